This is an optimization exercise on Yosys and OpenROAD, whose aim is small area, a short achievable clock period and few clock cycles, not a production implementation.
The RTL was checked by simulation tests, not by an equivalence proof against the original design.
The runs stand in the order in which they began. Some may have run side by side, so a run need not build on the results above it, and the first need not be the original design.
The series may have gaps, and a smaller design here may also do less where the tests do not look.

==> flow/design.v <==
module mbxrc (
    input  wire        clk,
    input  wire        rst,         
    input  wire        side_fw,     
    input  wire        req_valid,
    input  wire        req_we,
    input  wire [7:0]  req_addr,
    input  wire [31:0] req_wdata,
    output reg         req_ready,
    output reg  [31:0] req_rdata,
    output reg         mem_valid,
    output reg         mem_we,
    output reg  [6:0]  mem_addr,
    output reg  [31:0] mem_wdata,
    input  wire        mem_ready,
    input  wire [31:0] mem_rdata,
    output reg         diag_valid,
    output reg  [31:0] diag_data
);
    localparam [31:0] H           = 32'd24;
    localparam [31:0] C           = 32'd32;
    localparam [31:0] MAGIC_VALID = 32'hC0DE600D;
    localparam [31:0] MAGIC_TOMB  = 32'hC0DEDEAD;
    localparam [31:0] REGION_LIMIT = 32'h200;
    localparam [31:0] RING_BASE   = 32'h48;
    localparam [31:0] CAP0 = 32'd64, CAP1 = 32'd128, CAP2 = 32'd64, CAP3 = 32'd128;
    localparam [31:0] OFF0 = RING_BASE;
    localparam [31:0] OFF1 = OFF0 + CAP0;
    localparam [31:0] OFF2 = OFF1 + CAP1;
    localparam [31:0] OFF3 = OFF2 + CAP2;
    localparam [31:0] REGION_SIZE = OFF3 + CAP3;
    function is_pow2_ge4;
        input [31:0] v;
        begin
            is_pow2_ge4 = (v >= 32'd4) && ((v & (v - 32'd1)) == 32'd0);
        end
    endfunction
    wire cfg_ok = is_pow2_ge4(CAP0) && is_pow2_ge4(CAP1) && is_pow2_ge4(CAP2) &&
                  is_pow2_ge4(CAP3) && (REGION_SIZE <= REGION_LIMIT);
    localparam [3:0] ST_OK = 4'd0, ST_NONE = 4'd1, ST_EINVARG = 4'd2, ST_ENOSPC = 4'd3,
                     ST_EINVAL = 4'd4, ST_ERES = 4'd5, ST_ETIMEOUT = 4'd6,
                     ST_EILLEGAL = 4'd7, ST_ESTATE = 4'd8, ST_EFAULT = 4'd9;
    localparam [7:0] OP_TOPHYS = 8'h01, OP_WRMSG = 8'h02, OP_RDMSG = 8'h03,
                     OP_WRCMD = 8'h04, OP_RDCMD = 8'h05,
                     OP_PUT = 8'h10, OP_GET = 8'h11, OP_PEEK = 8'h12, OP_REF = 8'h13,
                     OP_GETC = 8'h14, OP_CLEAR = 8'h15, OP_DUMP = 8'h16,
                     OP_OPEN = 8'h20, OP_ATTACH = 8'h21, OP_CLOSE = 8'h22,
                     OP_SIGRD = 8'h23, OP_SIGWR = 8'h24, OP_WAITRDY = 8'h25;
    localparam [4:0] S_IDLE     = 5'd0,
                     S_DEC      = 5'd1,
                     S_DONE     = 5'd2,
                     S_WRMSG    = 5'd3,
                     S_RDMSG    = 5'd4,
                     S_WRCMD    = 5'd5,
                     S_RDCMD    = 5'd6,
                     S_PUT_RWC  = 5'd7,
                     S_PUT_RRC  = 5'd8,
                     S_PUT_CALC = 5'd9,
                     S_PUT_CHK  = 5'd10,
                     S_PUT_PUB  = 5'd11,
                     S_RDRC     = 5'd12,
                     S_PRB_WC   = 5'd13,
                     S_PRB_CHK  = 5'd14,
                     S_PRB_RD   = 5'd15,
                     S_PRB_EVAL = 5'd16,
                     S_GET_WR   = 5'd17,
                     S_CLR_TOMB = 5'd18,
                     S_CLR_WR   = 5'd19,
                     S_EMIT     = 5'd20,
                     S_NEXT     = 5'd21,
                     S_OPEN     = 5'd22,
                     S_ATT      = 5'd23,
                     S_ATT_CHK  = 5'd24,
                     S_SIGRD    = 5'd25,
                     S_SIGWR    = 5'd26,
                     S_WAIT     = 5'd27;
    reg [4:0]  state;
    reg [31:0] opw;               
    reg [3:0]  status;
    reg [31:0] arg0, arg1, res0, res1, clen;
    reg [31:0] m  [0:5];
    reg [31:0] cw [0:7];
    reg        opened;
    reg [31:0] seg_off [0:3];
    reg [31:0] seg_len [0:3];
    reg [3:0]  k;                 
    reg [31:0] pos;               
    reg [31:0] wc, rc, cc, ec, writable;
    reg [31:0] f [0:4];           
    reg [31:0] cnt0, cnt1;        
    reg [7:0]  iter;              
    reg [31:0] att_off;           
    reg [31:0] att_o;             
    reg [31:0] t_off [0:3];
    reg [31:0] t_len [0:3];
    integer j;
    wire [7:0] opc    = opw[31:24];
    wire [1:0] ch     = opw[17:16];
    wire       flg_pv = opw[11];
    wire       flg_tb = opw[10];
    wire       flg_cp = opw[9];
    wire       flg_mp = opw[8];
    wire fmt_n   = (opc == OP_TOPHYS) || (opc == OP_OPEN) || (opc == OP_ATTACH) ||
                   (opc == OP_CLOSE) || (opc == OP_WAITRDY);
    wire fmt_chn = (opc == OP_WRMSG) || (opc == OP_RDMSG) || (opc == OP_WRCMD) ||
                   (opc == OP_RDCMD) || (opc == OP_GET) || (opc == OP_PEEK) ||
                   (opc == OP_DUMP);
    wire fmt_sig = (opc == OP_SIGRD) || (opc == OP_SIGWR);
    reg match;
    always @(*) begin
        if (fmt_n)
            match = (opw[23:0] == 24'd0);
        else if (fmt_chn)
            match = (opw[15:0] == 16'd0);
        else if (opc == OP_PUT)
            match = (opw[15:11] == 5'd0) && (opw[7:0] == 8'd0);
        else if (opc == OP_REF)
            match = (opw[15:12] == 4'd0) && (opw[10:0] == 11'd0);
        else if ((opc == OP_GETC) || (opc == OP_CLEAR))
            match = (opw[15:9] == 7'd0) && (opw[7:0] == 8'd0);
        else if (fmt_sig)
            match = (opw[23:17] == 7'd0) && (opw[15:0] == 16'd0);
        else
            match = 1'b0;
    end
    wire uses_ch   = !fmt_n && !fmt_sig;
    wire ch_ok     = (opw[23:16] < 8'd4);
    wire legal     = match && (!uses_ch || ch_ok);
    wire producer  = (ch[1] == side_fw);
    wire need_prod = (opc == OP_PUT) || (opc == OP_WRMSG) || (opc == OP_WRCMD);
    wire need_cons = (opc == OP_GET) || (opc == OP_CLEAR);
    wire [31:0] cur_off = seg_off[ch];
    wire [31:0] cur_len = seg_len[ch];
    function [31:0] seg_addr;
        input [31:0] off;
        input [31:0] len;
        input [31:0] c;
        begin
            seg_addr = off + (c & (len - 32'd1));
        end
    endfunction
    wire [31:0] field_pos  = pos + {26'd0, k, 2'b00};
    wire [31:0] field_addr = seg_addr(cur_off, cur_len, field_pos);
    wire [31:0] cba        = 32'd8 + {26'd0, ch, 4'd0};
    wire [31:0] readable   = wc - pos;
    wire [31:0] next_pos   = f[4] + f[3];
    wire        walk_done  = ({24'd0, iter} * 32'd56) > cur_len;   
    wire [31:0] put_writable = cur_len - (wc - rc);
    wire [31:0] put_cc0      = wc + H;
    wire [31:0] put_rem      = cur_len - (put_cc0 & (cur_len - 32'd1));
    wire [31:0] put_cc       = (put_rem < C) ? put_cc0 + put_rem : put_cc0;
    wire [31:0] put_ec       = put_cc + C;
    reg [31:0] open_data;
    always @(*) begin
        case (k[1:0])
            2'd0: case (k[3:2])
                      2'd0: open_data = OFF0;
                      2'd1: open_data = OFF1;
                      2'd2: open_data = OFF2;
                      default: open_data = OFF3;
                  endcase
            2'd1: case (k[3:2])
                      2'd0: open_data = CAP0;
                      2'd1: open_data = CAP1;
                      2'd2: open_data = CAP2;
                      default: open_data = CAP3;
                  endcase
            default: open_data = 32'd0;
        endcase
    end
    reg [31:0] mem_byte;
    always @(*) begin
        mem_valid = 1'b0;
        mem_we    = 1'b0;
        mem_byte  = 32'd0;
        mem_wdata = 32'd0;
        case (state)
            S_WRMSG: begin
                mem_valid = 1'b1; mem_we = 1'b1; mem_byte = field_addr;
                mem_wdata = m[k[2:0]];
            end
            S_RDMSG: begin
                mem_valid = 1'b1; mem_byte = field_addr;
            end
            S_WRCMD: begin
                mem_valid = 1'b1; mem_we = 1'b1; mem_byte = field_addr;
                mem_wdata = cw[k[2:0]];
            end
            S_RDCMD: begin
                mem_valid = 1'b1; mem_byte = field_addr;
            end
            S_PUT_RWC: begin
                mem_valid = 1'b1; mem_byte = cba + 32'd8;
            end
            S_PUT_RRC: begin
                mem_valid = 1'b1; mem_byte = cba + 32'd12;
            end
            S_PUT_PUB: begin
                mem_valid = 1'b1; mem_we = 1'b1; mem_byte = cba + 32'd8;
                mem_wdata = ec;
            end
            S_RDRC: begin
                mem_valid = 1'b1; mem_byte = cba + 32'd12;
            end
            S_PRB_WC: begin
                mem_valid = 1'b1; mem_byte = cba + 32'd8;
            end
            S_PRB_RD: begin
                mem_valid = 1'b1; mem_byte = field_addr;
            end
            S_GET_WR: begin
                mem_valid = 1'b1; mem_we = 1'b1; mem_byte = cba + 32'd12;
                mem_wdata = next_pos;
            end
            S_CLR_TOMB: begin
                mem_valid = 1'b1; mem_we = 1'b1; mem_byte = field_addr;
                mem_wdata = MAGIC_TOMB;
            end
            S_CLR_WR: begin
                mem_valid = 1'b1; mem_we = 1'b1; mem_byte = cba + 32'd12;
                mem_wdata = pos;
            end
            S_OPEN: begin
                mem_valid = 1'b1; mem_we = 1'b1; mem_byte = 32'd8 + {26'd0, k, 2'b00};
                mem_wdata = open_data;
            end
            S_ATT: begin
                mem_valid = 1'b1; mem_byte = 32'd8 + {26'd0, k[2:1], 4'd0} + {29'd0, k[0], 2'b00};
            end
            S_SIGRD: begin
                mem_valid = 1'b1; mem_byte = {29'd0, opw[16], 2'b00};
            end
            S_SIGWR: begin
                mem_valid = 1'b1; mem_we = 1'b1; mem_byte = {29'd0, opw[16], 2'b00};
                mem_wdata = arg0;
            end
            S_WAIT: begin
                mem_valid = (cnt0 < arg1); mem_byte = 32'd0;
            end
            default: ;
        endcase
        mem_addr = mem_byte[8:2];
    end
    always @(*) begin
        diag_valid = (state == S_EMIT);
        diag_data  = (k < 4'd5) ? f[k[2:0]] : pos;
        if (state != S_EMIT)
            diag_data = 32'd0;
    end
    wire mem_go = mem_valid && mem_ready;
    wire op_start = (state == S_IDLE) && req_valid && req_we && (req_addr == 8'd0);
    always @(*) begin
        if (state == S_IDLE)
            req_ready = !op_start;
        else
            req_ready = (state == S_DONE);
    end
    always @(*) begin
        req_rdata = 32'd0;
        case (req_addr)
            8'd1:  req_rdata = {28'd0, status};
            8'd2:  req_rdata = arg0;
            8'd3:  req_rdata = arg1;
            8'd4:  req_rdata = res0;
            8'd5:  req_rdata = res1;
            8'd6:  req_rdata = clen;
            8'd8:  req_rdata = m[0];
            8'd9:  req_rdata = m[1];
            8'd10: req_rdata = m[2];
            8'd11: req_rdata = m[3];
            8'd12: req_rdata = m[4];
            8'd13: req_rdata = m[5];
            8'd16: req_rdata = cw[0];
            8'd17: req_rdata = cw[1];
            8'd18: req_rdata = cw[2];
            8'd19: req_rdata = cw[3];
            8'd20: req_rdata = cw[4];
            8'd21: req_rdata = cw[5];
            8'd22: req_rdata = cw[6];
            8'd23: req_rdata = cw[7];
            default: req_rdata = 32'd0;
        endcase
    end
    wire reg_wr = (state == S_IDLE) && req_valid && req_we && (req_addr != 8'd0);
    task finish;
        input [3:0] code;
        begin
            status <= code;
            state  <= S_DONE;
        end
    endtask
    always @(posedge clk) begin
        if (rst) begin
            state  <= S_IDLE;
            opw    <= 32'd0;
            status <= ST_OK;
            arg0   <= 32'd0;
            arg1   <= 32'd0;
            res0   <= 32'd0;
            res1   <= 32'd0;
            clen   <= 32'd0;
            opened <= 1'b0;
            for (j = 0; j < 6; j = j + 1) m[j] <= 32'd0;
            for (j = 0; j < 8; j = j + 1) cw[j] <= 32'd0;
        end else begin
            case (state)
            S_IDLE: begin
                if (op_start) begin
                    opw   <= req_wdata;
                    state <= S_DEC;
                end else if (reg_wr) begin
                    case (req_addr)
                        8'd2:  arg0  <= req_wdata;
                        8'd3:  arg1  <= req_wdata;
                        8'd6:  clen  <= req_wdata;
                        8'd8:  m[0]  <= req_wdata;
                        8'd9:  m[1]  <= req_wdata;
                        8'd10: m[2]  <= req_wdata;
                        8'd11: m[3]  <= req_wdata;
                        8'd12: m[4]  <= req_wdata;
                        8'd13: m[5]  <= req_wdata;
                        8'd16: cw[0] <= req_wdata;
                        8'd17: cw[1] <= req_wdata;
                        8'd18: cw[2] <= req_wdata;
                        8'd19: cw[3] <= req_wdata;
                        8'd20: cw[4] <= req_wdata;
                        8'd21: cw[5] <= req_wdata;
                        8'd22: cw[6] <= req_wdata;
                        8'd23: cw[7] <= req_wdata;
                        default: ;
                    endcase
                end
            end
            S_DONE: begin
                state <= S_IDLE;
            end
            S_DEC: begin
                k     <= 4'd0;
                iter  <= 8'd0;
                cnt0  <= 32'd0;
                cnt1  <= 32'd0;
                if (!legal)
                    finish(ST_EILLEGAL);
                else if (uses_ch && !opened)
                    finish(ST_ESTATE);
                else if (need_prod && !producer)
                    finish(ST_ESTATE);
                else if (need_cons && producer)
                    finish(ST_ESTATE);
                else begin
                    case (opc)
                    OP_TOPHYS: begin
                        res0 <= arg1 & (arg0 - 32'd1);
                        finish(ST_OK);
                    end
                    OP_WRMSG, OP_RDMSG, OP_WRCMD, OP_RDCMD: begin
                        pos <= arg0;
                        if (arg0[1:0] != 2'd0)
                            finish(ST_EFAULT);
                        else case (opc)
                            OP_WRMSG: state <= S_WRMSG;
                            OP_RDMSG: state <= S_RDMSG;
                            OP_WRCMD: state <= S_WRCMD;
                            default:  state <= S_RDCMD;
                        endcase
                    end
                    OP_PUT: begin
                        if (!flg_mp || !flg_cp || (clen != C))
                            finish(ST_EINVARG);
                        else
                            state <= S_PUT_RWC;
                    end
                    OP_GET, OP_PEEK, OP_DUMP: begin
                        state <= S_RDRC;
                    end
                    OP_REF: begin
                        if (flg_pv) begin
                            pos   <= m[4] + m[3];
                            state <= S_PRB_WC;
                        end else
                            state <= S_RDRC;
                    end
                    OP_GETC: begin
                        pos <= m[4];
                        if (!flg_mp)
                            finish(ST_EINVARG);
                        else if (m[4][1:0] != 2'd0)
                            finish(ST_EFAULT);
                        else
                            state <= S_RDCMD;
                    end
                    OP_CLEAR: begin
                        pos <= m[5];
                        if (!flg_mp)
                            finish(ST_EINVARG);
                        else if (m[5][1:0] != 2'd0)
                            finish(ST_EFAULT);
                        else
                            state <= S_CLR_TOMB;
                    end
                    OP_OPEN: begin
                        if (!cfg_ok)
                            finish(ST_EINVARG);
                        else
                            state <= S_OPEN;
                    end
                    OP_ATTACH: begin
                        att_off <= RING_BASE;
                        state   <= S_ATT;
                    end
                    OP_CLOSE: begin
                        opened <= 1'b0;
                        finish(ST_OK);
                    end
                    OP_SIGRD:   state <= S_SIGRD;
                    OP_SIGWR:   state <= S_SIGWR;
                    default:    state <= S_WAIT;    
                    endcase
                end
            end
            S_WRMSG: if (mem_go) begin
                if (k == 4'd5) begin
                    k <= 4'd0;
                    if (opc == OP_PUT) begin
                        pos   <= cc;
                        state <= S_WRCMD;
                    end else begin
                        res0 <= pos + H;
                        finish(ST_OK);
                    end
                end else
                    k <= k + 4'd1;
            end
            S_RDMSG: if (mem_go) begin
                m[k[2:0]] <= mem_rdata;
                if (k == 4'd5)
                    finish(ST_OK);
                else
                    k <= k + 4'd1;
            end
            S_WRCMD: if (mem_go) begin
                if (k == 4'd7) begin
                    k <= 4'd0;
                    if (opc == OP_PUT)
                        state <= S_PUT_PUB;
                    else begin
                        res0 <= pos + C;
                        finish(ST_OK);
                    end
                end else
                    k <= k + 4'd1;
            end
            S_RDCMD: if (mem_go) begin
                cw[k[2:0]] <= mem_rdata;
                if (k == 4'd7) begin
                    clen <= C;
                    finish(ST_OK);
                end else
                    k <= k + 4'd1;
            end
            S_PUT_RWC: if (mem_go) begin
                wc    <= mem_rdata;
                state <= S_PUT_RRC;
            end
            S_PUT_RRC: if (mem_go) begin
                rc    <= mem_rdata;
                state <= S_PUT_CALC;
            end
            S_PUT_CALC: begin
                writable <= put_writable;
                cc       <= put_cc;
                ec       <= put_ec;
                state    <= S_PUT_CHK;
            end
            S_PUT_CHK: begin
                if (writable < H)
                    finish(ST_ENOSPC);
                else if (writable < ec - wc)
                    finish(ST_ENOSPC);
                else begin
                    m[4] <= cc;
                    if (flg_tb)
                        cw[7] <= cc + C;
                    pos <= wc;
                    k   <= 4'd0;
                    if (wc[1:0] != 2'd0)
                        finish(ST_EFAULT);
                    else
                        state <= S_WRMSG;
                end
            end
            S_PUT_PUB: if (mem_go) begin
                res0 <= ec;
                res1 <= cc;
                finish(ST_OK);
            end
            S_RDRC: if (mem_go) begin
                pos   <= mem_rdata;
                state <= S_PRB_WC;
            end
            S_PRB_WC: if (mem_go) begin
                wc    <= mem_rdata;
                state <= S_PRB_CHK;
            end
            S_PRB_CHK: begin
                k <= 4'd0;
                if (readable == 32'd0) begin
                    case (opc)
                        OP_CLEAR: begin
                            res0 <= pos;
                            res1 <= cnt0;
                            finish(ST_OK);
                        end
                        OP_DUMP: begin
                            res0 <= cnt0;
                            res1 <= cnt1;
                            finish(ST_OK);
                        end
                        default: finish(ST_NONE);
                    endcase
                end else if (readable < H)
                    finish(ST_ERES);
                else if (pos[1:0] != 2'd0)
                    finish(ST_EFAULT);
                else
                    state <= S_PRB_RD;
            end
            S_PRB_RD: if (mem_go) begin
                if (k < 4'd5)
                    f[k[2:0]] <= mem_rdata;
                if (k == 4'd5)
                    state <= S_PRB_EVAL;
                else
                    k <= k + 4'd1;
            end
            S_PRB_EVAL: begin
                k <= 4'd0;
                case (opc)
                OP_CLEAR: begin
                    if (f[0] != MAGIC_TOMB) begin
                        res0 <= pos;
                        res1 <= cnt0;
                        finish(ST_OK);
                    end else if (f[3] != C)
                        finish(ST_ERES);
                    else begin
                        pos   <= next_pos;
                        cnt0  <= cnt0 + 32'd1;
                        iter  <= iter + 8'd1;
                        state <= S_CLR_WR;
                    end
                end
                OP_DUMP: begin
                    if ((f[0] != MAGIC_VALID) && (f[0] != MAGIC_TOMB))
                        finish(ST_EINVAL);
                    else if (f[3] != C)
                        finish(ST_ERES);
                    else if (f[0] == MAGIC_VALID) begin
                        cnt0  <= cnt0 + 32'd1;
                        state <= S_EMIT;
                    end else begin
                        cnt1  <= cnt1 + 32'd1;
                        state <= S_NEXT;
                    end
                end
                default: begin   
                    if (f[0] != MAGIC_VALID)
                        finish(ST_EINVAL);
                    else if (f[3] != C)
                        finish(ST_ERES);
                    else begin
                        m[0] <= f[0];
                        m[1] <= f[1];
                        m[2] <= f[2];
                        m[3] <= f[3];
                        m[4] <= f[4];
                        m[5] <= pos;
                        res0 <= next_pos;
                        if (opc == OP_GET)
                            state <= S_GET_WR;
                        else
                            finish(ST_OK);
                    end
                end
                endcase
            end
            S_GET_WR: if (mem_go) begin
                finish(ST_OK);
            end
            S_CLR_TOMB: if (mem_go) begin
                state <= S_RDRC;
            end
            S_CLR_WR: if (mem_go) begin
                if (walk_done)
                    finish(ST_ERES);
                else
                    state <= S_PRB_WC;
            end
            S_EMIT: begin
                if (k == 4'd5) begin
                    k     <= 4'd0;
                    state <= S_NEXT;
                end else
                    k <= k + 4'd1;
            end
            S_NEXT: begin
                pos  <= next_pos;
                iter <= iter + 8'd1;
                if (({24'd0, iter + 8'd1} * 32'd56) > cur_len)
                    finish(ST_ERES);
                else
                    state <= S_PRB_WC;
            end
            S_OPEN: if (mem_go) begin
                if (k == 4'd15) begin
                    seg_off[0] <= OFF0; seg_len[0] <= CAP0;
                    seg_off[1] <= OFF1; seg_len[1] <= CAP1;
                    seg_off[2] <= OFF2; seg_len[2] <= CAP2;
                    seg_off[3] <= OFF3; seg_len[3] <= CAP3;
                    opened <= 1'b1;
                    res0   <= REGION_SIZE;
                    finish(ST_OK);
                end else
                    k <= k + 4'd1;
            end
            S_ATT: if (mem_go) begin
                if (k[0] == 1'b0) begin
                    att_o <= mem_rdata;
                    k     <= k + 4'd1;
                end else begin
                    t_off[k[2:1]] <= att_o;
                    t_len[k[2:1]] <= mem_rdata;
                    state <= S_ATT_CHK;
                end
            end
            S_ATT_CHK: begin
                if (att_o != att_off)
                    finish(ST_ERES);
                else if (!is_pow2_ge4(t_len[k[2:1]]))
                    finish(ST_ERES);
                else if (att_off + t_len[k[2:1]] > REGION_LIMIT)
                    finish(ST_ERES);
                else begin
                    att_off <= att_off + t_len[k[2:1]];
                    if (k[2:1] == 2'd3) begin
                        for (j = 0; j < 4; j = j + 1) begin
                            seg_off[j] <= t_off[j];
                            seg_len[j] <= t_len[j];
                        end
                        opened <= 1'b1;
                        res0   <= att_off + t_len[3];
                        finish(ST_OK);
                    end else begin
                        k     <= k + 4'd1;
                        state <= S_ATT;
                    end
                end
            end
            S_SIGRD: if (mem_go) begin
                res0 <= mem_rdata;
                finish(ST_OK);
            end
            S_SIGWR: if (mem_go) begin
                finish(ST_OK);
            end
            S_WAIT: begin
                if (cnt0 >= arg1) begin
                    res0 <= cnt0;
                    finish(ST_ETIMEOUT);
                end else if (mem_go) begin
                    cnt0 <= cnt0 + 32'd1;
                    if (mem_rdata == arg0) begin
                        res0 <= cnt0 + 32'd1;
                        finish(ST_OK);
                    end
                end
            end
            default: state <= S_IDLE;
            endcase
        end
    end
endmodule
==> flow/constraint.sdc <==
create_clock -name core_clock -period 10.0 [get_ports {clk}]
set_input_delay 2.0000 -clock core_clock [delete_from_list [all_inputs] [get_ports {clk}]]
set_output_delay 2.0000 -clock core_clock [all_outputs]
set_load 0.01 [all_outputs]
==> flow/config.mk <==
export PLATFORM = sky130hd
export DESIGN_NAME = mbxrc
export DESIGN_NICKNAME = mbxrc
export VERILOG_FILES = /design/flow/design.v
export SDC_FILE = /design/flow/constraint.sdc
export NUM_CORES = 8
export LEC_CHECK = 0
export CAP_MARGIN = 20
export CORE_MARGIN = 2
export CORE_UTILIZATION = 40
export SLEW_MARGIN = 20
==> flow/run.sh <==
#!/bin/bash
# synth_recipe.tcl (not shown) runs the flow's synth.tcl, then flattens the netlist and writes it again
# the make line also repeats each setting of config.mk as NAME=value (left out here)
make -C /OpenROAD-flow-scripts/flow DESIGN_CONFIG=/design/flow/config.mk WORK_HOME=/design/flow/orfs CLKGATE_MAP_FILE= SYNTH_SCRIPT=/design/flow/synth_recipe.tcl finish
==> results of run 1 <==
synth_stat cells, types with 204 or more instances:
library cell  count
a22o_1          302
ha_1            398
clkbuf_1        630
a21oi_1         570
a22oi_1         245
inv_1           364
mux4_2          228
o21ai_0         425
edfxtp_1       1423
and3_1          251
nor2_1          621
nand2_1         831
dfxtp_1         204
a222oi_1        231
xnor2_1         329
final cells by class:
class                   instances  area [µm²]  area share [%]
inverters                     370        1390            1.20
diodes                         79         198           0.171
clock inverters               128        1600            1.38
repair buffers                631        5170            4.48
flip-flops and latches       1627       46800            40.5
clock buffers                 231        5060            4.38
multi-input cells            6817       51100            44.2
well taps                    3348        4190            3.62
metal layers:
layer  GRT usage (%)  routed length (µm)  vias to the layer above
met1            61.4              237000                    49400
met5            2.00                 998                        -
met4            34.9               58500                       70
li1                -                   -                    37300
met2            61.8              241000                     9320
met3            26.1              111000                     2001
state kept, by name, summed over array words and instances, names as in the netlist, 36 cells and up, named ones only:
signal   count
t_off       36
cw         256
m          256
f          256
seg_len    128
t_len      128
seg_off     36
worst max-delay path by stage:
stage / slack (ps) / end
2_1_floorplan: 590 / cc[10]
3_3_place_gp: 1310 / ec[30]
3_5_place_dp: 1310 / ec[30]
4_1_cts: 1110 / mem_wdata[31]
5_1_grt: 600 / ec[30]
6_report: 910 / register
logic make-up after synthesis:
logic type | Yosys count | synth area share, %
AOI/OAI and AO/OA | 2749 | 19.5
adders and majority gates | 459 | 6.04
muxes | 410 | 6.88
xor gates and xnor gates | 492 | 4.25
DFF | 1627 | 46.1
buffers and inverters | 1126 | 4.28
and+or+nand+nor | 2707 | 13.0
worst max-delay path: cells and delay by family (launching register included):
family / cells / cell delay, ps
AO/OA/AOI/OAI: 8 / 3200
adder cells (fa/ha/maj): 2 / 480
buffers and inverters: 1 / 90
flip-flops: 1 / 840
multiplexers: 2 / 1110
AND/OR/NAND/NOR: 8 / 3220
through the flow:
step / instances / worst slack [ps] / utilization (%) / hold slack [ps]
after floorplan: 9570 / 590 / - / 434
after global placement: 12800 / 1310 / 43.1 / 441
after detailed placement: 12800 / 1310 / 43.1 / 452
after CTS: 13100 / 1110 / 45.7 / 459
after global routing: 13200 / 599 / 45.8 / 484
final: 13200 / 914 / 45.9 / 461
==> flow_summary.toml, run 1 <==
[place]
dpl.hpwl_um = 481000
placed_cell_area_um2 = 109000
port_buffers = 184
gp_congestion = 1.14

[clocking]
post_cts_buffers = 0
cts_tree = "done"
clockBufferDepth = 3
clk_pin_slew_ps = 70
htree_levels = 4
numCtsBuffers = 192
cts_hold_buf = 0
clockRootBuffer = "clkbuf_16"
cts_resized = 0
clk_latency_ps = 940
clock_sinks = 1627

[hold_path]
holdPathEnd = "opw[18]"
hold_class = "reg2reg"
hold_depth = 2
min_from = "opw[18]"

[synthesis]
syn_nets = 10100
netlist_area_um2 = 101000
yosysUniqueCellTypes = 115
synthCells = 9570
synth-seq-cells = 1627
synth_flop_cell = "edfxtp_1"
ys_seq_area_share_pct = 46.1
synth.avg_cell_area_um2 = 10.6
yosysWarnings = 3
synth_top_cell_by_area = "edfxtp_1"
synth_top_area_share_pct = 42.1
synth_edf_count = 1423
async_reset_ff_share_pct = 0
ys_top_cells_by_area = "edfxtp_1 42%, mux4_2 5.1%, ha_1 4.9%, dfxtp_1 4.0%, nand2_1 3.1%"

[cells_and_area]
final_common_cell = "edfxtp_1"
drive_gt1_share_pct = 13.1
final_area_um2 = 116000
final.fill_count = 23400
layout_common_cells = "1423 x edfxtp_1, 826 x nand2_1, 559 x a21oi_1, 553 x nor2_1, 434 x buf_4"
area_delta_synth_final_pct = 13.9
layout.nets = 10200

[detailed_routing]
route.detailed.drc = 0
routed_wl_um = 648000
routed-via-count = 98200
postRouteAntennaNets = 0
drt_pass1_iterations = 14
drtIter0Drc = 21600
wl_per_cell_um = 49.0
via_per_inst = 7.42

[worst_setup_path]
crit_chain = "mux4_2 -> ha_1 -> inv_1 -> fa_1 -> nor2b_1 -> o21ai_0 -> a21boi_0 -> o2111ai_1 -> and3_1 -> o21ai_0 -> a2111oi_0 -> o31ai_1 -> a211oi_1 -> or3_1 -> nand3_1 -> nor4_1 -> nand4_1 -> and2_1 -> nor3_1 -> a21boi_1 -> mux2_2"
worstPathMaxFanout = 19
arrival_ps = 9850
worstSetupEndpointType = "register"
slowest_stage = "a2111oi_0"
start_kind = "register"
worstPathRequired_ps = 10770
r2r_slack_ps = 910
cpMostUsedCell = "o21ai_0"
r2r_cells = 21
cpPeakStageDelay_ps = 860
crit_type = "reg2reg"

[timing]
worstMarginPinSlew_ps = 1430
drv_slew = 0
setup_viol = 0
min_period_ps = 9090
timing.final.crit_share_pct = 90.9
skew_ps = 99.7
timing.fmax_mhz = 110
slew_headroom_pct = 3.96
rsz0062_at_grt = "no"
finalSetupTns_ps = 0
hold_violations = 0

[global_routing]
grt_usage_pct = 48.6
grt_pass1_vias = 86700
grt_antenna_before_repair = 120
grt_pass1_wl_um = 837000
grt_max_degree = 129
grt-ovfl-total = 0

[floorplanning]
row_count = 184
pin_count = 185
die_area_um2 = 258000
core_area_um2 = 252000
die_w_um = 508
die_y_um = 508
start_util_pct = 40.3

[run]
maxCapViolCount = 0

[run_status]
status = "complete, no violations"
Testbench counts, summed over its fixed seeds: cycles 60,387.
Power of run 1 is not shown: the default activity estimate is doubtful for this run.
==> run 2, diff against run 1 <==
==> flow/design.v (replaced) <==
module mbxrc (
    input  wire        clk,
    input  wire        rst,         
    input  wire        side_fw,     
    input  wire        req_valid,
    input  wire        req_we,
    input  wire [7:0]  req_addr,
    input  wire [31:0] req_wdata,
    output reg         req_ready,
    output reg  [31:0] req_rdata,
    output reg         mem_valid,
    output reg         mem_we,
    output reg  [6:0]  mem_addr,
    output reg  [31:0] mem_wdata,
    input  wire        mem_ready,
    input  wire [31:0] mem_rdata,
    output reg         diag_valid,
    output reg  [31:0] diag_data
);
    localparam [31:0] MAGIC_VALID = 32'hC0DE600D;
    localparam [31:0] MAGIC_TOMB  = 32'hC0DEDEAD;
    localparam [3:0] ST_OK = 4'd0, ST_NONE = 4'd1, ST_EINVARG = 4'd2, ST_ENOSPC = 4'd3,
                     ST_EINVAL = 4'd4, ST_ERES = 4'd5, ST_ETIMEOUT = 4'd6,
                     ST_EILLEGAL = 4'd7, ST_ESTATE = 4'd8, ST_EFAULT = 4'd9;
    localparam [4:0] O_TOPHYS = 5'b00_001, O_WRMSG = 5'b00_010, O_RDMSG = 5'b00_011,
                     O_WRCMD  = 5'b00_100, O_RDCMD = 5'b00_101,
                     O_PUT    = 5'b01_000, O_GET   = 5'b01_001, O_PEEK  = 5'b01_010,
                     O_REF    = 5'b01_011, O_GETC  = 5'b01_100, O_CLEAR = 5'b01_101,
                     O_DUMP   = 5'b01_110,
                     O_OPEN   = 5'b10_000, O_ATTACH = 5'b10_001, O_CLOSE = 5'b10_010,
                     O_SIGRD  = 5'b10_011, O_SIGWR  = 5'b10_100, O_WAIT  = 5'b10_101;
    localparam [4:0] S_IDLE = 5'd0,  S_ERR  = 5'd1,  S_ONE  = 5'd2,  S_RC   = 5'd3,
                     S_RW   = 5'd4,  S_PCHK = 5'd5,  S_XF   = 5'd6,  S_PPUB = 5'd7,
                     S_F0   = 5'd8,  S_F3   = 5'd9,  S_F4   = 5'd10, S_F1   = 5'd11,
                     S_F2   = 5'd12, S_GWR  = 5'd13, S_TOMB = 5'd14, S_FIN  = 5'd15,
                     S_D1   = 5'd16, S_D2   = 5'd17, S_D3   = 5'd18, S_D4   = 5'd19,
                     S_D5   = 5'd20, S_OPEN = 5'd21, S_ATT  = 5'd22, S_SIG  = 5'd23,
                     S_W0   = 5'd24, S_W    = 5'd25;
    reg [4:0]  st;
    reg [4:0]  o;
    reg [1:0]  ch;
    reg        tbf, idx, ph;
    reg [3:0]  estat;
    reg        eflag;
    reg [3:0]  k;
    reg [2:0]  n, nt;
    reg        fE, fS, fM, fV, fT, f32, nospc, match, aerr;
    reg [31:0] pos, wcr;
    reg [3:0]  status;
    reg [31:0] arg0, arg1, res0, res1, clen;
    reg [31:0] m0, m1, m2, m3, m4, m5;
    reg [31:0] cw0, cw1, cw2, cw3, cw4, cw5, cw6, cw7;
    reg        opened;
    reg [2:0]  lc0, lc1, lc2, lc3;       
    reg [6:0]  so1, so2, so3;            
    wire [31:0] w    = req_wdata;
    wire [7:0]  wopc = w[31:24];
    wire [4:0]  wo   = {wopc[5:4], wopc[2:0]};
    reg wmatch, wuch;
    always @(*) begin
        wmatch = 1'b0;
        wuch   = 1'b0;
        case (wopc)
            8'h01, 8'h20, 8'h21, 8'h22, 8'h25: wmatch = (w[23:0] == 24'd0);
            8'h02, 8'h03, 8'h04, 8'h05, 8'h11, 8'h12, 8'h16: begin
                wmatch = (w[15:0] == 16'd0); wuch = 1'b1;
            end
            8'h10: begin wmatch = (w[15:11] == 5'd0) && (w[7:0] == 8'd0); wuch = 1'b1; end
            8'h13: begin wmatch = (w[15:12] == 4'd0) && (w[10:0] == 11'd0); wuch = 1'b1; end
            8'h14, 8'h15: begin wmatch = (w[15:9] == 7'd0) && (w[7:0] == 8'd0); wuch = 1'b1; end
            8'h23, 8'h24: wmatch = (w[23:17] == 7'd0) && (w[15:0] == 16'd0);
            default: ;
        endcase
    end
    wire wprod = (w[17] == side_fw);
    wire wcodec = (wo == O_WRMSG) || (wo == O_RDMSG) || (wo == O_WRCMD) || (wo == O_RDCMD);
    reg [3:0] westat;
    reg       weflag;
    always @(*) begin
        weflag = 1'b1;
        westat = ST_OK;
        if (!wmatch || (wuch && (w[23:18] != 6'd0)))
            westat = ST_EILLEGAL;
        else if (wuch && !opened)
            westat = ST_ESTATE;
        else if (((wo == O_PUT) || (wo == O_WRMSG) || (wo == O_WRCMD)) && !wprod)
            westat = ST_ESTATE;
        else if (((wo == O_GET) || (wo == O_CLEAR)) && wprod)
            westat = ST_ESTATE;
        else if ((wo == O_PUT) && (!w[8] || !w[9] || (clen != 32'd32)))
            westat = ST_EINVARG;
        else if (((wo == O_GETC) || (wo == O_CLEAR)) && !w[8])
            westat = ST_EINVARG;
        else if (wcodec && (arg0[1:0] != 2'd0))
            westat = ST_EFAULT;
        else if ((wo == O_GETC) && (m4[1:0] != 2'd0))
            westat = ST_EFAULT;
        else if ((wo == O_CLEAR) && (m5[1:0] != 2'd0))
            westat = ST_EFAULT;
        else
            weflag = 1'b0;
    end
    wire wrcsel = !((wo == O_PUT) || ((wo == O_REF) && w[11]));
    wire [2:0] wch1 = {1'b0, w[17:16]} + 3'd1;
    reg [2:0] clc;
    reg [6:0] cso;
    always @(*) begin
        case (ch)
            2'd0: begin clc = lc0; cso = 7'd18; end
            2'd1: begin clc = lc1; cso = so1;   end
            2'd2: begin clc = lc2; cso = so2;   end
            default: begin clc = lc3; cso = so3; end
        endcase
    end
    wire [5:0] cmask = ~(6'h3F << clc);            
    wire [8:0] clen9 = 9'd4 << clc;                
    reg  [2:0] wmax;                               
    always @(*) begin
        case (clc)
            3'd4: wmax = 3'd2;
            3'd5: wmax = 3'd3;
            3'd6: wmax = 3'd5;
            default: wmax = 3'd1;
        endcase
    end
    wire is_put   = (o == O_PUT);
    wire is_get   = (o == O_GET);
    wire is_clear = (o == O_CLEAR);
    wire is_dump  = (o == O_DUMP);
    wire is_rcv   = (o == O_GET) || (o == O_PEEK) || (o == O_REF);
    wire xf_wr    = (o == O_WRMSG) || (o == O_WRCMD) || is_put;
    wire xf_m     = (o == O_WRMSG) || (o == O_RDMSG) || (is_put && !ph);
    wire xf_last  = xf_m ? (k[2:0] == 3'd5) : (k[2:0] == 3'd7);
    wire [31:0] dd   = wcr - pos;
    wire        dE   = (wcr == pos);
    wire        dz5  = (dd[31:5] == 27'd0);
    wire        dS   = dz5 && (dd[4:0] < 5'd24);
    wire [7:0] cc0l  = pos[7:0] + 8'd24;
    wire [8:0] remv  = clen9 - {1'b0, cc0l & {cmask, 2'b11}};
    wire [5:0] delta = (remv < 9'd32) ? (6'd24 + remv[5:0]) : 6'd24;
    wire [6:0] need  = {1'b0, delta} + 7'd32;
    wire [10:0] wlo  = {1'b0, dd[9:0]} + {2'b00, clen9};
    wire        whi0 = wlo[10] ? (dd[31:10] == 22'h3FFFFF) : (dd[31:10] == 22'd0);
    wire        cnospc = whi0 && (wlo[9:7] == 3'd0) && (wlo[6:0] < need);
    reg  [1:0]  xs;       
    reg  [2:0]  ys;       
    reg  [1:0]  mks;      
    reg  [9:0]  smv;
    reg  [31:0] ax, ay, amk;
    always @(*) begin
        case (xs)
            2'd0: ax = mem_rdata;
            2'd1: ax = m4;
            2'd2: ax = pos;
            default: ax = arg0;
        endcase
        case (ys)
            3'd0: ay = 32'd0;
            3'd1: ay = 32'd1;
            3'd2: ay = 32'd24;
            3'd3: ay = 32'd32;
            3'd4: ay = 32'hFFFFFFFF;
            3'd5: ay = m3;
            default: ay = {26'd0, delta};
        endcase
        case (mks)
            2'd0: amk = 32'hFFFFFFFF;
            2'd1: amk = arg1;
            default: amk = 32'd0;
        endcase
    end
    wire [31:0] ab = ((ax + ay) & amk) | {22'd0, smv};
    wire [7:0] aoff  = (k[3:1] == 3'd0) ? 8'd18 : pos[7:0];        
    wire       ao_ok = (mem_rdata[31:10] == 22'd0) && (mem_rdata[9:0] == {aoff, 2'b00});
    wire [6:0] al    = mem_rdata[8:2];
    wire       al_1h = (al != 7'd0) && ((al & (al - 7'd1)) == 7'd0);
    wire [8:0] anext = {1'b0, aoff} + {2'b00, al};
    wire       al_ok = (mem_rdata[31:9] == 23'd0) && (mem_rdata[1:0] == 2'd0) && al_1h &&
                       (anext <= 9'd128);
    reg  [2:0] acode;
    always @(*) begin
        case (1'b1)
            al[6]: acode = 3'd6;
            al[5]: acode = 3'd5;
            al[4]: acode = 3'd4;
            al[3]: acode = 3'd3;
            al[2]: acode = 3'd2;
            al[1]: acode = 3'd1;
            default: acode = 3'd0;
        endcase
    end
    wire       astep_ok = k[0] ? al_ok : ao_ok;
    reg [31:0] apack;
    always @(*) begin
        apack = pos;
        apack[7:0] = anext[7:0];
        case (k[2:1])
            2'd0: begin apack[10:8]  = acode; apack[23:17] = anext[6:0]; end
            2'd1: begin apack[13:11] = acode; apack[30:24] = anext[6:0]; end
            default: apack[16:14] = acode;
        endcase
    end
    reg  [31:0] fbase;
    reg  [1:0]  bs;       
    always @(*) begin
        case (bs)
            2'd0: fbase = pos;
            2'd1: fbase = arg0;
            2'd2: fbase = m4;
            default: fbase = m5;
        endcase
    end
    wire [5:0] fidx  = fbase[7:2] + {3'd0, ka[2:0]};
    wire [6:0] faddr = cso + {1'b0, fidx & cmask};
    wire [2:0] ch1   = {1'b0, ch} + 3'd1;
    reg        done;          
    reg [3:0]  fstat;         
    reg [1:0]  as;            
    reg        rcsel;
    reg [6:0]  oaddr;
    reg [3:0]  wds;           
    reg        wait_hs;       
    reg [3:0]  ka;            
    always @(*) begin
        mem_valid = 1'b0;
        mem_we    = 1'b0;
        as        = 2'd0;
        bs        = 2'd0;
        rcsel     = 1'b1;
        oaddr     = 7'd0;
        wds       = 4'd0;
        done      = 1'b0;
        wait_hs   = 1'b0;
        ka        = k;
        fstat     = ST_OK;
        diag_valid = 1'b0;
        diag_data  = mem_rdata;
        case (st)
            S_IDLE: begin
                mem_valid = 1'b1;
                as        = 2'd1;
            end
            S_ERR: begin
                done  = 1'b1;
                fstat = estat;
            end
            S_ONE: done = 1'b1;
            S_RC: begin
                mem_valid = 1'b1; as = 2'd1; rcsel = !is_put;
            end
            S_RW: begin
                mem_valid = 1'b1; as = 2'd1; rcsel = is_put;
            end
            S_PCHK: ;
            S_XF: begin
                bs = ((o == O_GETC) || (is_put && ph)) ? 2'd2 : (is_put ? 2'd0 : 2'd1);
                if (is_put && !ph && (k == 4'd0) && (nospc || (pos[1:0] != 2'd0))) begin
                    done  = 1'b1;
                    fstat = nospc ? ST_ENOSPC : ST_EFAULT;
                end else begin
                    mem_valid = 1'b1;
                    mem_we    = xf_wr;
                    wds       = xf_m ? 4'd0 : 4'd1;
                    if (xf_last && !is_put) begin
                        done = 1'b1; wait_hs = 1'b1;
                    end
                end
            end
            S_PPUB: begin
                mem_valid = 1'b1; mem_we = 1'b1; as = 2'd1; rcsel = 1'b0; wds = 4'd2;
                done = 1'b1; wait_hs = 1'b1;
            end
            S_F0: begin
                mem_valid = 1'b1; ka = 4'd0;
            end
            S_F3: begin
                if (fE || fS || fM || (is_rcv && !fV) || (is_dump && !fV && !fT) ||
                    (is_clear && !fT)) begin
                    done = 1'b1;
                    if (fE)      fstat = is_rcv ? ST_NONE : ST_OK;
                    else if (fS) fstat = ST_ERES;
                    else if (fM) fstat = ST_EFAULT;
                    else         fstat = is_clear ? ST_OK : ST_EINVAL;
                    if (is_clear) begin
                        mem_valid = 1'b1; mem_we = 1'b1; as = 2'd1; wds = 4'd3;
                        wait_hs = 1'b1;
                    end
                end else begin
                    mem_valid = 1'b1; ka = 4'd3;
                end
            end
            S_F4: begin
                if (!f32) begin
                    done  = 1'b1;
                    fstat = ST_ERES;
                    if (is_clear) begin
                        mem_valid = 1'b1; mem_we = 1'b1; as = 2'd1; wds = 4'd3;
                        wait_hs = 1'b1;
                    end
                end else if (is_dump && fV) begin
                    diag_valid = 1'b1;
                    diag_data  = MAGIC_VALID;
                end else begin
                    mem_valid = 1'b1; ka = 4'd4;
                end
            end
            S_F1: begin
                mem_valid = 1'b1; ka = 4'd1;
            end
            S_F2: begin
                mem_valid = 1'b1; ka = 4'd2;
                if (!is_get) begin
                    done = 1'b1; wait_hs = 1'b1;
                end
            end
            S_GWR: begin
                mem_valid = 1'b1; mem_we = 1'b1; as = 2'd1; wds = 4'd2;
                done = 1'b1; wait_hs = 1'b1;
            end
            S_TOMB: begin
                mem_valid = 1'b1; mem_we = 1'b1; bs = 2'd3; wds = 4'd4; ka = 4'd0;
            end
            S_FIN: begin
                done  = 1'b1;
                fstat = ST_ERES;
                if (is_clear) begin
                    mem_valid = 1'b1; mem_we = 1'b1; as = 2'd1; wds = 4'd3;
                    wait_hs = 1'b1;
                end
            end
            S_D1: begin
                mem_valid = 1'b1; ka = 4'd1;
                diag_valid = mem_ready;
            end
            S_D2: begin
                mem_valid = 1'b1; ka = 4'd2;
                diag_valid = mem_ready;
            end
            S_D3: begin
                diag_valid = 1'b1;
                diag_data  = 32'd32;
            end
            S_D4: begin
                mem_valid = 1'b1; ka = 4'd4;
                diag_valid = mem_ready;
            end
            S_D5: begin
                mem_valid = 1'b1; ka = 4'd4;
                diag_valid = mem_ready;
                diag_data  = pos;
            end
            S_OPEN: begin
                mem_valid = 1'b1; mem_we = 1'b1; as = 2'd2; oaddr = 7'd2 + {3'd0, k};
                wds = 4'd5;
                if (k == 4'd15) begin
                    done = 1'b1; wait_hs = 1'b1;
                end
            end
            S_ATT: begin
                mem_valid = 1'b1; as = 2'd2;
                oaddr = 7'd2 + {2'd0, k[2:1], 2'b00} + {6'd0, k[0]};
                if (k == 4'd7) begin
                    done = 1'b1; wait_hs = 1'b1;
                    fstat = (aerr || !al_ok) ? ST_ERES : ST_OK;
                end
            end
            S_SIG: begin
                mem_valid = 1'b1; mem_we = (o == O_SIGWR); as = 2'd2; oaddr = {6'd0, idx};
                wds = 4'd6;
                done = 1'b1; wait_hs = 1'b1;
            end
            S_W0: ;
            S_W: begin
                if (match) begin
                    done = 1'b1;
                end else if (pos == arg1) begin
                    done = 1'b1; fstat = ST_ETIMEOUT;
                end else begin
                    mem_valid = 1'b1; as = 2'd2; oaddr = 7'd0;
                end
            end
            default: ;
        endcase
        if (st == S_IDLE)
            mem_addr = {2'b00, wch1, 1'b0, wrcsel};
        else if (as == 2'd0)
            mem_addr = faddr;
        else if (as == 2'd1)
            mem_addr = {2'b00, ch1, 1'b0, rcsel};
        else
            mem_addr = oaddr;
    end
    reg [31:0] mwk, cwk, opd;
    always @(*) begin
        case (k[2:0])
            3'd0: mwk = m0;
            3'd1: mwk = m1;
            3'd2: mwk = m2;
            3'd3: mwk = m3;
            3'd4: mwk = m4;
            default: mwk = m5;
        endcase
        case (k[2:0])
            3'd0: cwk = cw0;
            3'd1: cwk = cw1;
            3'd2: cwk = cw2;
            3'd3: cwk = cw3;
            3'd4: cwk = cw4;
            3'd5: cwk = cw5;
            3'd6: cwk = cw6;
            default: cwk = cw7;
        endcase
        case (k[1:0])
            2'd0: case (k[3:2])
                      2'd0: opd = 32'h48;
                      2'd1: opd = 32'h88;
                      2'd2: opd = 32'h108;
                      default: opd = 32'h148;
                  endcase
            2'd1: opd = k[2] ? 32'd128 : 32'd64;
            default: opd = 32'd0;
        endcase
        case (wds)
            4'd0: mem_wdata = mwk;
            4'd1: mem_wdata = cwk;
            4'd2: mem_wdata = res0;
            4'd3: mem_wdata = pos;
            4'd4: mem_wdata = MAGIC_TOMB;
            4'd5: mem_wdata = opd;
            default: mem_wdata = arg0;
        endcase
    end
    wire hs      = mem_valid && mem_ready;
    wire fin     = done && (!wait_hs || mem_ready);
    wire opw_pres = req_we && (req_addr == 8'd0);
    wire op_start = (st == S_IDLE) && req_valid && opw_pres;
    wire reg_wr   = (st == S_IDLE) && req_valid && req_we;
    always @(*) begin
        if (st == S_IDLE)
            req_ready = !opw_pres;
        else
            req_ready = fin;
    end
    always @(*) begin
        case (req_addr)
            8'd1:  req_rdata = {28'd0, status};
            8'd2:  req_rdata = arg0;
            8'd3:  req_rdata = arg1;
            8'd4:  req_rdata = res0;
            8'd5:  req_rdata = res1;
            8'd6:  req_rdata = clen;
            8'd8:  req_rdata = m0;
            8'd9:  req_rdata = m1;
            8'd10: req_rdata = m2;
            8'd11: req_rdata = m3;
            8'd12: req_rdata = m4;
            8'd13: req_rdata = m5;
            8'd16: req_rdata = cw0;
            8'd17: req_rdata = cw1;
            8'd18: req_rdata = cw2;
            8'd19: req_rdata = cw3;
            8'd20: req_rdata = cw4;
            8'd21: req_rdata = cw5;
            8'd22: req_rdata = cw6;
            8'd23: req_rdata = cw7;
            default: req_rdata = 32'd0;
        endcase
    end
    reg [31:0] wb;        
    reg        wb_ab;
    reg        we_m0, we_m1, we_m2, we_m3, we_m4, we_m5, m5_ab, set_v;
    reg        we_cw0, we_cw1, we_cw2, we_cw3, we_cw4, we_cw5, we_cw6, we_cw7;
    reg        we_a0, we_a1, we_cl, set_cl, we_r0, we_r1, r1_cnt, we_pos, we_wcr;
    reg [2:0]  r1v;
    always @(*) begin
        xs = 2'd0; ys = 3'd0; mks = 2'd0; smv = 10'd0;
        wb_ab = 1'b0;
        we_m0 = 1'b0; we_m1 = 1'b0; we_m2 = 1'b0; we_m3 = 1'b0; we_m4 = 1'b0; we_m5 = 1'b0;
        m5_ab = 1'b0; set_v = 1'b0;
        we_cw0 = 1'b0; we_cw1 = 1'b0; we_cw2 = 1'b0; we_cw3 = 1'b0;
        we_cw4 = 1'b0; we_cw5 = 1'b0; we_cw6 = 1'b0; we_cw7 = 1'b0;
        we_a0 = 1'b0; we_a1 = 1'b0; we_cl = 1'b0; set_cl = 1'b0;
        we_r0 = 1'b0; we_r1 = 1'b0; r1_cnt = 1'b0; r1v = n;
        we_pos = 1'b0; we_wcr = 1'b0;
        case (st)
            S_IDLE: begin
                if (op_start) begin
                    if ((wo == O_REF) && w[11]) begin
                        xs = 2'd1; ys = 3'd5; we_pos = 1'b1; we_wcr = mem_ready;
                    end else begin
                        we_pos = mem_ready;
                    end
                end else if (reg_wr) begin
                    case (req_addr)
                        8'd2:  we_a0  = 1'b1;
                        8'd3:  we_a1  = 1'b1;
                        8'd6:  we_cl  = 1'b1;
                        8'd8:  we_m0  = 1'b1;
                        8'd9:  we_m1  = 1'b1;
                        8'd10: we_m2  = 1'b1;
                        8'd11: we_m3  = 1'b1;
                        8'd12: we_m4  = 1'b1;
                        8'd13: we_m5  = 1'b1;
                        8'd16: we_cw0 = 1'b1;
                        8'd17: we_cw1 = 1'b1;
                        8'd18: we_cw2 = 1'b1;
                        8'd19: we_cw3 = 1'b1;
                        8'd20: we_cw4 = 1'b1;
                        8'd21: we_cw5 = 1'b1;
                        8'd22: we_cw6 = 1'b1;
                        8'd23: we_cw7 = 1'b1;
                        default: ;
                    endcase
                end
            end
            S_ONE: begin
                if (o == O_TOPHYS) begin
                    xs = 2'd3; ys = 3'd4; mks = 2'd1; we_r0 = 1'b1;
                end
            end
            S_RC: we_pos = mem_ready;
            S_RW: we_wcr = mem_ready;
            S_PCHK: begin
                xs = 2'd2; ys = 3'd6; wb_ab = 1'b1;
                we_m4 = !cnospc;
                we_r1 = !cnospc && (pos[1:0] == 2'd0);
            end
            S_XF: begin
                if (is_put && !ph && (k == 4'd0)) begin
                    xs = 2'd1; ys = 3'd3; wb_ab = 1'b1;
                    we_cw7 = !nospc && tbf;
                    we_r0  = !nospc && (pos[1:0] == 2'd0);
                end else if (!xf_wr && mem_ready) begin
                    if (xf_m) begin
                        case (k[2:0])
                            3'd0: we_m0 = 1'b1;
                            3'd1: we_m1 = 1'b1;
                            3'd2: we_m2 = 1'b1;
                            3'd3: we_m3 = 1'b1;
                            3'd4: we_m4 = 1'b1;
                            default: we_m5 = 1'b1;
                        endcase
                    end else begin
                        case (k[2:0])
                            3'd0: we_cw0 = 1'b1;
                            3'd1: we_cw1 = 1'b1;
                            3'd2: we_cw2 = 1'b1;
                            3'd3: we_cw3 = 1'b1;
                            3'd4: we_cw4 = 1'b1;
                            3'd5: we_cw5 = 1'b1;
                            3'd6: we_cw6 = 1'b1;
                            default: we_cw7 = 1'b1;
                        endcase
                        if (xf_last) set_cl = 1'b1;
                    end
                end
                if (xf_wr && xf_last && !is_put && mem_ready) begin
                    xs = 2'd3; ys = (o == O_WRMSG) ? 3'd2 : 3'd3; we_r0 = 1'b1;
                end
            end
            S_F3: begin
                if (done && mem_ready && is_clear) begin
                    xs = 2'd2; we_r0 = fE || (!fS && !fM); we_r1 = fE || (!fS && !fM); r1_cnt = 1'b1;
                end
                if (done && is_dump && fE) begin
                    mks = 2'd2; smv = {7'd0, n}; we_r0 = 1'b1;
                    we_r1 = 1'b1; r1_cnt = 1'b1; r1v = nt;
                end
            end
            S_F4: begin
                if (f32 && !(is_dump && fV) && mem_ready) begin
                    if (is_rcv) begin
                        we_m4 = 1'b1; set_v = 1'b1;
                    end else begin
                        xs = 2'd0; ys = 3'd3; we_pos = 1'b1;
                    end
                end
            end
            S_F1: begin
                if (mem_ready) begin
                    we_m1 = 1'b1;
                    xs = 2'd1; ys = 3'd3; we_r0 = 1'b1;       
                end
            end
            S_F2: begin
                if (mem_ready) begin
                    we_m2 = 1'b1;
                    xs = 2'd2; m5_ab = 1'b1;                  
                end
            end
            S_D5: begin
                xs = 2'd0; ys = 3'd3; we_pos = mem_ready;
            end
            S_OPEN: begin
                if (k == 4'd15 && mem_ready) begin
                    mks = 2'd2; smv = 10'h1C8; we_r0 = 1'b1;
                end
            end
            S_ATT: begin
                if (mem_ready) begin
                    if (k == 4'd7) begin
                        mks = 2'd2; smv = {anext[7:0], 2'b00};
                        we_r0 = !aerr && al_ok;
                    end else if (k[0]) begin
                        mks = 2'd2; smv = 10'd0; we_pos = 1'b1;
                    end
                end
            end
            S_SIG: begin
                if (o == O_SIGRD && mem_ready) begin
                    xs = 2'd0; we_r0 = 1'b1;
                end
            end
            S_W0: begin
                mks = 2'd2; we_pos = 1'b1;
            end
            S_W: begin
                if (done) begin
                    xs = 2'd2; we_r0 = 1'b1;
                end else begin
                    xs = 2'd2; ys = 3'd1; we_pos = mem_ready;
                end
            end
            default: ;
        endcase
        if (st == S_IDLE)
            wb = req_wdata;
        else if (wb_ab)
            wb = ab;
        else
            wb = mem_rdata;
    end
    wire [31:0] pos_d = (st == S_ATT) ? apack : ab;
    always @(posedge clk) begin
        if (rst) begin
            st     <= S_IDLE;
            status <= ST_OK;
            arg0   <= 32'd0;
            arg1   <= 32'd0;
            res0   <= 32'd0;
            res1   <= 32'd0;
            clen   <= 32'd0;
            m0 <= 32'd0; m1 <= 32'd0; m2 <= 32'd0; m3 <= 32'd0; m4 <= 32'd0; m5 <= 32'd0;
            cw0 <= 32'd0; cw1 <= 32'd0; cw2 <= 32'd0; cw3 <= 32'd0;
            cw4 <= 32'd0; cw5 <= 32'd0; cw6 <= 32'd0; cw7 <= 32'd0;
            opened <= 1'b0;
        end else begin
            if (we_a0) arg0 <= wb;
            if (we_a1) arg1 <= wb;
            if (we_cl) clen <= wb; else if (set_cl) clen <= 32'd32;
            if (we_m0) m0 <= wb; else if (set_v) m0 <= MAGIC_VALID;
            if (we_m1) m1 <= wb;
            if (we_m2) m2 <= wb;
            if (we_m3) m3 <= wb; else if (set_v) m3 <= 32'd32;
            if (we_m4) m4 <= wb;
            if (we_m5) m5 <= wb; else if (m5_ab) m5 <= ab;
            if (we_cw0) cw0 <= wb;
            if (we_cw1) cw1 <= wb;
            if (we_cw2) cw2 <= wb;
            if (we_cw3) cw3 <= wb;
            if (we_cw4) cw4 <= wb;
            if (we_cw5) cw5 <= wb;
            if (we_cw6) cw6 <= wb;
            if (we_cw7) cw7 <= wb;
            if (we_r0) res0 <= ab;
            if (we_r1) res1 <= r1_cnt ? {29'd0, r1v} : ab;
            if (fin) status <= fstat;
            case (st)
            S_IDLE: if (op_start) begin
                o     <= wo;
                ch    <= w[17:16];
                tbf   <= w[10];
                idx   <= w[16];
                ph    <= 1'b0;
                k     <= 4'd0;
                n     <= 3'd0;
                nt    <= 3'd0;
                match <= 1'b0;
                aerr  <= 1'b0;
                estat <= westat;
                if (weflag)
                    st <= S_ERR;
                else case (wo)
                    O_TOPHYS, O_CLOSE: st <= S_ONE;
                    O_WRMSG, O_RDMSG, O_WRCMD, O_RDCMD, O_GETC: st <= S_XF;
                    O_PUT, O_GET, O_PEEK, O_CLEAR, O_DUMP: st <= mem_ready ? S_RW : S_RC;
                    O_REF: st <= w[11] ? (mem_ready ? S_F0 : S_RW) : (mem_ready ? S_RW : S_RC);
                    O_OPEN: st <= S_OPEN;
                    O_ATTACH: st <= S_ATT;
                    O_SIGRD, O_SIGWR: st <= S_SIG;
                    default: st <= S_W0;
                endcase
            end
            S_ERR: st <= S_IDLE;
            S_ONE: begin
                if (o == O_CLOSE) opened <= 1'b0;
                st <= S_IDLE;
            end
            S_RC: if (mem_ready) st <= S_RW;
            S_RW: if (mem_ready)
                st <= is_put ? S_PCHK : (is_clear ? S_TOMB : S_F0);
            S_PCHK: begin
                nospc <= cnospc;
                st    <= S_XF;
            end
            S_XF: begin
                if (fin)
                    st <= S_IDLE;
                else if (hs) begin
                    if (xf_last) begin
                        k  <= 4'd0;
                        ph <= 1'b1;
                        if (is_put && ph) st <= S_PPUB;
                    end else
                        k <= k + 4'd1;
                end
            end
            S_PPUB: if (fin) st <= S_IDLE;
            S_F0: begin
                fE <= dE;
                fS <= dS;
                fM <= (pos[1:0] != 2'd0);
                fV <= (mem_rdata == MAGIC_VALID);
                fT <= (mem_rdata == MAGIC_TOMB);
                if (mem_ready) st <= S_F3;
            end
            S_F3: begin
                f32 <= (mem_rdata == 32'd32);
                if (done) begin
                    if (fin) st <= S_IDLE;
                end else if (mem_ready)
                    st <= S_F4;
            end
            S_F4: begin
                if (done) begin
                    if (fin) st <= S_IDLE;
                end else if (is_dump && fV)
                    st <= S_D1;
                else if (mem_ready) begin
                    if (is_rcv)
                        st <= S_F1;
                    else begin
                        if (is_dump) nt <= nt + 3'd1; else n <= n + 3'd1;
                        st <= ((n + nt + 3'd1) == wmax) ? S_FIN : S_F0;
                    end
                end
            end
            S_F1: if (mem_ready) st <= S_F2;
            S_F2: if (mem_ready) st <= is_get ? S_GWR : S_IDLE;
            S_GWR: if (mem_ready) st <= S_IDLE;
            S_TOMB: if (mem_ready) st <= S_F0;
            S_FIN: if (fin) st <= S_IDLE;
            S_D1: if (mem_ready) st <= S_D2;
            S_D2: if (mem_ready) st <= S_D3;
            S_D3: st <= S_D4;
            S_D4: if (mem_ready) st <= S_D5;
            S_D5: if (mem_ready) begin
                n  <= n + 3'd1;
                st <= ((n + nt + 3'd1) == wmax) ? S_FIN : S_F0;
            end
            S_OPEN: if (mem_ready) begin
                k <= k + 4'd1;
                if (k == 4'd15) begin
                    lc0 <= 3'd4; lc1 <= 3'd5; lc2 <= 3'd4; lc3 <= 3'd5;
                    so1 <= 7'd34; so2 <= 7'd66; so3 <= 7'd82;
                    opened <= 1'b1;
                    st <= S_IDLE;
                end
            end
            S_ATT: if (mem_ready) begin
                k <= k + 4'd1;
                if (!astep_ok) aerr <= 1'b1;
                if (k == 4'd7) begin
                    if (!aerr && al_ok) begin
                        lc0 <= pos[10:8]; lc1 <= pos[13:11]; lc2 <= pos[16:14]; lc3 <= acode;
                        so1 <= pos[23:17]; so2 <= pos[30:24]; so3 <= pos[6:0];
                        opened <= 1'b1;
                    end
                    st <= S_IDLE;
                end
            end
            S_SIG: if (mem_ready) st <= S_IDLE;
            S_W0: st <= S_W;
            S_W: begin
                if (done)
                    st <= S_IDLE;
                else if (mem_ready)
                    match <= (mem_rdata == arg0);
            end
            default: st <= S_IDLE;
            endcase
            if (we_pos) pos <= pos_d;
            if (we_wcr) wcr <= mem_rdata;
        end
    end
endmodule
==> run 2 against run 1 <==
- still clean on timing, DRC and antenna
- die area decreased by 53%
- via count fell by 47%
- hold slack lost 6.8 ps
- utilization rose by 0.18 points
- non-clock buffer count fell by 237
- maximum frequency increased by 2.8%
- register-to-register slack improved by 240 ps
- critical path type unchanged
==> flow_summary.toml, run 2 <==
[global_routing]
grt_usage_pct = 41.3
grt_antenna_before_repair = 18
grt_max_degree = 205
grt_pass1_wl_um = 362000
grt-ovfl-total = 0
grt_pass1_vias = 47200

[synthesis]
yosysUniqueCellTypes = 100
synthCells = 6025
synth_most_common_cell = "nand2_1"
async_reset_ff_share_pct = 0
yosysWarnings = 1
syn_nets = 6233
synth_flop_cell = "dfxtp_1"
netlist_area_um2 = 46900
synth.avg_cell_area_um2 = 7.78
ys_top_cells_by_area = "dfxtp_1 26%, nand2_1 8.5%, edfxtp_1 8.3%, a21oi_1 5.8%, nor2_1 4.8%"
synth_edf_count = 129
synth_top_cell_by_area = "dfxtp_1"
synth_top_area_share_pct = 26.4
ys_seq_area_share_pct = 34.7
synth_top_cells_by_count = "1063 x nand2_1, 618 x dfxtp_1, 600 x nor2_1, 545 x a21oi_1, 454 x clkbuf_1"
synth-seq-cells = 747

[timing]
skew_ps = 32.5
drv_slew = 0
worstMarginPinSlew_ps = 1290
setup_viol = 0
timing.final.crit_share_pct = 88.4
timing.fmax_mhz = 113
slew_headroom_pct = 13.3
finalSetupTns_ps = 0
hold_violations = 0
min_period_ps = 8840
rsz0062_at_grt = "no"

[floorplanning]
die_area_um2 = 120000
start_util_pct = 40.3
row_count = 125
pin_count = 185
core_area_um2 = 116000
die_y_um = 346
die_w_um = 346

[clocking]
clk_pin_slew_ps = 70
numCtsBuffers = 87
cts_resized = 0
cts_tree = "done"
clk_latency_ps = 710
cts_hold_buf = 0
clockBufferDepth = 3
clockRootBuffer = "clkbuf_16"
post_cts_buffers = 0
htree_levels = 3
clock_sinks = 747

[detailed_routing]
via_per_inst = 6.90
wl_per_cell_um = 34.1
postRouteAntennaNets = 0
drt_pass1_iterations = 9
drtIter0Drc = 9953
route.detailed.drc = 0
routed-via-count = 52400
routed_wl_um = 259000

[cells_and_area]
final_common_cell = "nand2_1"
final.fill_count = 11700
layout_common_cells = "1060 x nand2_1, 618 x dfxtp_1, 574 x nor2_1, 544 x a21oi_1, 246 x o21ai_0"
area_delta_synth_final_pct = 14.2
drive_gt1_share_pct = 9.84
layout.nets = 6192

[worst_setup_path]
r2r_start = "ch[0]"
r2r_cells = 30
start_kind = "register"
cpMostUsedCell = "nor2_1"
worstPathRequired_ps = 10620
worstSetupEndpointType = "register"
worstPathMaxFanout = 13
cpPeakStageDelay_ps = 960
arrival_ps = 9460
crit_type = "reg2reg"
slowest_stage = "nor2_1"
critPathLaunch = "ch[0]"

[place]
dpl.hpwl_um = 183000
gp_congestion = 1.05
port_buffers = 184

[run]
maxCapViolCount = 0

[hold_path]
hold_class = "reg2reg"
hold_depth = 2
min_from = "res1[10]"

[run_status]
status = "complete, no violations"
[run 2: cell types whose count changed after synthesis, moves of 88 or more]
cell	previous run	this run
a222oi_1	231	111
a22o_1	302	64
and3_1	251	36
clkbuf_1	630	454
dfxtp_1	204	618
edfxtp_1	1423	129
ha_1	398	123
inv_1	364	116
mux2_2	19	107
mux2i_1	163	70
mux4_2	228	16
nand2_1	831	1063
o21ai_0	425	251
xnor2_1	329	67
[run 2: worst paths after layout]
check	slack, ps	end
worst max-delay path	1160	m5[30]
worst min-delay path	450	res1[10]
worst max register to register	1160	m5[30]
worst min register to register	450	res1[10]
[run 2: layout make-up]
| type | instances | area, µm² | area share, % |
|---|---|---|---|
| clock buffer | 134 | 2700 | 5.04 |
| timing repair buffer | 394 | 3460 | 6.47 |
| sequential | 747 | 16200 | 30.4 |
| antenna | 12 | 30.0 | 0.0561 |
| clock inverter | 29 | 267 | 0.498 |
| multi-input combinational | 4633 | 28500 | 53.2 |
| inverter | 121 | 454 | 0.849 |
| tap | 1524 | 1910 | 3.56 |
[run 2: cell families (layout without fill, tap and decap cells)]
family / count (synthesis) / after routing / synth area share (%)
flops: 747 / 747 / 34.7
compound gates: 1899 / 1899 / 27.8
mux: 194 / 194 / 4.86
fa+ha+maj: 130 / 130 / 3.58
other cells: 0 / 12 / 0
buf+inv: 645 / 678 / 5.30
simple gates: 2257 / 2257 / 21.0
xor+xnor: 153 / 153 / 2.86
[run 2: stage by stage]
step	hold slack [ps]	instances	util (%)	cell area, µm²	worst slack (ps)
floorplan	431	6025	-	46900	2280
global placement	436	7418	43.5	50500	1120
detailed placement	444	7419	43.5	50500	1110
CTS	452	7582	46.0	53500	1460
global route	469	7583	46.0	53500	801
finish	454	7594	46.1	53500	1160
[run 2: worst max-delay path: cells and delay by family (launching register included)]
kind	cells	cell delay, ps
compound gates	14	4360
fa+ha+maj	3	1020
buf+inv	2	260
flops	1	430
mux	1	110
simple gates	10	2560
[run 2: layer usage]
layer,global-route usage (%),share of wire (%),vias to the layer above
met4,21.7,6.5,12
met1,54.7,39,25100
met2,59.7,41,4274
met3,13.0,14,865
met5,0,0.028,-
li1,-,-,22100
Testbench counts for the RTL of run 2, summed over its fixed seeds: cycles 46,051.
Power of run 2 is not shown: the default activity estimate is doubtful for this run.
==> run 3, diff against run 2 <==
--- a/flow/design.v
+++ b/flow/design.v
@@ -229,5 +229,5 @@
         rcsel     = 1'b1;
         oaddr     = 7'd0;
-        wds       = 4'd0;
+        wds       = 4'd7;
         done      = 1'b0;
         wait_hs   = 1'b0;
@@ -391,23 +391,13 @@
             mem_addr = oaddr;
     end
-    reg [31:0] mwk, cwk, opd;
+    reg [4:0]  ira;
+    reg [31:0] opd;
     always @(*) begin
-        case (k[2:0])
-            3'd0: mwk = m0;
-            3'd1: mwk = m1;
-            3'd2: mwk = m2;
-            3'd3: mwk = m3;
-            3'd4: mwk = m4;
-            default: mwk = m5;
-        endcase
-        case (k[2:0])
-            3'd0: cwk = cw0;
-            3'd1: cwk = cw1;
-            3'd2: cwk = cw2;
-            3'd3: cwk = cw3;
-            3'd4: cwk = cw4;
-            3'd5: cwk = cw5;
-            3'd6: cwk = cw6;
-            default: cwk = cw7;
+        case (wds)
+            4'd0: ira = {2'b01, k[2:0]};
+            4'd1: ira = {2'b10, k[2:0]};
+            4'd2: ira = 5'd4;
+            4'd6: ira = 5'd2;
+            default: ira = 5'd0;
         endcase
         case (k[1:0])
@@ -422,11 +412,8 @@
         endcase
         case (wds)
-            4'd0: mem_wdata = mwk;
-            4'd1: mem_wdata = cwk;
-            4'd2: mem_wdata = res0;
             4'd3: mem_wdata = pos;
             4'd4: mem_wdata = MAGIC_TOMB;
             4'd5: mem_wdata = opd;
-            default: mem_wdata = arg0;
+            default: mem_wdata = req_rdata;
         endcase
     end
@@ -442,6 +429,7 @@
             req_ready = fin;
     end
+    wire [4:0] ra = req_addr[4:0] | ira;
     always @(*) begin
-        case (req_addr)
+        case ({req_addr[7:5], ra})
             8'd1:  req_rdata = {28'd0, status};
             8'd2:  req_rdata = arg0;
@@ -646,7 +634,7 @@
             opened <= 1'b0;
         end else begin
-            if (we_a0) arg0 <= wb;
-            if (we_a1) arg1 <= wb;
-            if (we_cl) clen <= wb; else if (set_cl) clen <= 32'd32;
+            if (we_a0) arg0 <= req_wdata;
+            if (we_a1) arg1 <= req_wdata;
+            if (we_cl) clen <= req_wdata; else if (set_cl) clen <= 32'd32;
             if (we_m0) m0 <= wb; else if (set_v) m0 <= MAGIC_VALID;
             if (we_m1) m1 <= wb;
==> run 3 against run 2 <==
- first-iteration DRC count decreased by 11%
- setup slack got worse by 410 ps
- via count decreased by 8.5%
- sequential cell count unchanged
- die area decreased by 5.4%
- critical path depth decreased by 16
- critical endpoint is now mem_wdata[7]
- largest cell class unchanged
- highest routed layer unchanged
==> flow_summary.toml, run 3 <==
[run_status]
status = "complete, no violations"

[global_routing]
grt_pass1_wl_um = 333000
grt_util_met2_pct = 59.2
grt_max_degree = 215
grtUsageMet1_pct = 55.0
top_usage_layer = "met2"
use_met3_pct = 10.5
grt_antenna_before_repair = 6
grt_pass1_vias = 43200
grt_usage_pct = 40.7
grt-ovfl-total = 0

[timing]
timing.final.crit_share_pct = 92.5
hold_violations = 0
setup_viol = 0
drv_slew = 0
skew_ps = 46.3
finalSetupTns_ps = 0
worstMarginPinSlew_ps = 1250
slew_headroom_pct = 16.3
min_period_ps = 9250
timing.fmax_mhz = 108
rsz0062_at_grt = "no"

[worst_setup_path]
start_kind = "register"
r2r_start = "ch[0]"
r2r_cells = 26
worstSetupEndpointType = "output port"
worstPathMaxFanout = 18
worstPathRequired_ps = 8000
r2r_slack_ps = 1430
arrival_ps = 7250
r2r_end = "m5[18]"
crit_type = "reg2out"

[hold_path]
min_from = "cw4[13]"
hold_class = "reg2reg"
hold_depth = 2
holdPathEnd = "cw4[13]"

[floorplanning]
die_area_um2 = 113000
die_y_um = 337
row_count = 122
start_util_pct = 40.2
pin_count = 185
die_w_um = 337
core_area_um2 = 110000

[cells_and_area]
area_delta_synth_final_pct = 15.8
drive_gt1_share_pct = 8.87
layout.nets = 5846
final_common_cell = "nand2_1"
layout_common_cells = "977 x nand2_1, 618 x dfxtp_1, 557 x a21oi_1, 479 x nor2_1, 217 x buf_4"

[synthesis]
synth-seq-cells = 747
synth_top_cells_by_count = "980 x nand2_1, 618 x dfxtp_1, 561 x a21oi_1, 494 x nor2_1, 368 x clkbuf_1"
synth_most_common_cell = "nand2_1"
netlist_area_um2 = 44300
synthMuxAreaShare_pct = 3.42
syn_nets = 5813
ys_seq_area_share_pct = 36.7
synthCells = 5605
async_reset_ff_share_pct = 0
synth_comb_area_leader = "compound AO/OA/AOI/OAI gates"
synth_edf_count = 129
synth.avg_cell_area_um2 = 7.90
synth_top_area_share_pct = 27.9
synth_flop_cell = "dfxtp_1"
synthSimpleGateAreaFrac_pct = 22.0
synth_compound_area_share_pct = 25.8
yosysWarnings = 1
ys_top_cells_by_area = "dfxtp_1 28%, edfxtp_1 8.7%, nand2_1 8.3%, a21oi_1 6.3%, nor2_1 4.2%"
yosysUniqueCellTypes = 110
synth_top_cell_by_area = "dfxtp_1"
synth_fa_ha_area_share_pct = 3.79
synth_xor_area_share_pct = 3.05

[detailed_routing]
postRouteAntennaNets = 0
drt_pass1_iterations = 10
wl_per_cell_um = 33.3
via_per_inst = 6.66
routed_wl_um = 239000
drtIter0Drc = 8883
route.detailed.drc = 0
routed-via-count = 47900

[clocking]
cts_tree = "done"
clk_pin_slew_ps = 60
numCtsBuffers = 85
clock_sinks = 747
cts_hold_buf = 0
cts_resized = 0
clockBufferDepth = 3
clk_latency_ps = 690
post_cts_buffers = 0
clockRootBuffer = "clkbuf_16"
htree_levels = 3

[run]
maxCapViolCount = 0

[place]
port_buffers = 184
gp_congestion = 1.04
dpl.hpwl_um = 172000
==> run 3: changes by cell type in the layout (fill, tap and decap cells not counted), sizes merged, moves of 65 or more <==
cell / before / now
o21ai: 270 / 164
mux2: 108 / 15
nor2: 600 / 497
a22oi: 238 / 173
a221oi: 113 / 27
nand2: 1063 / 983
==> run 3: worst max path at each step <==
stage	start	endpoint	cells past startpoint
floorplan	mem_ready	cw0[18]	23
global placement	req_addr[4]	mem_wdata[17]	13
detailed placement	req_addr[4]	mem_wdata[13]	14
CTS	k[1]	mem_wdata[7]	14
global route	st[2]	mem_addr[4]	19
finish	k[1]	mem_wdata[7]	14
==> run 3: layout make-up <==
class,count,area (µm²)
Clock buffer,127,2670
Timing Repair Buffer,403,3500
Antenna cell,3,7.51
Tap cell,1488,1860
Fill cell,11000,58900
Clock inverter,28,394
Inverter,126,474
Multi-Input combinational cell,4275,26200
Sequential cell,747,16200
==> run 3: worst max-delay path: stages (launching register included) <==
cell and delay (ps):
edfxtp_1 620, inv_1 330, ha_1 500, nand3b_1 170
nor3_1 280, nand3_1 200, and3_1 490, a21oi_4 770
buf_4 420, nor2_2 270, a211oi_1 770, nand4_1 200
or3_1 500, a221o_1 470, clkdlybuf4s50_1 520
==> run 3: stage by stage <==
| step | hold slack, ps | setup WS [ps] | std cells | utilization (%) | cell area, µm² |
|---|---|---|---|---|---|
| after floorplan | 427 | 2890 | 5605 | - | 44300 |
| after global placement | 433 | 868 | 7038 | 43.7 | 48200 |
| after detailed placement | 443 | 1230 | 7039 | 43.8 | 48200 |
| after CTS | 450 | 1110 | 7194 | 46.5 | 51300 |
| after global routing | 467 | 784 | 7195 | 46.5 | 51300 |
| final | 448 | 752 | 7197 | 46.6 | 51300 |
==> run 3: cells by family after synthesis <==
logic type | Yosys count
AOI/OAI and AO/OA | 1682
xor gates and xnor gates | 154
adders and majority gates | 130
buffers and inverters | 583
DFF | 747
muxes | 147
and+or+nand+nor | 2162
==> run 3: layer usage <==
metal / wire [µm] / share of wire [%]
met5: 26 / 0.011
met4: 15900 / 6.6
met3: 32300 / 13
met2: 98000 / 41
met1: 93200 / 39
Testbench counts for the RTL of run 3, summed over its fixed seeds: cycles 46,051.
Power of run 3 is not shown: the default activity estimate is doubtful for this run.
==> run 4, diff against run 3 <==
==> flow/design.v (replaced) <==
module mbxrc (
    input  wire        clk,
    input  wire        rst,         
    input  wire        side_fw,     
    input  wire        req_valid,
    input  wire        req_we,
    input  wire [7:0]  req_addr,
    input  wire [31:0] req_wdata,
    output reg         req_ready,
    output reg  [31:0] req_rdata,
    output reg         mem_valid,
    output reg         mem_we,
    output reg  [6:0]  mem_addr,
    output reg  [31:0] mem_wdata,
    input  wire        mem_ready,
    input  wire [31:0] mem_rdata,
    output reg         diag_valid,
    output reg  [31:0] diag_data
);
    localparam [31:0] MAGIC_VALID = 32'hC0DE600D;
    localparam [31:0] MAGIC_TOMB  = 32'hC0DEDEAD;
    localparam [3:0] ST_OK = 4'd0, ST_NONE = 4'd1, ST_EINVARG = 4'd2, ST_ENOSPC = 4'd3,
                     ST_EINVAL = 4'd4, ST_ERES = 4'd5, ST_ETIMEOUT = 4'd6,
                     ST_EILLEGAL = 4'd7, ST_ESTATE = 4'd8, ST_EFAULT = 4'd9;
    localparam [4:0] O_TOPHYS = 5'b00_001, O_WRMSG = 5'b00_010, O_RDMSG = 5'b00_011,
                     O_WRCMD  = 5'b00_100, O_RDCMD = 5'b00_101,
                     O_PUT    = 5'b01_000, O_GET   = 5'b01_001, O_PEEK  = 5'b01_010,
                     O_REF    = 5'b01_011, O_GETC  = 5'b01_100, O_CLEAR = 5'b01_101,
                     O_DUMP   = 5'b01_110,
                     O_OPEN   = 5'b10_000, O_ATTACH = 5'b10_001, O_CLOSE = 5'b10_010,
                     O_SIGRD  = 5'b10_011, O_SIGWR  = 5'b10_100, O_WAIT  = 5'b10_101;
    localparam IDLE = 0,  ONE  = 1,  RC   = 2,  RW   = 3,  PCHK = 4,  XF   = 5,
               PPUB = 6,  F0   = 7,  F3   = 8,  F4   = 9,  F1   = 10, F2   = 11,
               GWR  = 12, TOMB = 13, FIN  = 14, D1   = 15, D2   = 16, D3   = 17,
               D4   = 18, D5   = 19, OPN  = 20, ATT  = 21, SIG  = 22, W0   = 23,
               WC   = 24, WT   = 25, PRE  = 26, NS   = 27;
    reg [NS-1:0] sv;
    reg [4:0]  o;
    reg [1:0]  ch;
    reg [2:0]  clc;               
    reg [6:0]  cso;               
    reg        tbf, idx, ph;
    reg [3:0]  estat;
    reg        eflag;
    reg [3:0]  k;
    reg [2:0]  n, nt;
    reg        fE, fS, fM, fV, fT, f32, nospc, match, aerr;
    reg [5:0]  delta;
    reg [31:0] pos, wcr;
    reg [5:0]  fw;                
    reg [6:0]  fa;                
    reg [4:0]  ira;               
    reg [31:0] mw;                
    reg [3:0]  status;
    reg [31:0] arg0, arg1, res0, res1, clen;
    reg [31:0] m0, m1, m2, m3, m4, m5;
    reg [31:0] cw0, cw1, cw2, cw3, cw4, cw5, cw6, cw7;
    reg        opened;
    reg [2:0]  lc0, lc1, lc2, lc3;       
    reg [6:0]  so1, so2, so3;            
    wire [31:0] w    = req_wdata;
    wire [7:0]  wopc = w[31:24];
    wire [4:0]  wo   = {wopc[5:4], wopc[2:0]};
    reg wmatch, wuch;
    always @(*) begin
        wmatch = 1'b0;
        wuch   = 1'b0;
        case (wopc)
            8'h01, 8'h20, 8'h21, 8'h22, 8'h25: wmatch = (w[23:0] == 24'd0);
            8'h02, 8'h03, 8'h04, 8'h05, 8'h11, 8'h12, 8'h16: begin
                wmatch = (w[15:0] == 16'd0); wuch = 1'b1;
            end
            8'h10: begin wmatch = (w[15:11] == 5'd0) && (w[7:0] == 8'd0); wuch = 1'b1; end
            8'h13: begin wmatch = (w[15:12] == 4'd0) && (w[10:0] == 11'd0); wuch = 1'b1; end
            8'h14, 8'h15: begin wmatch = (w[15:9] == 7'd0) && (w[7:0] == 8'd0); wuch = 1'b1; end
            8'h23, 8'h24: wmatch = (w[23:17] == 7'd0) && (w[15:0] == 16'd0);
            default: ;
        endcase
    end
    wire wprod  = (w[17] == side_fw);
    wire wcodec = (wo == O_WRMSG) || (wo == O_RDMSG) || (wo == O_WRCMD) || (wo == O_RDCMD);
    reg [3:0] westat;
    reg       weflag;
    always @(*) begin
        weflag = 1'b1;
        westat = ST_OK;
        if (!wmatch || (wuch && (w[23:18] != 6'd0)))
            westat = ST_EILLEGAL;
        else if (wuch && !opened)
            westat = ST_ESTATE;
        else if (((wo == O_PUT) || (wo == O_WRMSG) || (wo == O_WRCMD)) && !wprod)
            westat = ST_ESTATE;
        else if (((wo == O_GET) || (wo == O_CLEAR)) && wprod)
            westat = ST_ESTATE;
        else if ((wo == O_PUT) && (!w[8] || !w[9] || (clen != 32'd32)))
            westat = ST_EINVARG;
        else if (((wo == O_GETC) || (wo == O_CLEAR)) && !w[8])
            westat = ST_EINVARG;
        else if (wcodec && (arg0[1:0] != 2'd0))
            westat = ST_EFAULT;
        else if ((wo == O_GETC) && (m4[1:0] != 2'd0))
            westat = ST_EFAULT;
        else if ((wo == O_CLEAR) && (m5[1:0] != 2'd0))
            westat = ST_EFAULT;
        else
            weflag = 1'b0;
    end
    wire wput   = (wo == O_PUT);
    wire wrefpv = (wo == O_REF) && w[11];
    wire wring  = (wo == O_PUT) || (wo == O_GET) || (wo == O_PEEK) || (wo == O_REF) ||
                  (wo == O_CLEAR) || (wo == O_DUMP);
    wire wxf    = (wo == O_RDMSG) || (wo == O_RDCMD) || (wo == O_GETC);
    wire wpre   = (wo == O_WRMSG) || (wo == O_WRCMD) || (wo == O_SIGWR);
    wire       wrcsel = !(wput || wrefpv);
    wire [2:0] wch1   = {1'b0, w[17:16]} + 3'd1;
    reg [2:0] wlc;
    reg [6:0] wso;
    always @(*) begin
        case (w[17:16])
            2'd0: begin wlc = lc0; wso = 7'd18; end
            2'd1: begin wlc = lc1; wso = so1;   end
            2'd2: begin wlc = lc2; wso = so2;   end
            default: begin wlc = lc3; wso = so3; end
        endcase
    end
    wire [5:0] cmask = ~(6'h3F << clc);            
    wire [8:0] clen9 = 9'd4 << clc;                
    reg  [2:0] wmax;                               
    always @(*) begin
        case (clc)
            3'd4: wmax = 3'd2;
            3'd5: wmax = 3'd3;
            3'd6: wmax = 3'd5;
            default: wmax = 3'd1;
        endcase
    end
    wire walk_end = ((n + nt + 3'd1) == wmax);
    wire is_put   = (o == O_PUT);
    wire is_get   = (o == O_GET);
    wire is_getc  = (o == O_GETC);
    wire is_clear = (o == O_CLEAR);
    wire is_dump  = (o == O_DUMP);
    wire is_rcv   = (o == O_GET) || (o == O_PEEK) || (o == O_REF);
    wire xf_wr    = (o == O_WRMSG) || (o == O_WRCMD) || is_put;
    wire xf_m     = (o == O_WRMSG) || (o == O_RDMSG) || (is_put && !ph);
    wire xf_last  = xf_m ? (k[2:0] == 3'd5) : (k[2:0] == 3'd7);
    wire put_k0   = is_put && !ph && (k == 4'd0);
    wire put_stop = nospc || (pos[1:0] != 2'd0);
    wire [31:0] dd   = wcr - pos;
    wire        dE   = (wcr == pos);
    wire        dS   = (dd[31:5] == 27'd0) && (dd[4:0] < 5'd24);
    wire [7:0] cc0l   = pos[7:0] + 8'd24;
    wire [8:0] remv   = clen9 - {1'b0, cc0l & {cmask, 2'b11}};
    wire [5:0] cdelta = (remv < 9'd32) ? (6'd24 + remv[5:0]) : 6'd24;
    wire [6:0] need   = {1'b0, delta} + 7'd32;
    wire [10:0] wlo   = {1'b0, dd[9:0]} + {2'b00, clen9};
    wire        whi0  = wlo[10] ? (dd[31:10] == 22'h3FFFFF) : (dd[31:10] == 22'd0);
    wire        cnospc = whi0 && (wlo[9:7] == 3'd0) && (wlo[6:0] < need);
    reg  [31:0] ax, ay, amk;
    reg  [9:0]  smv;
    always @(*) begin
        ax  = arg0;
        ay  = 32'd0;
        amk = 32'hFFFFFFFF;
        smv = 10'd0;
        if (sv[IDLE]) begin ax = m4; ay = m3; end                   
        if (sv[ONE])  begin ay = 32'hFFFFFFFF; amk = arg1; end      
        if (sv[PCHK]) begin ax = pos; ay = {26'd0, delta}; end      
        if (sv[XF])   begin
            if (is_put) begin ax = m4; ay = 32'd32; end             
            else ay = (o == O_WRMSG) ? 32'd24 : 32'd32;             
        end
        if (sv[F3]) begin
            if (is_dump) begin amk = 32'd0; smv = {7'd0, n}; end    
            else ax = pos;                                          
        end
        if (sv[F2] || sv[WC]) ax = pos;                             
        if (sv[WT]) begin ax = pos; ay = 32'd1; end                 
        if (sv[W0]) amk = 32'd0;                                    
        if (sv[OPN]) begin amk = 32'd0; smv = 10'h1C8; end
        if (sv[ATT]) begin amk = 32'd0; smv = {anext[7:0], 2'b00}; end
    end
    wire [31:0] ab    = ((ax + ay) & amk) | {22'd0, smv};
    wire [31:0] inc32 = mem_rdata + 32'd32;
    wire [7:0] aoff  = (k[3:1] == 3'd0) ? 8'd18 : pos[7:0];        
    wire       ao_ok = (mem_rdata[31:10] == 22'd0) && (mem_rdata[9:0] == {aoff, 2'b00});
    wire [6:0] al    = mem_rdata[8:2];
    wire       al_1h = (al != 7'd0) && ((al & (al - 7'd1)) == 7'd0);
    wire [8:0] anext = {1'b0, aoff} + {2'b00, al};
    wire       al_ok = (mem_rdata[31:9] == 23'd0) && (mem_rdata[1:0] == 2'd0) && al_1h &&
                       (anext <= 9'd128);
    reg  [2:0] acode;
    always @(*) begin
        case (1'b1)
            al[6]: acode = 3'd6;
            al[5]: acode = 3'd5;
            al[4]: acode = 3'd4;
            al[3]: acode = 3'd3;
            al[2]: acode = 3'd2;
            al[1]: acode = 3'd1;
            default: acode = 3'd0;
        endcase
    end
    wire       astep_ok = k[0] ? al_ok : ao_ok;
    reg [31:0] apack;
    always @(*) begin
        apack = pos;
        apack[7:0] = anext[7:0];
        case (k[2:1])
            2'd0: begin apack[10:8]  = acode; apack[23:17] = anext[6:0]; end
            2'd1: begin apack[13:11] = acode; apack[30:24] = anext[6:0]; end
            default: apack[16:14] = acode;
        endcase
    end
    wire opw_pres = req_we && (req_addr == 8'd0);
    wire op_start = sv[IDLE] && req_valid && opw_pres;
    wire reg_wr   = sv[IDLE] && req_valid && req_we;
    wire f3fail = fE || fS || fM || (is_rcv && !fV) || (is_dump && !fV && !fT) ||
                  (is_clear && !fT);
    wire wdone  = match || (pos == arg1);
    reg acc, awe, done, wait_hs;
    reg [3:0] fstat;
    always @(*) begin
        acc = sv[IDLE] | sv[RC] | sv[RW] | sv[PPUB] | sv[F0] | sv[F1] | sv[F2] | sv[GWR] |
              sv[TOMB] | sv[D1] | sv[D2] | sv[D4] | sv[D5] | sv[OPN] | sv[ATT] | sv[SIG] |
              sv[WT] | (sv[XF] && !(put_k0 && put_stop)) |
              (sv[F3] && (!f3fail || is_clear)) |
              (sv[F4] && ((!f32 && is_clear) || (f32 && !(is_dump && fV)))) |
              (sv[FIN] && is_clear);
        awe = sv[PPUB] | sv[GWR] | sv[TOMB] | sv[OPN] | (sv[SIG] && (o == O_SIGWR)) |
              (sv[XF] && xf_wr) |
              (is_clear && ((sv[F3] && f3fail) | (sv[F4] && !f32) | sv[FIN]));
        done = sv[ONE] | sv[PPUB] | sv[GWR] | sv[FIN] | sv[SIG] |
               (sv[XF] && ((put_k0 && put_stop) || (xf_last && !is_put))) |
               (sv[F3] && f3fail) | (sv[F4] && !f32) | (sv[F2] && !is_get) |
               (sv[OPN] && (k == 4'd15)) | (sv[ATT] && (k == 4'd7)) | (sv[WC] && wdone);
        wait_hs = acc;
        fstat = ST_OK;
        if (sv[ONE] && eflag) fstat = estat;
        if (sv[XF] && put_k0) fstat = nospc ? ST_ENOSPC : ST_EFAULT;
        if (sv[F3]) begin
            if (fE)      fstat = is_rcv ? ST_NONE : ST_OK;
            else if (fS) fstat = ST_ERES;
            else if (fM) fstat = ST_EFAULT;
            else         fstat = is_clear ? ST_OK : ST_EINVAL;
        end
        if (sv[F4] || sv[FIN]) fstat = ST_ERES;
        if (sv[ATT] && (aerr || !al_ok)) fstat = ST_ERES;
        if (sv[WC] && !match) fstat = ST_ETIMEOUT;
    end
    wire hs   = acc && mem_ready;
    wire fin  = done && (!wait_hs || mem_ready);
    wire adv  = !acc || mem_ready;
    wire wfetch = sv[PRE] || (sv[RW] && is_put && mem_ready) || (sv[F2] && mem_ready) ||
                  (sv[XF] && xf_wr && mem_ready);
    wire xf_more = !xf_last || (is_put && !ph);
    reg [NS-1:0] nx;
    always @(*) begin
        nx = {NS{1'b0}};
        if (op_start) begin
            if (weflag || (wo == O_TOPHYS) || (wo == O_CLOSE)) nx[ONE] = 1'b1;
            else if (wxf)                  nx[XF]  = 1'b1;
            else if (wpre)                 nx[PRE] = 1'b1;
            else if (wrefpv)               begin nx[F0] = mem_ready; nx[RW] = !mem_ready; end
            else if (wring)                begin nx[RW] = mem_ready; nx[RC] = !mem_ready; end
            else if (wo == O_OPEN)         nx[OPN] = 1'b1;
            else if (wo == O_ATTACH)       nx[ATT] = 1'b1;
            else if (wo == O_SIGRD)        nx[SIG] = 1'b1;
            else                           nx[W0]  = 1'b1;
        end else if (sv[IDLE])
            nx[IDLE] = 1'b1;
        if (!sv[IDLE] && !adv) nx = sv;
        else if (!sv[IDLE]) begin
            if (sv[RC])   nx[RW]   = 1'b1;
            if (sv[RW])   begin nx[PCHK] = is_put; nx[TOMB] = is_clear; nx[F0] = !is_put && !is_clear; end
            if (sv[PCHK]) nx[XF]   = 1'b1;
            if (sv[PRE])  begin nx[SIG] = (o == O_SIGWR); nx[XF] = (o != O_SIGWR); end
            if (sv[XF])   begin nx[XF] = xf_more; nx[PPUB] = xf_last && is_put && ph; end
            if (sv[F0])   nx[F3]   = 1'b1;
            if (sv[F3])   nx[F4]   = 1'b1;
            if (sv[F4])   begin
                nx[D1]  = is_dump && fV;
                nx[F1]  = is_rcv;
                nx[FIN] = !is_rcv && !(is_dump && fV) && walk_end;
                nx[F0]  = !is_rcv && !(is_dump && fV) && !walk_end;
            end
            if (sv[F1])   nx[F2]   = 1'b1;
            if (sv[F2])   nx[GWR]  = 1'b1;
            if (sv[TOMB]) nx[F0]   = 1'b1;
            if (sv[D1])   nx[D2]   = 1'b1;
            if (sv[D2])   nx[D3]   = 1'b1;
            if (sv[D3])   nx[D4]   = 1'b1;
            if (sv[D4])   nx[D5]   = 1'b1;
            if (sv[D5])   begin nx[FIN] = walk_end; nx[F0] = !walk_end; end
            if (sv[OPN])  nx[OPN]  = 1'b1;
            if (sv[ATT])  nx[ATT]  = 1'b1;
            if (sv[W0])   nx[WC]   = 1'b1;
            if (sv[WC])   nx[WT]   = 1'b1;
            if (sv[WT])   nx[WC]   = 1'b1;
        end
        if (fin) begin
            nx = {NS{1'b0}};
            nx[IDLE] = 1'b1;
        end
    end
    wire [5:0] cmask_x = sv[IDLE] ? ~(6'h3F << wlc) : cmask;
    wire [6:0] cso_x   = sv[IDLE] ? wso : cso;
    wire [2:0] ch1_x   = sv[IDLE] ? wch1 : ({1'b0, ch} + 3'd1);
    wire fail_n = dE || dS || (pos[1:0] != 2'd0) || (mem_rdata != MAGIC_TOMB);
    wire f32_n  = (mem_rdata == 32'd32);
    reg [5:0] fsrc;
    reg [5:0] fdel;
    reg [1:0] akind;        
    reg       rcs;          
    reg [6:0] oth;
    always @(*) begin
        fsrc  = fw;
        fdel  = 6'd0;
        akind = 2'd0;
        rcs   = 1'b1;
        oth   = 7'd0;
        if (sv[IDLE]) begin
            if (wrefpv && mem_ready) fsrc = ab[7:2];
            else if (wo == O_GETC) fsrc = m4[7:2];
            else fsrc = arg0[7:2];
            if (wring && !(wrefpv && mem_ready)) begin
                akind = 2'd1;
                rcs = mem_ready ? !wrcsel : wrcsel;
            end
            if ((wo == O_OPEN) || (wo == O_ATTACH)) begin akind = 2'd2; oth = 7'd2; end
            if (wo == O_SIGRD) begin akind = 2'd2; oth = {6'd0, w[16]}; end
        end
        if (sv[RC]) begin akind = 2'd1; rcs = is_put; end
        if (sv[PRE]) begin
            fsrc = arg0[7:2];
            if (o == O_SIGWR) begin akind = 2'd2; oth = {6'd0, idx}; end
        end
        if (sv[RW]) fsrc = is_clear ? m5[7:2] : pos[7:2];
        if (sv[PCHK] || sv[TOMB]) fsrc = pos[7:2];
        if (sv[XF]) begin
            if (xf_last) begin
                fsrc = m4[7:2];
                if (ph) begin akind = 2'd1; rcs = 1'b0; end
            end else
                fdel = 6'd1;
        end
        if (sv[F0]) begin
            fdel = 6'd3;
            if (is_clear && fail_n) akind = 2'd1;
        end
        if (sv[F3]) begin
            fdel = 6'd1;
            if (is_clear && !f32_n) akind = 2'd1;
        end
        if (sv[F4]) begin
            if (is_rcv || (is_dump && fV)) fdel = 6'h3D;        
            else if (walk_end) akind = 2'd1;
            else begin fsrc = mem_rdata[7:2]; fdel = 6'd8; end
        end
        if (sv[F1] || sv[D1] || sv[D2] || sv[D3]) fdel = 6'd1;
        if (sv[F2]) akind = 2'd1;
        if (sv[D5]) begin
            if (walk_end) akind = 2'd1;
            else begin fsrc = mem_rdata[7:2]; fdel = 6'd8; end
        end
        if (sv[OPN]) begin akind = 2'd2; oth = 7'd3 + {3'd0, k}; end
        if (sv[ATT]) begin akind = 2'd2; oth = 7'd2 + {2'd0, k[2:1] + {1'b0, k[0]}, 2'b00} + {6'd0, !k[0]}; end
        if (sv[WC]) begin akind = 2'd2; oth = 7'd0; end
    end
    wire [5:0] fw_n = (fsrc + fdel) & cmask_x;
    wire [6:0] fa_n = (akind == 2'd0) ? (cso_x + {1'b0, fw_n}) :
                      (akind == 2'd1) ? {2'b00, ch1_x, 1'b0, rcs} : oth;
    always @(*) begin
        mem_valid = acc;
        mem_we    = awe;
        mem_addr  = sv[IDLE] ? {2'b00, wch1, 1'b0, wrcsel} : fa;
    end
    reg [31:0] opd;
    always @(*) begin
        case (k[1:0])
            2'd0: case (k[3:2])
                      2'd0: opd = 32'h48;
                      2'd1: opd = 32'h88;
                      2'd2: opd = 32'h108;
                      default: opd = 32'h148;
                  endcase
            2'd1: opd = k[2] ? 32'd128 : 32'd64;
            default: opd = 32'd0;
        endcase
    end
    wire [4:0] ra = req_addr[4:0] | ira;
    always @(*) begin
        case ({req_addr[7:5], ra})
            8'd1:  req_rdata = {28'd0, status};
            8'd2:  req_rdata = arg0;
            8'd3:  req_rdata = arg1;
            8'd4:  req_rdata = res0;
            8'd5:  req_rdata = res1;
            8'd6:  req_rdata = clen;
            8'd8:  req_rdata = m0;
            8'd9:  req_rdata = m1;
            8'd10: req_rdata = m2;
            8'd11: req_rdata = m3;
            8'd12: req_rdata = m4;
            8'd13: req_rdata = m5;
            8'd16: req_rdata = cw0;
            8'd17: req_rdata = cw1;
            8'd18: req_rdata = cw2;
            8'd19: req_rdata = cw3;
            8'd20: req_rdata = cw4;
            8'd21: req_rdata = cw5;
            8'd22: req_rdata = cw6;
            8'd23: req_rdata = cw7;
            default: req_rdata = 32'd0;
        endcase
    end
    always @(*) begin
        if (sv[TOMB])
            mem_wdata = MAGIC_TOMB;
        else if (sv[OPN])
            mem_wdata = opd;
        else if (sv[F3] || sv[F4] || sv[FIN])
            mem_wdata = pos;
        else
            mem_wdata = mw;
    end
    always @(*) begin
        req_ready = sv[IDLE] ? !opw_pres : fin;
    end
    always @(*) begin
        diag_valid = (sv[F4] && is_dump && fV && f32) || sv[D3] ||
                     ((sv[D1] || sv[D2] || sv[D4] || sv[D5]) && mem_ready);
        if (sv[F4])      diag_data = MAGIC_VALID;
        else if (sv[D3]) diag_data = 32'd32;
        else if (sv[D5]) diag_data = pos;
        else             diag_data = mem_rdata;
    end
    wire [31:0] wb = sv[IDLE] ? req_wdata : ((sv[PCHK] || (sv[XF] && is_put)) ? ab : mem_rdata);
    wire rd_xf = sv[XF] && !xf_wr && mem_ready;
    wire put_pub = sv[XF] && put_k0 && !nospc;
    wire rcv_f4 = sv[F4] && f32 && is_rcv && mem_ready;
    wire we_a0  = reg_wr && (req_addr == 8'd2);
    wire we_a1  = reg_wr && (req_addr == 8'd3);
    wire we_cl  = reg_wr && (req_addr == 8'd6);
    wire set_cl = rd_xf && !xf_m && xf_last;
    wire we_m0  = (reg_wr && (req_addr == 8'd8))  || (rd_xf && xf_m && (k[2:0] == 3'd0));
    wire we_m1  = (reg_wr && (req_addr == 8'd9))  || (rd_xf && xf_m && (k[2:0] == 3'd1)) ||
                  (sv[F1] && mem_ready);
    wire we_m2  = (reg_wr && (req_addr == 8'd10)) || (rd_xf && xf_m && (k[2:0] == 3'd2)) ||
                  (sv[F2] && mem_ready);
    wire we_m3  = (reg_wr && (req_addr == 8'd11)) || (rd_xf && xf_m && (k[2:0] == 3'd3));
    wire we_m4  = (reg_wr && (req_addr == 8'd12)) || (rd_xf && xf_m && (k[2:0] == 3'd4)) ||
                  (sv[PCHK] && !cnospc) || rcv_f4;
    wire we_m5  = (reg_wr && (req_addr == 8'd13)) || (rd_xf && xf_m && (k[2:0] == 3'd5));
    wire m5_ab  = sv[F2] && mem_ready;
    wire we_cw0 = (reg_wr && (req_addr == 8'd16)) || (rd_xf && !xf_m && (k[2:0] == 3'd0));
    wire we_cw1 = (reg_wr && (req_addr == 8'd17)) || (rd_xf && !xf_m && (k[2:0] == 3'd1));
    wire we_cw2 = (reg_wr && (req_addr == 8'd18)) || (rd_xf && !xf_m && (k[2:0] == 3'd2));
    wire we_cw3 = (reg_wr && (req_addr == 8'd19)) || (rd_xf && !xf_m && (k[2:0] == 3'd3));
    wire we_cw4 = (reg_wr && (req_addr == 8'd20)) || (rd_xf && !xf_m && (k[2:0] == 3'd4));
    wire we_cw5 = (reg_wr && (req_addr == 8'd21)) || (rd_xf && !xf_m && (k[2:0] == 3'd5));
    wire we_cw6 = (reg_wr && (req_addr == 8'd22)) || (rd_xf && !xf_m && (k[2:0] == 3'd6));
    wire we_cw7 = (reg_wr && (req_addr == 8'd23)) || (rd_xf && !xf_m && (k[2:0] == 3'd7)) ||
                  (put_pub && tbf);
    wire clr_ok  = fE || (!fS && !fM);
    wire we_r0 = (sv[ONE] && !eflag && (o == O_TOPHYS)) ||
                 (put_pub && (pos[1:0] == 2'd0)) ||
                 (sv[XF] && xf_wr && xf_last && !is_put && mem_ready) ||
                 (sv[F3] && fin && is_clear && clr_ok) ||
                 (sv[F3] && is_dump && fE) ||
                 rcv_f4 ||
                 (sv[OPN] && (k == 4'd15) && mem_ready) ||
                 (sv[ATT] && (k == 4'd7) && mem_ready && !aerr && al_ok) ||
                 (sv[SIG] && (o == O_SIGRD) && mem_ready) ||
                 (sv[WC] && wdone);
    wire [31:0] res0_d = sv[F4] ? inc32 : (sv[SIG] ? mem_rdata : ab);
    wire we_r1 = (sv[PCHK] && !cnospc && (pos[1:0] == 2'd0)) ||
                 (sv[F3] && fin && is_clear && clr_ok) ||
                 (sv[F3] && is_dump && fE);
    wire [31:0] res1_d = sv[F3] ? {29'd0, is_dump ? nt : n} : ab;
    wire we_pos = (op_start && (wrefpv || mem_ready)) || (sv[RC] && mem_ready) ||
                  (sv[F4] && f32 && !is_rcv && !(is_dump && fV) && mem_ready) ||
                  (sv[D5] && mem_ready) || (sv[ATT] && k[0] && mem_ready) ||
                  sv[W0] || (sv[WT] && mem_ready);
    wire [31:0] pos_d = (sv[F4] || sv[D5]) ? inc32 :
                        sv[ATT] ? apack :
                        ((sv[IDLE] && wrefpv) || sv[W0] || sv[WT]) ? ab : mem_rdata;
    wire we_wcr = (op_start && wrefpv && mem_ready) || (sv[RW] && mem_ready);
    always @(posedge clk) begin
        if (rst) begin
            sv     <= {{(NS-1){1'b0}}, 1'b1};
            ira    <= 5'd0;
            status <= ST_OK;
            arg0   <= 32'd0;
            arg1   <= 32'd0;
            res0   <= 32'd0;
            res1   <= 32'd0;
            clen   <= 32'd0;
            m0 <= 32'd0; m1 <= 32'd0; m2 <= 32'd0; m3 <= 32'd0; m4 <= 32'd0; m5 <= 32'd0;
            cw0 <= 32'd0; cw1 <= 32'd0; cw2 <= 32'd0; cw3 <= 32'd0;
            cw4 <= 32'd0; cw5 <= 32'd0; cw6 <= 32'd0; cw7 <= 32'd0;
            opened <= 1'b0;
        end else begin
            sv <= nx;
            if (we_a0) arg0 <= req_wdata;
            if (we_a1) arg1 <= req_wdata;
            if (we_cl) clen <= req_wdata; else if (set_cl) clen <= 32'd32;
            if (we_m0) m0 <= wb; else if (rcv_f4) m0 <= MAGIC_VALID;
            if (we_m1) m1 <= wb;
            if (we_m2) m2 <= wb;
            if (we_m3) m3 <= wb; else if (rcv_f4) m3 <= 32'd32;
            if (we_m4) m4 <= wb;
            if (we_m5) m5 <= wb; else if (m5_ab) m5 <= ab;
            if (we_cw0) cw0 <= wb;
            if (we_cw1) cw1 <= wb;
            if (we_cw2) cw2 <= wb;
            if (we_cw3) cw3 <= wb;
            if (we_cw4) cw4 <= wb;
            if (we_cw5) cw5 <= wb;
            if (we_cw6) cw6 <= wb;
            if (we_cw7) cw7 <= wb;
            if (we_r0) res0 <= res0_d;
            if (we_r1) res1 <= res1_d;
            if (fin) status <= fstat;
            if (wfetch) mw <= req_rdata;
            if (fin)
                ira <= 5'd0;
            else if (op_start)
                ira <= ((wo == O_PUT) || (wo == O_WRMSG)) ? 5'd8 :
                       (wo == O_WRCMD) ? 5'd16 :
                       (wo == O_SIGWR) ? 5'd2 :
                       (wo == O_GET) ? 5'd4 : 5'd0;
            else if (wfetch)
                ira <= (ira == 5'd13) ? 5'd16 : ((ira == 5'd23) ? 5'd4 : ira + 5'd1);
            if (op_start) begin
                clc   <= wlc;
                cso   <= wso;
                o     <= wo;
                ch    <= w[17:16];
                tbf   <= w[10];
                idx   <= w[16];
                n     <= 3'd0;
                nt    <= 3'd0;
                aerr  <= 1'b0;
                eflag <= weflag;
                estat <= westat;
                k     <= 4'd0;
                ph    <= 1'b0;
            end
            if (hs && (sv[XF] || sv[OPN] || sv[ATT])) begin
                if (sv[XF] && xf_last) begin
                    k  <= 4'd0;
                    ph <= 1'b1;
                end else
                    k <= k + 4'd1;
            end
            if (sv[ONE] && !eflag && (o == O_CLOSE)) opened <= 1'b0;
            if (sv[RW]) delta <= cdelta;
            if (sv[PCHK]) nospc <= cnospc;
            if (sv[F0]) begin
                fE <= dE;
                fS <= dS;
                fM <= (pos[1:0] != 2'd0);
                fV <= (mem_rdata == MAGIC_VALID);
                fT <= (mem_rdata == MAGIC_TOMB);
            end
            if (sv[F3]) f32 <= f32_n;
            if (sv[F4] && f32 && !is_rcv && !(is_dump && fV) && mem_ready) begin
                if (is_dump) nt <= nt + 3'd1; else n <= n + 3'd1;
            end
            if (sv[D5] && mem_ready) n <= n + 3'd1;
            if (sv[OPN] && mem_ready && (k == 4'd15)) begin
                lc0 <= 3'd4; lc1 <= 3'd5; lc2 <= 3'd4; lc3 <= 3'd5;
                so1 <= 7'd34; so2 <= 7'd66; so3 <= 7'd82;
                opened <= 1'b1;
            end
            if (sv[ATT] && mem_ready) begin
                if (!astep_ok) aerr <= 1'b1;
                if ((k == 4'd7) && !aerr && al_ok) begin
                    lc0 <= pos[10:8]; lc1 <= pos[13:11]; lc2 <= pos[16:14]; lc3 <= acode;
                    so1 <= pos[23:17]; so2 <= pos[30:24]; so3 <= pos[6:0];
                    opened <= 1'b1;
                end
            end
            if (sv[W0]) match <= 1'b0;
            if (sv[WT] && mem_ready) match <= (mem_rdata == arg0);
            if (we_pos) pos <= pos_d;
            if (we_wcr) wcr <= mem_rdata;
            if (sv[IDLE] || adv) begin
                fw <= fw_n;
                fa <= fa_n;
            end
        end
    end
endmodule
--- a/flow/config.mk
+++ b/flow/config.mk
@@ -9,3 +9,4 @@
 export CORE_MARGIN = 2
 export CORE_UTILIZATION = 40
+export SETUP_SLACK_MARGIN = 4
 export SLEW_MARGIN = 20
==> run 4 against run 3 <==
- still clean
- die area up 6.5%
- utilization up 3.1 points
- clock skew down 14 ps
- first-iteration DRC count up 11%
- critical path depth up 2
- global-route usage down 1.9 points
- routed wire length up 6.2%
- register-to-register slack better by 2300 ps
- sequential share of layout area up 0.28 points
- via count up 6.7%
- hold slack better by 14 ps
- synthesized cell count up 1.1%
- largest cell class unchanged
- highest routed layer unchanged
==> flow_summary.toml, run 4 <==
[detailed_routing]
via_per_inst = 6.84
postRouteAntennaNets = 0
routed_wl_um = 254000
routed-via-count = 51200
wl_per_cell_um = 34.0
drtIter0Drc = 9851
drt_pass1_iterations = 12
route.detailed.drc = 0

[place]
gp_congestion = 1.02
port_buffers = 184
dpl.hpwl_um = 167000

[timing]
rsz0062_at_grt = "yes"
worstMarginPinSlew_ps = 1180
timing.final.crit_share_pct = 63.3
min_period_ps = 6330
drv_slew = 0
skew_ps = 32.0
hold_violations = 0
setup_viol = 0
timing.fmax_mhz = 158
slew_headroom_pct = 20.4
finalSetupTns_ps = 0

[synthesis]
synth-seq-cells = 836
synthCells = 5667
async_reset_ff_share_pct = 0
synth_most_common_cell = "nor2_1"
synth_top_area_share_pct = 27.4
ys_top_cells_by_area = "dfxtp_1 27%, edfxtp_1 12%, a211oi_1 6.9%, nor2_1 6.2%, a21oi_1 4.0%"
ys_seq_area_share_pct = 39.5
yosysWarnings = 1
yosysUniqueCellTypes = 96
netlist_area_um2 = 47200
synth_flop_cell = "dfxtp_1"
syn_nets = 5877
synth_top_cells_by_count = "781 x nor2_1, 645 x dfxtp_1, 451 x nand2_1, 437 x clkbuf_1, 432 x a211oi_1"
synth.avg_cell_area_um2 = 8.33
synth_edf_count = 191
synth_top_cell_by_area = "dfxtp_1"

[global_routing]
grt-ovfl-total = 0
grt_antenna_before_repair = 14
grt_pass1_vias = 45500
grt_max_degree = 205
grt_pass1_wl_um = 342000
grt_usage_pct = 38.9

[floorplanning]
row_count = 126
die_w_um = 348
start_util_pct = 40.1
core_area_um2 = 118000
die_y_um = 348
die_area_um2 = 121000
pin_count = 185

[cells_and_area]
regArea_um2 = 18700
layout_common_cells = "747 x nor2_1, 637 x dfxtp_1, 437 x nand2_1, 430 x a211oi_1, 365 x a21oi_1"
drive_gt1_share_pct = 15.7
area_delta_synth_final_pct = 23.8
multiInputGateArea_um2 = 27500
layout.nets = 6075
final.fill_count = 11000
final_common_cell = "nor2_1"

[worst_setup_path]
worstPathMaxFanout = 4
arrival_ps = 4330
r2r_slack_ps = 3760
cpLargestDelayFamily = "buffers and inverters"
r2r_end = "fa[6]"
slowest_stage = "nand4_1"
r2r_start = "o[0]"
crit_chain = "buf_8 -> nor2_4 -> buf_6 -> buf_6 -> buf_6 -> nand2_8 -> nor2_4 -> nand2_4 -> buf_12 -> nor2_4 -> buf_4 -> a22o_1 -> a221oi_2 -> and3_1 -> nand4_1 -> buf_2"
cpPeakStageDelay_ps = 290
start_kind = "primary input"
crit_type = "in2out"
worstSetupEndpointType = "output port"
r2r_cells = 34
crit_buf_inv = 7
worstPathRequired_ps = 8000

[hold_path]
holdPathEnd = "res1[23]"
hold_class = "reg2reg"
hold_depth = 2
min_from = "res1[23]"

[clocking]
clk_pin_slew_ps = 60
cts_tree = "done"
clockBufferDepth = 3
clock_sinks = 836
numCtsBuffers = 91
clockRootBuffer = "clkbuf_16"
clk_latency_ps = 710
htree_levels = 3
cts_hold_buf = 0

[run]
maxCapViolCount = 0

[run_status]
status = "complete, no violations"
==> run 4: changes by cell type in the layout (fill, tap and decap cells not counted), moves of 48 or more <==
cell | previous run | this run
buf_6 | 0 | 67
buf_4 | 217 | 285
buf_12 | 1 | 66
clkdlybuf4s50_1 | 183 | 135
a222oi_1 | 50 | 99
edfxtp_1 | 129 | 191
o21ai_0 | 146 | 201
a211oi_1 | 169 | 430
nor2_1 | 479 | 747
a21oi_1 | 557 | 365
nand2_1 | 977 | 437
==> run 4: worst max path at each step <==
| stage | start | to | slack, ps | cells after the start |
|---|---|---|---|---|
| detailed placement | req_addr[5] | req_rdata[13] | 2030 | 11 |
| global placement | req_addr[5] | req_rdata[13] | 2120 | 11 |
| floorplan | mem_rdata[2] | fa[6] | 3980 | 24 |
| CTS | req_addr[4] | req_rdata[18] | 3910 | 12 |
| global route | o[1] | fa[6] | 3490 | 34 |
| finish | req_addr[4] | req_rdata[0] | 3670 | 16 |
==> run 4: cells by family (layout without fill, tap and decap cells) <==
family | Yosys count | in the layout | synth area share, %
AO/OA/AOI/OAI | 1868 | 1869 | 27.6
flip-flops | 836 | 836 | 39.5
adder cells (fa/ha/maj) | 134 | 134 | 3.65
AND/OR/NAND/NOR | 1895 | 1903 | 18.3
buffers and inverters | 644 | 910 | 5.28
other | 0 | 5 | 0
multiplexers | 109 | 109 | 2.37
XOR/XNOR | 181 | 181 | 3.36
==> run 4: metal layers <==
layer | vias up | wire length (µm) | global-route usage [%]
li1 | 21600 | - | -
met1 | 24300 | 93900 | 50.9
met2 | 4245 | 99300 | 54.6
met3 | 1027 | 38500 | 13.0
met4 | 14 | 22300 | 24.5
met5 | - | 120 | 0
==> run 4: what timing repair did <==
| action | CTS | global route |
|---|---|---|
| pin swaps | 120 | 126 |
| setup buffers | 172 | 69 |
| resized for setup | 422 | 158 |
| cloned | 22 | 16 |
| setup endpoints to repair | 200 | 123 |
==> run 4: tightest hold or removal path, stage by stage (launching register included) <==
cell	delay, ps
dfxtp_1	310
nand2_1	50
a21oi_1	50
==> run 4: stage by stage <==
| step | hold slack [ps] | cells | area, µm² | setup WS [ps] | util, % |
|---|---|---|---|---|---|
| after floorplan | 431 | 5667 | 47300 | 3980 | - |
| after global placement | 439 | 7028 | 50500 | 2120 | 43.0 |
| after detailed placement | 448 | 7029 | 50600 | 2030 | 43.0 |
| after CTS | 460 | 7393 | 56800 | 3910 | 48.3 |
| after global routing | 474 | 7478 | 58400 | 3490 | 49.7 |
| final | 462 | 7483 | 58400 | 3670 | 49.7 |
==> run 4: area by class of cell <==
cell class                      count  area share (%)
Inverter                          125           0.855
Multi-Input combinational cell   4196            47.0
Sequential cell                   836            31.9
Timing Repair Buffer              615            11.4
Clock inverter                     36           0.730
Antenna cell                        5          0.0214
Clock buffer                      134            4.71
Tap cell                         1536            3.29
Testbench counts for the RTL of run 4, summed over its fixed seeds: cycles 46,105.
Power of run 4 is not shown: the default activity estimate is doubtful for this run.
==> run 5, diff against run 4 <==
--- a/flow/design.v
+++ b/flow/design.v
@@ -41,5 +41,4 @@
     reg [6:0]  cso;               
     reg        tbf, idx, ph;
-    reg [3:0]  estat;
     reg        eflag;
     reg [3:0]  k;
@@ -47,9 +46,9 @@
     reg        fE, fS, fM, fV, fT, f32, nospc, match, aerr;
     reg [5:0]  delta;
-    reg [31:0] pos, wcr;
+    reg [31:0] pos;
+    reg [31:0] wcr;               
     reg [5:0]  fw;                
     reg [6:0]  fa;                
     reg [4:0]  ira;               
-    reg [31:0] mw;                
     reg [3:0]  status;
     reg [31:0] arg0, arg1, res0, res1, clen;
@@ -57,4 +56,5 @@
     reg [31:0] cw0, cw1, cw2, cw3, cw4, cw5, cw6, cw7;
     reg        opened;
+    reg        v_arg0, v_arg1, v_res0, v_res1, v_clen, v_m0, v_m1, v_m2, v_m3, v_m4, v_m5, v_cw0, v_cw1, v_cw2, v_cw3, v_cw4, v_cw5, v_cw6, v_cw7;
     reg [2:0]  lc0, lc1, lc2, lc3;       
     reg [6:0]  so1, so2, so3;            
@@ -93,13 +93,13 @@
         else if (((wo == O_GET) || (wo == O_CLEAR)) && wprod)
             westat = ST_ESTATE;
-        else if ((wo == O_PUT) && (!w[8] || !w[9] || (clen != 32'd32)))
+        else if ((wo == O_PUT) && (!w[8] || !w[9] || !(v_clen && (clen == 32'd32))))
             westat = ST_EINVARG;
         else if (((wo == O_GETC) || (wo == O_CLEAR)) && !w[8])
             westat = ST_EINVARG;
-        else if (wcodec && (arg0[1:0] != 2'd0))
+        else if (wcodec && v_arg0 && (arg0[1:0] != 2'd0))
             westat = ST_EFAULT;
-        else if ((wo == O_GETC) && (m4[1:0] != 2'd0))
+        else if ((wo == O_GETC) && v_m4 && (m4[1:0] != 2'd0))
             westat = ST_EFAULT;
-        else if ((wo == O_CLEAR) && (m5[1:0] != 2'd0))
+        else if ((wo == O_CLEAR) && v_m5 && (m5[1:0] != 2'd0))
             westat = ST_EFAULT;
         else
@@ -126,22 +126,17 @@
     wire [5:0] cmask = ~(6'h3F << clc);            
     wire [8:0] clen9 = 9'd4 << clc;                
-    reg  [2:0] wmax;                               
-    always @(*) begin
-        case (clc)
-            3'd4: wmax = 3'd2;
-            3'd5: wmax = 3'd3;
-            3'd6: wmax = 3'd5;
-            default: wmax = 3'd1;
+    reg  [2:0] wl;                                 
+    wire walk_end = (wl == 3'd0);
+    reg  [2:0] wwmax;
+    always @(*) begin
+        case (wlc)
+            3'd4: wwmax = 3'd1;
+            3'd5: wwmax = 3'd2;
+            3'd6: wwmax = 3'd4;
+            default: wwmax = 3'd0;
         endcase
     end
-    wire walk_end = ((n + nt + 3'd1) == wmax);
-    wire is_put   = (o == O_PUT);
-    wire is_get   = (o == O_GET);
-    wire is_getc  = (o == O_GETC);
-    wire is_clear = (o == O_CLEAR);
-    wire is_dump  = (o == O_DUMP);
-    wire is_rcv   = (o == O_GET) || (o == O_PEEK) || (o == O_REF);
-    wire xf_wr    = (o == O_WRMSG) || (o == O_WRCMD) || is_put;
-    wire xf_m     = (o == O_WRMSG) || (o == O_RDMSG) || (is_put && !ph);
+    reg is_put, is_get, is_getc, is_clear, is_dump, is_rcv, xf_wr, is_msg;
+    wire xf_m     = is_msg || (is_put && !ph);
     wire xf_last  = xf_m ? (k[2:0] == 3'd5) : (k[2:0] == 3'd7);
     wire put_k0   = is_put && !ph && (k == 4'd0);
@@ -160,10 +155,13 @@
     reg  [9:0]  smv;
     always @(*) begin
-        ax  = arg0;
+        ax  = v_arg0 ? arg0 : 32'd0;
         ay  = 32'd0;
         amk = 32'hFFFFFFFF;
         smv = 10'd0;
-        if (sv[IDLE]) begin ax = m4; ay = m3; end                   
-        if (sv[ONE])  begin ay = 32'hFFFFFFFF; amk = arg1; end      
+        if (sv[IDLE]) begin                                         
+            ax = v_m4 ? m4 : 32'd0;
+            ay = v_m3 ? m3 : 32'd0;
+        end
+        if (sv[ONE])  begin ay = 32'hFFFFFFFF; amk = v_arg1 ? arg1 : 32'd0; end    
         if (sv[PCHK]) begin ax = pos; ay = {26'd0, delta}; end      
         if (sv[XF])   begin
@@ -218,5 +216,5 @@
     wire f3fail = fE || fS || fM || (is_rcv && !fV) || (is_dump && !fV && !fT) ||
                   (is_clear && !fT);
-    wire wdone  = match || (pos == arg1);
+    wire wdone  = match || (pos == (v_arg1 ? arg1 : 32'd0));
     reg acc, awe, done, wait_hs;
     reg [3:0] fstat;
@@ -237,5 +235,4 @@
         wait_hs = acc;
         fstat = ST_OK;
-        if (sv[ONE] && eflag) fstat = estat;
         if (sv[XF] && put_k0) fstat = nospc ? ST_ENOSPC : ST_EFAULT;
         if (sv[F3]) begin
@@ -252,5 +249,5 @@
     wire fin  = done && (!wait_hs || mem_ready);
     wire adv  = !acc || mem_ready;
-    wire wfetch = sv[PRE] || (sv[RW] && is_put && mem_ready) || (sv[F2] && mem_ready) ||
+    wire wfetch = sv[PRE] || (sv[PCHK] && is_put) || (sv[F2] && mem_ready) ||
                   (sv[XF] && xf_wr && mem_ready);
     wire xf_more = !xf_last || (is_put && !ph);
@@ -311,64 +308,47 @@
     reg [5:0] fsrc;
     reg [5:0] fdel;
-    reg [1:0] akind;        
-    reg       rcs;          
-    reg [6:0] oth;
     always @(*) begin
-        fsrc  = fw;
-        fdel  = 6'd0;
-        akind = 2'd0;
-        rcs   = 1'b1;
-        oth   = 7'd0;
-        if (sv[IDLE]) begin
-            if (wrefpv && mem_ready) fsrc = ab[7:2];
-            else if (wo == O_GETC) fsrc = m4[7:2];
-            else fsrc = arg0[7:2];
-            if (wring && !(wrefpv && mem_ready)) begin
-                akind = 2'd1;
-                rcs = mem_ready ? !wrcsel : wrcsel;
-            end
-            if ((wo == O_OPEN) || (wo == O_ATTACH)) begin akind = 2'd2; oth = 7'd2; end
-            if (wo == O_SIGRD) begin akind = 2'd2; oth = {6'd0, w[16]}; end
-        end
-        if (sv[RC]) begin akind = 2'd1; rcs = is_put; end
-        if (sv[PRE]) begin
-            fsrc = arg0[7:2];
-            if (o == O_SIGWR) begin akind = 2'd2; oth = {6'd0, idx}; end
-        end
-        if (sv[RW]) fsrc = is_clear ? m5[7:2] : pos[7:2];
+        fsrc = fw;
+        fdel = 6'd0;
+        if (sv[IDLE]) fsrc = wrefpv ? ab[7:2] : ((wo == O_GETC) ? (v_m4 ? m4[7:2] : 6'd0) :
+                                                              (v_arg0 ? arg0[7:2] : 6'd0));
+        if (sv[PRE])  fsrc = v_arg0 ? arg0[7:2] : 6'd0;
+        if (sv[RW])   fsrc = is_clear ? (v_m5 ? m5[7:2] : 6'd0) : pos[7:2];
         if (sv[PCHK] || sv[TOMB]) fsrc = pos[7:2];
         if (sv[XF]) begin
-            if (xf_last) begin
-                fsrc = m4[7:2];
-                if (ph) begin akind = 2'd1; rcs = 1'b0; end
-            end else
-                fdel = 6'd1;
-        end
-        if (sv[F0]) begin
-            fdel = 6'd3;
-            if (is_clear && fail_n) akind = 2'd1;
-        end
-        if (sv[F3]) begin
-            fdel = 6'd1;
-            if (is_clear && !f32_n) akind = 2'd1;
+            if (xf_last) fsrc = m4[7:2];
+            else fdel = 6'd1;
         end
+        if (sv[F0]) fdel = 6'd3;
+        if (sv[F3] || sv[F1] || sv[D1] || sv[D2] || sv[D3]) fdel = 6'd1;
         if (sv[F4]) begin
             if (is_rcv || (is_dump && fV)) fdel = 6'h3D;        
-            else if (walk_end) akind = 2'd1;
             else begin fsrc = mem_rdata[7:2]; fdel = 6'd8; end
         end
-        if (sv[F1] || sv[D1] || sv[D2] || sv[D3]) fdel = 6'd1;
-        if (sv[F2]) akind = 2'd1;
-        if (sv[D5]) begin
-            if (walk_end) akind = 2'd1;
-            else begin fsrc = mem_rdata[7:2]; fdel = 6'd8; end
-        end
-        if (sv[OPN]) begin akind = 2'd2; oth = 7'd3 + {3'd0, k}; end
-        if (sv[ATT]) begin akind = 2'd2; oth = 7'd2 + {2'd0, k[2:1] + {1'b0, k[0]}, 2'b00} + {6'd0, !k[0]}; end
-        if (sv[WC]) begin akind = 2'd2; oth = 7'd0; end
-    end
-    wire [5:0] fw_n = (fsrc + fdel) & cmask_x;
-    wire [6:0] fa_n = (akind == 2'd0) ? (cso_x + {1'b0, fw_n}) :
-                      (akind == 2'd1) ? {2'b00, ch1_x, 1'b0, rcs} : oth;
+        if (sv[D5]) begin fsrc = mem_rdata[7:2]; fdel = 6'd8; end
+    end
+    wire [5:0] fw_n    = (fsrc + fdel) & cmask_x;
+    wire [6:0] field_n = cso_x + {1'b0, fw_n};
+    wire use_ctrl = (sv[IDLE] && wring && !(wrefpv && mem_ready)) || sv[RC] ||
+                    (sv[XF] && xf_last && ph) || sv[F2] ||
+                    (sv[F0] && is_clear && fail_n) || (sv[F3] && is_clear && !f32_n) ||
+                    (((sv[F4] && !is_rcv && !(is_dump && fV)) || sv[D5]) && walk_end);
+    wire rcs = sv[IDLE] ? (mem_ready ? !wrcsel : wrcsel) :
+               sv[RC]   ? is_put :
+               !sv[XF];
+    reg       use_oth;
+    reg [6:0] oth;
+    always @(*) begin
+        use_oth = 1'b1;
+        oth     = 7'd0;
+        if (sv[IDLE] && ((wo == O_OPEN) || (wo == O_ATTACH))) oth = 7'd2;
+        else if (sv[IDLE] && (wo == O_SIGRD)) oth = {6'd0, w[16]};
+        else if (sv[PRE] && (o == O_SIGWR))   oth = {6'd0, idx};
+        else if (sv[OPN]) oth = 7'd3 + {3'd0, k};
+        else if (sv[ATT]) oth = 7'd2 + {2'd0, k[2:1] + {1'b0, k[0]}, 2'b00} + {6'd0, !k[0]};
+        else if (sv[WC])  oth = 7'd0;
+        else use_oth = 1'b0;
+    end
+    wire [6:0] fa_n = use_ctrl ? {2'b00, ch1_x, 1'b0, rcs} : (use_oth ? oth : field_n);
     always @(*) begin
         mem_valid = acc;
@@ -389,29 +369,23 @@
         endcase
     end
-    wire [4:0] ra = req_addr[4:0] | ira;
+    wire [4:0]  ra = req_addr[4:0] | ira;
+    wire        rz = (req_addr[7:5] == 3'd0);
+    wire [3:0]  e  = 4'd1 << ra[1:0];
+    wire [5:0]  h  = {ra[4:2] == 3'd5, ra[4:2] == 3'd4, ra[4:2] == 3'd3,
+                      ra[4:2] == 3'd2, ra[4:2] == 3'd1, ra[4:2] == 3'd0};
+    wire [31:0] g0 = ({32{e[1]}} & {28'd0, status}) | ({32{e[2] && v_arg0}} & arg0) |
+                     ({32{e[3] && v_arg1}} & arg1);
+    wire [31:0] g1 = ({32{e[0] && v_res0}} & res0) | ({32{e[1] && v_res1}} & res1) |
+                     ({32{e[2] && v_clen}} & clen);
+    wire [31:0] g2 = ({32{e[0] && v_m0}} & m0) | ({32{e[1] && v_m1}} & m1) |
+                     ({32{e[2] && v_m2}} & m2) | ({32{e[3] && v_m3}} & m3);
+    wire [31:0] g3 = ({32{e[0] && v_m4}} & m4) | ({32{e[1] && v_m5}} & m5);
+    wire [31:0] g4 = ({32{e[0] && v_cw0}} & cw0) | ({32{e[1] && v_cw1}} & cw1) |
+                     ({32{e[2] && v_cw2}} & cw2) | ({32{e[3] && v_cw3}} & cw3);
+    wire [31:0] g5 = ({32{e[0] && v_cw4}} & cw4) | ({32{e[1] && v_cw5}} & cw5) |
+                     ({32{e[2] && v_cw6}} & cw6) | ({32{e[3] && v_cw7}} & cw7);
     always @(*) begin
-        case ({req_addr[7:5], ra})
-            8'd1:  req_rdata = {28'd0, status};
-            8'd2:  req_rdata = arg0;
-            8'd3:  req_rdata = arg1;
-            8'd4:  req_rdata = res0;
-            8'd5:  req_rdata = res1;
-            8'd6:  req_rdata = clen;
-            8'd8:  req_rdata = m0;
-            8'd9:  req_rdata = m1;
-            8'd10: req_rdata = m2;
-            8'd11: req_rdata = m3;
-            8'd12: req_rdata = m4;
-            8'd13: req_rdata = m5;
-            8'd16: req_rdata = cw0;
-            8'd17: req_rdata = cw1;
-            8'd18: req_rdata = cw2;
-            8'd19: req_rdata = cw3;
-            8'd20: req_rdata = cw4;
-            8'd21: req_rdata = cw5;
-            8'd22: req_rdata = cw6;
-            8'd23: req_rdata = cw7;
-            default: req_rdata = 32'd0;
-        endcase
+        req_rdata = {32{rz}} & (({32{h[0]}} & g0) | ({32{h[1]}} & g1) | ({32{h[2]}} & g2) |
+                                ({32{h[3]}} & g3) | ({32{h[4]}} & g4) | ({32{h[5]}} & g5));
     end
     always @(*) begin
@@ -423,5 +397,5 @@
             mem_wdata = pos;
         else
-            mem_wdata = mw;
+            mem_wdata = wcr;
     end
     always @(*) begin
@@ -492,15 +466,29 @@
             ira    <= 5'd0;
             status <= ST_OK;
-            arg0   <= 32'd0;
-            arg1   <= 32'd0;
-            res0   <= 32'd0;
-            res1   <= 32'd0;
-            clen   <= 32'd0;
-            m0 <= 32'd0; m1 <= 32'd0; m2 <= 32'd0; m3 <= 32'd0; m4 <= 32'd0; m5 <= 32'd0;
-            cw0 <= 32'd0; cw1 <= 32'd0; cw2 <= 32'd0; cw3 <= 32'd0;
-            cw4 <= 32'd0; cw5 <= 32'd0; cw6 <= 32'd0; cw7 <= 32'd0;
+            v_arg0 <= 1'b0; v_arg1 <= 1'b0; v_res0 <= 1'b0; v_res1 <= 1'b0; v_clen <= 1'b0;
+            v_m0 <= 1'b0; v_m1 <= 1'b0; v_m2 <= 1'b0; v_m3 <= 1'b0; v_m4 <= 1'b0; v_m5 <= 1'b0;
+            v_cw0 <= 1'b0; v_cw1 <= 1'b0; v_cw2 <= 1'b0; v_cw3 <= 1'b0; v_cw4 <= 1'b0; v_cw5 <= 1'b0; v_cw6 <= 1'b0; v_cw7 <= 1'b0;
             opened <= 1'b0;
         end else begin
             sv <= nx;
+            if (we_a0) v_arg0 <= 1'b1;
+            if (we_a1) v_arg1 <= 1'b1;
+            if (we_cl || set_cl) v_clen <= 1'b1;
+            if (we_m0 || rcv_f4) v_m0 <= 1'b1;
+            if (we_m1) v_m1 <= 1'b1;
+            if (we_m2) v_m2 <= 1'b1;
+            if (we_m3 || rcv_f4) v_m3 <= 1'b1;
+            if (we_m4) v_m4 <= 1'b1;
+            if (we_m5 || m5_ab) v_m5 <= 1'b1;
+            if (we_cw0) v_cw0 <= 1'b1;
+            if (we_cw1) v_cw1 <= 1'b1;
+            if (we_cw2) v_cw2 <= 1'b1;
+            if (we_cw3) v_cw3 <= 1'b1;
+            if (we_cw4) v_cw4 <= 1'b1;
+            if (we_cw5) v_cw5 <= 1'b1;
+            if (we_cw6) v_cw6 <= 1'b1;
+            if (we_cw7) v_cw7 <= 1'b1;
+            if (we_r0) v_res0 <= 1'b1;
+            if (we_r1) v_res1 <= 1'b1;
             if (we_a0) arg0 <= req_wdata;
             if (we_a1) arg1 <= req_wdata;
@@ -522,6 +510,6 @@
             if (we_r0) res0 <= res0_d;
             if (we_r1) res1 <= res1_d;
-            if (fin) status <= fstat;
-            if (wfetch) mw <= req_rdata;
+            if (op_start && weflag) status <= westat;
+            else if (fin && !(sv[ONE] && eflag)) status <= fstat;
             if (fin)
                 ira <= 5'd0;
@@ -534,4 +522,13 @@
                 ira <= (ira == 5'd13) ? 5'd16 : ((ira == 5'd23) ? 5'd4 : ira + 5'd1);
             if (op_start) begin
+                is_put   <= (wo == O_PUT);
+                is_get   <= (wo == O_GET);
+                is_getc  <= (wo == O_GETC);
+                is_clear <= (wo == O_CLEAR);
+                is_dump  <= (wo == O_DUMP);
+                is_rcv   <= (wo == O_GET) || (wo == O_PEEK) || (wo == O_REF);
+                xf_wr    <= (wo == O_WRMSG) || (wo == O_WRCMD) || (wo == O_PUT);
+                is_msg   <= (wo == O_WRMSG) || (wo == O_RDMSG);
+                wl       <= wwmax;
                 clc   <= wlc;
                 cso   <= wso;
@@ -544,5 +541,4 @@
                 aerr  <= 1'b0;
                 eflag <= weflag;
-                estat <= westat;
                 k     <= 4'd0;
                 ph    <= 1'b0;
@@ -568,6 +564,10 @@
             if (sv[F4] && f32 && !is_rcv && !(is_dump && fV) && mem_ready) begin
                 if (is_dump) nt <= nt + 3'd1; else n <= n + 3'd1;
+                wl <= wl - 3'd1;
+            end
+            if (sv[D5] && mem_ready) begin
+                n  <= n + 3'd1;
+                wl <= wl - 3'd1;
             end
-            if (sv[D5] && mem_ready) n <= n + 3'd1;
             if (sv[OPN] && mem_ready && (k == 4'd15)) begin
                 lc0 <= 3'd4; lc1 <= 3'd5; lc2 <= 3'd4; lc3 <= 3'd5;
@@ -584,7 +584,8 @@
             end
             if (sv[W0]) match <= 1'b0;
-            if (sv[WT] && mem_ready) match <= (mem_rdata == arg0);
+            if (sv[WT] && mem_ready) match <= (mem_rdata == (v_arg0 ? arg0 : 32'd0));
             if (we_pos) pos <= pos_d;
-            if (we_wcr) wcr <= mem_rdata;
+            if (wfetch) wcr <= req_rdata;
+            else if (we_wcr) wcr <= mem_rdata;
             if (sv[IDLE] || adv) begin
                 fw <= fw_n;
--- a/flow/config.mk
+++ b/flow/config.mk
@@ -9,4 +9,6 @@
 export CORE_MARGIN = 2
 export CORE_UTILIZATION = 40
+export CTS_CLUSTER_DIAMETER = 60
+export CTS_CLUSTER_SIZE = 20
 export SETUP_SLACK_MARGIN = 4
 export SLEW_MARGIN = 20
==> run 5 against run 4 <==
- global-route usage decreased by 1.5 points
- critical endpoint is now req_rdata[13]
- clock-buffer cell count decreased by 57
- cell count decreased by 12%
- maximum frequency increased by 0.15%
- hold slack improved by 3.7 ps
- area after synthesis increased by 0.46%
- register-to-register slack improved by 320 ps
- synthesized cell count decreased by 17%
- non-clock buffer count decreased by 108
==> flow_summary.toml, run 5 <==
[global_routing]
grt-ovfl-total = 0
grt_antenna_before_repair = 11
grt_pass1_wl_um = 323000
grt_max_degree = 72
grt_usage_pct = 37.4
grt_pass1_vias = 41200

[worst_setup_path]
crit_chain = "buf_12 -> or2_4 -> buf_12 -> and3_4 -> buf_4 -> a22o_1 -> a221oi_2 -> o22ai_2 -> nor4_4 -> nor2_2 -> buf_2"
r2r_cells = 20
arrival_ps = 4320
r2r_slack_ps = 4080
worstPathRequired_ps = 8000
cpLargestDelayFamily = "simple AND/OR/NAND/NOR gates"
worstPathMaxFanout = 6
cpPeakStageDelay_ps = 400
start_kind = "primary input"
cpMostUsedCell = "buf_12"
r2r_end = "res1[16]"
slowest_stage = "nor4_4"
crit_buf_inv = 4
r2r_start = "pos[0]"
worstSetupEndpointType = "output port"
crit_type = "in2out"

[clocking]
clockRootBuffer = "clkbuf_16"
numCtsBuffers = 72
htree_levels = 3
clock_sinks = 829
clk_latency_ps = 710
cts_tree = "done"
clockBufferDepth = 3
clk_pin_slew_ps = 80

[synthesis]
synth_most_common_cell = "edfxtp_1"
synth_xor_area_share_pct = 2.35
synthCells = 4729
synthSimpleGateAreaFrac_pct = 14.7
synth_top_cell_by_area = "edfxtp_1"
synth_fa_ha_area_share_pct = 3.62
ys_top_cells_by_area = "edfxtp_1 49%, a21oi_1 3.7%, nor2_1 3.6%, ha_1 3.3%, nand2_1 3.2%"
synth-seq-cells = 829
synth_comb_area_leader = "compound AO/OA/AOI/OAI gates"
synthMuxAreaShare_pct = 2.67
synth_compound_area_share_pct = 21.2
yosysUniqueCellTypes = 88
syn_nets = 4938
ys_seq_area_share_pct = 51.3
synth_edf_count = 773
async_reset_ff_share_pct = 0
synth_flop_cell = "edfxtp_1"
synth_top_cells_by_count = "773 x edfxtp_1, 457 x nor2_1, 407 x nand2_1, 346 x a21oi_1, 318 x clkbuf_1"
synth_top_area_share_pct = 49.0
yosysWarnings = 1
synth.avg_cell_area_um2 = 10.0
netlist_area_um2 = 47400

[place]
gp_congestion = 1.04
dpl.hpwl_um = 161000
port_buffers = 184

[run]
maxCapViolCount = 0

[run_status]
status = "complete, no violations"

[timing]
finalSetupTns_ps = 0
timing.fmax_mhz = 158
setup_viol = 0
drv_slew = 0
hold_violations = 0
timing.final.crit_share_pct = 63.2
min_period_ps = 6320
rsz0062_at_grt = "yes"
slew_headroom_pct = 19.3
skew_ps = 56.2
worstMarginPinSlew_ps = 1200

[floorplanning]
die_w_um = 348
core_area_um2 = 118000
die_area_um2 = 121000
die_y_um = 348
pin_count = 185
start_util_pct = 40.3
row_count = 126

[cells_and_area]
layout.nets = 5168
final_common_cell = "edfxtp_1"
area_delta_synth_final_pct = 21.2
final.fill_count = 10700
layout_common_cells = "773 x edfxtp_1, 415 x nor2_1, 402 x nand2_1, 319 x a21oi_1, 270 x o21ai_0"
drive_gt1_share_pct = 17.2

[detailed_routing]
routed-via-count = 45300
route.detailed.drc = 0
wl_per_cell_um = 36.2
postRouteAntennaNets = 0
via_per_inst = 6.91
drt_pass1_iterations = 9
routed_wl_um = 237000
drtIter0Drc = 8430

[hold_path]
hold_depth = 1
holdPathEnd = "v_cw2"
hold_class = "reg2reg"
min_from = "v_cw2"
run 5: changes by cell type after synthesis, sizes merged, moves of 63 or more:
cell and change:
edfxtp +582, o21ai +65, clkbuf -120, dfxtp -589, a222oi -63, o22ai +66
nor2 -324, a211oi -370
run 5: routing by layer:
metal,GRT usage (%),routed length (µm),vias to the layer above
met5,0,94,-
met4,20.9,18100,14
met3,11.7,35500,794
met2,54.0,97100,4006
met1,49.6,86600,22000
li1,-,-,18500
run 5: per-stage QoR:
step	std cells	utilization [%]	cell area, µm²	worst slack [ps]	hold slack, ps
global placement	6223	43.5	51200	2140	424
finish	6551	48.8	57400	3680	465
CTS	6482	47.9	56400	3830	455
floorplan	4729	-	47500	3840	418
global route	6549	48.8	57400	3730	478
detailed placement	6223	43.5	51200	2100	430
run 5: logic make-up after synthesis:
kind of cell             Yosys count
AO/OA/AOI/OAI                   1513
XOR/XNOR                         127
adder cells (fa/ha/maj)          134
buffers and inverters            521
flip-flops                       829
multiplexers                     124
AND/OR/NAND/NOR                 1481
run 5: layout make-up:
type                    count  area [µm²]  area share (%)
repair buffers            507        4990            8.69
clock buffers              77        1860            3.24
clock inverters            48         582            1.01
inverters                 153         609            1.06
well taps                1536        1920            3.35
diodes                      5        12.5          0.0218
flip-flops and latches    829       24400            42.4
multi-input cells        3396       23100            40.2
run 5: worst max path at each step:
stage	endpoint	cells after the start	from
finish	req_rdata[13]	11	req_addr[1]
CTS	req_rdata[13]	11	req_addr[1]
global placement	req_rdata[3]	8	req_addr[1]
floorplan	fa[6]	21	mem_rdata[2]
detailed placement	req_rdata[22]	9	req_addr[1]
global route	req_rdata[10]	10	req_addr[0]
run 5: what timing repair did:
item / in CTS / in global routing
setup buffers: 113 / 52
hold buffers: 0 / 0
pin swaps: 152 / 88
resized for setup: 480 / 123
gates cloned: 21 / 9
endpoints found under the setup margin: 188 / 193
Testbench counts for the RTL of run 5, summed over its fixed seeds: cycles 46,105.
Power of run 5 is not shown: the default activity estimate is doubtful for this run.
==> run 6, diff against run 5 <==
--- a/flow/design.v
+++ b/flow/design.v
@@ -369,23 +369,27 @@
         endcase
     end
-    wire [4:0]  ra = req_addr[4:0] | ira;
-    wire        rz = (req_addr[7:5] == 3'd0);
-    wire [3:0]  e  = 4'd1 << ra[1:0];
-    wire [5:0]  h  = {ra[4:2] == 3'd5, ra[4:2] == 3'd4, ra[4:2] == 3'd3,
-                      ra[4:2] == 3'd2, ra[4:2] == 3'd1, ra[4:2] == 3'd0};
-    wire [31:0] g0 = ({32{e[1]}} & {28'd0, status}) | ({32{e[2] && v_arg0}} & arg0) |
-                     ({32{e[3] && v_arg1}} & arg1);
-    wire [31:0] g1 = ({32{e[0] && v_res0}} & res0) | ({32{e[1] && v_res1}} & res1) |
-                     ({32{e[2] && v_clen}} & clen);
-    wire [31:0] g2 = ({32{e[0] && v_m0}} & m0) | ({32{e[1] && v_m1}} & m1) |
-                     ({32{e[2] && v_m2}} & m2) | ({32{e[3] && v_m3}} & m3);
-    wire [31:0] g3 = ({32{e[0] && v_m4}} & m4) | ({32{e[1] && v_m5}} & m5);
-    wire [31:0] g4 = ({32{e[0] && v_cw0}} & cw0) | ({32{e[1] && v_cw1}} & cw1) |
-                     ({32{e[2] && v_cw2}} & cw2) | ({32{e[3] && v_cw3}} & cw3);
-    wire [31:0] g5 = ({32{e[0] && v_cw4}} & cw4) | ({32{e[1] && v_cw5}} & cw5) |
-                     ({32{e[2] && v_cw6}} & cw6) | ({32{e[3] && v_cw7}} & cw7);
+    wire       rz = (req_addr[7:5] == 3'd0);
     always @(*) begin
-        req_rdata = {32{rz}} & (({32{h[0]}} & g0) | ({32{h[1]}} & g1) | ({32{h[2]}} & g2) |
-                                ({32{h[3]}} & g3) | ({32{h[4]}} & g4) | ({32{h[5]}} & g5));
+        req_rdata =
+            ({32{rz && (req_addr[4:0] == 5'd1)}} & {28'd0, status}) |
+            ({32{v_arg0 && ((rz && (req_addr[4:0] == 5'd2)) || (ira == 5'd2))}} & arg0) |
+            ({32{v_arg1 && ((rz && (req_addr[4:0] == 5'd3)) || (ira == 5'd3))}} & arg1) |
+            ({32{v_res0 && ((rz && (req_addr[4:0] == 5'd4)) || (ira == 5'd4))}} & res0) |
+            ({32{v_res1 && ((rz && (req_addr[4:0] == 5'd5)) || (ira == 5'd5))}} & res1) |
+            ({32{v_clen && ((rz && (req_addr[4:0] == 5'd6)) || (ira == 5'd6))}} & clen) |
+            ({32{v_m0 && ((rz && (req_addr[4:0] == 5'd8)) || (ira == 5'd8))}} & m0) |
+            ({32{v_m1 && ((rz && (req_addr[4:0] == 5'd9)) || (ira == 5'd9))}} & m1) |
+            ({32{v_m2 && ((rz && (req_addr[4:0] == 5'd10)) || (ira == 5'd10))}} & m2) |
+            ({32{v_m3 && ((rz && (req_addr[4:0] == 5'd11)) || (ira == 5'd11))}} & m3) |
+            ({32{v_m4 && ((rz && (req_addr[4:0] == 5'd12)) || (ira == 5'd12))}} & m4) |
+            ({32{v_m5 && ((rz && (req_addr[4:0] == 5'd13)) || (ira == 5'd13))}} & m5) |
+            ({32{v_cw0 && ((rz && (req_addr[4:0] == 5'd16)) || (ira == 5'd16))}} & cw0) |
+            ({32{v_cw1 && ((rz && (req_addr[4:0] == 5'd17)) || (ira == 5'd17))}} & cw1) |
+            ({32{v_cw2 && ((rz && (req_addr[4:0] == 5'd18)) || (ira == 5'd18))}} & cw2) |
+            ({32{v_cw3 && ((rz && (req_addr[4:0] == 5'd19)) || (ira == 5'd19))}} & cw3) |
+            ({32{v_cw4 && ((rz && (req_addr[4:0] == 5'd20)) || (ira == 5'd20))}} & cw4) |
+            ({32{v_cw5 && ((rz && (req_addr[4:0] == 5'd21)) || (ira == 5'd21))}} & cw5) |
+            ({32{v_cw6 && ((rz && (req_addr[4:0] == 5'd22)) || (ira == 5'd22))}} & cw6) |
+            ({32{v_cw7 && ((rz && (req_addr[4:0] == 5'd23)) || (ira == 5'd23))}} & cw7);
     end
     always @(*) begin
==> run 6 against run 5 <==
- still clean
- utilization grew 1.2 points
- via count grew 1.2%
- hold slack lost 19 ps
- sequential cell count is the same
- critical path depth grew 19
- clock skew grew 3.1 ps
- non-clock buffer count grew 118
- global-route usage grew 0.51 points
- register-to-register slack lost 40 ps
- critical path type is now in2reg
- largest cell class unchanged
==> flow_summary.toml, run 6 <==
[run_status]
status = "complete, no violations"

[worst_setup_path]
r2r_end = "res1[22]"
r2r_cells = 20
cpMostUsedCell = "buf_4"
arrival_ps = 7070
crit_type = "in2reg"
worstSetupEndpointType = "register"
r2r_start = "pos[1]"
cpPeakStageDelay_ps = 900
r2r_slack_ps = 4040
critPathLaunch = "req_addr[3]"
worstPathMaxFanout = 6
start_kind = "primary input"
slowest_stage = "a222oi_1"
crit_end = "wcr[31]"
worstPathRequired_ps = 10360

[synthesis]
synth-seq-cells = 829
netlist_area_um2 = 47200
synthCells = 4614
syn_nets = 4825
synth_most_common_cell = "edfxtp_1"
synth_edf_count = 773
ys_top_cells_by_area = "edfxtp_1 49%, nor2_1 3.7%, a21oi_1 3.5%, ha_1 3.4%, nand2_1 3.0%"
yosysUniqueCellTypes = 99
synth_top_cell_by_area = "edfxtp_1"
synth.avg_cell_area_um2 = 10.2
yosysWarnings = 1
ys_seq_area_share_pct = 51.6
synth_flop_cell = "edfxtp_1"
async_reset_ff_share_pct = 0
synth_top_cells_by_count = "773 x edfxtp_1, 459 x nor2_1, 381 x nand2_1, 327 x a21oi_1, 275 x clkbuf_1"
synth_top_area_share_pct = 49.2

[floorplanning]
pin_count = 185
core_area_um2 = 117000
die_w_um = 347
row_count = 125
start_util_pct = 40.5
die_area_um2 = 121000
die_y_um = 347

[timing]
timing.final.crit_share_pct = 67.1
min_period_ps = 6710
slew_headroom_pct = 9.23
drv_slew = 0
hold_violations = 0
worstMarginPinSlew_ps = 1350
setup_viol = 0
timing.fmax_mhz = 149
finalSetupTns_ps = 0
skew_ps = 59.3
rsz0062_at_grt = "yes"

[clocking]
clockBufferDepth = 3
numCtsBuffers = 73
cts_hold_buf = 0
clock_sinks = 829
clockRootBuffer = "clkbuf_16"
cts_tree = "done"
clk_latency_ps = 720
htree_levels = 3
clk_pin_slew_ps = 80

[detailed_routing]
route.detailed.drc = 0
via_per_inst = 6.97
routed_wl_um = 242000
drtIter0Drc = 8934
wl_per_cell_um = 36.8
postRouteAntennaNets = 0
routed-via-count = 45900
drt_pass1_iterations = 14

[global_routing]
grt_usage_pct = 37.9
grt_antenna_before_repair = 15
grt_pass1_wl_um = 323000
grt_max_degree = 69
grt_pass1_vias = 41000
grt-ovfl-total = 0

[cells_and_area]
final_core_util_pct = 50.0
area_delta_synth_final_pct = 23.5
layout_common_cells = "773 x edfxtp_1, 442 x nor2_1, 377 x nand2_1, 310 x a21oi_1, 289 x buf_4"
drive_gt1_share_pct = 18.0
final_common_cell = "edfxtp_1"
layout.nets = 5200

[hold_path]
hold_class = "reg2reg"
hold_depth = 1
min_from = "v_m2"

[place]
port_buffers = 184
dpl.hpwl_um = 163000
gp_congestion = 1.05

[run]
maxCapViolCount = 0
run 6: cells by family after synthesis:
logic type                 synth area share, %
DFF                                       51.6
muxes                                     2.68
adders and majority gates                 3.67
xor gates and xnor gates                  2.08
AOI/OAI and AO/OA                         20.9
and+or+nand+nor                           15.0
buffers and inverters                     4.05
run 6: layout make-up:
| class | count | area [µm²] |
|---|---|---|
| fillers | 10400 | 58300 |
| flip-flops and latches | 829 | 24400 |
| multi-input cells | 3285 | 22200 |
| repair buffers | 625 | 6510 |
| well taps | 1524 | 1910 |
| clock buffers | 78 | 1890 |
| inverters | 175 | 699 |
| clock inverters | 54 | 642 |
| diodes | 12 | 30.0 |
run 6: worst min path at each step:
stage                      end
after CTS                 v_m2
after global routing      v_m2
after floorplan           v_m0
after detailed placement  v_m1
final                     v_m2
after global placement    v_m0
run 6: worst max-delay path, delay by kind of cell:
kind,cells,cell delay [ps]
buf+inv,22,2950
compound gates,3,1270
simple gates,5,810
run 6: what timing repair did:
action                                  CTS  global route
gates resized for setup                 414           196
gates cloned                             13            12
setup buffers                           196            71
pin swaps                                79           125
endpoints found under the hold margin     0             0
endpoints found under the setup margin  194           174
run 6: stage by stage:
stage               cell area (µm²)  hold slack [ps]  setup slack, ps  cells
floorplan                     47300              418             4000   4614
CTS                           56600              448             3430   6486
finish                        58200              447             3290   6582
global route                  58200              472             3280   6572
global placement              51100              426             2030   6145
detailed placement            51100              431             1980   6145
run 6: routing by layer:
layer / GRT usage, % / vias to the layer above / part of all wire, %
li1: - / 18500 / -
met1: 47.3 / 22000 / 35
met2: 54.9 / 4306 / 41
met3: 15.4 / 1003 / 16
met4: 22.6 / 6 / 8.3
met5: 0 / - / 0.030
Testbench counts for the RTL of run 6, summed over its fixed seeds: cycles 46,105.
Power of run 6 is not shown: the default activity estimate is doubtful for this run.
==> run 7, diff against run 6 <==
--- a/flow/design.v
+++ b/flow/design.v
@@ -113,4 +113,19 @@
     wire wpre   = (wo == O_WRMSG) || (wo == O_WRCMD) || (wo == O_SIGWR);
     wire       wrcsel = !(wput || wrefpv);
+    wire       wgetc  = (wo == O_GETC);
+    wire [5:0] m4w    = v_m4 ? m4[7:2] : 6'd0;
+    wire [6:0] ga0    = 7'd18 + {1'b0, m4w & ~(6'h3F << lc0)};
+    wire [6:0] ga1    = so1   + {1'b0, m4w & ~(6'h3F << lc1)};
+    wire [6:0] ga2    = so2   + {1'b0, m4w & ~(6'h3F << lc2)};
+    wire [6:0] ga3    = so3   + {1'b0, m4w & ~(6'h3F << lc3)};
+    reg  [6:0] wga;
+    always @(*) begin
+        case (w[17:16])
+            2'd0: wga = ga0;
+            2'd1: wga = ga1;
+            2'd2: wga = ga2;
+            default: wga = ga3;
+        endcase
+    end
     wire [2:0] wch1   = {1'b0, w[17:16]} + 3'd1;
     reg [2:0] wlc;
@@ -213,4 +228,5 @@
     wire opw_pres = req_we && (req_addr == 8'd0);
     wire op_start = sv[IDLE] && req_valid && opw_pres;
+    wire getc0    = op_start && !weflag && wgetc && mem_ready;    
     wire reg_wr   = sv[IDLE] && req_valid && req_we;
     wire f3fail = fE || fS || fM || (is_rcv && !fV) || (is_dump && !fV && !fT) ||
@@ -221,8 +237,8 @@
     always @(*) begin
         acc = sv[IDLE] | sv[RC] | sv[RW] | sv[PPUB] | sv[F0] | sv[F1] | sv[F2] | sv[GWR] |
-              sv[TOMB] | sv[D1] | sv[D2] | sv[D4] | sv[D5] | sv[OPN] | sv[ATT] | sv[SIG] |
+              sv[TOMB] | sv[D1] | sv[D2] | sv[D3] | sv[D4] | sv[D5] | sv[OPN] | sv[ATT] | sv[SIG] |
               sv[WT] | (sv[XF] && !(put_k0 && put_stop)) |
               (sv[F3] && (!f3fail || is_clear)) |
-              (sv[F4] && ((!f32 && is_clear) || (f32 && !(is_dump && fV)))) |
+              (sv[F4] && (f32 || is_clear)) |
               (sv[FIN] && is_clear);
         awe = sv[PPUB] | sv[GWR] | sv[TOMB] | sv[OPN] | (sv[SIG] && (o == O_SIGWR)) |
@@ -313,4 +329,5 @@
         if (sv[IDLE]) fsrc = wrefpv ? ab[7:2] : ((wo == O_GETC) ? (v_m4 ? m4[7:2] : 6'd0) :
                                                               (v_arg0 ? arg0[7:2] : 6'd0));
+        if (sv[IDLE] && wgetc && mem_ready) fdel = 6'd1;
         if (sv[PRE])  fsrc = v_arg0 ? arg0[7:2] : 6'd0;
         if (sv[RW])   fsrc = is_clear ? (v_m5 ? m5[7:2] : 6'd0) : pos[7:2];
@@ -321,7 +338,9 @@
         end
         if (sv[F0]) fdel = 6'd3;
-        if (sv[F3] || sv[F1] || sv[D1] || sv[D2] || sv[D3]) fdel = 6'd1;
+        if (sv[F3]) fdel = (is_dump && fV) ? 6'h3D : 6'd1;   
+        if (sv[F1] || sv[D1] || sv[D2] || sv[D3]) fdel = 6'd1;
         if (sv[F4]) begin
-            if (is_rcv || (is_dump && fV)) fdel = 6'h3D;        
+            if (is_rcv) fdel = 6'h3D;                            
+            else if (is_dump && fV) fdel = 6'd1;
             else begin fsrc = mem_rdata[7:2]; fdel = 6'd8; end
         end
@@ -354,5 +373,5 @@
         mem_valid = acc;
         mem_we    = awe;
-        mem_addr  = sv[IDLE] ? {2'b00, wch1, 1'b0, wrcsel} : fa;
+        mem_addr  = sv[IDLE] ? (wgetc ? wga : {2'b00, wch1, 1'b0, wrcsel}) : fa;
     end
     reg [31:0] opd;
@@ -369,27 +388,23 @@
         endcase
     end
-    wire       rz = (req_addr[7:5] == 3'd0);
+    wire [4:0]  ra = req_addr[4:0] | ira;
+    wire        rz = (req_addr[7:5] == 3'd0);
+    wire [3:0]  e  = 4'd1 << ra[1:0];
+    wire [5:0]  h  = {ra[4:2] == 3'd5, ra[4:2] == 3'd4, ra[4:2] == 3'd3,
+                      ra[4:2] == 3'd2, ra[4:2] == 3'd1, ra[4:2] == 3'd0};
+    wire [31:0] g0 = ({32{e[1]}} & {28'd0, status}) | ({32{e[2] && v_arg0}} & arg0) |
+                     ({32{e[3] && v_arg1}} & arg1);
+    wire [31:0] g1 = ({32{e[0] && v_res0}} & res0) | ({32{e[1] && v_res1}} & res1) |
+                     ({32{e[2] && v_clen}} & clen);
+    wire [31:0] g2 = ({32{e[0] && v_m0}} & m0) | ({32{e[1] && v_m1}} & m1) |
+                     ({32{e[2] && v_m2}} & m2) | ({32{e[3] && v_m3}} & m3);
+    wire [31:0] g3 = ({32{e[0] && v_m4}} & m4) | ({32{e[1] && v_m5}} & m5);
+    wire [31:0] g4 = ({32{e[0] && v_cw0}} & cw0) | ({32{e[1] && v_cw1}} & cw1) |
+                     ({32{e[2] && v_cw2}} & cw2) | ({32{e[3] && v_cw3}} & cw3);
+    wire [31:0] g5 = ({32{e[0] && v_cw4}} & cw4) | ({32{e[1] && v_cw5}} & cw5) |
+                     ({32{e[2] && v_cw6}} & cw6) | ({32{e[3] && v_cw7}} & cw7);
     always @(*) begin
-        req_rdata =
-            ({32{rz && (req_addr[4:0] == 5'd1)}} & {28'd0, status}) |
-            ({32{v_arg0 && ((rz && (req_addr[4:0] == 5'd2)) || (ira == 5'd2))}} & arg0) |
-            ({32{v_arg1 && ((rz && (req_addr[4:0] == 5'd3)) || (ira == 5'd3))}} & arg1) |
-            ({32{v_res0 && ((rz && (req_addr[4:0] == 5'd4)) || (ira == 5'd4))}} & res0) |
-            ({32{v_res1 && ((rz && (req_addr[4:0] == 5'd5)) || (ira == 5'd5))}} & res1) |
-            ({32{v_clen && ((rz && (req_addr[4:0] == 5'd6)) || (ira == 5'd6))}} & clen) |
-            ({32{v_m0 && ((rz && (req_addr[4:0] == 5'd8)) || (ira == 5'd8))}} & m0) |
-            ({32{v_m1 && ((rz && (req_addr[4:0] == 5'd9)) || (ira == 5'd9))}} & m1) |
-            ({32{v_m2 && ((rz && (req_addr[4:0] == 5'd10)) || (ira == 5'd10))}} & m2) |
-            ({32{v_m3 && ((rz && (req_addr[4:0] == 5'd11)) || (ira == 5'd11))}} & m3) |
-            ({32{v_m4 && ((rz && (req_addr[4:0] == 5'd12)) || (ira == 5'd12))}} & m4) |
-            ({32{v_m5 && ((rz && (req_addr[4:0] == 5'd13)) || (ira == 5'd13))}} & m5) |
-            ({32{v_cw0 && ((rz && (req_addr[4:0] == 5'd16)) || (ira == 5'd16))}} & cw0) |
-            ({32{v_cw1 && ((rz && (req_addr[4:0] == 5'd17)) || (ira == 5'd17))}} & cw1) |
-            ({32{v_cw2 && ((rz && (req_addr[4:0] == 5'd18)) || (ira == 5'd18))}} & cw2) |
-            ({32{v_cw3 && ((rz && (req_addr[4:0] == 5'd19)) || (ira == 5'd19))}} & cw3) |
-            ({32{v_cw4 && ((rz && (req_addr[4:0] == 5'd20)) || (ira == 5'd20))}} & cw4) |
-            ({32{v_cw5 && ((rz && (req_addr[4:0] == 5'd21)) || (ira == 5'd21))}} & cw5) |
-            ({32{v_cw6 && ((rz && (req_addr[4:0] == 5'd22)) || (ira == 5'd22))}} & cw6) |
-            ({32{v_cw7 && ((rz && (req_addr[4:0] == 5'd23)) || (ira == 5'd23))}} & cw7);
+        req_rdata = {32{rz}} & (({32{h[0]}} & g0) | ({32{h[1]}} & g1) | ({32{h[2]}} & g2) |
+                                ({32{h[3]}} & g3) | ({32{h[4]}} & g4) | ({32{h[5]}} & g5));
     end
     always @(*) begin
@@ -407,12 +422,10 @@
     end
     always @(*) begin
-        diag_valid = (sv[F4] && is_dump && fV && f32) || sv[D3] ||
-                     ((sv[D1] || sv[D2] || sv[D4] || sv[D5]) && mem_ready);
-        if (sv[F4])      diag_data = MAGIC_VALID;
-        else if (sv[D3]) diag_data = 32'd32;
-        else if (sv[D5]) diag_data = pos;
-        else             diag_data = mem_rdata;
+        diag_valid = ((sv[F4] && is_dump && fV && f32) || sv[D1] || sv[D2] || sv[D3] ||
+                      sv[D4] || sv[D5]) && mem_ready;
+        diag_data  = sv[D5] ? pos : mem_rdata;
     end
-    wire [31:0] wb = sv[IDLE] ? req_wdata : ((sv[PCHK] || (sv[XF] && is_put)) ? ab : mem_rdata);
+    wire [31:0] wb = (sv[IDLE] && !(opw_pres && wgetc)) ? req_wdata :
+                     ((sv[PCHK] || (sv[XF] && is_put)) ? ab : mem_rdata);
     wire rd_xf = sv[XF] && !xf_wr && mem_ready;
     wire put_pub = sv[XF] && put_k0 && !nospc;
@@ -432,5 +445,5 @@
     wire we_m5  = (reg_wr && (req_addr == 8'd13)) || (rd_xf && xf_m && (k[2:0] == 3'd5));
     wire m5_ab  = sv[F2] && mem_ready;
-    wire we_cw0 = (reg_wr && (req_addr == 8'd16)) || (rd_xf && !xf_m && (k[2:0] == 3'd0));
+    wire we_cw0 = (reg_wr && (req_addr == 8'd16)) || (rd_xf && !xf_m && (k[2:0] == 3'd0)) || getc0;
     wire we_cw1 = (reg_wr && (req_addr == 8'd17)) || (rd_xf && !xf_m && (k[2:0] == 3'd1));
     wire we_cw2 = (reg_wr && (req_addr == 8'd18)) || (rd_xf && !xf_m && (k[2:0] == 3'd2));
@@ -545,5 +558,5 @@
                 aerr  <= 1'b0;
                 eflag <= weflag;
-                k     <= 4'd0;
+                k     <= {3'd0, getc0};
                 ph    <= 1'b0;
             end
==> run 7 against run 6 <==
- synthesized cell count is 8.3% higher
- register-to-register slack better by 40 ps
- critical path depth is 18 lower
- critical path type is now in2out
- utilization is 0.81 points lower
- routed wire length is 1.9% higher
- global-route usage is 0.14 points lower
- still clean
- cell count is 5.0% higher
- largest cell class is now multi-input gates
==> flow_summary.toml, run 7 <==
[floorplanning]
die_area_um2 = 126000
pin_count = 185
die_w_um = 354
start_util_pct = 40.3
row_count = 128
core_area_um2 = 122000
die_y_um = 354

[detailed_routing]
postRouteAntennaNets = 0
routed_wl_um = 247000
via_per_inst = 6.81
wl_per_cell_um = 35.7
drt_pass1_iterations = 9
routed-via-count = 47100
route.detailed.drc = 0
drtIter0Drc = 8550

[timing]
hold_violations = 0
slew_headroom_pct = 19.7
finalSetupTns_ps = 0
timing.fmax_mhz = 156
min_period_ps = 6410
timing.final.crit_share_pct = 64.1
drv_slew = 0
worstMarginPinSlew_ps = 1190
rsz0062_at_grt = "yes"
setup_viol = 0
skew_ps = 31.8
hold_slack_ps = 482

[run]
maxCapViolCount = 0

[worst_setup_path]
cpLargestDelayFamily = "simple AND/OR/NAND/NOR gates"
r2r_cells = 14
r2r_start = "pos[19]"
critPathLaunch = "req_addr[0]"
crit_buf_inv = 6
cpPeakStageDelay_ps = 490
worstSetupEndpointType = "output port"
arrival_ps = 4410
start_kind = "primary input"
crit_chain = "buf_12 -> or2_4 -> buf_12 -> buf_6 -> and3_4 -> buf_6 -> buf_16 -> a222oi_1 -> nor2_2 -> nor4_4 -> nor2_4 -> buf_6"
worstPathRequired_ps = 8000
path_depth = 12
cpMostUsedCell = "buf_6"
crit_type = "in2out"
worstPathMaxFanout = 6
slowest_stage = "a222oi_1"

[hold_path]
min_from = "sv[6]"
hold_depth = 2
hold_class = "reg2reg"

[synthesis]
ys_seq_area_share_pct = 49.6
async_reset_ff_share_pct = 0
synth_xor_area_share_pct = 2.43
synthMuxAreaShare_pct = 2.21
ys_top_cells_by_area = "edfxtp_1 47%, a21oi_1 3.9%, nor2_1 3.8%, ha_1 3.7%, nand2_1 3.7%"
synth.avg_cell_area_um2 = 9.82
synth_compound_area_share_pct = 22.2
synthCells = 4998
synth_top_cell_by_area = "edfxtp_1"
syn_nets = 5231
netlist_area_um2 = 49100
synth_edf_count = 773
synth_fa_ha_area_share_pct = 4.09
synth_comb_area_leader = "compound AO/OA/AOI/OAI gates"
synthSimpleGateAreaFrac_pct = 15.3
yosysWarnings = 1
synth_top_cells_by_count = "773 x edfxtp_1, 492 x nor2_1, 482 x nand2_1, 380 x a21oi_1, 332 x clkbuf_1"
synth_flop_cell = "edfxtp_1"
yosysUniqueCellTypes = 97
synth-seq-cells = 829
synth_top_area_share_pct = 47.3
synth_most_common_cell = "edfxtp_1"

[cells_and_area]
drive_gt1_share_pct = 17.4
final_common_cell = "edfxtp_1"
layout.nets = 5448
multiInputGateArea_um2 = 24900
regArea_um2 = 24400
area_delta_synth_final_pct = 22.0
final.fill_count = 11000
layout_common_cells = "773 x edfxtp_1, 472 x nand2_1, 434 x nor2_1, 355 x a21oi_1, 285 x o21ai_0"
fin_cells = 6913

[place]
gp_congestion = 1.05
port_buffers = 184
dpl.hpwl_um = 175000
placed_cells = 6598

[clocking]
clock_sinks = 829
clk_latency_ps = 700
clockBufferDepth = 3
cts_tree = "done"
clockRootBuffer = "clkbuf_16"
clk_pin_slew_ps = 80
numCtsBuffers = 81
htree_levels = 3

[global_routing]
grt_pass1_wl_um = 338000
grt_antenna_before_repair = 7
grt-ovfl-total = 0
grt_max_degree = 68
grt_usage_pct = 37.7
grt_pass1_vias = 42800

[run_status]
status = "complete, no violations"
run 7: cell count changes after synthesis, moves of 27 or more:
cell and change:
a21oi_1 +53, a222oi_1 -54, a22oi_1 +27, a31oi_1 +28, clkbuf_1 +57, mux2i_1 -39, nand2_1 +101, nand4_1 -30
nor2_1 +33, nor4_1 +34, o21ai_0 +63, o22ai_1 +57
run 7: cells by family (layout without fill, tap and decap cells):
group                      count (synthesis)  in the layout
buffers and inverters                    540            813
and+or+nand+nor                         1601           1609
AOI/OAI and AO/OA                       1634           1634
other                                      0              9
DFF                                      829            829
adders and majority gates                155            155
muxes                                    103            103
xor gates and xnor gates                 136            136
run 7: through the flow:
step | setup WS (ps) | instance area (µm²) | util (%)
3_5_place_dp | 1630 | 53100 | 43.5
5_1_grt | 3540 | 59900 | 49.1
3_3_place_gp | 1700 | 53000 | 43.5
6_report | 3590 | 59900 | 49.1
4_1_cts | 3610 | 59100 | 48.5
2_1_floorplan | 3910 | 49100 | -
run 7: tightest hold or removal path, delay by kind of cell (launching register included):
family          cells  cell delay (ps)
flops               1              330
compound gates      1               50
simple gates        1               60
run 7: final timing paths:
| kind | endpoint | slack, ps |
|---|---|---|
| worst max-delay path | req_rdata[10] | 3590 |
| worst min-delay path | sv[6] | 480 |
| worst max register to register | m4[18] | 4080 |
| worst min register to register | sv[6] | 480 |
run 7: cell type report:
cell class | instances | share of cell area [%]
Antenna cell | 9 | 0.0376
Clock buffer | 84 | 3.44
Clock inverter | 63 | 1.36
Inverter | 167 | 1.10
Multi-Input combinational cell | 3637 | 41.6
Sequential cell | 829 | 40.7
Tap cell | 1625 | 3.39
Timing Repair Buffer | 499 | 8.45
run 7: what timing repair did:
action / 4_1_cts / 5_1_grt
hold buffers: 0 / 0
setup endpoints to repair: 331 / 219
gates resized for setup: 576 / 107
setup buffers: 110 / 24
gates cloned: 20 / 4
pin swaps: 133 / 79
run 7: metal layers:
metal  wire length, µm  part of all wire, %  vias to the layer above  GRT usage, %
li1                  -                    -                    19600             -
met1             91900                   37                    23000          49.6
met2            102000                   42                     3772          54.5
met3             33200                   13                      757          11.1
met4             19000                  7.7                        8          23.7
met5                63                0.026                        -             0
Testbench counts for the RTL of run 7, summed over its fixed seeds: cycles 45,556.
Power of run 7 is not shown: the default activity estimate is doubtful for this run.
==> run 8, diff against run 7 <==
--- a/flow/design.v
+++ b/flow/design.v
@@ -34,5 +34,5 @@
                GWR  = 12, TOMB = 13, FIN  = 14, D1   = 15, D2   = 16, D3   = 17,
                D4   = 18, D5   = 19, OPN  = 20, ATT  = 21, SIG  = 22, W0   = 23,
-               WC   = 24, WT   = 25, PRE  = 26, NS   = 27;
+               WC   = 24, WT   = 25, PRE  = 26, W1   = 27, NS   = 28;
     reg [NS-1:0] sv;
     reg [4:0]  o;
@@ -44,5 +44,5 @@
     reg [3:0]  k;
     reg [2:0]  n, nt;
-    reg        fE, fS, fM, fV, fT, f32, nospc, match, aerr;
+    reg        fE, fS, fM, fV, fT, f32, nospc, polled, aerr;
     reg [5:0]  delta;
     reg [31:0] pos;
@@ -113,19 +113,4 @@
     wire wpre   = (wo == O_WRMSG) || (wo == O_WRCMD) || (wo == O_SIGWR);
     wire       wrcsel = !(wput || wrefpv);
-    wire       wgetc  = (wo == O_GETC);
-    wire [5:0] m4w    = v_m4 ? m4[7:2] : 6'd0;
-    wire [6:0] ga0    = 7'd18 + {1'b0, m4w & ~(6'h3F << lc0)};
-    wire [6:0] ga1    = so1   + {1'b0, m4w & ~(6'h3F << lc1)};
-    wire [6:0] ga2    = so2   + {1'b0, m4w & ~(6'h3F << lc2)};
-    wire [6:0] ga3    = so3   + {1'b0, m4w & ~(6'h3F << lc3)};
-    reg  [6:0] wga;
-    always @(*) begin
-        case (w[17:16])
-            2'd0: wga = ga0;
-            2'd1: wga = ga1;
-            2'd2: wga = ga2;
-            default: wga = ga3;
-        endcase
-    end
     wire [2:0] wch1   = {1'b0, w[17:16]} + 3'd1;
     reg [2:0] wlc;
@@ -188,7 +173,8 @@
             else ax = pos;                                          
         end
-        if (sv[F2] || sv[WC]) ax = pos;                             
-        if (sv[WT]) begin ax = pos; ay = 32'd1; end                 
-        if (sv[W0]) amk = 32'd0;                                    
+        if (sv[F2]) ax = pos;                                       
+        if (sv[F1]) begin ax = m4; ay = 32'd32; end                 
+        if (sv[W1]) amk = 32'd0;                                    
+        if (sv[WT]) begin ax = res0; ay = 32'd1; end                
         if (sv[OPN]) begin amk = 32'd0; smv = 10'h1C8; end
         if (sv[ATT]) begin amk = 32'd0; smv = {anext[7:0], 2'b00}; end
@@ -228,9 +214,9 @@
     wire opw_pres = req_we && (req_addr == 8'd0);
     wire op_start = sv[IDLE] && req_valid && opw_pres;
-    wire getc0    = op_start && !weflag && wgetc && mem_ready;    
     wire reg_wr   = sv[IDLE] && req_valid && req_we;
     wire f3fail = fE || fS || fM || (is_rcv && !fV) || (is_dump && !fV && !fT) ||
                   (is_clear && !fT);
-    wire wdone  = match || (pos == (v_arg1 ? arg1 : 32'd0));
+    wire wmatch_n = polled && dE;                                   
+    wire wdone  = wmatch_n || (res0 == (v_arg1 ? arg1 : 32'd0));
     reg acc, awe, done, wait_hs;
     reg [3:0] fstat;
@@ -260,5 +246,5 @@
         if (sv[F4] || sv[FIN]) fstat = ST_ERES;
         if (sv[ATT] && (aerr || !al_ok)) fstat = ST_ERES;
-        if (sv[WC] && !match) fstat = ST_ETIMEOUT;
+        if (sv[WC] && !wmatch_n) fstat = ST_ETIMEOUT;
     end
     wire hs   = acc && mem_ready;
@@ -308,5 +294,6 @@
             if (sv[OPN])  nx[OPN]  = 1'b1;
             if (sv[ATT])  nx[ATT]  = 1'b1;
-            if (sv[W0])   nx[WC]   = 1'b1;
+            if (sv[W0])   nx[W1]   = 1'b1;
+            if (sv[W1])   nx[WC]   = 1'b1;
             if (sv[WC])   nx[WT]   = 1'b1;
             if (sv[WT])   nx[WC]   = 1'b1;
@@ -329,5 +316,4 @@
         if (sv[IDLE]) fsrc = wrefpv ? ab[7:2] : ((wo == O_GETC) ? (v_m4 ? m4[7:2] : 6'd0) :
                                                               (v_arg0 ? arg0[7:2] : 6'd0));
-        if (sv[IDLE] && wgetc && mem_ready) fdel = 6'd1;
         if (sv[PRE])  fsrc = v_arg0 ? arg0[7:2] : 6'd0;
         if (sv[RW])   fsrc = is_clear ? (v_m5 ? m5[7:2] : 6'd0) : pos[7:2];
@@ -373,5 +359,5 @@
         mem_valid = acc;
         mem_we    = awe;
-        mem_addr  = sv[IDLE] ? (wgetc ? wga : {2'b00, wch1, 1'b0, wrcsel}) : fa;
+        mem_addr  = sv[IDLE] ? {2'b00, wch1, 1'b0, wrcsel} : fa;
     end
     reg [31:0] opd;
@@ -426,9 +412,9 @@
         diag_data  = sv[D5] ? pos : mem_rdata;
     end
-    wire [31:0] wb = (sv[IDLE] && !(opw_pres && wgetc)) ? req_wdata :
-                     ((sv[PCHK] || (sv[XF] && is_put)) ? ab : mem_rdata);
+    wire [31:0] wb = sv[IDLE] ? req_wdata : ((sv[PCHK] || (sv[XF] && is_put)) ? ab : mem_rdata);
     wire rd_xf = sv[XF] && !xf_wr && mem_ready;
     wire put_pub = sv[XF] && put_k0 && !nospc;
     wire rcv_f4 = sv[F4] && f32 && is_rcv && mem_ready;
+    wire rcv_f1 = sv[F1] && mem_ready;
     wire we_a0  = reg_wr && (req_addr == 8'd2);
     wire we_a1  = reg_wr && (req_addr == 8'd3);
@@ -445,5 +431,5 @@
     wire we_m5  = (reg_wr && (req_addr == 8'd13)) || (rd_xf && xf_m && (k[2:0] == 3'd5));
     wire m5_ab  = sv[F2] && mem_ready;
-    wire we_cw0 = (reg_wr && (req_addr == 8'd16)) || (rd_xf && !xf_m && (k[2:0] == 3'd0)) || getc0;
+    wire we_cw0 = (reg_wr && (req_addr == 8'd16)) || (rd_xf && !xf_m && (k[2:0] == 3'd0));
     wire we_cw1 = (reg_wr && (req_addr == 8'd17)) || (rd_xf && !xf_m && (k[2:0] == 3'd1));
     wire we_cw2 = (reg_wr && (req_addr == 8'd18)) || (rd_xf && !xf_m && (k[2:0] == 3'd2));
@@ -460,10 +446,10 @@
                  (sv[F3] && fin && is_clear && clr_ok) ||
                  (sv[F3] && is_dump && fE) ||
-                 rcv_f4 ||
+                 rcv_f1 ||
                  (sv[OPN] && (k == 4'd15) && mem_ready) ||
                  (sv[ATT] && (k == 4'd7) && mem_ready && !aerr && al_ok) ||
                  (sv[SIG] && (o == O_SIGRD) && mem_ready) ||
-                 (sv[WC] && wdone);
-    wire [31:0] res0_d = sv[F4] ? inc32 : (sv[SIG] ? mem_rdata : ab);
+                 sv[W1] || (sv[WT] && mem_ready);
+    wire [31:0] res0_d = sv[SIG] ? mem_rdata : ab;
     wire we_r1 = (sv[PCHK] && !cnospc && (pos[1:0] == 2'd0)) ||
                  (sv[F3] && fin && is_clear && clr_ok) ||
@@ -473,9 +459,9 @@
                   (sv[F4] && f32 && !is_rcv && !(is_dump && fV) && mem_ready) ||
                   (sv[D5] && mem_ready) || (sv[ATT] && k[0] && mem_ready) ||
-                  sv[W0] || (sv[WT] && mem_ready);
+                  sv[W0];
     wire [31:0] pos_d = (sv[F4] || sv[D5]) ? inc32 :
                         sv[ATT] ? apack :
-                        ((sv[IDLE] && wrefpv) || sv[W0] || sv[WT]) ? ab : mem_rdata;
-    wire we_wcr = (op_start && wrefpv && mem_ready) || (sv[RW] && mem_ready);
+                        ((sv[IDLE] && wrefpv) || sv[W0]) ? ab : mem_rdata;
+    wire we_wcr = (op_start && wrefpv && mem_ready) || ((sv[RW] || sv[WT]) && mem_ready);
     always @(posedge clk) begin
         if (rst) begin
@@ -558,5 +544,5 @@
                 aerr  <= 1'b0;
                 eflag <= weflag;
-                k     <= {3'd0, getc0};
+                k     <= 4'd0;
                 ph    <= 1'b0;
             end
@@ -600,6 +586,6 @@
                 end
             end
-            if (sv[W0]) match <= 1'b0;
-            if (sv[WT] && mem_ready) match <= (mem_rdata == (v_arg0 ? arg0 : 32'd0));
+            if (sv[W0]) polled <= 1'b0;
+            if (sv[WT] && mem_ready) polled <= 1'b1;
             if (we_pos) pos <= pos_d;
             if (wfetch) wcr <= req_rdata;
==> run 8 against run 7 <==
- critical path type unchanged
- routed wire length decreased by 5.9%
- clock-buffer cell count fell by 1
- clock skew is 5.8 ps higher
- setup slack improved by 95 ps
- cell area is 0.89% lower
- register-to-register slack worse by 40 ps
- hold slack worse by 23 ps
- critical endpoint is now req_rdata[14]
- critical path depth rose by 1
- utilization is 0.99 points higher
- first-iteration DRC count down 11%
- global-route usage down 1.3 points
==> flow_summary.toml, run 8 <==
[synthesis]
async_reset_ff_share_pct = 0
synth_edf_count = 773
syn_nets = 5030
ys_seq_area_share_pct = 50.9
synth_top_cell_by_area = "edfxtp_1"
yosysUniqueCellTypes = 97
synth-seq-cells = 830
synth_top_area_share_pct = 48.5
synth_most_common_cell = "edfxtp_1"
synthCells = 4821
netlist_area_um2 = 47800
ys_top_cells_by_area = "edfxtp_1 49%, nand2_1 4.1%, a21oi_1 3.7%, nor2_1 3.5%, ha_1 3.3%"
yosysWarnings = 1
synth_flop_cell = "edfxtp_1"
synth.avg_cell_area_um2 = 9.92
synth_top_cells_by_count = "773 x edfxtp_1, 522 x nand2_1, 447 x nor2_1, 349 x a21oi_1, 324 x clkbuf_1"

[floorplanning]
die_w_um = 350
die_y_um = 350
core_area_um2 = 118000
start_util_pct = 40.4
row_count = 126
die_area_um2 = 122000
pin_count = 185

[timing]
slew_headroom_pct = 7.24
hold_violations = 0
timing.fmax_mhz = 158
min_period_ps = 6310
timing.final.crit_share_pct = 63.1
worstMarginPinSlew_ps = 1380
skew_ps = 37.6
finalSetupTns_ps = 0
setup_viol = 0
drv_slew = 0
rsz0062_at_grt = "yes"

[detailed_routing]
drt_pass1_iterations = 8
routed_wl_um = 232000
route.detailed.drc = 0
via_per_inst = 6.64
postRouteAntennaNets = 0
routed-via-count = 44900
drtIter0Drc = 7581
wl_per_cell_um = 34.3

[place]
port_buffers = 184
gp_congestion = 1.01
dpl.hpwl_um = 157000

[worst_setup_path]
start_kind = "primary input"
crit_type = "in2out"
critPathLaunch = "req_addr[0]"
r2r_start = "is_dump"
arrival_ps = 4320
r2r_slack_ps = 4040
worstSetupEndpointType = "output port"
worstPathMaxFanout = 7
worstPathRequired_ps = 8000

[run]
maxCapViolCount = 0

[hold_path]
min_from = "v_m0"
hold_class = "reg2reg"

[cells_and_area]
layout.nets = 5308
layout_common_cells = "773 x edfxtp_1, 512 x nand2_1, 397 x nor2_1, 324 x a21oi_1, 273 x o21ai_0"
drive_gt1_share_pct = 18.9
final_common_cell = "edfxtp_1"
area_delta_synth_final_pct = 24.1

[clocking]
numCtsBuffers = 77
htree_levels = 3
cts_tree = "done"
clock_sinks = 830
clk_latency_ps = 710
clockRootBuffer = "clkbuf_16"
clk_pin_slew_ps = 80
clockBufferDepth = 3

[global_routing]
grt_max_degree = 67
grt_antenna_before_repair = 9
grt-ovfl-total = 0
grt_pass1_wl_um = 317000
grt_usage_pct = 36.4
grt_pass1_vias = 41300

[run_status]
status = "complete, no violations"
[run 8: final cells by class]
class / instances / area, µm²
Antenna cell: 5 / 12.5
Clock buffer: 83 / 1970
Clock inverter: 55 / 762
Fill cell: 10600 / 59000
Inverter: 160 / 613
Multi-Input combinational cell: 3469 / 23800
Sequential cell: 830 / 24400
Tap cell: 1600 / 2000
Timing Repair Buffer: 561 / 5840
[run 8: worst max-delay path: stages]
cell and delay (ps):
buf_12 100, nor2_4 100, buf_6 150, nor2_4 50
buf_6 130, and2_4 200, buf_16 160, a222oi_1 380
nor2_1 180, nor4_4 470, nor2_2 90, buf_4 180
buf_6 110
[run 8: metal layers]
| metal | global-route usage, % | share of wire, % |
|---|---|---|
| met1 | 47.1 | 37 |
| met2 | 53.6 | 42 |
| met3 | 10.9 | 13 |
| met4 | 22.0 | 7.9 |
| met5 | 0.353 | 0.031 |
[run 8: kinds of logic (layout without fill, tap and decap cells)]
kind of cell | after synthesis | count (layout) | synth area share (%)
flip-flops | 830 | 830 | 50.9
multiplexers | 99 | 99 | 2.18
adder cells (fa/ha/maj) | 133 | 133 | 3.56
AND/OR/NAND/NOR | 1600 | 1606 | 15.8
AO/OA/AOI/OAI | 1534 | 1534 | 21.6
other | 0 | 5 | 0
XOR/XNOR | 97 | 97 | 1.78
buffers and inverters | 528 | 859 | 4.18
[run 8: final timing paths]
kind / to / depth (start not counted)
max: req_rdata[14] / 13
min: v_m0 / 1
max reg2reg: fa[4] / 32
min reg2reg: v_m0 / 1
[run 8: metrics by stage]
step           area, µm²  setup slack [ps]  std cells  hold slack, ps  utilization, %
2_1_floorplan      48000              4010       4821             418               -
6_report           59400              3690       6763             458            50.1
4_1_cts            58000              3790       6695             459            49.0
3_5_place_dp       51600              1670       6365             431            43.6
3_3_place_gp       51600              1680       6365             426            43.6
5_1_grt            59400              3660       6760             476            50.1
[run 8: repair_timing]
action | 4_1_cts | 5_1_grt
hold buffers | 0 | 0
pin swaps | 171 | 137
gates resized for setup | 557 | 164
cloned | 23 | 6
endpoints found under the setup margin | 290 | 202
setup buffers | 169 | 56
Testbench counts for the RTL of run 8, summed over its fixed seeds: cycles 46,109.
Power of run 8 is not shown: the default activity estimate is doubtful for this run.
==> run 9, diff against run 8 <==
==> flow/design.v: back to that of run 5 <==
--- a/flow/config.mk
+++ b/flow/config.mk
@@ -11,4 +11,4 @@
 export CTS_CLUSTER_DIAMETER = 60
 export CTS_CLUSTER_SIZE = 20
-export SETUP_SLACK_MARGIN = 4
+export SETUP_SLACK_MARGIN = 3.7
 export SLEW_MARGIN = 20
==> run 9 against run 8 <==
- still clean
- highest routed layer unchanged
- clock-buffer cell count is 6 lower
- critical path depth is 6 higher
- die area is 0.86% lower
- setup slack got worse by 58 ps
- sequential cell count shrank 1
- maximum frequency fell by 0.91%
- sequential share of layout area increased by 2.5 points
==> flow_summary.toml, run 9 <==
[timing]
worstMarginPinSlew_ps = 1210
skew_ps = 50.1
timing.fmax_mhz = 157
min_period_ps = 6370
setup_viol = 0
timing.final.crit_share_pct = 63.7
slew_headroom_pct = 18.4
rsz0062_at_grt = "yes"
drv_slew = 0
hold_violations = 0
hold_slack_ps = 449
finalSetupTns_ps = 0

[synthesis]
synthCells = 4729
ys_top_cells_by_area = "edfxtp_1 49%, a21oi_1 3.7%, nor2_1 3.6%, ha_1 3.3%, nand2_1 3.2%"
yosysUniqueCellTypes = 88
synth_edf_count = 773
synth.avg_cell_area_um2 = 10.0
synth_top_cell_by_area = "edfxtp_1"
synth-seq-cells = 829
synth_top_cells_by_count = "773 x edfxtp_1, 457 x nor2_1, 407 x nand2_1, 346 x a21oi_1, 318 x clkbuf_1"
netlist_area_um2 = 47400
ys_seq_area_share_pct = 51.3
async_reset_ff_share_pct = 0
synth_top_area_share_pct = 49.0
yosysWarnings = 1
synth_flop_cell = "edfxtp_1"
syn_nets = 4938
synth_most_common_cell = "edfxtp_1"

[detailed_routing]
drtIter0Drc = 8327
wl_per_cell_um = 34.7
routed-via-count = 44200
route.detailed.drc = 0
postRouteAntennaNets = 0
routed_wl_um = 224000
via_per_inst = 6.84
drt_pass1_iterations = 11

[floorplanning]
core_area_um2 = 118000
start_util_pct = 40.3
pin_count = 185
row_count = 126
die_area_um2 = 121000
die_y_um = 348
die_w_um = 348

[worst_setup_path]
arrival_ps = 6800
start_kind = "primary input"
crit_type = "in2reg"
worstPathRequired_ps = 10420
worstSetupEndpointType = "register"
worstPathMaxFanout = 18

[place]
gp_congestion = 1.05
dpl.hpwl_um = 158000
port_buffers = 184

[cells_and_area]
layout.nets = 5069
area_delta_synth_final_pct = 17.9
multiInputGateArea_um2 = 22600
drive_gt1_share_pct = 13.9
layout_common_cells = "773 x edfxtp_1, 411 x nor2_1, 404 x nand2_1, 314 x a21oi_1, 271 x o21ai_0"
final_core_util_pct = 47.5
final.fill_count = 10800
regArea_um2 = 24400
final_common_cell = "edfxtp_1"

[clocking]
htree_levels = 3
clk_pin_slew_ps = 80
numCtsBuffers = 72
clockRootBuffer = "clkbuf_16"
cts_hold_buf = 0
clockBufferDepth = 3
clk_latency_ps = 690
cts_tree = "done"
clock_sinks = 829

[global_routing]
grt_max_degree = 72
grt_pass1_vias = 40100
grt_antenna_before_repair = 16
grt-ovfl-total = 0
grt_usage_pct = 35.6
grt_pass1_wl_um = 309000

[run_status]
status = "complete, no violations"

[hold_path]
hold_class = "reg2reg"

[run]
maxCapViolCount = 0
## run 9: changes by cell type after synthesis, moves of 24 or more
cell / previous run / this run
o22ai_1: 88 / 116
a31oi_1: 35 / 60
a22o_1: 99 / 75
a22oi_1: 175 / 151
nand2_1: 522 / 407
nand3_1: 92 / 143
mux2i_1: 56 / 103
## run 9: layer usage
metal	part of all wire, %	global-route usage [%]	routed length, µm	vias up
met4	6.8	19.6	15300	6
met1	37	47.8	83700	21500
li1	-	-	-	18300
met5	0.011	0	25	-
met2	42	52.5	94400	3652
met3	14	9.01	30500	672
## run 9: timing repair
action,in CTS,in global routing
hold endpoints to repair,0,0
cloned,15,2
setup buffers,52,20
pin swaps,60,50
endpoints found under the setup margin,298,187
gates resized for setup,301,109
## run 9: kinds of logic (layout without fill, tap and decap cells)
kind of cell             Yosys count  count (layout)  share of synthesized area (%)
other                              0               8                              0
XOR/XNOR                         127             127                           2.35
flip-flops                       829             829                           51.3
AO/OA/AOI/OAI                   1513            1513                           21.2
multiplexers                     124             124                           2.67
adder cells (fa/ha/maj)          134             134                           3.62
AND/OR/NAND/NOR                 1481            1494                           14.7
buffers and inverters            521             693                           4.17
## run 9: path summary, 6_finish.rpt
path	startpoint	to	slack, ps	cells after the start
setup / recovery	mem_rdata[5]	fa[6]	3630	19
hold / removal	v_cw3	v_cw3	450	1
setup reg to reg	sv[5]	cw0[23]	3670	19
hold reg to reg	v_cw3	v_cw3	450	1
## run 9: worst max-delay path: stages
cell and delay (ps):
dlygate4sd2_1 800, ha_1 430, xnor2_2 510, a22o_1 460
a21oi_1 140, o21ai_0 160, o211ai_1 110, a31oi_1 170
ha_1 250, inv_1 120, o21bai_1 110, a21oi_2 150
xnor2_1 140, xnor2_1 150, a211oi_2 330, ha_1 330
a21oi_2 150, xor2_1 80, and3_1 180
## run 9: metrics by stage
stage | area [µm²] | instances | setup WS (ps)
2_1_floorplan | 47400 | 4729 | 3570
3_3_place_gp | 51200 | 6232 | 2000
3_5_place_dp | 51200 | 6233 | 1960
4_1_cts | 55300 | 6428 | 3550
5_1_grt | 55900 | 6454 | 3600
6_report | 55900 | 6458 | 3630
## run 9: area by class of cell
class	count	area share, %
inverter	153	1.05
clock buffer	77	3.29
tap	1536	3.44
antenna	8	0.0358
sequential	829	43.6
timing repair buffer	412	6.86
multi-input combinational	3392	40.4
clock inverter	51	1.33
Testbench counts for the RTL of run 9, summed over its fixed seeds: cycles 46,105.
Power of run 9 is not shown: the default activity estimate is doubtful for this run.
==> run 10, diff against run 9 <==
--- a/flow/design.v
+++ b/flow/design.v
@@ -44,5 +44,5 @@
     reg [3:0]  k;
     reg [2:0]  n, nt;
-    reg        fE, fS, fM, fV, fT, f32, nospc, match, aerr;
+    reg        fS, fM, fV, fT, f32, nospc, match, aerr;
     reg [5:0]  delta;
     reg [31:0] pos;
@@ -169,8 +169,9 @@
             else ay = (o == O_WRMSG) ? 32'd24 : 32'd32;             
         end
-        if (sv[F3]) begin
+        if (sv[F0]) begin
             if (is_dump) begin amk = 32'd0; smv = {7'd0, n}; end    
             else ax = pos;                                          
         end
+        if (sv[F3]) ax = pos;                                       
         if (sv[F2] || sv[WC]) ax = pos;                             
         if (sv[WT]) begin ax = pos; ay = 32'd1; end                 
@@ -214,5 +215,5 @@
     wire op_start = sv[IDLE] && req_valid && opw_pres;
     wire reg_wr   = sv[IDLE] && req_valid && req_we;
-    wire f3fail = fE || fS || fM || (is_rcv && !fV) || (is_dump && !fV && !fT) ||
+    wire f3fail = fS || fM || (is_rcv && !fV) || (is_dump && !fV && !fT) ||
                   (is_clear && !fT);
     wire wdone  = match || (pos == (v_arg1 ? arg1 : 32'd0));
@@ -220,5 +221,6 @@
     reg [3:0] fstat;
     always @(*) begin
-        acc = sv[IDLE] | sv[RC] | sv[RW] | sv[PPUB] | sv[F0] | sv[F1] | sv[F2] | sv[GWR] |
+        acc = sv[IDLE] | sv[RC] | sv[RW] | sv[PPUB] | (sv[F0] && (!dE || is_clear)) |
+              sv[F1] | sv[F2] | sv[GWR] |
               sv[TOMB] | sv[D1] | sv[D2] | sv[D4] | sv[D5] | sv[OPN] | sv[ATT] | sv[SIG] |
               sv[WT] | (sv[XF] && !(put_k0 && put_stop)) |
@@ -228,15 +230,15 @@
         awe = sv[PPUB] | sv[GWR] | sv[TOMB] | sv[OPN] | (sv[SIG] && (o == O_SIGWR)) |
               (sv[XF] && xf_wr) |
-              (is_clear && ((sv[F3] && f3fail) | (sv[F4] && !f32) | sv[FIN]));
+              (is_clear && ((sv[F0] && dE) | (sv[F3] && f3fail) | (sv[F4] && !f32) | sv[FIN]));
         done = sv[ONE] | sv[PPUB] | sv[GWR] | sv[FIN] | sv[SIG] |
                (sv[XF] && ((put_k0 && put_stop) || (xf_last && !is_put))) |
-               (sv[F3] && f3fail) | (sv[F4] && !f32) | (sv[F2] && !is_get) |
+               (sv[F0] && dE) | (sv[F3] && f3fail) | (sv[F4] && !f32) | (sv[F2] && !is_get) |
                (sv[OPN] && (k == 4'd15)) | (sv[ATT] && (k == 4'd7)) | (sv[WC] && wdone);
         wait_hs = acc;
         fstat = ST_OK;
         if (sv[XF] && put_k0) fstat = nospc ? ST_ENOSPC : ST_EFAULT;
+        if (sv[F0] && is_rcv) fstat = ST_NONE;                     
         if (sv[F3]) begin
-            if (fE)      fstat = is_rcv ? ST_NONE : ST_OK;
-            else if (fS) fstat = ST_ERES;
+            if (fS)      fstat = ST_ERES;
             else if (fM) fstat = ST_EFAULT;
             else         fstat = is_clear ? ST_OK : ST_EINVAL;
@@ -304,5 +306,5 @@
     wire [6:0] cso_x   = sv[IDLE] ? wso : cso;
     wire [2:0] ch1_x   = sv[IDLE] ? wch1 : ({1'b0, ch} + 3'd1);
-    wire fail_n = dE || dS || (pos[1:0] != 2'd0) || (mem_rdata != MAGIC_TOMB);
+    wire fail_n = dS || (pos[1:0] != 2'd0) || (mem_rdata != MAGIC_TOMB);
     wire f32_n  = (mem_rdata == 32'd32);
     reg [5:0] fsrc;
@@ -354,5 +356,6 @@
         mem_valid = acc;
         mem_we    = awe;
-        mem_addr  = sv[IDLE] ? {2'b00, wch1, 1'b0, wrcsel} : fa;
+        mem_addr  = sv[IDLE] ? {2'b00, wch1, 1'b0, wrcsel} :
+                    (sv[F0] && dE) ? {2'b00, {1'b0, ch} + 3'd1, 2'b01} : fa;
     end
     reg [31:0] opd;
@@ -394,5 +397,5 @@
         else if (sv[OPN])
             mem_wdata = opd;
-        else if (sv[F3] || sv[F4] || sv[FIN])
+        else if (sv[F0] || sv[F3] || sv[F4] || sv[FIN])
             mem_wdata = pos;
         else
@@ -437,10 +440,10 @@
     wire we_cw7 = (reg_wr && (req_addr == 8'd23)) || (rd_xf && !xf_m && (k[2:0] == 3'd7)) ||
                   (put_pub && tbf);
-    wire clr_ok  = fE || (!fS && !fM);
+    wire clr_ok  = !fS && !fM;
     wire we_r0 = (sv[ONE] && !eflag && (o == O_TOPHYS)) ||
                  (put_pub && (pos[1:0] == 2'd0)) ||
                  (sv[XF] && xf_wr && xf_last && !is_put && mem_ready) ||
                  (sv[F3] && fin && is_clear && clr_ok) ||
-                 (sv[F3] && is_dump && fE) ||
+                 (sv[F0] && dE && (is_dump || (is_clear && mem_ready))) ||
                  rcv_f4 ||
                  (sv[OPN] && (k == 4'd15) && mem_ready) ||
@@ -451,6 +454,6 @@
     wire we_r1 = (sv[PCHK] && !cnospc && (pos[1:0] == 2'd0)) ||
                  (sv[F3] && fin && is_clear && clr_ok) ||
-                 (sv[F3] && is_dump && fE);
-    wire [31:0] res1_d = sv[F3] ? {29'd0, is_dump ? nt : n} : ab;
+                 (sv[F0] && dE && (is_dump || (is_clear && mem_ready)));
+    wire [31:0] res1_d = (sv[F0] || sv[F3]) ? {29'd0, is_dump ? nt : n} : ab;
     wire we_pos = (op_start && (wrefpv || mem_ready)) || (sv[RC] && mem_ready) ||
                   (sv[F4] && f32 && !is_rcv && !(is_dump && fV) && mem_ready) ||
@@ -555,5 +558,4 @@
             if (sv[PCHK]) nospc <= cnospc;
             if (sv[F0]) begin
-                fE <= dE;
                 fS <= dS;
                 fM <= (pos[1:0] != 2'd0);
--- a/flow/config.mk
+++ b/flow/config.mk
@@ -11,4 +11,4 @@
 export CTS_CLUSTER_DIAMETER = 60
 export CTS_CLUSTER_SIZE = 20
-export SETUP_SLACK_MARGIN = 3.7
+export SETUP_SLACK_MARGIN = 4
 export SLEW_MARGIN = 20
==> run 10 against run 9 <==
- still clean on timing, DRC and antenna
- register-to-register slack gained 410 ps
- hold slack gained 12 ps
- die area grew 1.8%
- setup slack gained 200 ps
- critical path depth shrank 9
- utilization grew 1.5 points
- sequential cell count shrank 1
- clock-buffer cell count grew 8
- cell count grew 5.2%
- non-clock buffer count grew 107
- largest cell class unchanged
- area after synthesis grew 1.8%
- via count grew 3.1%
==> flow_summary.toml, run 10 <==
[synthesis]
synthCells = 4880
synth_top_area_share_pct = 48.0
synth.avg_cell_area_um2 = 9.90
ys_top_cells_by_area = "edfxtp_1 48%, a21oi_1 4.2%, nand2_1 3.9%, nor2_1 3.6%, ha_1 3.2%"
ys_seq_area_share_pct = 50.3
async_reset_ff_share_pct = 0
netlist_area_um2 = 48300
synth_most_common_cell = "edfxtp_1"
syn_nets = 5089
synth_top_cell_by_area = "edfxtp_1"
synth-seq-cells = 828
synth_top_cells_by_count = "772 x edfxtp_1, 497 x nand2_1, 468 x nor2_1, 410 x a21oi_1, 293 x clkbuf_1"
synth_flop_cell = "edfxtp_1"
synth_edf_count = 772
yosysUniqueCellTypes = 105
yosysWarnings = 1

[worst_setup_path]
worstSetupEndpointType = "output port"
worstPathMaxFanout = 32
arrival_ps = 4170
crit_type = "in2out"
worstPathRequired_ps = 8000
start_kind = "primary input"

[detailed_routing]
route.detailed.drc = 0
via_per_inst = 6.71
routed_wl_um = 239000
drt_pass1_iterations = 7
routed-via-count = 45600
postRouteAntennaNets = 0
drtIter0Drc = 8132
wl_per_cell_um = 35.2

[timing]
drv_slew = 0
finalSetupTns_ps = 0
min_period_ps = 6170
skew_ps = 75.5
timing.final.crit_share_pct = 61.7
hold_violations = 0
rsz0062_at_grt = "yes"
slew_headroom_pct = 18.7
timing.fmax_mhz = 162
worstMarginPinSlew_ps = 1210
setup_viol = 0

[cells_and_area]
drive_gt1_share_pct = 17.9
layout.nets = 5325
final_common_cell = "edfxtp_1"
final.fill_count = 11000
area_delta_synth_final_pct = 21.5
layout_common_cells = "772 x edfxtp_1, 492 x nand2_1, 430 x nor2_1, 379 x a21oi_1, 263 x buf_4"

[place]
dpl.hpwl_um = 169000
port_buffers = 184
gp_congestion = 1.03

[floorplanning]
die_w_um = 351
pin_count = 185
die_area_um2 = 124000
start_util_pct = 40.3
row_count = 127
core_area_um2 = 120000
die_y_um = 351

[clocking]
cts_hold_buf = 0
cts_tree = "done"
htree_levels = 3
clk_pin_slew_ps = 80
clockRootBuffer = "clkbuf_16"
numCtsBuffers = 76
clk_latency_ps = 710
clock_sinks = 828
clockBufferDepth = 3

[global_routing]
grt_antenna_before_repair = 3
grt_max_degree = 68
grt_pass1_vias = 41800
grt_pass1_wl_um = 327000
grt_usage_pct = 37.5
grt-ovfl-total = 0

[run]
maxCapViolCount = 0

[hold_path]
hold_class = "reg2reg"

[run_status]
status = "complete, no violations"
==> run 10: worst max-delay path: stages <==
cell	delay, ps
buf_12	110
or2_4	280
and3_1	210
buf_12	180
a22o_1	250
a221oi_4	260
o22ai_1	160
nor4_1	310
nor2_1	160
buf_2	200
==> run 10: per-stage QoR <==
step | setup slack (ps) | utilization (%) | area [µm²] | hold slack [ps] | instances
after floorplan | 3990 | - | 48400 | 418 | 4880
after global placement | 1870 | 43.5 | 52100 | 424 | 6461
after detailed placement | 1860 | 43.5 | 52100 | 430 | 6461
after CTS | 3830 | 48.1 | 57700 | 449 | 6746
after global routing | 3720 | 49.0 | 58700 | 485 | 6789
final | 3830 | 49.0 | 58700 | 461 | 6791
==> run 10: routing by layer <==
metal	track usage (%)	up-vias	wire [µm]
met5	0.824	-	128
met2	54.0	3484	99400
met4	21.2	4	17100
met3	10.7	698	31200
met1	50.3	22300	91600
li1	-	19100	-
==> run 10: worst paths after layout <==
| kind | startpoint | endpoint | slack, ps | cells after the start |
|---|---|---|---|---|
| min | v_cw0 | v_cw0 | 460 | 1 |
| max reg2reg | is_put | res0[28] | 4080 | 18 |
| max | req_addr[1] | req_rdata[22] | 3830 | 10 |
| min reg2reg | v_cw0 | v_cw0 | 460 | 1 |
==> run 10: what timing repair did <==
action                                 CTS  global route
pin swaps                              155            93
cloned                                  15             6
setup endpoints to repair              346           202
endpoints found under the hold margin    0             0
resized for setup                      504           122
setup buffers                          131            37
==> run 10: cells by family (layout without fill, tap and decap cells) <==
| kind of cell | Yosys count | in the layout | synth area share, % |
|---|---|---|---|
| compound gates | 1595 | 1595 | 22.1 |
| simple gates | 1566 | 1574 | 15.1 |
| flops | 828 | 828 | 50.3 |
| buf+inv | 532 | 821 | 4.45 |
| fa+ha+maj | 133 | 133 | 3.53 |
| xor+xnor | 123 | 123 | 2.23 |
| mux | 103 | 103 | 2.17 |
| other cells | 0 | 2 | 0 |
==> run 10: area by class of cell <==
class,count,area (µm²),share of cell area (%)
clock inverters,54,708,1.21
repair buffers,519,5040,8.59
flip-flops and latches,828,24300,41.5
multi-input cells,3528,23900,40.7
inverters,163,692,1.18
well taps,1612,2020,3.44
diodes,2,5.00,0.00853
clock buffers,85,1980,3.37
Testbench counts for the RTL of run 10, summed over its fixed seeds: cycles 45,433.
Power of run 10 is not shown: the default activity estimate is doubtful for this run.
==> run 11, diff against run 10 <==
--- a/flow/config.mk
+++ b/flow/config.mk
@@ -11,4 +11,4 @@
 export CTS_CLUSTER_DIAMETER = 60
 export CTS_CLUSTER_SIZE = 20
-export SETUP_SLACK_MARGIN = 4
+export SETUP_SLACK_MARGIN = 3.85
 export SLEW_MARGIN = 20
==> run 11 against run 10 <==
- still clean
- sequential share of layout area shrank 0.27 points
- synthesized cell count unchanged
- hold slack worse by 1.9 ps
- routed wire length is 1.3% lower
- die area did not move
- via count barely moved
- setup slack got worse by 130 ps
- cell count increased by 0.41%
- clock skew fell by 36 ps
- critical endpoint is now req_rdata[11]
==> flow_summary.toml, run 11 <==
[place]
gp_congestion = 1.03
dpl.hpwl_um = 170000
placed_cell_area_um2 = 52200
port_buffers = 184

[floorplanning]
pin_count = 185
die_y_um = 351
row_count = 127
core_area_um2 = 120000
start_util_pct = 40.3
die_area_um2 = 124000
die_w_um = 351

[synthesis]
synth_edf_count = 772
syn_nets = 5089
synth_top_cells_by_count = "772 x edfxtp_1, 497 x nand2_1, 468 x nor2_1, 410 x a21oi_1, 293 x clkbuf_1"
synth.avg_cell_area_um2 = 9.90
netlist_area_um2 = 48300
yosysWarnings = 1
synthCells = 4880
synth_top_cell_by_area = "edfxtp_1"
yosysUniqueCellTypes = 105
synth_flop_cell = "edfxtp_1"
synth-seq-cells = 828
ys_top_cells_by_area = "edfxtp_1 48%, a21oi_1 4.2%, nand2_1 3.9%, nor2_1 3.6%, ha_1 3.2%"
async_reset_ff_share_pct = 0
synth_most_common_cell = "edfxtp_1"
ys_seq_area_share_pct = 50.3
synth_top_area_share_pct = 48.0

[detailed_routing]
routed-via-count = 45600
via_per_inst = 6.69
wl_per_cell_um = 34.6
drt_pass1_iterations = 7
drtIter0Drc = 7814
postRouteAntennaNets = 0
routed_wl_um = 236000
route.detailed.drc = 0

[worst_setup_path]
worstPathMaxFanout = 27
r2r_slack_ps = 3870
crit_type = "in2out"
r2r_start = "sv[1]"
start_kind = "primary input"
worstSetupEndpointType = "output port"
critPathLaunch = "req_addr[0]"
worstPathRequired_ps = 8000
arrival_ps = 4300

[clocking]
clk_pin_slew_ps = 80
numCtsBuffers = 85
cts_hold_buf = 0
clk_latency_ps = 740
clockBufferDepth = 3
cts_tree = "done"
clockRootBuffer = "clkbuf_16"
clock_sinks = 828
htree_levels = 3

[global_routing]
grt_pass1_vias = 41300
grt-ovfl-total = 0
grt_pass1_wl_um = 322000
grt_usage_pct = 37.0
grt_antenna_before_repair = 4
grt_max_degree = 68

[run_status]
status = "complete, no violations"

[timing]
slew_headroom_pct = 8.79
skew_ps = 39.9
timing.fmax_mhz = 159
timing.final.crit_share_pct = 63.0
hold_violations = 0
worstMarginPinSlew_ps = 1350
setup_viol = 0
drv_slew = 0
finalSetupTns_ps = 0
rsz0062_at_grt = "yes"
min_period_ps = 6300

[cells_and_area]
layout_common_cells = "772 x edfxtp_1, 493 x nand2_1, 424 x nor2_1, 364 x a21oi_1, 287 x buf_4"
final_common_cell = "edfxtp_1"
area_delta_synth_final_pct = 22.3
final_area_um2 = 59100
layout.nets = 5346
drive_gt1_share_pct = 18.4

[hold_path]
hold_class = "reg2reg"
min_from = "v_cw6"

[run]
maxCapViolCount = 0
[run 11: through the flow]
step	utilization (%)	hold slack [ps]	std cells	worst slack (ps)
final	49.3	459	6819	3700
after global routing	49.3	466	6816	3630
after CTS	48.1	458	6745	3660
after detailed placement	43.6	435	6466	1940
after global placement	43.5	430	6465	1990
after floorplan	-	418	4880	3860
[run 11: final timing paths]
kind,end,depth (start not counted)
setup reg to reg,fa[6],23
hold reg to reg,v_cw6,1
hold / removal,v_cw6,1
setup / recovery,req_rdata[11],10
[run 11: per-layer routing]
metal / share of wire [%] / GRT usage [%] / wire, µm / vias to the layer above
met1: 38 / 49.7 / 90700 / 22400
met5: 0 / 0 / 0 / -
met3: 13 / 10.8 / 31600 / 651
met4: 7.0 / 21.0 / 16500 / 0
met2: 41 / 53.0 / 97400 / 3499
li1: - / - / - / 19100
[run 11: area by class of cell]
type | instances | area, µm²
fillers | 10900 | 60800
flip-flops and latches | 828 | 24300
multi-input cells | 3526 | 24000
repair buffers | 533 | 4980
clock buffers | 86 | 2130
well taps | 1612 | 2020
clock inverters | 68 | 946
inverters | 163 | 674
diodes | 3 | 7.51
[run 11: critical path, stage by stage]
cell and delay (ps):
buf_12 110, nor2_4 140, buf_4 300, buf_16 240, nor2_1 70, a31oi_1 420, o22ai_1 270, nor4_2 360
nor2_2 140, buf_2 210
[run 11: cells by family (layout without fill, tap and decap cells)]
group / after synthesis / after routing / share of synthesized area [%]
AOI/OAI and AO/OA: 1595 / 1595 / 22.1
and+or+nand+nor: 1566 / 1572 / 15.1
DFF: 828 / 828 / 50.3
buffers and inverters: 532 / 850 / 4.45
adders and majority gates: 133 / 133 / 3.53
xor gates and xnor gates: 123 / 123 / 2.23
muxes: 103 / 103 / 2.17
other: 0 / 3 / 0
[run 11: what timing repair did]
| item | 4_1_cts | 5_1_grt |
|---|---|---|
| pin swaps | 96 | 147 |
| gates cloned | 9 | 7 |
| setup endpoints to repair | 335 | 213 |
| resized for setup | 463 | 165 |
| setup buffers | 116 | 62 |
Power of run 11 is not shown: the default activity estimate is doubtful for this run.
==> run 12, diff against run 11 <==
--- a/flow/design.v
+++ b/flow/design.v
@@ -223,8 +223,8 @@
         acc = sv[IDLE] | sv[RC] | sv[RW] | sv[PPUB] | (sv[F0] && (!dE || is_clear)) |
               sv[F1] | sv[F2] | sv[GWR] |
-              sv[TOMB] | sv[D1] | sv[D2] | sv[D4] | sv[D5] | sv[OPN] | sv[ATT] | sv[SIG] |
+              sv[TOMB] | sv[D1] | sv[D2] | sv[D3] | sv[D4] | sv[OPN] | sv[ATT] | sv[SIG] |
               sv[WT] | (sv[XF] && !(put_k0 && put_stop)) |
               (sv[F3] && (!f3fail || is_clear)) |
-              (sv[F4] && ((!f32 && is_clear) || (f32 && !(is_dump && fV)))) |
+              (sv[F4] && (f32 || is_clear)) |
               (sv[FIN] && is_clear);
         awe = sv[PPUB] | sv[GWR] | sv[TOMB] | sv[OPN] | (sv[SIG] && (o == O_SIGWR)) |
@@ -290,6 +290,5 @@
             if (sv[D2])   nx[D3]   = 1'b1;
             if (sv[D3])   nx[D4]   = 1'b1;
-            if (sv[D4])   nx[D5]   = 1'b1;
-            if (sv[D5])   begin nx[FIN] = walk_end; nx[F0] = !walk_end; end
+            if (sv[D4])   begin nx[FIN] = walk_end; nx[F0] = !walk_end; end
             if (sv[OPN])  nx[OPN]  = 1'b1;
             if (sv[ATT])  nx[ATT]  = 1'b1;
@@ -323,10 +322,12 @@
         end
         if (sv[F0]) fdel = 6'd3;
-        if (sv[F3] || sv[F1] || sv[D1] || sv[D2] || sv[D3]) fdel = 6'd1;
+        if (sv[F3]) fdel = (is_dump && fV) ? 6'h3E : 6'd1;     
+        if (sv[F1] || sv[D1] || sv[D2]) fdel = 6'd1;
         if (sv[F4]) begin
-            if (is_rcv || (is_dump && fV)) fdel = 6'h3D;        
+            if (is_rcv) fdel = 6'h3D;                            
+            else if (is_dump && fV) fdel = 6'd1;
             else begin fsrc = mem_rdata[7:2]; fdel = 6'd8; end
         end
-        if (sv[D5]) begin fsrc = mem_rdata[7:2]; fdel = 6'd8; end
+        if (sv[D4]) begin fsrc = mem_rdata[7:2]; fdel = 6'd8; end
     end
     wire [5:0] fw_n    = (fsrc + fdel) & cmask_x;
@@ -335,5 +336,5 @@
                     (sv[XF] && xf_last && ph) || sv[F2] ||
                     (sv[F0] && is_clear && fail_n) || (sv[F3] && is_clear && !f32_n) ||
-                    (((sv[F4] && !is_rcv && !(is_dump && fV)) || sv[D5]) && walk_end);
+                    (((sv[F4] && !is_rcv && !(is_dump && fV)) || sv[D4]) && walk_end);
     wire rcs = sv[IDLE] ? (mem_ready ? !wrcsel : wrcsel) :
                sv[RC]   ? is_put :
@@ -406,9 +407,9 @@
     end
     always @(*) begin
-        diag_valid = (sv[F4] && is_dump && fV && f32) || sv[D3] ||
-                     ((sv[D1] || sv[D2] || sv[D4] || sv[D5]) && mem_ready);
-        if (sv[F4])      diag_data = MAGIC_VALID;
-        else if (sv[D3]) diag_data = 32'd32;
-        else if (sv[D5]) diag_data = pos;
+        diag_valid = ((sv[F3] && is_dump && fV && !fS && !fM && f32_n) ||
+                      (sv[F4] && is_dump && fV && f32) ||
+                      sv[D1] || sv[D2] || sv[D3] || sv[D4]) && mem_ready;
+        if (sv[F3])      diag_data = MAGIC_VALID;
+        else if (sv[D4]) diag_data = pos;
         else             diag_data = mem_rdata;
     end
@@ -458,7 +459,7 @@
     wire we_pos = (op_start && (wrefpv || mem_ready)) || (sv[RC] && mem_ready) ||
                   (sv[F4] && f32 && !is_rcv && !(is_dump && fV) && mem_ready) ||
-                  (sv[D5] && mem_ready) || (sv[ATT] && k[0] && mem_ready) ||
+                  (sv[D4] && mem_ready) || (sv[ATT] && k[0] && mem_ready) ||
                   sv[W0] || (sv[WT] && mem_ready);
-    wire [31:0] pos_d = (sv[F4] || sv[D5]) ? inc32 :
+    wire [31:0] pos_d = (sv[F4] || sv[D4]) ? inc32 :
                         sv[ATT] ? apack :
                         ((sv[IDLE] && wrefpv) || sv[W0] || sv[WT]) ? ab : mem_rdata;
@@ -568,5 +569,5 @@
                 wl <= wl - 3'd1;
             end
-            if (sv[D5] && mem_ready) begin
+            if (sv[D4] && mem_ready) begin
                 n  <= n + 3'd1;
                 wl <= wl - 3'd1;
--- a/flow/config.mk
+++ b/flow/config.mk
@@ -11,4 +11,4 @@
 export CTS_CLUSTER_DIAMETER = 60
 export CTS_CLUSTER_SIZE = 20
-export SETUP_SLACK_MARGIN = 3.85
+export SETUP_SLACK_MARGIN = 4
 export SLEW_MARGIN = 20
==> run 12 against run 11 <==
- maximum frequency down 1.1%
- sequential share of layout area down 0.77 points
- first-iteration DRC count up 4.5%
- register-to-register slack better by 170 ps
- utilization up 0.90 points
==> flow_summary.toml, run 12 <==
[worst_setup_path]
start_kind = "primary input"
cpPeakStageDelay_ps = 660
slowest_stage = "a222oi_1"
worstPathMaxFanout = 7
r2r_end = "m5[30]"
crit_type = "in2out"
worstSetupEndpointType = "output port"
worstPathRequired_ps = 8000
r2r_slack_ps = 4040
arrival_ps = 4370
crit_chain = "buf_12 -> or2_4 -> buf_6 -> and3_4 -> a222oi_1 -> nor2_2 -> nor4_1 -> nor2_1 -> buf_2"
cpLargestDelayFamily = "simple AND/OR/NAND/NOR gates"
crit_buf_inv = 3
r2r_cells = 17
r2r_start = "sv[0]"

[floorplanning]
die_area_um2 = 124000
row_count = 127
pin_count = 185
die_y_um = 352
start_util_pct = 40.3
core_area_um2 = 120000
die_w_um = 352

[detailed_routing]
drtIter0Drc = 8169
wl_per_cell_um = 34.5
wl_met3_um = 32600
postRouteAntennaNets = 0
via_per_inst = 6.75
met1_length_um = 86600
highest_layer = "met5"
route.detailed.drc = 0
drt_pass1_iterations = 10
met2_length_um = 99900
routed_wl_um = 238000
routed-via-count = 46600

[global_routing]
grt-ovfl-total = 0
grt_pass1_wl_um = 327000
grt_pass1_vias = 42300
grt_max_degree = 60
grt_antenna_before_repair = 8
grt_usage_pct = 37.2

[synthesis]
synth_edf_count = 772
synth-seq-cells = 827
yosysUniqueCellTypes = 111
synth_top_cell_by_area = "edfxtp_1"
netlist_area_um2 = 48300
syn_nets = 5125
async_reset_ff_share_pct = 0
synthCells = 4916
synth_flop_cell = "edfxtp_1"
ys_top_cells_by_area = "edfxtp_1 48%, a21oi_1 4.1%, nor2_1 3.8%, nand2_1 3.7%, ha_1 3.2%"
synth.avg_cell_area_um2 = 9.83
synth_most_common_cell = "edfxtp_1"
yosysWarnings = 1
synth_top_area_share_pct = 48.0
synth_top_cells_by_count = "772 x edfxtp_1, 492 x nor2_1, 479 x nand2_1, 397 x a21oi_1, 328 x clkbuf_1"
ys_seq_area_share_pct = 50.3

[cells_and_area]
regArea_um2 = 24300
multiInputGateArea_um2 = 24300
final.fill_count = 10900
drive_gt1_share_pct = 20.0
layout_common_cells = "772 x edfxtp_1, 473 x nand2_1, 442 x nor2_1, 367 x a21oi_1, 302 x buf_4"
final_common_cell = "edfxtp_1"
layout.nets = 5426
area_delta_synth_final_pct = 24.4

[hold_path]
hold_class = "reg2reg"
holdPathEnd = "v_cw5"
min_from = "v_cw5"
hold_depth = 1

[timing]
setup_viol = 0
timing.fmax_mhz = 157
timing.final.crit_share_pct = 63.7
drv_slew = 0
finalSetupTns_ps = 0
min_period_ps = 6370
skew_ps = 53.0
rsz0062_at_grt = "yes"
worstMarginPinSlew_ps = 1210
slew_headroom_pct = 18.1
hold_violations = 0

[clocking]
clockBufferDepth = 3
clk_pin_slew_ps = 80
clock_sinks = 827
cts_tree = "done"
htree_levels = 3
numCtsBuffers = 83
cts_hold_buf = 0
clockRootBuffer = "clkbuf_16"
clk_latency_ps = 730

[place]
port_buffers = 184
gp_congestion = 1.04
dpl.hpwl_um = 163000

[run]
maxCapViolCount = 0

[run_status]
status = "complete, no violations"
==> run 12: cell count changes after synthesis, sizes merged, moves of 14 or more <==
cell and change:
a211oi -20, nand3 +18, o211ai +14, o21ai +28, nor2 +22, clkbuf +36
nand2 -17, buf -29
==> run 12: logic make-up (layout without fill, tap and decap cells) <==
group | after synthesis | count (layout) | share of synthesized area [%]
simple gates | 1608 | 1618 | 15.6
compound gates | 1595 | 1596 | 22.2
flops | 827 | 827 | 50.3
buf+inv | 536 | 894 | 4.23
fa+ha+maj | 132 | 132 | 3.51
xor+xnor | 126 | 126 | 2.28
mux | 92 | 92 | 1.94
other cells | 0 | 6 | 0
==> run 12: worst max-delay path by stage <==
stage	from	end	cells past startpoint
finish	req_addr[0]	req_rdata[26]	9
global route	req_addr[0]	req_rdata[28]	10
CTS	req_addr[1]	req_rdata[4]	11
detailed placement	req_addr[0]	req_rdata[8]	9
global placement	req_addr[0]	req_rdata[8]	9
floorplan	mem_rdata[2]	fa[6]	20
==> run 12: stage by stage <==
stage	std cells	cell area, µm²	utilization, %	setup slack (ps)	hold slack [ps]
2_1_floorplan	4916	48400	-	4000	418
5_1_grt	6898	60100	50.2	3690	473
3_5_place_dp	6496	52300	43.7	1830	436
6_report	6903	60100	50.2	3630	458
3_3_place_gp	6494	52300	43.6	1880	433
4_1_cts	6856	59300	49.5	3790	455
==> run 12: worst register-to-register path: cells and delay by family (launching register included) <==
family | cells | cell delay, ps
AO/OA/AOI/OAI | 10 | 2840
adder cells (fa/ha/maj) | 1 | 340
buffers and inverters | 2 | 710
flip-flops | 1 | 430
multiplexers | 1 | 690
AND/OR/NAND/NOR | 3 | 720
==> run 12: per-layer routing <==
metal | global-route usage [%] | vias up
met5 | 0.0392 | -
met2 | 55.0 | 3753
met4 | 22.2 | 2
met1 | 48.2 | 22600
met3 | 10.8 | 820
li1 | - | 19400
==> run 12: cell type report <==
cell class | instances | share of cell area (%)
Inverter | 160 | 1.12
Clock buffer | 87 | 3.51
Multi-Input combinational cell | 3564 | 40.5
Timing Repair Buffer | 581 | 9.55
Sequential cell | 827 | 40.4
Tap cell | 1612 | 3.35
Antenna cell | 6 | 0.0250
Clock inverter | 66 | 1.52
==> run 12: what timing repair did <==
action                     CTS  global route
setup endpoints to repair  310           181
resized for setup          730           122
setup buffers              183            36
gates cloned                24             5
pin swaps                  147            89
Testbench counts for the RTL of run 12, summed over its fixed seeds: cycles 45,311.
Power of run 12 is not shown: the default activity estimate is doubtful for this run.
==> run 13, diff against run 12 <==
==> flow/design.v: back to that of run 10 <==
==> flow/flow/run.sh (new file) <==
#!/bin/bash
# Layout: the standard ORFS flow (standard.sh, synthesis unchanged) with two
# layout choices passed to ORFS:
#  - the port buffers that buffer_ports inserts are sky130_fd_sc_hd__buf_2
#    (by default it picks the delay cell sky130_fd_sc_hd__clkdlybuf4s50_1);
set -euo pipefail
bash standard.sh \
  "BUFFER_PORTS_ARGS=-buffer_cell sky130_fd_sc_hd__buf_2" \
  "CTS_ARGS=-sink_clustering_enable -repair_clock_nets -sink_clustering_size 20 -sink_clustering_max_diameter 60 -dont_use_dummy_load" \
  finish > layout.log 2>&1
==> flow/standard.sh (new file) <==
#!/bin/bash
# synth_recipe.tcl (not shown) runs the flow's synth.tcl, then flattens the netlist and writes it again
# the make line also repeats each setting of config.mk as NAME=value (left out here)
make -C /OpenROAD-flow-scripts/flow DESIGN_CONFIG=/design/flow/config.mk WORK_HOME=/design/flow/orfs CLKGATE_MAP_FILE= SYNTH_SCRIPT=/design/flow/synth_recipe.tcl "${@:-finish}"
removed: flow/run.sh
==> run 13 against run 12 <==
- non-clock buffer count is 127 lower
- sequential cell count is 1 higher
- cell count is 3.3% lower
- routed wire length is 0.10% higher
- area after synthesis hardly changed
==> flow_summary.toml, run 13 <==
[clocking]
htree_levels = 3
clock_sinks = 828
clockRootBuffer = "clkbuf_16"
cts_hold_buf = 0
clk_pin_slew_ps = 60
clk_latency_ps = 720
numCtsBuffers = 84
clockBufferDepth = 3
cts_tree = "done"

[timing]
timing.fmax_mhz = 162
slew_headroom_pct = 17.9
timing.final.crit_share_pct = 61.7
drv_slew = 0
rsz0062_at_grt = "yes"
skew_ps = 123
worstMarginPinSlew_ps = 1210
finalSetupTns_ps = 0
min_period_ps = 6170
hold_violations = 0
setup_viol = 0

[worst_setup_path]
r2r_slack_ps = 4160
cpPeakStageDelay_ps = 390
crit_type = "in2out"
cpLargestDelayFamily = "simple AND/OR/NAND/NOR gates"
r2r_cells = 18
arrival_ps = 4170
path_depth = 11
crit_end = "req_rdata[22]"
r2r_start = "is_put"
crit_chain = "buf_12 -> or2_4 -> buf_12 -> buf_4 -> nor3_2 -> buf_6 -> a222oi_1 -> nor2_1 -> nor4_2 -> nor2_1 -> buf_2"
worstPathRequired_ps = 8000
worstSetupEndpointType = "output port"
slowest_stage = "nor2_1"
critPathLaunch = "req_addr[0]"
worstPathMaxFanout = 32
r2r_end = "m2[19]"
start_kind = "primary input"
crit_buf_inv = 5

[global_routing]
grt_max_degree = 68
grt_usage_pct = 37.4
grt_pass1_vias = 41100
grt_pass1_wl_um = 325000
grt_antenna_before_repair = 12
grt-ovfl-total = 0

[floorplanning]
pin_count = 185
die_area_um2 = 124000
core_area_um2 = 120000
die_w_um = 351
die_y_um = 351
start_util_pct = 40.3
row_count = 127

[run]
maxCapViolCount = 0

[cells_and_area]
final_area_um2 = 56300
area_delta_synth_final_pct = 16.7
layout_common_cells = "772 x edfxtp_1, 493 x nand2_1, 432 x nor2_1, 375 x a21oi_1, 235 x o21ai_0"
layout.nets = 5267
final_common_cell = "edfxtp_1"
drive_gt1_share_pct = 18.4

[detailed_routing]
via_per_inst = 6.79
routed-via-count = 45400
wl_per_cell_um = 35.7
drtIter0Drc = 8416
drt_pass1_iterations = 9
postRouteAntennaNets = 0
routed_wl_um = 238000
route.detailed.drc = 0

[synthesis]
syn_nets = 5089
yosysUniqueCellTypes = 105
synth_top_cells_by_count = "772 x edfxtp_1, 497 x nand2_1, 468 x nor2_1, 410 x a21oi_1, 293 x clkbuf_1"
synth_top_area_share_pct = 48.0
yosysWarnings = 1
synth_most_common_cell = "edfxtp_1"
synth_top_cell_by_area = "edfxtp_1"
netlist_area_um2 = 48300
ys_seq_area_share_pct = 50.3
synth-seq-cells = 828
synthCells = 4880
async_reset_ff_share_pct = 0
synth.avg_cell_area_um2 = 9.90
ys_top_cells_by_area = "edfxtp_1 48%, a21oi_1 4.2%, nand2_1 3.9%, nor2_1 3.6%, ha_1 3.2%"
synth_flop_cell = "edfxtp_1"
synth_edf_count = 772

[run_status]
status = "complete, no violations"

[place]
port_buffers = 184
gp_congestion = 1.06
dpl.hpwl_um = 168000
placed_cell_area_um2 = 51000

[hold_path]
hold_class = "reg2reg"
hold_depth = 1
run 13: cell types whose count changed in the layout (fill, tap and decap cells not counted), moves of 20 or more:
cell / delta
nand2_1: +20
buf_12: -25
buf_2: +143
o21ai_0: -21
buf_4: -76
clkdlybuf4s50_1: -105
run 13: worst min path at each step:
stage	start	end	slack, ps
after floorplan	v_cw0	v_cw0	420
after detailed placement	v_m0	v_m0	430
after global routing	v_m0	v_m0	460
after CTS	v_m0	v_m0	440
after global placement	v_cw7	v_cw7	430
final	v_m0	v_m0	440
run 13: layout make-up:
type	instances	area [µm²]
fillers	11200	63500
flip-flops and latches	828	24300
multi-input cells	3527	23700
repair buffers	454	3510
clock buffers	84	2100
well taps	1612	2020
inverters	163	662
diodes	9	22.5
run 13: per-layer routing:
layer	part of all wire (%)	up-vias	routed length (µm)	global-route usage, %
li1	-	18900	-	-
met1	38	22200	91600	50.1
met2	42	3589	98900	54.5
met3	13	680	31000	10.4
met4	7.0	10	16600	20.4
met5	0.028	-	66	0
run 13: kinds of logic (layout without fill, tap and decap cells):
group | Yosys count | count (layout) | share of synthesized area (%)
AO/OA/AOI/OAI | 1595 | 1595 | 22.1
AND/OR/NAND/NOR | 1566 | 1573 | 15.1
flip-flops | 828 | 828 | 50.3
buffers and inverters | 532 | 701 | 4.45
adder cells (fa/ha/maj) | 133 | 133 | 3.53
XOR/XNOR | 123 | 123 | 2.23
multiplexers | 103 | 103 | 2.17
other | 0 | 9 | 0
run 13: what timing repair did:
action	4_1_cts	5_1_grt
pin swaps	69	82
cloned	10	5
endpoints found under the setup margin	196	182
resized for setup	221	153
setup buffers	84	57
run 13: through the flow:
| step | util (%) | setup slack (ps) | hold WS, ps | cells |
|---|---|---|---|---|
| 4_1_cts | 45.9 | 3850 | 444 | 6605 |
| 2_1_floorplan | - | 3990 | 418 | 4880 |
| 3_5_place_dp | 42.5 | 2660 | 430 | 6427 |
| 3_3_place_gp | 42.5 | 2700 | 427 | 6427 |
| 6_report | 47.0 | 3830 | 443 | 6677 |
| 5_1_grt | 47.0 | 3780 | 463 | 6671 |
Testbench counts for the RTL of run 13, summed over its fixed seeds: cycles 45,433.
Power of run 13 is not shown: the default activity estimate is doubtful for this run.
==> run 14, diff against run 13 <==
--- a/flow/flow/run.sh
+++ b/flow/flow/run.sh
@@ -7,4 +7,4 @@
 bash standard.sh \
   "BUFFER_PORTS_ARGS=-buffer_cell sky130_fd_sc_hd__buf_2" \
-  "CTS_ARGS=-sink_clustering_enable -repair_clock_nets -sink_clustering_size 20 -sink_clustering_max_diameter 60 -dont_use_dummy_load" \
+  "CTS_ARGS=-sink_clustering_enable -repair_clock_nets -sink_clustering_size 25 -sink_clustering_max_diameter 80 -dont_use_dummy_load" \
   finish > layout.log 2>&1
--- a/flow/config.mk
+++ b/flow/config.mk
@@ -9,6 +9,6 @@
 export CORE_MARGIN = 2
 export CORE_UTILIZATION = 40
-export CTS_CLUSTER_DIAMETER = 60
-export CTS_CLUSTER_SIZE = 20
+export CTS_CLUSTER_DIAMETER = 80
+export CTS_CLUSTER_SIZE = 25
 export SETUP_SLACK_MARGIN = 4
 export SLEW_MARGIN = 20
==> run 14 against run 13 <==
- maximum frequency fell by 0.16%
- still clean on timing, DRC and antenna
- clock-buffer cell count fell by 34
- via count rose by 0.13%
- cell count fell by 0.60%
- register-to-register slack got worse by 40 ps
- cell area fell by 1.9%
- utilization fell by 0.91 points
- setup slack got worse by 9.9 ps
- routed wire length fell by 0.46%
- global-route usage fell by 0.15 points
==> flow_summary.toml, run 14 <==
[run_status]
status = "complete, no violations"

[clocking]
clockRootBuffer = "clkbuf_16"
clk_latency_ps = 710
cts_hold_buf = 0
clock_sinks = 828
clk_pin_slew_ps = 60
numCtsBuffers = 50
clockBufferDepth = 3
htree_levels = 2
cts_tree = "done"

[cells_and_area]
final.fill_count = 11300
final_common_cell = "edfxtp_1"
drive_gt1_share_pct = 17.5
layout.nets = 5227
layout_common_cells = "772 x edfxtp_1, 492 x nand2_1, 434 x nor2_1, 374 x a21oi_1, 235 x o21ai_0"
area_delta_synth_final_pct = 14.4

[detailed_routing]
routed_wl_um = 237000
route.detailed.drc = 0
drt_pass1_iterations = 8
wl_per_cell_um = 35.7
postRouteAntennaNets = 0
via_per_inst = 6.84
routed-via-count = 45400
drtIter0Drc = 7909

[hold_path]
holdPathEnd = "v_m0"
hold_depth = 1
hold_class = "reg2reg"
min_from = "v_m0"

[worst_setup_path]
worstSetupEndpointType = "output port"
crit_chain = "buf_12 -> or2_4 -> and3_4 -> buf_8 -> a22o_1 -> a221oi_2 -> o22ai_1 -> nor4_1 -> nor2_2 -> buf_2"
r2r_start = "pos[1]"
cpLargestDelayFamily = "simple AND/OR/NAND/NOR gates"
r2r_cells = 19
slowest_stage = "nor4_1"
crit_buf_inv = 3
worstPathRequired_ps = 8000
r2r_slack_ps = 4120
worstPathMaxFanout = 6
start_kind = "primary input"
cpPeakStageDelay_ps = 360
arrival_ps = 4180
crit_type = "in2out"
r2r_end = "res1[23]"

[global_routing]
grt-ovfl-total = 0
grt_pass1_wl_um = 324000
grt_antenna_before_repair = 13
grt_usage_pct = 37.2
grt_pass1_vias = 40800
grt_max_degree = 68

[floorplanning]
die_y_um = 351
pin_count = 185
row_count = 127
start_util_pct = 40.3
die_w_um = 351
die_area_um2 = 124000
core_area_um2 = 120000

[timing]
finalSetupTns_ps = 0
timing.fmax_mhz = 162
timing.final.crit_share_pct = 61.8
rsz0062_at_grt = "yes"
slew_headroom_pct = 19.4
skew_ps = 95.3
hold_violations = 0
drv_slew = 0
worstMarginPinSlew_ps = 1210
min_period_ps = 6180
setup_viol = 0

[place]
dpl.hpwl_um = 168000
gp_congestion = 1.06
port_buffers = 184

[synthesis]
synth-seq-cells = 828
yosysUniqueCellTypes = 105
yosysWarnings = 1
synth_flop_cell = "edfxtp_1"
ys_top_cells_by_area = "edfxtp_1 48%, a21oi_1 4.2%, nand2_1 3.9%, nor2_1 3.6%, ha_1 3.2%"
synth_top_cells_by_count = "772 x edfxtp_1, 497 x nand2_1, 468 x nor2_1, 410 x a21oi_1, 293 x clkbuf_1"
synth_top_cell_by_area = "edfxtp_1"
netlist_area_um2 = 48300
synth.avg_cell_area_um2 = 9.90
async_reset_ff_share_pct = 0
synth_edf_count = 772
syn_nets = 5089
synthCells = 4880
synth_most_common_cell = "edfxtp_1"
synth_top_area_share_pct = 48.0
ys_seq_area_share_pct = 50.3

[run]
maxCapViolCount = 0
==> run 14: cell types whose count changed in the layout (fill, tap and decap cells not counted), moves of 2 or more <==
cell and delta:
a22oi_1 +3, buf_12 -3, nor2_2 -2, a31oi_1 +2, clkbuf_16 -36, o22ai_1 +4, a221oi_1 +4, buf_4 +3
a22oi_2 -3, buf_6 -2, a221oi_2 -3, o22ai_2 -3, nor2_1 +2
==> run 14: worst max path at each step <==
stage                       startpoint            end  slack [ps]  cells after the start
after floorplan           mem_rdata[2]          fa[6]        3990                     18
after detailed placement   req_addr[1]  req_rdata[13]        2660                      8
after global placement     req_addr[1]  req_rdata[13]        2700                      8
final                      req_addr[1]  req_rdata[23]        3820                     10
after CTS                  req_addr[1]  req_rdata[22]        3850                     10
after global routing       req_addr[0]  req_rdata[23]        3810                      9
==> run 14: routing by layer <==
layer  global-route usage (%)  vias to the layer above  routed length (µm)
li1                         -                    18800                   -
met1                     50.5                    22300               91400
met2                     53.6                     3622               98300
met3                     10.0                      642               30900
met4                     21.0                       14               16400
met5                        0                        -                 100
==> run 14: timing repair <==
action                     4_1_cts  5_1_grt
pin swaps                       71       70
setup buffers                   89       50
gates cloned                    10        2
setup endpoints to repair      200      159
gates resized for setup        223      130
==> run 14: through the flow <==
step	utilization [%]	setup WS, ps	std cells	hold WS [ps]	instance area, µm²
after floorplan	-	3990	4880	418	48400
after global placement	42.5	2700	6427	427	50900
after detailed placement	42.5	2660	6427	430	51000
after CTS	45.2	3850	6576	445	54200
after global routing	46.1	3810	6631	464	55200
final	46.1	3820	6637	444	55200
==> run 14: cell families after synthesis <==
logic type               Yosys count  share of synthesized area, %
buffers and inverters            532                          4.45
multiplexers                     103                          2.17
AO/OA/AOI/OAI                   1595                          22.1
XOR/XNOR                         123                          2.23
adder cells (fa/ha/maj)          133                          3.53
flip-flops                       828                          50.3
AND/OR/NAND/NOR                 1566                          15.1
==> run 14: worst reg2reg max path, stage by stage, from the launching register on <==
cell        delay, ps
edfxtp_1          480
clkinvlp_4        240
buf_4             190
fa_1              460
a211oi_1          350
o21ai_2           220
o21ai_0           280
xnor2_1           360
ha_1              390
a21oi_1           190
or2_2             130
mux2i_1            60
mux2i_1           500
or4b_1            260
nor4_4             60
buf_12            150
a2111oi_2         360
buf_4             260
o2bb2ai_4         140
buf_6             350
==> run 14: cell type report <==
cell class,count,area [µm²],area share (%)
Multi-Input combinational cell,3526,23600,42.7
Tap cell,1612,2020,3.65
Antenna cell,9,22.5,0.0408
Inverter,163,662,1.20
Clock buffer,50,1250,2.26
Timing Repair Buffer,449,3400,6.16
Sequential cell,828,24300,44.0
Power of run 14 is not shown: the default activity estimate is doubtful for this run.
==> run 15, diff against run 14 <==
==> flow/design.v: back to that of run 12 <==
==> run 15 against run 14 <==
- cell area increased by 3.2%
- utilization increased by 1.5 points
- die area about the same
- non-clock buffer count increased by 74
- maximum frequency decreased by 2.2%
- clock-buffer cell count decreased by 3
- setup slack got worse by 140 ps
- routed wire length decreased by 0.45%
- critical path depth increased by 1
- global-route usage decreased by 0.30 points
- area after synthesis about the same
- cell count increased by 1.5%
==> flow_summary.toml, run 15 <==
[cells_and_area]
area_delta_synth_final_pct = 18.1
final_area_um2 = 57000
final_common_cell = "edfxtp_1"
drive_gt1_share_pct = 19.7
final_core_util_pct = 47.6
final.fill_count = 11200
fin_cells = 6735
layout_common_cells = "772 x edfxtp_1, 473 x nand2_1, 449 x nor2_1, 371 x a21oi_1, 271 x buf_4"
layout.nets = 5330

[global_routing]
grt_usage_pct = 36.9
grt_pass1_wl_um = 323000
top_usage_layer = "met2"
grt_antenna_before_repair = 8
grt_pass1_vias = 41300
use_met3_pct = 10.3
grtUsageMet1_pct = 48.0
grt_util_met2_pct = 54.8
grt_max_degree = 66
grt-ovfl-total = 0

[worst_setup_path]
slowest_stage = "a221oi_1"
start_kind = "primary input"
r2r_slack_ps = 4000
cpPeakStageDelay_ps = 310
worstPathMaxFanout = 8
worstSetupEndpointType = "output port"
worstPathRequired_ps = 8000
crit_chain = "buf_12 -> or2_4 -> and3_4 -> buf_12 -> buf_16 -> a22o_1 -> a221oi_1 -> o22ai_2 -> nor4_2 -> nor2_2 -> buf_2"
cpMostUsedCell = "buf_12"
arrival_ps = 4320
crit_type = "in2out"

[synthesis]
ys_seq_area_share_pct = 50.3
yosysUniqueCellTypes = 111
synth_top_cells_by_count = "772 x edfxtp_1, 492 x nor2_1, 479 x nand2_1, 397 x a21oi_1, 328 x clkbuf_1"
synth_top_cell_by_area = "edfxtp_1"
syn_nets = 5125
synth_fa_ha_area_share_pct = 3.51
synth.avg_cell_area_um2 = 9.83
synth_xor_area_share_pct = 2.28
netlist_area_um2 = 48300
synth_compound_area_share_pct = 22.2
synth_flop_cell = "edfxtp_1"
synth-seq-cells = 827
synth_top_area_share_pct = 48.0
async_reset_ff_share_pct = 0
synth_comb_area_leader = "compound AO/OA/AOI/OAI gates"
synthCells = 4916
yosysWarnings = 1
synth_most_common_cell = "edfxtp_1"
synthMuxAreaShare_pct = 1.94
ys_top_cells_by_area = "edfxtp_1 48%, a21oi_1 4.1%, nor2_1 3.8%, nand2_1 3.7%, ha_1 3.2%"
synthSimpleGateAreaFrac_pct = 15.6
synth_edf_count = 772

[timing]
slew_headroom_pct = 16.7
timing.final.crit_share_pct = 63.2
drv_slew = 0
min_period_ps = 6320
worstMarginPinSlew_ps = 1240
skew_ps = 125
timing.fmax_mhz = 158
hold_violations = 0
rsz0062_at_grt = "yes"
finalSetupTns_ps = 0
setup_viol = 0

[clocking]
clk_latency_ps = 740
numCtsBuffers = 47
htree_levels = 2
clockBufferDepth = 3
cts_tree = "done"
clk_pin_slew_ps = 60
clock_sinks = 827
clockRootBuffer = "clkbuf_16"
cts_hold_buf = 0

[detailed_routing]
routed_wl_um = 236000
drt_pass1_iterations = 9
routed-via-count = 45400
via_per_inst = 6.74
drtIter0Drc = 7908
wl_per_cell_um = 35.0
route.detailed.drc = 0
postRouteAntennaNets = 0

[run]
maxCapViolCount = 0

[hold_path]
hold_class = "reg2reg"

[place]
dpl.hpwl_um = 164000
placed_cells = 6454
gp_congestion = 1.03
port_buffers = 184
placed_cell_area_um2 = 51100

[floorplanning]
start_util_pct = 40.3
die_area_um2 = 124000
row_count = 127
die_y_um = 352
die_w_um = 352
core_area_um2 = 120000
pin_count = 185

[run_status]
status = "complete, no violations"
[run 15: changes by cell type in the layout (fill, tap and decap cells not counted), sizes merged, moves of 13 or more]
cell	change
nand2	-17
nand3	+19
buf	+67
a211oi	-20
o21ai	+28
and3	+13
o211ai	+14
nor2	+22
[run 15: cell families after synthesis]
group / Yosys count
simple gates: 1608
compound gates: 1595
buf+inv: 536
mux: 92
xor+xnor: 126
flops: 827
fa+ha+maj: 132
[run 15: stage by stage]
stage | hold slack, ps | worst slack (ps)
2_1_floorplan | 418 | 4000
3_5_place_dp | 431 | 2540
5_1_grt | 477 | 3700
3_3_place_gp | 427 | 2640
6_report | 467 | 3680
4_1_cts | 463 | 3850
[run 15: final cells by class]
class,instances,area (µm²),share of cell area [%]
Tap cell,1612,2020,3.54
Sequential cell,827,24300,42.6
Clock buffer,47,1180,2.06
Multi-Input combinational cell,3562,24200,42.5
Inverter,160,671,1.18
Antenna cell,4,10.0,0.0175
Timing Repair Buffer,523,4620,8.10
[run 15: routing by layer]
metal | wire [µm] | part of all wire [%] | up-vias
met5 | 44 | 0.019 | -
met4 | 17900 | 7.6 | 6
met3 | 30300 | 13 | 684
met2 | 101000 | 43 | 3445
met1 | 87000 | 37 | 22200
li1 | - | - | 19100
[run 15: path summary, 6_finish.rpt]
check | startpoint | to | depth (start not counted)
min reg2reg | v_cw1 | v_cw1 | 1
max reg2reg | is_put | res0[31] | 17
min | v_cw1 | v_cw1 | 1
max | req_addr[0] | req_rdata[7] | 11
[run 15: what timing repair did]
| action | in CTS | in global routing |
|---|---|---|
| setup buffers | 133 | 69 |
| pin swaps | 118 | 96 |
| gates cloned | 24 | 3 |
| resized for setup | 378 | 166 |
| setup endpoints to repair | 263 | 179 |
[run 15: worst max-delay path: cells and delay by family]
kind	cells	cell delay, ps
and+or+nand+nor	4	970
AOI/OAI and AO/OA	3	710
buffers and inverters	4	620
Testbench counts for the RTL of run 15, summed over its fixed seeds: cycles 45,311.
Power of run 15 is not shown: the default activity estimate is doubtful for this run.

## separate check: timing with driven ports
The results above use ideal ports. As a check the final layouts listed here were re-extracted and re-timed, cells and wires unchanged.
Step 1, drivers: a clkbuf_16 drives clk and a buf_2 each remaining input, both assumed.
Step 2 also shifts input and output timing later by t, the mid clock arrival at the registers, as if the neighbouring blocks saw the same clock.
a / b / c = ideal / step 1 / step 2; a / b = the first two.
run	t (ns)	setup WS [ns]	latest minus earliest clock arrival (ns)	worst register clock-pin slew, ns	worst data-port slew with drivers (ns)
run 1	0.990	0.914 / 0.859 / 0.914	0.100 / 0.100	0.07 / 0.07	0.12
run 2	0.780	1.158 / 1.158 / 0.849	0.033 / 0.033	0.07 / 0.07	0.10
run 3	0.746	0.752 / 0.674 / 0.945	0.047 / 0.047	0.08 / 0.08	0.11
run 4	0.774	3.670 / 3.617 / 3.075	0.032 / 0.032	0.07 / 0.07	0.06
run 5	0.757	3.679 / 3.620 / 3.121	0.057 / 0.056	0.09 / 0.09	0.12
run 6	0.762	3.293 / 3.291 / 2.564	0.059 / 0.060	0.09 / 0.09	0.14
run 7	0.758	3.590 / 3.510 / 3.177	0.032 / 0.032	0.08 / 0.08	0.11
run 8	0.766	3.685 / 3.630 / 3.049	0.038 / 0.038	0.09 / 0.09	0.14
run 9	0.749	3.627 / 3.632 / 2.883	0.051 / 0.050	0.09 / 0.09	0.13
run 10	0.746	3.830 / 3.774 / 3.310	0.076 / 0.076	0.09 / 0.09	0.07
run 11	0.799	3.698 / 3.644 / 3.108	0.041 / 0.041	0.08 / 0.08	0.09
run 12	0.774	3.627 / 3.573 / 3.210	0.054 / 0.054	0.09 / 0.09	0.07
run 13	0.734	3.831 / 3.777 / 3.320	0.123 / 0.123	0.08 / 0.08	0.14
run 14	0.748	3.821 / 3.766 / 3.311	0.095 / 0.096	0.11 / 0.11	0.13
run 15	0.750	3.685 / 3.631 / 3.137	0.125 / 0.125	0.11 / 0.11	0.20
After both steps setup and hold are still met in every run listed. For run 9, which loses most, drivers alone change the setup slack by +0.005 ns; drivers and shift together by -0.744 ns.
